This is an optimization exercise on Yosys and OpenROAD, whose aim is small area, a short achievable clock period and few clock cycles, not a production implementation.
RTL that was checked went through simulation tests only; none was proved equivalent to the original.
The runs stand in the order in which they began. Some may have run side by side, so a run need not build on the results above it, and the first need not be the original design.
Some runs may be left out. An edit can pass the tests and still lose a function that they never use.
Only the layout flow was run in runs 3, 4, 6, 9, 16 and 20 to 23; the RTL was not checked for function there.
No activity file was given, so power comes from the tool's default toggle rates.

<file path="flow/constraint.sdc">
create_clock -name core_clock -period 10.0 [get_ports {clk}]
set_input_delay 2.0000 -clock core_clock [delete_from_list [all_inputs] [get_ports {clk}]]
set_output_delay 2.0000 -clock core_clock [all_outputs]
set_load 0.01 [all_outputs]
</file>
<file path="flow/config.mk">
export PLATFORM = sky130hd
export DESIGN_NAME = rle_tx_encoder
export DESIGN_NICKNAME = rle_tx_encoder
export VERILOG_FILES = /design/flow/design.v
export SDC_FILE = /design/flow/constraint.sdc
export NUM_CORES = 4
export LEC_CHECK = 0
export CAP_MARGIN = 20
export CORE_MARGIN = 2
export CORE_UTILIZATION = 40
export SLEW_MARGIN = 20
</file>
<file path="flow/run.sh">
#!/bin/bash
# synth_recipe.tcl (not shown) runs the flow's synth.tcl, then flattens the netlist and writes it again
# the make line also repeats each setting of config.mk as NAME=value (left out here)
make -C /OpenROAD-flow-scripts/flow DESIGN_CONFIG=/design/flow/config.mk WORK_HOME=/design/flow/orfs CLKGATE_MAP_FILE= SYNTH_SCRIPT=/design/flow/synth_recipe.tcl finish
</file>
<file path="flow/design.v">
module rle_tx_encoder (
    input  wire        clk,
    input  wire        rst,         
    input  wire        start,       
    input  wire        seg_new,     
    input  wire [15:0] width,       
    output wire        ready,
    output reg         rd_en,
    output reg  [15:0] rd_addr,
    input  wire [23:0] rd_data,
    output reg         out_valid,
    output reg  [7:0]  out_data,
    input  wire        out_ready,
    output wire [31:0] chk_value,
    output wire [31:0] byte_count
);
    localparam [16:0] X = 17'd65513;
    localparam [2:0] S_IDLE   = 3'd0,
                     S_SCAN   = 3'd1,
                     S_CTRL   = 3'd2,
                     S_RUNPX  = 3'd3,
                     S_RAWRD  = 3'd4,
                     S_RAWCAP = 3'd5,
                     S_RAWPX  = 3'd6;
    reg [2:0]  state;
    reg [15:0] w;           
    reg [15:0] s;           
    reg [15:0] ra;          
    reg [15:0] ak;          
    reg        rv;          
    reg        is_run;      
    reg [7:0]  cnt;         
    reg [23:0] v;           
    reg [23:0] prev;        
    reg [23:0] pix;         
    reg [7:0]  ri;          
    reg [1:0]  bsel;        
    reg [15:0] ca, cb, ci;
    reg [31:0] bc;
    assign ready      = (state == S_IDLE);
    assign chk_value  = {ca, cb};
    assign byte_count = bc;
    wire xfer = out_valid && out_ready;
    reg [23:0] epix;
    always @(*) begin
        out_valid = 1'b0;
        out_data  = 8'd0;
        epix      = (state == S_RUNPX) ? v : pix;
        case (state)
            S_CTRL: begin
                out_valid = 1'b1;
                out_data  = {is_run, cnt[6:0] - 7'd1};
            end
            S_RUNPX, S_RAWPX: begin
                out_valid = 1'b1;
                case (bsel)
                    2'd0:    out_data = epix[7:0];
                    2'd1:    out_data = epix[15:8];
                    default: out_data = epix[23:16];
                endcase
            end
            default: ;
        endcase
    end
    wire [15:0] raw_addr = s + {8'd0, ri};
    always @(*) begin
        rd_en   = 1'b0;
        rd_addr = 16'd0;
        if (state == S_SCAN && ra < w) begin
            rd_en   = 1'b1;
            rd_addr = ra;
        end else if (state == S_RAWRD) begin
            rd_en   = 1'b1;
            rd_addr = raw_addr;
        end
    end
    wire [17:0] a_sum  = {2'b00, ca} + {2'b00, ci} + {10'd0, out_data};
    wire [17:0] a_next = (a_sum >= {X, 1'b0}) ? a_sum - {X, 1'b0} :
                         (a_sum >= {1'b0, X}) ? a_sum - {1'b0, X} : a_sum;
    wire [16:0] b_sum  = {1'b0, cb} + a_next[16:0];
    wire [16:0] b_next = (b_sum >= X) ? b_sum - X : b_sum;
    wire [15:0] i_next = (ci == 16'd65512) ? 16'd0 : ci + 16'd1;
    always @(posedge clk) begin
        if (rst) begin
            ca <= 16'd0;
            cb <= 16'd1;
            ci <= 16'd1;
            bc <= 32'd0;
        end else if (state == S_IDLE && start && seg_new) begin
            ca <= 16'd0;
            cb <= 16'd1;
            ci <= 16'd1;
            bc <= 32'd0;
        end else if (xfer) begin
            ca <= a_next[15:0];
            cb <= b_next[15:0];
            ci <= i_next;
            bc <= bc + 32'd1;
        end
    end
    wire [15:0] off      = ak - s;              
    wire        last     = (ak + 16'd1 == w);   
    wire [15:0] pkt_end  = s + {8'd0, cnt};
    always @(posedge clk) begin
        if (rst) begin
            state  <= S_IDLE;
            w      <= 16'd0;
            s      <= 16'd0;
            ra     <= 16'd0;
            ak     <= 16'd0;
            rv     <= 1'b0;
            is_run <= 1'b0;
            cnt    <= 8'd0;
            v      <= 24'd0;
            prev   <= 24'd0;
            pix    <= 24'd0;
            ri     <= 8'd0;
            bsel   <= 2'd0;
        end else begin
            case (state)
                S_IDLE: begin
                    if (start) begin
                        w     <= width;
                        s     <= 16'd0;
                        ra    <= 16'd0;
                        rv    <= 1'b0;
                        state <= S_SCAN;
                    end
                end
                S_SCAN: begin
                    rv <= rd_en;
                    ak <= ra;
                    if (rd_en)
                        ra <= ra + 16'd1;
                    if (rv) begin
                        if (off == 16'd0) begin
                            v    <= rd_data;
                            prev <= rd_data;
                            if (last) begin
                                is_run <= 1'b0;
                                cnt    <= 8'd1;
                                state  <= S_CTRL;
                            end
                        end else if (off == 16'd1) begin
                            prev <= rd_data;
                            if (rd_data == v) begin
                                is_run <= 1'b1;
                                cnt    <= 8'd2;
                            end else begin
                                is_run <= 1'b0;
                                cnt    <= last ? 8'd2 : 8'd1;
                            end
                            if (last)
                                state <= S_CTRL;
                        end else if (is_run) begin
                            if (rd_data == v) begin
                                cnt <= cnt + 8'd1;
                                if (cnt == 8'd127 || last)
                                    state <= S_CTRL;
                            end else begin
                                state <= S_CTRL;
                            end
                        end else begin
                            prev <= rd_data;
                            if (rd_data == prev) begin
                                state <= S_CTRL;
                            end else if (cnt == 8'd127) begin
                                cnt   <= 8'd128;
                                state <= S_CTRL;
                            end else if (last) begin
                                cnt   <= cnt + 8'd2;
                                state <= S_CTRL;
                            end else begin
                                cnt <= cnt + 8'd1;
                            end
                        end
                    end
                end
                S_CTRL: begin
                    rv   <= 1'b0;
                    bsel <= 2'd0;
                    ri   <= 8'd0;
                    if (out_ready)
                        state <= is_run ? S_RUNPX : S_RAWRD;
                end
                S_RUNPX, S_RAWPX: begin
                    if (out_ready) begin
                        if (bsel == 2'd2) begin
                            bsel <= 2'd0;
                            if (state == S_RAWPX && ri + 8'd1 != cnt) begin
                                ri    <= ri + 8'd1;
                                state <= S_RAWRD;
                            end else begin
                                s  <= pkt_end;
                                ra <= pkt_end;
                                state <= (pkt_end == w) ? S_IDLE : S_SCAN;
                            end
                        end else begin
                            bsel <= bsel + 2'd1;
                        end
                    end
                end
                S_RAWRD: state <= S_RAWCAP;
                S_RAWCAP: begin
                    pix   <= rd_data;
                    state <= S_RAWPX;
                end
                default: state <= S_IDLE;
            endcase
        end
    end
endmodule
</file>
==> results of run 1 <==
## power breakdown
part / total, mW / switching [mW] / leakage, nW / internal, mW
sequential: 1.15 / 0.117 / 1.93 / 1.03
clock: 1.10 / 0.453 / 0.482 / 0.649
combinational: 1.78 / 1.11 / 5.19 / 0.669
total: 4.03 / 1.68 / 7.60 / 2.35
## state kept, by name (all words and copies together), names as in the netlist, 8 cells and up
name / flops
bc: 32
pix: 24
w: 16
ci: 16
ri: 8
prev: 24
s: 16
ak: 16
ra: 16
cb: 16
cnt: 8
v: 24
ca: 16
## how the worst max path moves through the flow
stage                                startpoint                 end  slack (ps)  cells after the start
after detailed placement  state[0]$_SDFFE_PP0P_  cb[9]$_SDFFE_PP0P_         890                     32
after floorplan           state[1]$_SDFFE_PP0P_  cb[9]$_SDFFE_PP0P_        1680                     33
after CTS                 state[0]$_SDFFE_PP0P_  cb[9]$_SDFFE_PP0P_         820                     32
after global routing      state[0]$_SDFFE_PP0P_  cb[9]$_SDFFE_PP0P_          40                     31
after global placement    state[0]$_SDFFE_PP0P_  cb[9]$_SDFFE_PP0P_        1270                     32
final                     state[0]$_SDFFE_PP0P_  cb[9]$_SDFFE_PP0P_         770                     32
## cell usage after synthesis (6+ instances only)
master | count | area (µm²)
nor3b_1 | 12 | 90.1
mux2i_1 | 66 | 661
mux4_2 | 8 | 180
nand4_1 | 34 | 213
xor2_1 | 75 | 657
or2_2 | 8 | 50.1
a21o_1 | 27 | 203
nor2_1 | 229 | 860
inv_1 | 100 | 375
or3_1 | 23 | 144
nand2_1 | 282 | 1060
nand3_1 | 79 | 395
and4_1 | 15 | 131
a31oi_1 | 17 | 106
o31ai_1 | 9 | 67.6
nand2b_1 | 31 | 194
o211a_1 | 6 | 60.1
nor3_1 | 44 | 220
o21a_1 | 29 | 218
a211oi_1 | 18 | 135
a21oi_1 | 195 | 976
nor4_1 | 22 | 138
ha_1 | 103 | 1290
a21boi_0 | 7 | 52.6
o211ai_1 | 21 | 158
and2_1 | 19 | 119
and3_1 | 31 | 194
clkbuf_1 | 93 | 349
dfxtp_1 | 239 | 4780
buf_2 | 12 | 60.1
o21bai_1 | 10 | 75.1
fa_1 | 13 | 260
o21ai_1 | 14 | 70.1
o22ai_1 | 7 | 43.8
a22oi_1 | 7 | 52.6
xnor2_1 | 141 | 1230
nor2b_1 | 11 | 68.8
o32ai_1 | 7 | 61.3
o21ai_0 | 127 | 636
## through the flow
| stage | setup slack (ps) | hold WS, ps | instances | power [mW] | utilization (%) |
|---|---|---|---|---|---|
| 2_1_floorplan | 1680 | 433 | 2294 | 2.36 | - |
| 3_3_place_gp | 1270 | 446 | 2918 | 2.91 | 44.8 |
| 3_5_place_dp | 892 | 447 | 2918 | 2.93 | 44.8 |
| 4_1_cts | 823 | 455 | 2973 | 4.05 | 47.1 |
| 5_1_grt | 41.6 | 477 | 2973 | 4.30 | 47.1 |
| 6_report | 765 | 455 | 2973 | 4.03 | 47.1 |
## critical path: cells and delay by family, from the launching register on
| kind | cells | cell delay [ps] |
|---|---|---|
| flip-flops | 1 | 330 |
| multiplexers | 1 | 210 |
| adder cells (fa/ha/maj) | 4 | 1580 |
| XOR/XNOR | 3 | 1120 |
| buffers and inverters | 3 | 510 |
| AND/OR/NAND/NOR | 6 | 1530 |
| AO/OA/AOI/OAI | 15 | 3830 |
## layer usage
layer  track usage [%]  vias up  wire length (µm)  share of wire [%]
met5                 0        -                 0                  0
met1              32.0     8002             25400                 46
met3              3.47       83              2670                4.9
met2              39.8      400             25500                 47
li1                  -     8239                 -                  -
met4              6.63        0              1270                2.3
## cell families (layout without fill, tap and decap cells)
group	Yosys count	in the layout
AND/OR/NAND/NOR	865	865
buffers and inverters	214	308
adder cells (fa/ha/maj)	116	116
flip-flops	239	239
multiplexers	77	77
AO/OA/AOI/OAI	567	567
XOR/XNOR	216	216
## final cells by class
class                           instances  area (µm²)
Multi-Input combinational cell       1841       12000
Fill cell                            4384       22800
Clock buffer                           44         863
Tap cell                              585         732
Timing Repair Buffer                  151        1470
Sequential cell                       239        4780
Inverter                              102         383
Clock inverter                         11         138
==> results.toml, run 1 <==
[outcome]
status = "no timing/DRC/antenna violations"

[sta]
finalSetupTns_ps = 0
setup_viol = 0
period_minus_slack_ps = 9230
maxSlewViolCount = 0
hold_viol_final = 0
fin_crit_sh_pct = 92.3
fmax_mhz = 108
slew_headroom_pct = 27.4
rsz0062_at_grt = "no"
worst_pin_slew_ps = 1090
finClkSkew_ps = 37.5

[pwr]
power_leakage_nw = 7.60
max-vdd-ir-drop_uv = 162
p_per_area_nw_per_um2 = 198

[floorplan]
die_w_um = 213
start_util_pct = 40.6
die_y_um = 213
coreArea_um2 = 43200
boundaryPins = 136
rows = 76
dieArea_um2 = 45600

[setup_path]
critical-path-max-stage-delay_ps = 680
r2r_cells = 32
crit_path_start_kind = "flop"
slowest_stage = "xor2_1"
crit_required_ps = 10500
worst_ep_arrival_time_ps = 9740
crit_path_end_kind = "flop"
crit_type = "flop to flop"
crit_path_max_fanout = 20
reg2reg_slack_ps = 770
rr_startpoint = "state[0]$_SDFFE_PP0P_"
r2r-end = "cb[9]$_SDFFE_PP0P_"

[cells_and_area]
diodes = 0
final_cell_mix = "nand2_1, dfxtp_1, nor2_1"
nets = 2526
syn2layout_area_growth_pct = 15.9
drive_above_1_share_pct = 4.27
layout_commonest_cell = "nand2_1"
final_area_um2 = 20300

[route]
drc_errors = 0
drtIter0Drc = 1155
via_count = 16700
drt_wl_total_mm = 54.9
ant_nets = 0
firstDrtPassIters = 5
wl_per_cell_um = 18.5
viasPerCell = 5.63

[synth]
synth_simple_gate_area_share_pct = 23.3
synth_compound_area_share_pct = 20.1
async_reset_ff_share_pct = 0
muxShareOfSynthArea_pct = 4.98
synth_comb_area_leader = "simple AND/OR/NAND/NOR gates"
synth.avg_cell_area_um2 = 7.65
synth_adder_area_share_pct = 8.83
ys_seq_area_share_pct = 27.3
yosys.area_share.xor_xnor_pct = 10.8
synth_nets = 2455
synthFlopType = "dfxtp_1"
synth_edf_count = 0
ys_seq_elements = 239
syn_area_um2 = 17500
yosys_warnings = 1
ys_types = 84
syn_inst = 2294

[worst_hold_path]
hp-class = "flop to flop"
hp-start = "pix[7]$_SDFFE_PP0P_"
holdPathStages = 2
hold_end = "pix[7]$_SDFFE_PP0P_"

[placement]
place_area_um2 = 19300
io_buffers = 135
gp_congestion = 0.920
hpwl_mm = 41.2

[cts]
clock_sinks = 239
postCtsHoldBufs = 0
htreeDepth = 1
cts_buffers = 30
root_buffer = "clkbuf_16"
cts_setup_buffers = 0
cts_tree = "built"
cts.repair.resized = 0
clockBufferDepth = 3
insertion_delay_ps = 600
clk_pin_slew_ps = 70

[global_route]
grt_pass1_wl_mm = 87.0
grt_max_degree = 96
grt_pass1_vias = 16100
track_usage_pct = 23.8
antenna_found_initial = 0
grt_overflow = 0

[job]
timing.max_cap.violations = 0
Testbench counts, summed over its fixed seeds: cycles 110,954.
==> run 2, diff against run 1 <==
==> flow/design.v (replaced) <==
module rle_tx_encoder (
    input  wire        clk,
    input  wire        rst,         
    input  wire        start,       
    input  wire        seg_new,     
    input  wire [15:0] width,       
    output wire        ready,
    output reg         rd_en,
    output reg  [15:0] rd_addr,
    input  wire [23:0] rd_data,
    output reg         out_valid,
    output reg  [7:0]  out_data,
    input  wire        out_ready,
    output wire [31:0] chk_value,
    output wire [31:0] byte_count
);
    localparam [16:0] X = 17'd65513;
    localparam        D = 4;             
    reg        rdy;
    reg [15:0] w;
    assign ready = rdy;
    wire accept = rdy && start;
    reg        rtag_s;        
    reg        rtag_first, rtag_last;
    reg        s1v, s1first, s1last;    
    reg        f1v;                     
    reg        p2v, p2first, p2last;    
    reg        e2;                      
    reg [15:0] sa;            
    reg        sfirst;        
    reg        sdone;         
    reg [23:0] prev;
    reg [15:0] ea;            
    reg [23:0] pix;
    reg        pv;            
    reg [1:0]  bsel;          
    reg        ekind;
    reg [6:0]  erem;          
    reg [7:0]  fm [0:D-1];
    reg [1:0]  fwp, frp;
    reg [2:0]  fcnt;
    wire       fempty = (fcnt == 3'd0);
    wire       ffull  = (fcnt == D);
    wire [7:0] fhead  = fm[frp];
    reg [1:0]  open;          
    reg [6:0]  pcnt;          
    reg        eprev;         
    reg [1:0]  fin;           
    reg        pdone;         
    reg [15:0] ca, cb, ci;
    reg [31:0] bc;
    reg        av;
    assign chk_value  = {ca, cb};
    assign byte_count = bc;
    wire ofree = !out_valid || out_ready;
    wire xfer  = out_valid && out_ready;
    reg        do_proc, ej, nej;
    reg        push;
    reg [7:0]  pdesc;
    reg [1:0]  open_n;
    reg [6:0]  pcnt_n;
    always @(*) begin
        do_proc = 1'b0;
        ej      = eprev;
        nej     = 1'b0;
        if (fin == 2'd1) begin
            do_proc = !ffull;
        end else if (p2v && !p2first) begin
            do_proc = 1'b1;
            nej     = e2;
        end
        push   = 1'b0;
        pdesc  = {open[1], pcnt};
        open_n = open;
        pcnt_n = pcnt;
        if (do_proc) begin
            if (open == 2'd2 && pcnt != 7'd127 && ej) begin
                pcnt_n = pcnt + 7'd1;
            end else if (open == 2'd1 && pcnt != 7'd127 && !nej) begin
                pcnt_n = pcnt + 7'd1;
            end else begin
                push   = (open != 2'd0);
                open_n = nej ? 2'd2 : 2'd1;
                pcnt_n = 7'd0;
            end
        end
        if (fin == 2'd2 && !ffull) begin
            push   = 1'b1;
            open_n = 2'd0;
        end
    end
    wire pop = (bsel == 2'd0) && pv && !fempty && ofree;
    wire busy_fetch = (rd_en && !rtag_s) || f1v;
    wire fetch_req  = !rdy && (ea != w) && !busy_fetch && (!pv || bsel != 2'd0);
    wire [2:0] occ  = fcnt + {2'b0, rd_en && rtag_s} + {2'b0, s1v} + {2'b0, p2v};
    wire scan_req   = !rdy && !sdone && (occ < D);
    wire [15:0] sa_inc = sa + 16'd1;
    always @(posedge clk) begin
        if (rst) begin
            rd_en  <= 1'b0;
            rtag_s <= 1'b0;
            s1v    <= 1'b0;
            f1v    <= 1'b0;
            p2v    <= 1'b0;
            sdone  <= 1'b1;
        end else begin
            s1v     <= rd_en && rtag_s;
            s1first <= rtag_first;
            s1last  <= rtag_last;
            f1v     <= rd_en && !rtag_s;
            p2v     <= s1v;
            p2first <= s1first;
            p2last  <= s1last;
            if (accept) begin
                rd_en  <= 1'b0;
                sa     <= 16'd0;
                sfirst <= 1'b1;
                sdone  <= 1'b0;
            end else if (fetch_req) begin
                rd_en   <= 1'b1;
                rd_addr <= ea;
                rtag_s  <= 1'b0;
            end else if (scan_req) begin
                rd_en      <= 1'b1;
                rd_addr    <= sa;
                rtag_s     <= 1'b1;
                rtag_first <= sfirst;
                rtag_last  <= (sa_inc == w);
                sfirst     <= 1'b0;
                sa         <= sa_inc;
                sdone      <= (sa_inc == w);
            end else begin
                rd_en <= 1'b0;
            end
        end
    end
    always @(posedge clk) begin
        if (s1v) begin
            prev <= rd_data;
            e2   <= (rd_data == prev);
        end
    end
    always @(posedge clk) begin
        if (rst) begin
            fwp   <= 2'd0;
            frp   <= 2'd0;
            fcnt  <= 3'd0;
            fin   <= 2'd0;
            pdone <= 1'b1;
            open  <= 2'd0;
        end else begin
            if (push) begin
                fm[fwp] <= pdesc;
                fwp     <= fwp + 2'd1;
            end
            if (pop)
                frp <= frp + 2'd1;
            fcnt <= fcnt + {2'b0, push} - {2'b0, pop};
            open <= open_n;
            pcnt <= pcnt_n;
            if (accept) begin
                pdone <= 1'b0;
                open  <= 2'd0;
            end
            if (p2v) begin
                eprev <= e2;
                if (p2last)
                    fin <= 2'd1;
            end
            if (fin == 2'd1 && !ffull)
                fin <= 2'd2;
            if (fin == 2'd2 && !ffull) begin
                fin   <= 2'd0;
                pdone <= 1'b1;
            end
        end
    end
    wire cap = f1v && (!pv || (bsel == 2'd3 && ofree));
    always @(posedge clk) begin
        if (rst) begin
            pv        <= 1'b0;
            bsel      <= 2'd0;
            out_valid <= 1'b0;
        end else begin
            if (accept)
                ea <= 16'd0;
            else if (pop && fhead[7])
                ea <= ea + {9'd0, fhead[6:0]};
            else if (cap)
                ea <= ea + 16'd1;
            if (cap)
                pix <= rd_data;
            if (ofree) begin
                out_valid <= 1'b0;
                case (bsel)
                    2'd0: if (pv && !fempty) begin
                        out_valid <= 1'b1;
                        out_data  <= fhead;
                        ekind     <= fhead[7];
                        erem      <= fhead[6:0];
                        bsel      <= 2'd1;
                    end
                    2'd1: if (pv) begin
                        out_valid <= 1'b1;
                        out_data  <= pix[7:0];
                        bsel      <= 2'd2;
                    end
                    2'd2: begin
                        out_valid <= 1'b1;
                        out_data  <= pix[15:8];
                        bsel      <= 2'd3;
                    end
                    default: begin
                        out_valid <= 1'b1;
                        out_data  <= pix[23:16];
                        if (!ekind && erem != 7'd0) begin
                            erem <= erem - 7'd1;
                            bsel <= 2'd1;
                        end else begin
                            bsel <= 2'd0;
                        end
                    end
                endcase
            end
            if (cap)
                pv <= 1'b1;
            else if (ofree && bsel == 2'd3)
                pv <= 1'b0;
        end
    end
    always @(posedge clk) begin
        if (rst)
            rdy <= 1'b1;
        else if (accept) begin
            rdy <= 1'b0;
            w   <= width;
        end else if (pdone && fempty && bsel == 2'd0 && !out_valid)
            rdy <= 1'b1;
    end
    wire [17:0] a_sum  = {2'b00, ca} + {2'b00, ci} + {10'd0, out_data};
    wire [17:0] a_next = (a_sum >= {X, 1'b0}) ? a_sum - {X, 1'b0} :
                         (a_sum >= {1'b0, X}) ? a_sum - {1'b0, X} : a_sum;
    wire [16:0] b_sum  = {1'b0, cb} + {1'b0, ca};
    wire [16:0] b_next = (b_sum >= X) ? b_sum - X : b_sum;
    wire [15:0] i_next = (ci == 16'd65512) ? 16'd0 : ci + 16'd1;
    always @(posedge clk) begin
        if (rst || (accept && seg_new)) begin
            ca <= 16'd0;
            cb <= 16'd1;
            ci <= 16'd1;
            bc <= 32'd0;
            av <= 1'b0;
        end else begin
            av <= xfer;
            if (xfer) begin
                ca <= a_next[15:0];
                ci <= i_next;
                bc <= bc + 32'd1;
            end
            if (av)
                cb <= b_next[15:0];
        end
    end
endmodule
==> run 2 against run 1 <==
  * Register-to-register slack improved by 4600 ps
  * Critical endpoint is now ea[14]$_SDFFCE_PP0P_
  * Core utilization grew 1.6 points
  * Via count fell by 36%
  * Setup slack gained 3600 ps
  * Wire length fell by 36%
  * Clock power grew about 10%
  * Critical path depth fell by 13
  * Sequential power up 16%
  * Synthesized cell count is 39% lower
  * Non-clock buffer count did not move
==> results.toml, run 2 <==
[outcome]
status = "no timing/DRC/antenna violations"

[floorplan]
rows = 70
die_w_um = 196
start_util_pct = 40.5
coreArea_um2 = 36500
boundaryPins = 136
dieArea_um2 = 38500
die_y_um = 196

[setup_path]
crit_path_start_kind = "primary input"
crit_path_max_fanout = 10
worst_ep_arrival_time_ps = 5930
crit_path_end_kind = "flop"
crit_type = "primary input to flop"
critPathTopFamily = "simple AND/OR/NAND/NOR gates"
crit_top_cell = "nor2_1"
critical-path-max-stage-delay_ps = 870
slowest_stage = "nor3_1"
rr_startpoint = "bsel[0]$_SDFFE_PP0P_"
r2r_cells = 20
path_cells = "clkdlybuf4s50_1 -> nor2_1 -> nor3_1 -> nand2_1 -> or2_2 -> ha_1 -> inv_1 -> fa_1 -> nor2b_1 -> o21ai_0 -> nand2b_1 -> a21oi_1 -> o21bai_1 -> a21o_1 -> nand2_1 -> nor2_1 -> nand4_1 -> xor2_1 -> nor2_1"
r2r-end = "ea[14]$_SDFFCE_PP0P_"
reg2reg_slack_ps = 5410
crit_required_ps = 10260
path_buf_inv = 2

[synth]
synthTopCellsByArea = "edfxtp_1, dfxtp_1, xor2_1"
synth.avg_cell_area_um2 = 10.7
synthFlopType = "edfxtp_1"
synth_nets = 1517
ys_seq_elements = 282
synth_common_cells = "edfxtp_1, nor2_1, xor2_1, dfxtp_1, nand2_1"
ys_seq_area_share_pct = 50.1
yosys_warnings = 1
synth_edf_count = 176
netlist.area_leader.share_pct = 35.7
synth_simple_gate_area_share_pct = 15.9
async_reset_ff_share_pct = 0
synth_adder_area_share_pct = 7.77
yosys.cell_count.top_type = "edfxtp_1"
yosys.area_share.xor_xnor_pct = 11.0
muxShareOfSynthArea_pct = 2.78
ys_types = 74
syn_area_um2 = 14800
synth_compound_area_share_pct = 10.4
yosysTopAreaCell = "edfxtp_1"
synth_comb_area_leader = "simple AND/OR/NAND/NOR gates"
syn_inst = 1388

[route]
ant_nets = 0
dr_wl_met2_mm = 16.9
wl_per_cell_um = 17.2
wl_met3_mm = 1.47
via_count = 10700
met1_length_mm = 15.9
drc_errors = 0
firstDrtPassIters = 4
drt_wl_total_mm = 35.0
drtIter0Drc = 560
top_layer_used = "met4"
viasPerCell = 5.26

[sta]
setup_viol = 0
setup_ws_ps = 4330
finClkSkew_ps = 17.9
hold_viol_final = 0
rsz0062_at_grt = "no"
fmax_mhz = 176
worst_pin_slew_ps = 1050
slew_headroom_pct = 29.5
period_minus_slack_ps = 5670
fin_crit_sh_pct = 56.7
maxSlewViolCount = 0
finalSetupTns_ps = 0

[cts]
clockBufferDepth = 3
clock_sinks = 282
htreeDepth = 2
cts.repair.resized = 0
root_buffer = "clkbuf_16"
postCtsHoldBufs = 0
cts_tree = "built"
cts_buffers = 34
clk_pin_slew_ps = 60
cts_setup_buffers = 0
insertion_delay_ps = 510

[placement]
place_ws_ps = 3880
hpwl_mm = 25.8
place_area_um2 = 16700
gp_congestion = 0.856
dp_cells = 1969
io_buffers = 135

[pwr]
p_per_area_nw_per_um2 = 167
power_leakage_nw = 6.48
max-vdd-ir-drop_uv = 99.4

[global_route]
track_usage_pct = 18.0
grt_overflow = 0
grt_pass1_wl_mm = 55.2
grt_pass1_vias = 10100
antenna_found_initial = 0
grt_max_degree = 50

[job]
timing.max_cap.violations = 0

[cells_and_area]
syn2layout_area_growth_pct = 20.3
final_area_um2 = 17800
nets = 1666
drive_above_1_share_pct = 7.11
diodes = 0
fin_cells = 2030
layout_commonest_cell = "edfxtp_1"
final_cell_mix = "edfxtp_1, nor2_1, clkdlybuf4s50_1"

[worst_hold_path]
hp-start = "sfirst$_SDFFCE_PP1P_"
holdPathStages = 0
hp-class = "flop to flop"
hold_end = "rtag_first$_DFFE_PP_"
[run 2: cell types whose count changed in the layout (fill, tap and decap cells not counted), moves of 32 or more]
cell,change
nand2_1,-179
edfxtp_1,+176
dfxtp_1,-133
a21oi_1,-113
nor2_1,-80
o21ai_0,-65
xnor2_1,-65
mux2i_1,-62
inv_1,-60
xor2_1,+35
ha_1,-32
nand3_1,-32
[run 2: worst max-delay path by stage]
stage / start / to / slack [ps] / depth (start not counted)
6_report: out_ready / ea[14]$_SDFFCE_PP0P_ / 4330 / 19
5_1_grt: out_ready / ea[14]$_SDFFCE_PP0P_ / 4050 / 19
4_1_cts: out_ready / ea[14]$_SDFFCE_PP0P_ / 4400 / 19
3_5_place_dp: out_ready / ea[14]$_SDFFCE_PP0P_ / 3880 / 19
3_3_place_gp: out_ready / ea[14]$_SDFFCE_PP0P_ / 3970 / 19
2_1_floorplan: out_ready / ea[14]$_SDFFCE_PP0P_ / 5140 / 18
[run 2: stage by stage]
step	hold WS, ps	power (mW)	util (%)
after CTS	417	3.01	48.7
after global routing	434	3.11	48.7
after detailed placement	407	1.79	45.7
after global placement	405	1.78	45.7
after floorplan	400	1.63	-
final	417	2.97	48.7
[run 2: area by class of cell]
class	count	area, µm²
inverter	41	154
timing repair buffer	151	1470
multi-input combinational	1027	7090
clock inverter	14	151
fill	3325	18700
tap	468	586
sequential	282	7410
clock buffer	47	941
[run 2: cells by family after synthesis]
family,Yosys count
AOI/OAI and AO/OA,247
xor gates and xnor gates,186
adders and majority gates,84
buffers and inverters,79
DFF,282
muxes,29
and+or+nand+nor,481
[run 2: where the power goes]
group          switching [mW]  leakage, nW  total, mW  internal (mW)
Clock                   0.472        0.523       1.21          0.736
Sequential             0.0446         2.49       1.33           1.29
Combinational           0.251         3.46      0.431          0.180
[run 2: per-layer routing]
metal	vias up	track usage [%]
li1	5307	-
met1	5093	23.9
met2	221	30.8
met3	58	2.84
met4	0	4.63
met5	-	0
Testbench counts for the RTL of run 2, summed over its fixed seeds: cycles 64,452.
==> run 3, diff against run 2 <==
--- a/flow/design.v
+++ b/flow/design.v
@@ -37,11 +37,11 @@
     reg        ekind;
     reg [6:0]  erem;          
     reg [7:0]  fm [0:D-1];
-    reg [1:0]  fwp, frp;
-    reg [2:0]  fcnt;
-    wire       fempty = (fcnt == 3'd0);
-    wire       ffull  = (fcnt == D);
-    wire [7:0] fhead  = fm[frp];
+    reg [2:0]  fwp, frp;      
+    wire [2:0] fcnt   = fwp - frp;
+    wire       fempty = (fwp == frp);
+    wire       ffull  = (fwp == {~frp[2], frp[1:0]});
+    wire [7:0] fhead  = fm[frp[1:0]];
     reg [1:0]  open;          
     reg [6:0]  pcnt;          
     reg        eprev;         
@@ -142,20 +142,18 @@
     end
     always @(posedge clk) begin
         if (rst) begin
-            fwp   <= 2'd0;
-            frp   <= 2'd0;
-            fcnt  <= 3'd0;
+            fwp   <= 3'd0;
+            frp   <= 3'd0;
             fin   <= 2'd0;
             pdone <= 1'b1;
             open  <= 2'd0;
         end else begin
             if (push) begin
-                fm[fwp] <= pdesc;
-                fwp     <= fwp + 2'd1;
+                fm[fwp[1:0]] <= pdesc;
+                fwp          <= fwp + 3'd1;
             end
             if (pop)
-                frp <= frp + 2'd1;
-            fcnt <= fcnt + {2'b0, push} - {2'b0, pop};
+                frp <= frp + 3'd1;
             open <= open_n;
             pcnt <= pcnt_n;
             if (accept) begin
@@ -176,6 +174,8 @@
         end
     end
     wire cap = f1v && (!pv || (bsel == 2'd3 && ofree));
+    wire        ea_skip = (bsel == 2'd0) && pv;
+    wire [15:0] ea_add  = ea + (ea_skip ? {9'd0, fhead[6:0]} : 16'd1);
     always @(posedge clk) begin
         if (rst) begin
             pv        <= 1'b0;
@@ -184,10 +184,8 @@
         end else begin
             if (accept)
                 ea <= 16'd0;
-            else if (pop && fhead[7])
-                ea <= ea + {9'd0, fhead[6:0]};
-            else if (cap)
-                ea <= ea + 16'd1;
+            else if ((pop && fhead[7]) || cap)
+                ea <= ea_add;
             if (cap)
                 pix <= rd_data;
             if (ofree) begin
@@ -237,11 +235,13 @@
         end else if (pdone && fempty && bsel == 2'd0 && !out_valid)
             rdy <= 1'b1;
     end
-    wire [17:0] a_sum  = {2'b00, ca} + {2'b00, ci} + {10'd0, out_data};
-    wire [17:0] a_next = (a_sum >= {X, 1'b0}) ? a_sum - {X, 1'b0} :
-                         (a_sum >= {1'b0, X}) ? a_sum - {1'b0, X} : a_sum;
-    wire [16:0] b_sum  = {1'b0, cb} + {1'b0, ca};
-    wire [16:0] b_next = (b_sum >= X) ? b_sum - X : b_sum;
+    wire [17:0] a_s0 = {2'b00, ca} + {2'b00, ci} + {10'd0, out_data};
+    wire [17:0] a_s1 = {2'b00, ca} + {2'b00, ci} + {10'd0, out_data} + 18'd23;   
+    wire [17:0] a_s2 = {2'b00, ca} + {2'b00, ci} + {10'd0, out_data} + 18'd46;   
+    wire [15:0] a_next = a_s2[17] ? a_s2[15:0] : (a_s1[17:16] != 2'b00) ? a_s1[15:0] : a_s0[15:0];
+    wire [16:0] b_s0 = {1'b0, cb} + {1'b0, ca};
+    wire [16:0] b_s1 = {1'b0, cb} + {1'b0, ca} + 17'd23;                         
+    wire [15:0] b_next = b_s1[16] ? b_s1[15:0] : b_s0[15:0];
     wire [15:0] i_next = (ci == 16'd65512) ? 16'd0 : ci + 16'd1;
     always @(posedge clk) begin
         if (rst || (accept && seg_new)) begin
@@ -253,12 +253,12 @@
         end else begin
             av <= xfer;
             if (xfer) begin
-                ca <= a_next[15:0];
+                ca <= a_next;
                 ci <= i_next;
                 bc <= bc + 32'd1;
             end
             if (av)
-                cb <= b_next[15:0];
+                cb <= b_next;
         end
     end
 endmodule
--- a/flow/config.mk
+++ b/flow/config.mk
@@ -8,4 +8,5 @@
 export CAP_MARGIN = 20
 export CORE_MARGIN = 2
 export CORE_UTILIZATION = 40
+export SETUP_SLACK_MARGIN = 5
 export SLEW_MARGIN = 20
==> run 3 against run 2 <==
  * Sequential power about the same
  * First-iteration DRC count increased by 4.6%
  * Register-to-register slack improved by 70 ps
  * Worst hold slack better by 9.6 ps
  * Still clean
  * Largest power group unchanged
  * Via count grew 4.0%
  * Maximum frequency rose by 25%
  * Setup slack gained 1200 ps
  * Clock-buffer cell count is 5 higher
  * Power down 5.8%
  * Core utilization decreased by 0.31 points
  * Synthesized cell count grew 4.0%
==> results.toml, run 3 <==
[floorplan]
rows = 71
dieArea_um2 = 39700
boundaryPins = 136
start_util_pct = 40.6
die_y_um = 199
die_w_um = 199
coreArea_um2 = 37600

[synth]
ys_seq_area_share_pct = 48.5
syn_area_um2 = 15200
ys_types = 90
ys_seq_elements = 281
synth_common_cells = "edfxtp_1, nor2_1, nand2_1, dfxtp_1, xor2_1"
async_reset_ff_share_pct = 0
synth_nets = 1571
yosysTopAreaCell = "edfxtp_1"
netlist.area_leader.share_pct = 34.7
synthFlopType = "edfxtp_1"
yosys.cell_count.top_type = "edfxtp_1"
syn_inst = 1444
synth.avg_cell_area_um2 = 10.6
synth_edf_count = 176
synthTopCellsByArea = "edfxtp_1, dfxtp_1, ha_1"
yosys_warnings = 1

[cells_and_area]
syn2layout_area_growth_pct = 19.4
layout_commonest_cell = "edfxtp_1"
nets = 1711
diodes = 0
drive_above_1_share_pct = 8.08
final_cell_mix = "edfxtp_1, nor2_1, clkdlybuf4s50_1"

[route]
firstDrtPassIters = 5
wl_met3_mm = 1.42
drtIter0Drc = 586
viasPerCell = 5.24
drt_wl_total_mm = 36.9
via_count = 11100
top_layer_used = "met4"
drc_errors = 0
met1_length_mm = 16.6
dr_wl_met2_mm = 17.9
wl_per_cell_um = 17.4
ant_nets = 0

[setup_path]
crit_path_start_kind = "flop"
crit_type = "flop to flop"
crit_top_cell = "fa_1"
crit_required_ps = 10500
critical-path-max-stage-delay_ps = 560
path_cells = "fa_1 -> ha_1 -> inv_1 -> fa_1 -> nor2b_2 -> o31a_2 -> o21ai_2 -> a311o_1 -> a21o_1 -> nor4_4 -> mux2i_2 -> nand3_1 -> a211o_1 -> xor2_1 -> a21oi_1"
crit_path_end_kind = "flop"
worst_ep_arrival_time_ps = 5010
critPathTopFamily = "compound AO/OA/AOI/OAI gates"
slowest_stage = "fa_1"
path_buf_inv = 1
crit_path_max_fanout = 8

[pwr]
power_leakage_nw = 6.63
p_total_mw = 2.80
p_per_area_nw_per_um2 = 154
max-vdd-ir-drop_uv = 140

[placement]
io_buffers = 135
gp_congestion = 0.877
hpwl_mm = 27.4

[outcome]
status = "no timing/DRC/antenna violations"

[cts]
root_buffer = "clkbuf_16"
insertion_delay_ps = 580
cts_buffers = 31
clockBufferDepth = 3
cts.repair.resized = 0
postCtsHoldBufs = 0
cts_tree = "built"
clock_sinks = 281
clk_pin_slew_ps = 60
htreeDepth = 1
cts_setup_buffers = 0

[worst_hold_path]
hp-class = "flop to flop"

[sta]
worst_pin_slew_ps = 1080
finalSetupTns_ps = 0
fin_crit_sh_pct = 45.2
slew_headroom_pct = 27.8
finClkSkew_ps = 16.2
fmax_mhz = 221
period_minus_slack_ps = 4520
maxSlewViolCount = 0
rsz0062_at_grt = "no"
hold_viol_final = 0
setup_viol = 0

[global_route]
track_usage_pct = 18.9
grt_max_degree = 44
antenna_found_initial = 0
grt_pass1_vias = 11100
grt_overflow = 0
grt_pass1_wl_mm = 59.6

[job]
timing.max_cap.violations = 0
## run 3: area by class of cell
class,instances,area [µm²]
repair buffers,148,1450
flip-flops and latches,281,7390
clock inverters,6,95.1
well taps,511,639
fillers,3460,19400
clock buffers,52,928
inverters,46,173
multi-input cells,1076,7530
## run 3: kinds of logic after synthesis
group	after synthesis	synth area share (%)
xor+xnor	175	10.1
fa+ha+maj	82	7.32
buf+inv	87	2.27
mux	38	3.37
simple gates	502	16.3
flops	281	48.5
compound gates	279	12.1
## run 3: power breakdown
part           total, mW  switching, mW  internal (mW)
Sequential          1.31         0.0364           1.27
Clock               1.14          0.456          0.681
Combinational      0.353          0.205          0.148
## run 3: metrics by stage
step	utilization (%)	hold WS [ps]	area [µm²]	std cells	setup slack, ps
finish	48.4	427	18200	2120	5480
global route	48.4	438	18200	2120	5100
CTS	48.4	428	18200	2120	5510
detailed placement	45.7	410	17200	2062	5200
global placement	45.7	411	17200	2062	5210
floorplan	-	400	15200	1444	5850
## run 3: worst paths after layout
kind                              start             endpoint  slack [ps]  depth (start not counted)
setup reg to reg  out_data[1]$_DFFE_PP_  ca[15]$_SDFFE_PP0P_        5480                         15
hold / removal        s1first$_DFFE_PN_    p2first$_DFFE_PN_         430                          0
setup / recovery  out_data[1]$_DFFE_PP_  ca[15]$_SDFFE_PP0P_        5480                         15
hold reg to reg       s1first$_DFFE_PN_    p2first$_DFFE_PN_         430                          0
## run 3: per-layer routing
layer | global-route usage (%) | vias to the layer above
li1 | - | 5542
met2 | 32.8 | 214
met1 | 24.9 | 5301
met4 | 5.14 | 0
met5 | 0 | -
met3 | 2.48 | 51
==> run 4, diff against run 3 <==
==> flow/flow/run.sh (new file) <==
#!/bin/bash
# Standard ORFS layout with stronger port buffers and a tighter repair target.
set -euo pipefail
export BUFFER_PORTS_ARGS="-buffer_cell sky130_fd_sc_hd__buf_2"
export SETUP_SLACK_MARGIN=6.5
bash standard.sh > flow_make.log 2>&1
==> flow/standard.sh (new file) <==
#!/bin/bash
# synth_recipe.tcl (not shown) runs the flow's synth.tcl, then flattens the netlist and writes it again
# the make line also repeats each setting of config.mk as NAME=value (left out here)
make -C /OpenROAD-flow-scripts/flow DESIGN_CONFIG=/design/flow/config.mk WORK_HOME=/design/flow/orfs CLKGATE_MAP_FILE= SYNTH_SCRIPT=/design/flow/synth_recipe.tcl "${@:-finish}"
--- a/flow/config.mk
+++ b/flow/config.mk
@@ -8,5 +8,4 @@
 export CAP_MARGIN = 20
 export CORE_MARGIN = 2
 export CORE_UTILIZATION = 40
-export SETUP_SLACK_MARGIN = 5
 export SLEW_MARGIN = 20
removed: flow/run.sh
==> run 4 against run 3 <==
  * Design area grew 2.6%
  * Setup slack gained 550 ps
  * Via count grew 3.5%
  * Power grew 5.1%
  * Clock skew grew 8.4 ps
  * Clock power grew 8%
  * Combinational power grew 13%
  * Register-to-register slack gained 550 ps
==> results.toml, run 4 <==
[cells_and_area]
syn2layout_area_growth_pct = 22.6
postLayoutCoreUtil_pct = 49.7
layout_commonest_cell = "edfxtp_1"
final_cell_mix = "edfxtp_1, nor2_1, buf_2"
drive_above_1_share_pct = 24.2
seq_area_um2 = 7410
fillerInstances = 3466
multi_input_area_um2 = 8170
nets = 1762

[setup_path]
worst_ep_arrival_time_ps = 4390
crit_required_ps = 10410
crit_path_max_fanout = 7
crit_start = "out_data[1]$_DFFE_PP_"
path_cells = "fa_1 -> ha_4 -> inv_2 -> fa_2 -> nor2b_4 -> o31a_4 -> o21ai_4 -> a311o_1 -> a21o_1 -> nor4_4 -> mux2i_4 -> nand3_2 -> a211o_1 -> xor2_1 -> a21oi_1"
reg2reg_slack_ps = 6030
crit_path_end_kind = "flop"
crit_type = "flop to flop"
critical-path-max-stage-delay_ps = 550
critPathTopFamily = "compound AO/OA/AOI/OAI gates"
r2r-end = "ca[15]$_SDFFE_PP0P_"
slowest_stage = "fa_1"
rr_startpoint = "out_data[1]$_DFFE_PP_"
r2r_cells = 15
path_buf_inv = 1
crit_path_start_kind = "flop"

[sta]
finClkSkew_ps = 24.5
worst_pin_slew_ps = 1030
maxSlewViolCount = 0
setup_viol = 0
period_minus_slack_ps = 3970
fin_crit_sh_pct = 39.7
fmax_mhz = 252
finalSetupTns_ps = 0
slew_headroom_pct = 31.1
setup_ws_ps = 6030
hold_viol_final = 0
rsz0062_at_grt = "yes"

[route]
ant_nets = 0
drc_errors = 0
wl_per_cell_um = 17.5
via_count = 11500
viasPerCell = 5.29
firstDrtPassIters = 5
drtIter0Drc = 640
drt_wl_total_mm = 38.0

[placement]
hpwl_mm = 27.2
gp_congestion = 0.904
place_ws_ps = 5590
io_buffers = 135

[worst_hold_path]
hold_end = "p2first$_DFFE_PN_"
holdPathStages = 0
hp-class = "flop to flop"
hp-start = "s1first$_DFFE_PN_"

[synth]
yosysTopAreaCell = "edfxtp_1"
syn_area_um2 = 15200
yosys_warnings = 1
netlist.area_leader.share_pct = 34.7
synth_common_cells = "edfxtp_1, nor2_1, nand2_1, dfxtp_1, xor2_1"
ys_types = 90
synthTopCellsByArea = "edfxtp_1, dfxtp_1, ha_1"
synth.avg_cell_area_um2 = 10.6
syn_inst = 1444
ys_seq_elements = 281
synth_nets = 1571
synthFlopType = "edfxtp_1"
synth_edf_count = 176
async_reset_ff_share_pct = 0
ys_seq_area_share_pct = 48.5
yosys.cell_count.top_type = "edfxtp_1"

[global_route]
grt_pass1_vias = 11000
grt_overflow = 0
antenna_found_initial = 0
track_usage_pct = 19.1
grt_max_degree = 44
grt_pass1_wl_mm = 59.2

[floorplan]
boundaryPins = 136
coreArea_um2 = 37600
rows = 71
die_y_um = 199
die_w_um = 199
start_util_pct = 40.6
dieArea_um2 = 39700

[cts]
root_buffer = "clkbuf_16"
insertion_delay_ps = 540
cts_tree = "built"
cts_buffers = 35
postCtsHoldBufs = 0
clk_pin_slew_ps = 60
clock_sinks = 281
htreeDepth = 2
clockBufferDepth = 3

[outcome]
status = "no timing/DRC/antenna violations"

[pwr]
max-vdd-ir-drop_uv = 125
p_per_area_nw_per_um2 = 157
power_leakage_nw = 7.17

[job]
timing.max_cap.violations = 0
## run 4: cell counts after synthesis
No cell type changed its count.
## run 4: layout make-up
| type | count | share of cell area, % |
|---|---|---|
| sequential | 281 | 39.7 |
| clock buffer | 49 | 5.24 |
| multi-input combinational | 1076 | 43.7 |
| tap | 511 | 3.42 |
| timing repair buffer | 195 | 6.23 |
| inverter | 46 | 0.944 |
| clock inverter | 15 | 0.764 |
| antenna | 1 | 0.0134 |
## run 4: cell families after synthesis
family                     share of synthesized area, %
AOI/OAI and AO/OA                                  12.1
xor gates and xnor gates                           10.1
adders and majority gates                          7.32
muxes                                              3.37
and+or+nand+nor                                    16.3
DFF                                                48.5
buffers and inverters                              2.27
## run 4: per-layer routing
metal | share of wire [%] | wire, µm | GRT usage [%]
met5 | 0 | 0 | 0
met4 | 2.8 | 1070 | 7.05
met3 | 4.4 | 1680 | 2.94
met2 | 48 | 18200 | 31.4
met1 | 45 | 17000 | 25.4
## run 4: through the flow
stage / power [mW] / area [µm²] / std cells / hold slack (ps)
6_report: 2.94 / 18700 / 2174 / 426
5_1_grt: 3.06 / 18700 / 2173 / 431
4_1_cts: 2.96 / 18300 / 2155 / 429
3_5_place_dp: 1.67 / 16500 / 2056 / 407
3_3_place_gp: 1.66 / 16500 / 2055 / 417
2_1_floorplan: 1.56 / 15300 / 1444 / 400
## run 4: timing repair
| action | 4_1_cts | 5_1_grt |
|---|---|---|
| endpoints found under the setup margin | 90 | 117 |
| gates resized for setup | 83 | 39 |
| pin swaps | 46 | 26 |
| setup buffers | 35 | 18 |
## run 4: worst max-delay path by stage
stage / end / cells past startpoint
6_report: ca[15]$_SDFFE_PP0P_ / 15
5_1_grt: ca[15]$_SDFFE_PP0P_ / 15
4_1_cts: ca[15]$_SDFFE_PP0P_ / 15
3_5_place_dp: cb[1]$_SDFFE_PP0P_ / 5
3_3_place_gp: cb[1]$_SDFFE_PP0P_ / 5
2_1_floorplan: ca[15]$_SDFFE_PP0P_ / 15
## run 4: where the power goes
part / switching (mW) / internal, mW
Clock: 0.494 / 0.740
Combinational: 0.233 / 0.166
Sequential: 0.0354 / 1.27
Total: 0.762 / 2.18
==> run 5, diff against run 4 <==
--- a/flow/design.v
+++ b/flow/design.v
@@ -50,6 +50,7 @@
     reg [15:0] ca, cb, ci;
     reg [31:0] bc;
     reg        av;
+    reg        ld;            
     assign chk_value  = {ca, cb};
     assign byte_count = bc;
     wire ofree = !out_valid || out_ready;
@@ -174,6 +175,16 @@
         end
     end
     wire cap = f1v && (!pv || (bsel == 2'd3 && ofree));
+    wire load = ofree && (bsel == 2'd0 ? (pv && !fempty) : (bsel != 2'd1 || pv));
+    reg [7:0] byte_n;
+    always @(*) begin
+        case (bsel)
+            2'd0:    byte_n = fhead;
+            2'd1:    byte_n = pix[7:0];
+            2'd2:    byte_n = pix[15:8];
+            default: byte_n = pix[23:16];
+        endcase
+    end
     wire        ea_skip = (bsel == 2'd0) && pv;
     wire [15:0] ea_add  = ea + (ea_skip ? {9'd0, fhead[6:0]} : 16'd1);
     always @(posedge clk) begin
@@ -188,29 +199,27 @@
                 ea <= ea_add;
             if (cap)
                 pix <= rd_data;
+            if (load)
+                out_data <= byte_n;
             if (ofree) begin
                 out_valid <= 1'b0;
                 case (bsel)
                     2'd0: if (pv && !fempty) begin
                         out_valid <= 1'b1;
-                        out_data  <= fhead;
                         ekind     <= fhead[7];
                         erem      <= fhead[6:0];
                         bsel      <= 2'd1;
                     end
                     2'd1: if (pv) begin
                         out_valid <= 1'b1;
-                        out_data  <= pix[7:0];
                         bsel      <= 2'd2;
                     end
                     2'd2: begin
                         out_valid <= 1'b1;
-                        out_data  <= pix[15:8];
                         bsel      <= 2'd3;
                     end
                     default: begin
                         out_valid <= 1'b1;
-                        out_data  <= pix[23:16];
                         if (!ekind && erem != 7'd0) begin
                             erem <= erem - 7'd1;
                             bsel <= 2'd1;
@@ -232,7 +241,7 @@
         else if (accept) begin
             rdy <= 1'b0;
             w   <= width;
-        end else if (pdone && fempty && bsel == 2'd0 && !out_valid)
+        end else if (pdone && fempty && bsel == 2'd0 && !out_valid && !ld)
             rdy <= 1'b1;
     end
     wire [17:0] a_s0 = {2'b00, ca} + {2'b00, ci} + {10'd0, out_data};
@@ -249,10 +258,12 @@
             cb <= 16'd1;
             ci <= 16'd1;
             bc <= 32'd0;
+            ld <= 1'b0;
             av <= 1'b0;
         end else begin
-            av <= xfer;
-            if (xfer) begin
+            ld <= load;
+            av <= ld;
+            if (ld) begin
                 ca <= a_next;
                 ci <= i_next;
                 bc <= bc + 32'd1;
==> run 5 against run 4 <==
  * Global-route usage up 0.069 points
  * Clock power down 12%
  * Combinational power down 7.3%
  * First-iteration DRC count down 9.8%
  * Sequential cell count up 1
  * Worst hold slack worse by 5.2 ps
  * Cell count down 0.87%
  * Setup slack better by 57 ps
  * Area after synthesis up 0.88%
  * Non-clock buffer count down 15
  * Largest cell class unchanged
==> results.toml, run 5 <==
[floorplan]
dieArea_um2 = 40000
start_util_pct = 40.7
rows = 71
die_y_um = 200
boundaryPins = 136
die_w_um = 200
coreArea_um2 = 37800

[sta]
maxSlewViolCount = 0
slew_headroom_pct = 30.2
fin_crit_sh_pct = 39.2
finalSetupTns_ps = 0
hold_viol_final = 0
rsz0062_at_grt = "yes"
period_minus_slack_ps = 3920
setup_viol = 0
finClkSkew_ps = 13.8
worst_pin_slew_ps = 1050
fmax_mhz = 255

[cts]
htreeDepth = 1
postCtsHoldBufs = 0
root_buffer = "clkbuf_16"
clockBufferDepth = 3
cts_tree = "built"
cts_buffers = 31
clk_pin_slew_ps = 60
clock_sinks = 282
insertion_delay_ps = 560

[synth]
yosys_warnings = 1
synthFlopType = "edfxtp_1"
yosysTopAreaCell = "edfxtp_1"
synth.avg_cell_area_um2 = 10.6
synth_nets = 1582
synth_edf_count = 176
synth_common_cells = "edfxtp_1, nor2_1, nand2_1, xor2_1, dfxtp_1"
ys_seq_area_share_pct = 48.2
synthTopCellsByArea = "edfxtp_1, dfxtp_1, xor2_1"
ys_types = 89
yosys.cell_count.top_type = "edfxtp_1"
syn_area_um2 = 15400
ys_seq_elements = 282
syn_inst = 1455
netlist.area_leader.share_pct = 34.4
async_reset_ff_share_pct = 0

[route]
via_count = 11400
top_layer_used = "met4"
dr_wl_met2_mm = 18.6
drt_wl_total_mm = 38.2
viasPerCell = 5.27
firstDrtPassIters = 5
wl_met3_mm = 1.67
met1_length_mm = 17.0
drtIter0Drc = 577
wl_per_cell_um = 17.7
ant_nets = 0
drc_errors = 0

[setup_path]
r2r-end = "ca[5]$_SDFFE_PP0P_"
crit_path_max_fanout = 4
crit_type = "flop to flop"
crit_start = "out_data[2]$_DFFE_PP_"
crit_end = "ca[5]$_SDFFE_PP0P_"
crit_path_end_kind = "flop"
reg2reg_slack_ps = 6080
r2r_cells = 14
worst_ep_arrival_time_ps = 4340
crit_required_ps = 10420
crit_path_start_kind = "flop"
rr_startpoint = "out_data[2]$_DFFE_PP_"

[placement]
hpwl_mm = 27.3
io_buffers = 135
gp_congestion = 0.844

[global_route]
grt_overflow = 0
grt_max_degree = 46
grt_pass1_vias = 11300
track_usage_pct = 19.1
antenna_found_initial = 0
grt_pass1_wl_mm = 60.7

[pwr]
power_leakage_nw = 7.06
max-vdd-ir-drop_uv = 99.5
p_per_area_nw_per_um2 = 149

[cells_and_area]
layout_commonest_cell = "edfxtp_1"
drive_above_1_share_pct = 24.1
diodes = 0
final_cell_mix = "edfxtp_1, nor2_1, buf_2"
nets = 1748
fillerInstances = 3472
syn2layout_area_growth_pct = 20.2
postLayoutCoreUtil_pct = 48.9

[worst_hold_path]
hp-class = "flop to flop"

[job]
timing.max_cap.violations = 0

[outcome]
status = "no timing/DRC/antenna violations"
run 5: cell count changes in the layout (fill, tap and decap cells not counted), moves of 11 or more:
cell / delta
xor2_1: +24
o21ai_0: -16
buf_4: -15
nor2_1: +14
or3_1: -14
mux2i_1: +11
run 5: per-layer routing:
layer,vias up,track usage (%)
met5,-,0
met4,0,5.43
met3,57,2.57
met2,201,32.9
met1,5518,25.3
li1,5580,-
run 5: layout make-up:
cell class / count / area, µm² / share of cell area [%]
multi-input combinational: 1080 / 8200 / 44.4
sequential: 282 / 7440 / 40.3
timing repair buffer: 180 / 1070 / 5.77
clock buffer: 41 / 833 / 4.51
tap: 511 / 639 / 3.46
inverter: 46 / 179 / 0.968
clock inverter: 15 / 113 / 0.610
run 5: how the worst min path moves through the flow:
stage                     slack, ps  cells past startpoint           endpoint                 from
after floorplan                 400                      0  p2first$_DFFE_PN_    s1first$_DFFE_PN_
after global placement          400                      0  p2first$_DFFE_PN_    s1first$_DFFE_PN_
after detailed placement        410                      0   s1last$_DFFE_PN_  rtag_last$_DFFE_PP_
after CTS                       420                      0  p2first$_DFFE_PN_    s1first$_DFFE_PN_
after global routing            430                      0   s1last$_DFFE_PN_  rtag_last$_DFFE_PP_
final                           420                      0  p2first$_DFFE_PN_    s1first$_DFFE_PN_
run 5: what timing repair did:
item,4_1_cts,5_1_grt
setup buffers,21,20
pin swaps,34,35
resized for setup,57,64
endpoints found under the hold margin,0,0
endpoints found under the setup margin,105,136
cloned,1,0
run 5: cells by family (layout without fill, tap and decap cells):
logic type	after synthesis	in the layout	synth area share (%)
XOR/XNOR	191	191	10.9
multiplexers	49	49	4.07
AND/OR/NAND/NOR	505	505	16.0
buffers and inverters	94	282	2.48
adder cells (fa/ha/maj)	82	82	7.26
flip-flops	282	282	48.2
AO/OA/AOI/OAI	252	253	11.1
run 5: worst max-delay path, cell delays in order, from the launching register on:
cell and delay [ps]:
edfxtp_1 410, fa_1 600, inv_2 50, fa_2 380
nand2b_4 170, a211o_4 370, a21oi_4 170, o211ai_1 140
nor3_2 240, nand4_1 250, mux2_4 430, a21boi_1 140
mux2i_1 190, xnor2_1 140, a21oi_1 80
run 5: through the flow:
step                area, µm²  total power, mW  setup WS (ps)  hold slack, ps  std cells
CTS                     18000             2.77           6070             423       2135
global placement        16600             1.65           5610             404       2057
finish                  18500             2.75           6080             421       2155
global route            18500             2.87           5930             428       2155
floorplan               15500             1.56           6140             400       1455
detailed placement      16600             1.66           5510             411       2057
run 5: where the power goes:
group | internal, mW | total (mW) | switching (mW)
Sequential | 1.27 | 1.31 | 0.0341
Combinational | 0.144 | 0.370 | 0.226
Clock | 0.610 | 1.08 | 0.467
Testbench counts for the RTL of run 5, summed over its fixed seeds: cycles 64,452.
==> run 6, diff against run 5 <==
--- a/flow/design.v
+++ b/flow/design.v
@@ -47,11 +47,9 @@
     reg        eprev;         
     reg [1:0]  fin;           
     reg        pdone;         
-    reg [15:0] ca, cb, ci;
     reg [31:0] bc;
     reg        av;
     reg        ld;            
-    assign chk_value  = {ca, cb};
     assign byte_count = bc;
     wire ofree = !out_valid || out_ready;
     wire xfer  = out_valid && out_ready;
@@ -235,27 +233,55 @@
                 pv <= 1'b0;
         end
     end
-    always @(posedge clk) begin
-        if (rst)
+    wire row_end = pdone && fempty && bsel == 2'd0 && !out_valid && !ld && !av;
+    wire settled;
+    reg  nrm;                                
+    always @(posedge clk) begin
+        if (rst) begin
             rdy <= 1'b1;
-        else if (accept) begin
+            nrm <= 1'b0;
+        end else if (accept) begin
             rdy <= 1'b0;
             w   <= width;
-        end else if (pdone && fempty && bsel == 2'd0 && !out_valid && !ld)
-            rdy <= 1'b1;
-    end
-    wire [17:0] a_s0 = {2'b00, ca} + {2'b00, ci} + {10'd0, out_data};
-    wire [17:0] a_s1 = {2'b00, ca} + {2'b00, ci} + {10'd0, out_data} + 18'd23;   
-    wire [17:0] a_s2 = {2'b00, ca} + {2'b00, ci} + {10'd0, out_data} + 18'd46;   
-    wire [15:0] a_next = a_s2[17] ? a_s2[15:0] : (a_s1[17:16] != 2'b00) ? a_s1[15:0] : a_s0[15:0];
-    wire [16:0] b_s0 = {1'b0, cb} + {1'b0, ca};
-    wire [16:0] b_s1 = {1'b0, cb} + {1'b0, ca} + 17'd23;                         
-    wire [15:0] b_next = b_s1[16] ? b_s1[15:0] : b_s0[15:0];
+        end else begin
+            nrm <= !rdy && row_end && !(nrm && settled);
+            if (nrm && settled)
+                rdy <= 1'b1;
+        end
+    end
+    reg [7:0]  al, ah, bl, bh;
+    reg [1:0]  ka, fa, kb, fb;
+    reg [15:0] ci;
+    assign chk_value = {ah, al, bh, bl};
+    assign settled   = (ka == 2'd0) && (fa == 2'd0) && (kb == 2'd0) && (fb == 2'd0);
+    function [6:0] x23;
+        input [2:0] k;
+        case (k)
+            3'd0:    x23 = 7'd0;
+            3'd1:    x23 = 7'd23;
+            3'd2:    x23 = 7'd46;
+            3'd3:    x23 = 7'd69;
+            default: x23 = 7'd92;
+        endcase
+    endfunction
+    wire [7:0]  a_il  = nrm ? 8'd0 : ci[7:0];
+    wire [7:0]  a_ih  = nrm ? 8'd0 : ci[15:8];
+    wire [7:0]  a_v   = nrm ? 8'd0 : out_data;
+    wire [9:0]  al_n  = {2'b0, al} + {2'b0, a_il} + {2'b0, a_v} + {3'b0, x23({1'b0, fa})};
+    wire [9:0]  ah_n  = {2'b0, ah} + {2'b0, a_ih} + {8'd0, ka};
+    wire [7:0]  b_al  = nrm ? 8'd0 : al;
+    wire [7:0]  b_ah  = nrm ? 8'd0 : ah;
+    wire [1:0]  b_ka  = nrm ? 2'd0 : ka;
+    wire [2:0]  b_k   = {1'b0, fb} + (nrm ? 3'd0 : {1'b0, fa});
+    wire [9:0]  bl_n  = {2'b0, bl} + {2'b0, b_al} + {3'b0, x23(b_k)};
+    wire [9:0]  bh_n  = {2'b0, bh} + {2'b0, b_ah} + {8'd0, b_ka} + {8'd0, kb};
+    wire        a_ge  = (ah == 8'hff) && (al >= 8'he9);
+    wire        b_ge  = (bh == 8'hff) && (bl >= 8'he9);
     wire [15:0] i_next = (ci == 16'd65512) ? 16'd0 : ci + 16'd1;
     always @(posedge clk) begin
         if (rst || (accept && seg_new)) begin
-            ca <= 16'd0;
-            cb <= 16'd1;
+            al <= 8'd0;  ah <= 8'd0;  ka <= 2'd0;  fa <= 2'd0;
+            bl <= 8'd1;  bh <= 8'd0;  kb <= 2'd0;  fb <= 2'd0;
             ci <= 16'd1;
             bc <= 32'd0;
             ld <= 1'b0;
@@ -264,12 +290,22 @@
             ld <= load;
             av <= ld;
             if (ld) begin
-                ca <= a_next;
                 ci <= i_next;
                 bc <= bc + 32'd1;
             end
-            if (av)
-                cb <= b_next;
+            if (nrm && settled) begin
+                if (a_ge) begin ah <= 8'd0; al <= al - 8'he9; end
+                if (b_ge) begin bh <= 8'd0; bl <= bl - 8'he9; end
+            end else begin
+                if (ld || nrm) begin
+                    {ka, al} <= al_n;
+                    {fa, ah} <= ah_n;
+                end
+                if (av || nrm) begin
+                    {kb, bl} <= bl_n;
+                    {fb, bh} <= bh_n;
+                end
+            end
         end
     end
 endmodule
--- a/flow/config.mk
+++ b/flow/config.mk
@@ -7,5 +7,7 @@
 export LEC_CHECK = 0
 export CAP_MARGIN = 20
 export CORE_MARGIN = 2
-export CORE_UTILIZATION = 40
+export CORE_UTILIZATION = 65
+export CTS_BUF_LIST = sky130_fd_sc_hd__clkbuf_4 sky130_fd_sc_hd__clkbuf_8
+export CTS_CLUSTER_SIZE = 30
 export SLEW_MARGIN = 20
==> run 6 against run 5 <==
  * Global-route usage up 8.6 points
  * Area after synthesis up 1.9%
  * Sequential cell count up 9
  * Combinational power down about 10%
  * Worst hold slack worse by 0.84 ps
  * Design area down 1.9%
  * First-iteration DRC count up 33%
  * Sequential share of layout area up 1.7 points
  * Wire length down 6.8%
  * Still clean on timing, DRC and antenna
==> results.toml, run 6 <==
[route]
drt_wl_total_mm = 35.6
wl_per_cell_um = 17.9
viasPerCell = 5.79
firstDrtPassIters = 7
via_count = 11500
drtIter0Drc = 768
ant_nets = 0
drc_errors = 0

[sta]
finClkSkew_ps = 25.2
period_minus_slack_ps = 3460
setup_viol = 0
hold_viol_final = 0
rsz0062_at_grt = "yes"
fmax_mhz = 289
slew_headroom_pct = 36.0
worst_pin_slew_ps = 960
finalSetupTns_ps = 0
maxSlewViolCount = 0
fin_crit_sh_pct = 34.6

[cts]
htreeDepth = 2
cts_buffers = 48
cts_tree = "built"
postCtsHoldBufs = 0
clk_pin_slew_ps = 60
clockBufferDepth = 3
root_buffer = "clkbuf_8"
insertion_delay_ps = 580
clock_sinks = 291

[global_route]
track_usage_pct = 27.7
grt_util_met1_pct = 36.4
grtUsageMet3_pct = 4.17
use_met2_pct = 47.3
grt_overflow = 0
grt_max_degree = 70
grt_pass1_vias = 11300
top_usage_layer = "met2"
antenna_found_initial = 0
grt_pass1_wl_mm = 57.0

[floorplan]
coreArea_um2 = 23500
boundaryPins = 136
dieArea_um2 = 25400
start_util_pct = 66.6
die_w_um = 159
die_y_um = 159
rows = 56

[pwr]
power_leakage_nw = 7.20
max-vdd-ir-drop_uv = 134
p_per_area_nw_per_um2 = 151

[job]
timing.max_cap.violations = 0

[synth]
synth_simple_gate_area_share_pct = 16.9
synth_common_cells = "edfxtp_1, nor2_1, dfxtp_1, nand2_1, xnor2_1"
ys_types = 71
syn_inst = 1459
netlist.area_leader.share_pct = 33.7
yosys.area_share.xor_xnor_pct = 9.03
yosysTopAreaCell = "edfxtp_1"
synth_nets = 1627
synth_comb_area_leader = "simple AND/OR/NAND/NOR gates"
syn_area_um2 = 15700
synth_edf_count = 176
synth_compound_area_share_pct = 8.26
synthFlopType = "edfxtp_1"
ys_seq_area_share_pct = 48.4
yosys_warnings = 1
ys_seq_elements = 291
muxShareOfSynthArea_pct = 3.03
async_reset_ff_share_pct = 0
yosys.cell_count.top_type = "edfxtp_1"
synthTopCellsByArea = "edfxtp_1, dfxtp_1, ha_1"
synth_adder_area_share_pct = 11.5
synth.avg_cell_area_um2 = 10.7

[setup_path]
crit_end = "kb[1]$_SDFFE_PP0P_"
crit_type = "flop to flop"
worst_ep_arrival_time_ps = 3920
crit_path_max_fanout = 8
crit_path_end_kind = "flop"
crit_path_start_kind = "flop"
rr_startpoint = "nrm$_SDFFE_PP0N_"
reg2reg_slack_ps = 6540
r2r-end = "kb[1]$_SDFFE_PP0P_"
r2r_cells = 16
crit_required_ps = 10460
crit_start = "nrm$_SDFFE_PP0N_"

[cells_and_area]
drive_above_1_share_pct = 20.8
fillerInstances = 1653
final_area_um2 = 18100
syn2layout_area_growth_pct = 15.6
nets = 1797
final_cell_mix = "edfxtp_1, nor2_1, buf_2"
layout_commonest_cell = "edfxtp_1"
diodes = 0

[outcome]
status = "no timing/DRC/antenna violations"

[placement]
hpwl_mm = 24.7
io_buffers = 135
place_area_um2 = 16700
gp_congestion = 0.871

[worst_hold_path]
hp-start = "s1first$_DFFE_PN_"
hp-class = "flop to flop"
-- run 6: cell count changes in the layout (fill, tap and decap cells not counted), sizes merged, moves of 20 or more --
| cell | previous run | this run |
|---|---|---|
| clkbuf | 41 | 66 |
| nand2 | 118 | 98 |
| fa | 12 | 34 |
| nor2b | 18 | 45 |
| xor2 | 116 | 62 |
| inv | 46 | 73 |
-- run 6: critical path, stage by stage, from the launching register on --
cell and delay [ps]:
dfxtp_4 420, nor2_4 50, and2_4 150, fa_2 550, inv_2 60, xnor2_1 110, nor2_1 140, fa_2 480
ha_4 180, fa_2 340, a21oi_2 130, nor2_1 60, nor2_2 120, o21bai_1 80, a21oi_2 170, o21bai_1 90
a32o_1 200
-- run 6: what timing repair did --
action | CTS | global route
gates resized for setup | 30 | 34
endpoints found under the setup margin | 110 | 48
pin swaps | 16 | 32
setup buffers | 12 | 8
cloned | 0 | 2
-- run 6: how the worst min path moves through the flow --
stage / end / depth (start not counted) / slack, ps
6_report: p2first$_DFFE_PN_ / 0 / 420
4_1_cts: p2first$_DFFE_PN_ / 0 / 420
3_5_place_dp: p2first$_DFFE_PN_ / 0 / 410
3_3_place_gp: rtag_first$_DFFE_PP_ / 0 / 400
5_1_grt: p2first$_DFFE_PN_ / 0 / 440
2_1_floorplan: p2first$_DFFE_PN_ / 0 / 400
-- run 6: where the power goes --
group          switching [mW]  internal (mW)  total (mW)
Sequential             0.0396           1.31        1.35
Clock                   0.486          0.577        1.06
Combinational           0.199          0.134       0.333
-- run 6: cell type report --
type                            count  area (µm²)  area share [%]
Multi-Input combinational cell   1050        7870            43.4
Sequential cell                   291        7600            42.0
Timing Repair Buffer              167         995            5.49
Clock buffer                       63         798            4.41
Tap cell                          319         399            2.20
Inverter                           71         277            1.53
Clock inverter                     26         180           0.994
-- run 6: per-layer routing --
layer  vias to the layer above  share of wire, %
met1                      5529                42
met5                         -                 0
met2                       376                50
li1                       5521                 -
met4                         0               2.6
met3                        73               5.4
-- run 6: kinds of logic (layout without fill, tap and decap cells) --
logic type	Yosys count	after routing
AO/OA/AOI/OAI	208	208
adder cells (fa/ha/maj)	123	123
AND/OR/NAND/NOR	526	526
flip-flops	291	291
multiplexers	35	35
buffers and inverters	118	327
XOR/XNOR	158	158
-- run 6: metrics by stage --
stage	util [%]	instances	setup WS, ps	power, mW	hold slack [ps]
detailed placement	70.9	1876	5630	1.67	409
floorplan	-	1459	6520	1.58	400
global placement	70.9	1876	5680	1.67	402
finish	77.0	1987	6540	2.74	420
global route	77.0	1987	6390	2.85	443
CTS	75.9	1977	6470	2.74	423
==> run 7, diff against run 6 <==
--- a/flow/design.v
+++ b/flow/design.v
@@ -21,13 +21,12 @@
     assign ready = rdy;
     wire accept = rdy && start;
     reg        rtag_s;        
-    reg        rtag_first, rtag_last;
-    reg        s1v, s1first, s1last;    
+    reg        rtag_last;
+    reg        s1v, s1last;             
     reg        f1v;                     
-    reg        p2v, p2first, p2last;    
+    reg        p2v, p2last;             
     reg        e2;                      
     reg [15:0] sa;            
-    reg        sfirst;        
     reg        sdone;         
     reg [23:0] prev;
     reg [15:0] ea;            
@@ -64,7 +63,7 @@
         nej     = 1'b0;
         if (fin == 2'd1) begin
             do_proc = !ffull;
-        end else if (p2v && !p2first) begin
+        end else if (p2v && open != 2'd3) begin
             do_proc = 1'b1;
             nej     = e2;
         end
@@ -83,6 +82,8 @@
                 pcnt_n = 7'd0;
             end
         end
+        if (p2v && open == 2'd3)
+            open_n = 2'd0;
         if (fin == 2'd2 && !ffull) begin
             push   = 1'b1;
             open_n = 2'd0;
@@ -104,16 +105,13 @@
             sdone  <= 1'b1;
         end else begin
             s1v     <= rd_en && rtag_s;
-            s1first <= rtag_first;
             s1last  <= rtag_last;
             f1v     <= rd_en && !rtag_s;
             p2v     <= s1v;
-            p2first <= s1first;
             p2last  <= s1last;
             if (accept) begin
                 rd_en  <= 1'b0;
                 sa     <= 16'd0;
-                sfirst <= 1'b1;
                 sdone  <= 1'b0;
             end else if (fetch_req) begin
                 rd_en   <= 1'b1;
@@ -123,9 +121,7 @@
                 rd_en      <= 1'b1;
                 rd_addr    <= sa;
                 rtag_s     <= 1'b1;
-                rtag_first <= sfirst;
                 rtag_last  <= (sa_inc == w);
-                sfirst     <= 1'b0;
                 sa         <= sa_inc;
                 sdone      <= (sa_inc == w);
             end else begin
@@ -157,7 +153,7 @@
             pcnt <= pcnt_n;
             if (accept) begin
                 pdone <= 1'b0;
-                open  <= 2'd0;
+                open  <= 2'd3;
             end
             if (p2v) begin
                 eprev <= e2;
@@ -233,7 +229,7 @@
                 pv <= 1'b0;
         end
     end
-    wire row_end = pdone && fempty && bsel == 2'd0 && !out_valid && !ld && !av;
+    wire row_end = pdone && fempty && bsel == 2'd0 && !out_valid && !ld;
     wire settled;
     reg  nrm;                                
     always @(posedge clk) begin
==> flow/flow/run.sh (replaced) <==
#!/bin/bash
# Standard ORFS layout with stronger port buffers and a tighter repair target.
set -euo pipefail
export BUFFER_PORTS_ARGS="-buffer_cell sky130_fd_sc_hd__buf_2"
export SETUP_SLACK_MARGIN=7.0
bash standard.sh > flow_make.log 2>&1
==> run 7 against run 6 <==
  * Still clean
  * First-iteration DRC count up 51%
  * Global-route usage grew 3.1 points
  * Clock-buffer cell count is 9 higher
  * Clock skew is 1.9 ps lower
  * Area after synthesis decreased by 0.52%
  * Sequential share of layout area shrank 3.3 points
  * Synthesized cell count grew 0.62%
  * Core utilization rose by 7.1 points
  * Clock power about the same
  * Design area increased by 9.2%
==> results.toml, run 7 <==
[outcome]
status = "no timing/DRC/antenna violations"

[sta]
setup_ws_ps = 6530
finalSetupTns_ps = 0
fmax_mhz = 288
worst_pin_slew_ps = 780
fin_crit_sh_pct = 34.7
maxSlewViolCount = 0
hold_ws_ps = 424
period_minus_slack_ps = 3470
rsz0062_at_grt = "yes"
hold_viol_final = 0
setup_viol = 0
finClkSkew_ps = 23.3
slew_headroom_pct = 47.5

[synth]
synthTopCellsByArea = "edfxtp_1, dfxtp_1, ha_1"
syn_inst = 1468
synth_adder_area_share_pct = 11.5
muxShareOfSynthArea_pct = 3.46
syn_area_um2 = 15600
synth_compound_area_share_pct = 8.64
yosys.area_share.xor_xnor_pct = 8.88
yosys_warnings = 1
synthFlopType = "edfxtp_1"
synth.avg_cell_area_um2 = 10.6
ys_types = 64
ys_seq_area_share_pct = 47.9
synth_simple_gate_area_share_pct = 16.6
synth_comb_area_leader = "simple AND/OR/NAND/NOR gates"
ys_seq_elements = 287
synth_common_cells = "edfxtp_1, nor2_1, dfxtp_1, nand2_1"
synth_nets = 1636
async_reset_ff_share_pct = 0
netlist.area_leader.share_pct = 33.1
yosysTopAreaCell = "edfxtp_1"
yosys.cell_count.top_type = "edfxtp_1"
synth_edf_count = 172

[global_route]
grt_util_met1_pct = 40.4
track_usage_pct = 30.8
grt_pass1_wl_mm = 62.7
grt_overflow = 0
antenna_found_initial = 0
grt_max_degree = 67
grt_pass1_vias = 12100
grtUsageMet3_pct = 3.87
top_usage_layer = "met2"
use_met2_pct = 52.8

[route]
viasPerCell = 5.92
firstDrtPassIters = 8
drt_wl_total_mm = 41.6
drtIter0Drc = 1163
wl_per_cell_um = 19.9
drc_errors = 0
via_count = 12400
ant_nets = 0

[setup_path]
crit_path_start_kind = "flop"
crit_path_end_kind = "flop"
reg2reg_slack_ps = 6530
crit_start = "nrm$_SDFFE_PP0N_"
r2r-end = "al[7]$_SDFFE_PP0P_"
crit_type = "flop to flop"
crit_path_max_fanout = 6
worst_ep_arrival_time_ps = 3920
crit_required_ps = 10450
rr_startpoint = "nrm$_SDFFE_PP0N_"
crit_end = "al[7]$_SDFFE_PP0P_"
r2r_cells = 13

[cells_and_area]
postLayoutCoreUtil_pct = 84.0
drive_above_1_share_pct = 32.1
final_area_um2 = 19800
fin_cells = 2091
syn2layout_area_growth_pct = 26.9
seq_area_um2 = 7650
fillerInstances = 1340
nets = 1902
final_cell_mix = "edfxtp_1, nor2_1, buf_4"
multi_input_area_um2 = 8230
layout_commonest_cell = "edfxtp_1"

[cts]
htreeDepth = 2
insertion_delay_ps = 590
root_buffer = "clkbuf_8"
clk_pin_slew_ps = 60
cts_tree = "built"
cts_buffers = 47
postCtsHoldBufs = 0
clock_sinks = 287
clockBufferDepth = 3

[floorplan]
boundaryPins = 136
dieArea_um2 = 25200
die_y_um = 159
start_util_pct = 66.2
die_w_um = 159
rows = 56
coreArea_um2 = 23500

[placement]
io_buffers = 135
place_area_um2 = 16700
gp_congestion = 0.884
hpwl_mm = 25.1
place_ws_ps = 5800
dp_cells = 1872

[pwr]
max-vdd-ir-drop_uv = 123
p_per_area_nw_per_um2 = 157
p_total_mw = 3.10
power_leakage_nw = 7.90

[job]
timing.max_cap.violations = 0

[worst_hold_path]
hp-class = "flop to flop"
==> run 7: changes by cell type in the layout (fill, tap and decap cells not counted), sizes merged, moves of 7 or more <==
cell	change
buf	+107
clkbuf	+7
clkinv	-10
inv	-10
nand3	-8
nand4	+7
nor3	-7
xor2	+7
==> run 7: worst min-delay path by stage <==
stage                     cells after the start                 from          endpoint  slack (ps)
final                                         0  rtag_last$_DFFE_PP_  s1last$_DFFE_PN_         420
after global placement                        0  rtag_last$_DFFE_PP_  s1last$_DFFE_PN_         410
after detailed placement                      0  rtag_last$_DFFE_PP_  s1last$_DFFE_PN_         410
after global routing                          0  rtag_last$_DFFE_PP_  s1last$_DFFE_PN_         430
after floorplan                               0     s1last$_DFFE_PN_  p2last$_DFFE_PN_         400
after CTS                                     0  rtag_last$_DFFE_PP_  s1last$_DFFE_PN_         420
==> run 7: what timing repair did <==
action	in CTS	in global routing
resized for setup	232	55
setup buffers	99	29
endpoints found under the hold margin	0	0
pin swaps	50	50
setup endpoints to repair	273	196
gates cloned	1	3
==> run 7: logic make-up (layout without fill, tap and decap cells) <==
kind of cell	after synthesis	in the layout
flip-flops	287	287
AO/OA/AOI/OAI	214	215
multiplexers	41	41
AND/OR/NAND/NOR	526	527
other	0	1
buffers and inverters	119	420
XOR/XNOR	158	158
adder cells (fa/ha/maj)	123	123
==> run 7: final cells by class <==
class	instances	area share, %
multi-input cells	1064	41.6
flip-flops and latches	287	38.7
repair buffers	272	11.6
clock buffers	72	4.34
well taps	319	2.02
inverters	62	1.21
clock inverters	14	0.538
diodes	1	0.0126
==> run 7: report_power, final <==
group / leakage, nW / internal [mW] / switching [mW]
registers: 2.55 / 1.31 / 0.0530
logic: 4.83 / 0.289 / 0.395
clock network: 0.516 / 0.577 / 0.474
total: 7.90 / 2.18 / 0.922
==> run 7: critical path, stage by stage, from the launching register on <==
cell and delay, ps:
dfxtp_4 370, buf_4 160, nand2b_4 130, fa_1 470, fa_1 500, inv_1 70, ha_4 180, fa_2 360
a21o_1 190, a21oi_2 180, o21bai_1 90, a21oi_2 170, xnor2_1 100, a2111oi_2 370
==> run 7: per-layer routing <==
| metal | up-vias | share of wire [%] |
|---|---|---|
| met5 | - | 0 |
| met4 | 0 | 3.3 |
| met3 | 114 | 5.8 |
| met2 | 482 | 50 |
| met1 | 6037 | 41 |
| li1 | 5751 | - |
Testbench counts for the RTL of run 7, summed over its fixed seeds: cycles 64,694.
==> run 8, diff against run 7 <==
==> flow/flow/run.sh (replaced) <==
#!/bin/bash
# Standard ORFS layout with stronger port buffers and a tighter repair target.
set -euo pipefail
export BUFFER_PORTS_ARGS="-buffer_cell sky130_fd_sc_hd__buf_2"
export SETUP_SLACK_MARGIN=6.5
bash standard.sh > flow_make.log 2>&1
==> run 8 against run 7 <==
  * Setup slack worse by 57 ps
  * Worst hold slack worse by 2.1 ps
  * Design area down 10%
  * Critical path depth unchanged
  * Largest power group unchanged
==> results.toml, run 8 <==
[outcome]
status = "no timing/DRC/antenna violations"

[global_route]
grt_pass1_wl_mm = 57.4
grt_pass1_vias = 11400
grt_max_degree = 67
grt_overflow = 0
antenna_found_initial = 1
track_usage_pct = 28.0

[sta]
fmax_mhz = 283
hold_ws_ps = 422
setup_ws_ps = 6470
rsz0062_at_grt = "yes"
slew_headroom_pct = 44.1
maxSlewViolCount = 0
finClkSkew_ps = 34.0
worst_pin_slew_ps = 836
setup_viol = 0
fin_crit_sh_pct = 35.3
finalSetupTns_ps = 0
period_minus_slack_ps = 3530
hold_viol_final = 0

[placement]
hpwl_mm = 24.9
place_ws_ps = 5710
place_area_um2 = 16600
dp_cells = 1875
gp_congestion = 0.898
io_buffers = 135

[route]
drtIter0Drc = 776
firstDrtPassIters = 5
viasPerCell = 5.85
ant_nets = 0
drc_errors = 0
drt_wl_total_mm = 35.2
via_count = 11500
wl_per_cell_um = 17.9

[synth]
netlist.area_leader.share_pct = 33.1
synth_common_cells = "edfxtp_1, nor2_1, dfxtp_1, nand2_1"
ys_seq_elements = 287
ys_types = 64
syn_area_um2 = 15600
yosysTopAreaCell = "edfxtp_1"
syn_inst = 1468
synth_comb_area_leader = "simple AND/OR/NAND/NOR gates"
synth_adder_area_share_pct = 11.5
synth_simple_gate_area_share_pct = 16.6
synth_nets = 1636
synthFlopType = "edfxtp_1"
muxShareOfSynthArea_pct = 3.46
yosys_warnings = 1
yosys.area_share.xor_xnor_pct = 8.88
synth_edf_count = 172
ys_seq_area_share_pct = 47.9
async_reset_ff_share_pct = 0
synth.avg_cell_area_um2 = 10.6
yosys.cell_count.top_type = "edfxtp_1"
synth_compound_area_share_pct = 8.64
synthTopCellsByArea = "edfxtp_1, dfxtp_1, ha_1"

[cells_and_area]
drive_above_1_share_pct = 19.0
final_cell_mix = "edfxtp_1, nor2_1, buf_2"
fin_cells = 1968
final_area_um2 = 17700
layout_commonest_cell = "edfxtp_1"
fillerInstances = 1689
nets = 1786
postLayoutCoreUtil_pct = 75.3
syn2layout_area_growth_pct = 13.8

[floorplan]
dieArea_um2 = 25200
boundaryPins = 136
die_y_um = 159
rows = 56
die_w_um = 159
coreArea_um2 = 23500
start_util_pct = 66.2

[pwr]
p_per_area_nw_per_um2 = 166
max-vdd-ir-drop_uv = 144
p_total_mw = 2.94
power_leakage_nw = 7.07

[setup_path]
crit_required_ps = 10450
worst_ep_arrival_time_ps = 3970
crit_path_end_kind = "flop"
reg2reg_slack_ps = 6470
crit_path_start_kind = "flop"
slowest_stage = "fa_2"
critical-path-max-stage-delay_ps = 580
path_buf_inv = 0
crit_top_cell = "fa_2"
critPathTopFamily = "adder cells"
crit_path_max_fanout = 12
path_cells = "nor2_4 -> and2_4 -> fa_2 -> or3_4 -> fa_2 -> ha_1 -> a21o_1 -> a21oi_2 -> nor2b_1 -> o21a_1 -> o41a_1 -> mux2i_1 -> nand2_1"
crit_type = "flop to flop"

[cts]
clk_pin_slew_ps = 60
cts_tree = "built"
htreeDepth = 2
postCtsHoldBufs = 0
clockBufferDepth = 3
cts_buffers = 47
root_buffer = "clkbuf_8"
clock_sinks = 287
insertion_delay_ps = 580

[worst_hold_path]
hp-class = "flop to flop"

[job]
timing.max_cap.violations = 0
==> run 8: cell counts after synthesis <==
Identical to the previous run, type by type.
==> run 8: per-layer routing <==
metal	wire length [µm]	share of wire, %	vias up	track usage (%)
met5	0	0	-	0
met4	906	2.6	0	9.17
met3	1830	5.2	72	4.05
met2	17100	49	342	47.2
met1	15300	44	5587	37.5
li1	-	-	5507	-
==> run 8: cell families (layout without fill, tap and decap cells) <==
logic type      Yosys count  in the layout
buf+inv                 119            299
flops                   287            287
mux                      41             41
simple gates            526            526
fa+ha+maj               123            123
xor+xnor                158            158
other cells               0              1
compound gates          214            214
==> run 8: power by group <==
group,total (mW),switching [mW],internal [mW]
Sequential,1.38,0.0647,1.31
Clock,1.00,0.458,0.546
Combinational,0.554,0.334,0.219
==> run 8: layout make-up <==
class | count | area (µm²) | area share, %
clock buffer | 65 | 807 | 4.55
antenna | 1 | 2.50 | 0.0141
multi-input combinational | 1062 | 7810 | 44.1
timing repair buffer | 158 | 891 | 5.02
tap | 319 | 399 | 2.25
clock inverter | 14 | 105 | 0.593
inverter | 62 | 238 | 1.34
sequential | 287 | 7480 | 42.2
==> run 8: worst paths after layout <==
path              depth (start not counted)                 from                 end
hold reg to reg                           0  rtag_last$_DFFE_PP_    s1last$_DFFE_PN_
setup / recovery                         13     nrm$_SDFFE_PP0N_  kb[0]$_SDFFE_PP0P_
setup reg to reg                         13     nrm$_SDFFE_PP0N_  kb[0]$_SDFFE_PP0P_
hold / removal                            0  rtag_last$_DFFE_PP_    s1last$_DFFE_PN_
==> run 8: repair_timing <==
item | in CTS | in global routing
resized for setup | 19 | 14
endpoints found under the setup margin | 46 | 53
setup buffers | 3 | 10
gates cloned | 0 | 0
pin swaps | 5 | 11
==> run 8: worst reg2reg max path, cell delays in order (launching register included) <==
cell and delay, ps:
dfxtp_4 400, nor2_4 140, and2_4 160, fa_2 460, or3_4 350, fa_2 580, ha_1 240, a21o_1 170
a21oi_2 140, nor2b_1 60, o21a_1 180, o41a_1 330, mux2i_1 160, nand2_1 60
==> run 9, diff against run 8 <==
--- a/flow/design.v
+++ b/flow/design.v
@@ -248,6 +248,8 @@
     reg [7:0]  al, ah, bl, bh;
     reg [1:0]  ka, fa, kb, fb;
     reg [15:0] ci;
+    reg [8:0]  vl;
+    reg [7:0]  vh;
     assign chk_value = {ah, al, bh, bl};
     assign settled   = (ka == 2'd0) && (fa == 2'd0) && (kb == 2'd0) && (fb == 2'd0);
     function [6:0] x23;
@@ -260,20 +262,16 @@
             default: x23 = 7'd92;
         endcase
     endfunction
-    wire [7:0]  a_il  = nrm ? 8'd0 : ci[7:0];
-    wire [7:0]  a_ih  = nrm ? 8'd0 : ci[15:8];
-    wire [7:0]  a_v   = nrm ? 8'd0 : out_data;
-    wire [9:0]  al_n  = {2'b0, al} + {2'b0, a_il} + {2'b0, a_v} + {3'b0, x23({1'b0, fa})};
-    wire [9:0]  ah_n  = {2'b0, ah} + {2'b0, a_ih} + {8'd0, ka};
-    wire [7:0]  b_al  = nrm ? 8'd0 : al;
-    wire [7:0]  b_ah  = nrm ? 8'd0 : ah;
-    wire [1:0]  b_ka  = nrm ? 2'd0 : ka;
-    wire [2:0]  b_k   = {1'b0, fb} + (nrm ? 3'd0 : {1'b0, fa});
-    wire [9:0]  bl_n  = {2'b0, bl} + {2'b0, b_al} + {3'b0, x23(b_k)};
-    wire [9:0]  bh_n  = {2'b0, bh} + {2'b0, b_ah} + {8'd0, b_ka} + {8'd0, kb};
+    wire [9:0]  al_n  = {2'b0, al} + {2'b0, vl[7:0]} + {3'b0, x23({1'b0, fa})};
+    wire [9:0]  ah_n  = {2'b0, ah} + {2'b0, vh} + {8'd0, ka} + {9'd0, vl[8]};
+    wire [9:0]  bl_n  = {2'b0, bl} + {2'b0, al} + {3'b0, x23({1'b0, fa})} + {3'b0, x23({1'b0, fb})};
+    wire [9:0]  bh_n  = {2'b0, bh} + {2'b0, ah} + {8'd0, ka} + {8'd0, kb};
+    wire [9:0]  bl_f  = {2'b0, bl} + {3'b0, x23({1'b0, fb})};
+    wire [9:0]  bh_f  = {2'b0, bh} + {8'd0, kb};
     wire        a_ge  = (ah == 8'hff) && (al >= 8'he9);
     wire        b_ge  = (bh == 8'hff) && (bl >= 8'he9);
     wire [15:0] i_next = (ci == 16'd65512) ? 16'd0 : ci + 16'd1;
+    wire [8:0]  vl_n  = {1'b0, ci[7:0]} + {1'b0, byte_n};
     always @(posedge clk) begin
         if (rst || (accept && seg_new)) begin
             al <= 8'd0;  ah <= 8'd0;  ka <= 2'd0;  fa <= 2'd0;
@@ -282,13 +280,21 @@
             bc <= 32'd0;
             ld <= 1'b0;
             av <= 1'b0;
+            vl <= 9'd0;
+            vh <= 8'd0;
         end else begin
             ld <= load;
             av <= ld;
-            if (ld) begin
+            if (load) begin
+                vl <= vl_n;
+                vh <= ci[15:8];
                 ci <= i_next;
-                bc <= bc + 32'd1;
+            end else begin
+                vl <= 9'd0;
+                vh <= 8'd0;
             end
+            if (ld)
+                bc <= bc + 32'd1;
             if (nrm && settled) begin
                 if (a_ge) begin ah <= 8'd0; al <= al - 8'he9; end
                 if (b_ge) begin bh <= 8'd0; bl <= bl - 8'he9; end
@@ -297,9 +303,12 @@
                     {ka, al} <= al_n;
                     {fa, ah} <= ah_n;
                 end
-                if (av || nrm) begin
+                if (av) begin
                     {kb, bl} <= bl_n;
                     {fb, bh} <= bh_n;
+                end else if (nrm) begin
+                    {kb, bl} <= bl_f;
+                    {fb, bh} <= bh_f;
                 end
             end
         end
==> flow/flow/run.sh (replaced) <==
#!/bin/bash
# Standard ORFS layout with stronger port buffers and a tighter repair target.
set -euo pipefail
export BUFFER_PORTS_ARGS="-buffer_cell sky130_fd_sc_hd__buf_2"
export SETUP_SLACK_MARGIN=6.8
bash standard.sh > flow_make.log 2>&1
==> run 9 against run 8 <==
  * Still clean on timing, DRC and antenna
  * First-iteration DRC count increased by 39%
  * Clock skew fell by 14 ps
  * Via count rose by 5.4%
  * Cell count increased by 6.7%
  * Critical path depth is 3 higher
  * Core utilization up 0.93 points
  * Maximum frequency rose by 1.7%
  * Worst hold slack better by 1.9 ps
  * Critical endpoint is now bl[7]$_SDFFE_PP0P_
  * Highest routed layer unchanged
==> results.toml, run 9 <==
[cells_and_area]
nets = 1922
drive_above_1_share_pct = 22.8
final_cell_mix = "edfxtp_1, nor2_1, buf_2"
layout_commonest_cell = "edfxtp_1"
syn2layout_area_growth_pct = 15.8
diodes = 0
postLayoutCoreUtil_pct = 76.3
fillerInstances = 1715

[route]
firstDrtPassIters = 5
drc_errors = 0
viasPerCell = 5.78
drtIter0Drc = 1078
ant_nets = 0
wl_per_cell_um = 17.6
drt_wl_total_mm = 37.0
via_count = 12100

[global_route]
grt_pass1_wl_mm = 58.1
antenna_found_initial = 0
grt_overflow = 0
grt_max_degree = 68
grt_pass1_vias = 11600
track_usage_pct = 27.3

[cts]
htreeDepth = 2
cts_buffers = 50
cts_tree = "built"
clk_pin_slew_ps = 60
root_buffer = "clkbuf_8"
clockBufferDepth = 3
postCtsHoldBufs = 0
insertion_delay_ps = 580
clock_sinks = 304

[pwr]
power_leakage_nw = 7.68
max-vdd-ir-drop_uv = 113
p_per_area_nw_per_um2 = 147

[synth]
ys_seq_area_share_pct = 47.4
synthTopCellsByArea = "edfxtp_1, dfxtp_1, ha_1"
async_reset_ff_share_pct = 0
yosys_warnings = 1
yosys.cell_count.top_type = "edfxtp_1"
ys_types = 69
netlist.area_leader.share_pct = 31.3
yosysTopAreaCell = "edfxtp_1"
synth_nets = 1744
synth_common_cells = "edfxtp_1, nor2_1, dfxtp_1, ha_1, inv_1"
synthFlopType = "edfxtp_1"
synth.avg_cell_area_um2 = 10.6
ys_seq_elements = 304
syn_area_um2 = 16500
syn_inst = 1550
synth_edf_count = 172

[job]
timing.max_cap.violations = 0

[floorplan]
rows = 58
dieArea_um2 = 26700
coreArea_um2 = 25000
boundaryPins = 136
die_y_um = 163
start_util_pct = 65.8
die_w_um = 163

[sta]
slew_headroom_pct = 38.5
finalSetupTns_ps = 0
worst_pin_slew_ps = 919
finClkSkew_ps = 19.6
fmax_mhz = 288
period_minus_slack_ps = 3470
setup_viol = 0
rsz0062_at_grt = "yes"
fin_crit_sh_pct = 34.7
maxSlewViolCount = 0
hold_viol_final = 0

[setup_path]
crit_required_ps = 10490
worst_ep_arrival_time_ps = 3960
crit_path_max_fanout = 4
crit_path_start_kind = "flop"
crit_path_end_kind = "flop"
crit_type = "flop to flop"

[outcome]
status = "no timing/DRC/antenna violations"

[placement]
io_buffers = 135
gp_congestion = 0.838
hpwl_mm = 25.6

[worst_hold_path]
hp-class = "flop to flop"
-- run 9: changes by cell type in the layout (fill, tap and decap cells not counted), sizes merged, moves of 12 or more --
cell and change:
o21ai +16, inv +45, ha +24, dfxtp +17, nor2b -28, and3 +12, buf +17, nand2 -13
-- run 9: logic make-up after synthesis --
| family | count (synthesis) | synth area share (%) |
|---|---|---|
| AO/OA/AOI/OAI | 247 | 9.58 |
| XOR/XNOR | 175 | 9.30 |
| adder cells (fa/ha/maj) | 149 | 12.9 |
| buffers and inverters | 155 | 3.64 |
| flip-flops | 304 | 47.4 |
| multiplexers | 37 | 3.01 |
| AND/OR/NAND/NOR | 483 | 14.2 |
-- run 9: repair_timing --
item | in CTS | in global routing
pin swaps | 15 | 27
setup buffers | 19 | 13
cloned | 0 | 1
setup endpoints to repair | 145 | 67
resized for setup | 60 | 58
-- run 9: cell type report --
| cell class | instances | area (µm²) | share of cell area, % |
|---|---|---|---|
| clock buffers | 74 | 881 | 4.61 |
| clock inverters | 19 | 120 | 0.629 |
| inverters | 106 | 405 | 2.12 |
| multi-input cells | 1092 | 8360 | 43.8 |
| flip-flops and latches | 304 | 7890 | 41.3 |
| well taps | 330 | 413 | 2.16 |
| repair buffers | 174 | 1030 | 5.37 |
-- run 9: per-stage QoR --
stage	power [mW]	area, µm²	setup WS [ps]	cells	hold WS, ps
6_report	2.82	19100	6530	2099	424
5_1_grt	2.92	19100	6400	2099	432
4_1_cts	2.82	18900	6530	2085	414
3_5_place_dp	1.73	17500	5790	1973	415
3_3_place_gp	1.72	17500	5830	1973	406
2_1_floorplan	1.64	16600	6660	1550	400
-- run 9: routing by layer --
metal	share of wire, %	GRT usage [%]	routed length, µm
met3	5.7	4.24	2120
met5	0	0	0
met2	48	45.8	17800
met4	2.6	8.97	957
met1	44	36.6	16200
-- run 9: worst max-delay path, stage by stage (launching register included) --
cell and delay [ps]:
dfxtp_4 380, inv_4 40, ha_4 270, inv_2 40
fa_1 490, fa_1 420, inv_1 80, ha_2 190
inv_2 40, fa_2 350, nor2b_4 130, o21a_1 150
nor2_2 50, o21ai_2 150, xnor2_1 90, a221o_1 300
a221oi_2 210
-- run 9: where the power goes --
group	switching, mW	leakage [nW]	internal [mW]	total [mW]
clock network	0.495	0.532	0.593	1.09
logic	0.203	4.49	0.129	0.332
registers	0.0366	2.66	1.36	1.40
total	0.734	7.68	2.08	2.82
-- run 9: worst paths after layout --
path              depth (start not counted)  slack (ps)                 from                 end
setup / recovery                         16        6530   fa[0]$_SDFFE_PP0P_  bl[7]$_SDFFE_PP0P_
setup reg to reg                         16        6530   fa[0]$_SDFFE_PP0P_  bl[7]$_SDFFE_PP0P_
hold reg to reg                           0         420  rtag_last$_DFFE_PP_    s1last$_DFFE_PN_
hold / removal                            0         420  rtag_last$_DFFE_PP_    s1last$_DFFE_PN_
==> run 10, diff against run 9 <==
==> flow/design.v: back to that of run 7 <==
==> run 10 against run 9 <==
  * Design area fell by 4.0%
  * Die area fell by 5.3%
  * Highest routed layer unchanged
  * Critical endpoint is now kb[1]$_SDFFE_PP0P_
  * Via count fell by 4.7%
  * Critical path depth fell by 2
  * Global-route usage rose by 1.2 points
  * Worst hold slack improved by 11 ps
  * Wire length fell by 2.2%
==> results.toml, run 10 <==
[synth]
yosys_warnings = 1
syn_inst = 1468
synthTopCellsByArea = "edfxtp_1, dfxtp_1, ha_1"
yosysTopAreaCell = "edfxtp_1"
muxShareOfSynthArea_pct = 3.46
syn_area_um2 = 15600
synth_common_cells = "edfxtp_1, nor2_1, dfxtp_1, nand2_1"
async_reset_ff_share_pct = 0
synth.avg_cell_area_um2 = 10.6
synth_comb_area_leader = "simple AND/OR/NAND/NOR gates"
ys_seq_elements = 287
synthFlopType = "edfxtp_1"
synth_simple_gate_area_share_pct = 16.6
ys_types = 64
synth_nets = 1636
synth_edf_count = 172
ys_seq_area_share_pct = 47.9
synth_adder_area_share_pct = 11.5
synth_compound_area_share_pct = 8.64
netlist.area_leader.share_pct = 33.1
yosys.cell_count.top_type = "edfxtp_1"
yosys.area_share.xor_xnor_pct = 8.88

[setup_path]
slowest_stage = "fa_2"
worst_ep_arrival_time_ps = 3980
path_buf_inv = 2
crit_required_ps = 10470
crit_type = "flop to flop"
crit_path_end_kind = "flop"
crit_top_cell = "fa_2"
crit_path_start_kind = "flop"
path_cells = "inv_6 -> nor2_4 -> and2_4 -> fa_2 -> or3_4 -> fa_2 -> buf_4 -> fa_2 -> a21o_1 -> a21oi_2 -> o21bai_1 -> a21oi_2 -> o21bai_1 -> a32o_1"
critPathTopFamily = "adder cells"
crit_path_max_fanout = 4
critical-path-max-stage-delay_ps = 510

[global_route]
grt_max_degree = 67
grt_pass1_vias = 11500
track_usage_pct = 28.6
grt_pass1_wl_mm = 58.5
antenna_found_initial = 1
grt_overflow = 0

[sta]
worst_pin_slew_ps = 801
fin_crit_sh_pct = 35.1
fmax_mhz = 285
period_minus_slack_ps = 3510
hold_viol_final = 0
maxSlewViolCount = 0
rsz0062_at_grt = "yes"
setup_viol = 0
slew_headroom_pct = 46.2
finClkSkew_ps = 25.9
finalSetupTns_ps = 0

[floorplan]
die_w_um = 159
start_util_pct = 66.2
boundaryPins = 136
dieArea_um2 = 25200
die_y_um = 159
coreArea_um2 = 23500
rows = 56

[pwr]
p_per_area_nw_per_um2 = 170
max-vdd-ir-drop_uv = 184
power_leakage_nw = 7.30

[route]
viasPerCell = 5.81
drc_errors = 0
via_count = 11600
firstDrtPassIters = 4
wl_per_cell_um = 18.2
drtIter0Drc = 714
drt_wl_total_mm = 36.2
ant_nets = 0

[cts]
insertion_delay_ps = 590
clockBufferDepth = 3
htreeDepth = 2
clock_sinks = 287
root_buffer = "clkbuf_8"
cts_tree = "built"
clk_pin_slew_ps = 70
cts_buffers = 48
postCtsHoldBufs = 0

[worst_hold_path]
hp-class = "flop to flop"

[cells_and_area]
final_cell_mix = "edfxtp_1, nor2_1, buf_2"
fillerInstances = 1585
postLayoutCoreUtil_pct = 77.8
drive_above_1_share_pct = 24.6
seq_area_um2 = 7530
fin_cells = 1990
nets = 1803
layout_commonest_cell = "edfxtp_1"
syn2layout_area_growth_pct = 17.5
multi_input_area_um2 = 8060

[placement]
gp_congestion = 0.896
hpwl_mm = 24.9
io_buffers = 135
dp_cells = 1873

[job]
timing.max_cap.violations = 0

[outcome]
status = "no timing/DRC/antenna violations"
run 10: cell count changes after synthesis, moves of 7 or more:
cell,delta
o21ai_0,-13
ha_1,-24
nand2_1,+13
nor3_1,-7
and3_1,-12
dfxtp_1,-17
xnor2_1,-11
inv_1,-44
o21bai_1,+11
nor2b_1,+28
nand2b_1,+10
buf_2,+9
or3_1,+10
run 10: path summary, 6_finish.rpt:
check | startpoint | to | slack (ps) | depth (start not counted)
worst max register to register | fa[0]$_SDFFE_PP0P_ | kb[1]$_SDFFE_PP0P_ | 6490 | 14
worst max-delay path | fa[0]$_SDFFE_PP0P_ | kb[1]$_SDFFE_PP0P_ | 6490 | 14
worst min-delay path | rtag_last$_DFFE_PP_ | s1last$_DFFE_PN_ | 430 | 0
worst min register to register | rtag_last$_DFFE_PP_ | s1last$_DFFE_PN_ | 430 | 0
run 10: logic make-up after synthesis:
| family | count (synthesis) |
|---|---|
| muxes | 41 |
| DFF | 287 |
| xor gates and xnor gates | 158 |
| and+or+nand+nor | 526 |
| AOI/OAI and AO/OA | 214 |
| buffers and inverters | 119 |
| adders and majority gates | 123 |
run 10: timing repair:
action                                  CTS  global route
setup buffers                            26             5
gates resized for setup                  72            44
pin swaps                                46            29
endpoints found under the setup margin  139            65
gates cloned                              0             0
run 10: per-layer routing:
metal	vias up	global-route usage, %	wire [µm]
met5	-	0	0
li1	5534	-	-
met3	85	4.99	1970
met4	0	9.42	983
met1	5596	37.7	15700
met2	342	48.2	17500
run 10: area by class of cell:
type	count	area share, %
multi-input cells	1062	44.0
flip-flops and latches	287	41.1
repair buffers	174	5.77
clock inverters	11	0.676
diodes	1	0.0137
clock buffers	74	4.98
well taps	319	2.18
inverters	62	1.30
run 10: power breakdown:
part	internal (mW)	switching [mW]	leakage, nW
sequential	1.32	0.0655	2.52
combinational	0.257	0.354	4.22
clock	0.636	0.484	0.553
total	2.21	0.904	7.30
run 10: worst register-to-register path, delay by kind of cell (launching register included):
family          cells  cell delay, ps
fa+ha+maj           3            1350
simple gates        3             610
compound gates      6             880
buf+inv             2             210
flops               1             370
run 10: through the flow:
step                      hold WS (ps)  instance area (µm²)  setup WS, ps  total power [mW]
after detailed placement           412                16600          5790              1.93
after floorplan                    400                15800          6520              1.78
after CTS                          434                18100          6520              3.10
final                              435                18300          6490              3.11
after global routing               443                18300          6350              3.25
after global placement             422                16600          5910              1.91
Testbench counts for the RTL of run 10, summed over its fixed seeds: cycles 64,694.
==> run 11, diff against run 10 <==
--- a/flow/design.v
+++ b/flow/design.v
@@ -98,7 +98,6 @@
     always @(posedge clk) begin
         if (rst) begin
             rd_en  <= 1'b0;
-            rtag_s <= 1'b0;
             s1v    <= 1'b0;
             f1v    <= 1'b0;
             p2v    <= 1'b0;
@@ -115,13 +114,8 @@
                 sdone  <= 1'b0;
             end else if (fetch_req) begin
                 rd_en   <= 1'b1;
-                rd_addr <= ea;
-                rtag_s  <= 1'b0;
             end else if (scan_req) begin
                 rd_en      <= 1'b1;
-                rd_addr    <= sa;
-                rtag_s     <= 1'b1;
-                rtag_last  <= (sa_inc == w);
                 sa         <= sa_inc;
                 sdone      <= (sa_inc == w);
             end else begin
@@ -130,10 +124,14 @@
         end
     end
     always @(posedge clk) begin
-        if (s1v) begin
+        rd_addr   <= fetch_req ? ea : sa;
+        rtag_s    <= !fetch_req;
+        rtag_last <= (sa_inc == w);
+    end
+    always @(posedge clk) begin
+        if (s1v)
             prev <= rd_data;
-            e2   <= (rd_data == prev);
-        end
+        e2 <= (rd_data == prev);
     end
     always @(posedge clk) begin
         if (rst) begin
@@ -246,61 +244,71 @@
         end
     end
     reg [7:0]  al, ah, bl, bh;
-    reg [1:0]  ka, fa, kb, fb;
+    reg [1:0]  ka, kb;
+    reg [5:0]  fa23, fb23;    
     reg [15:0] ci;
+    reg [8:0]  vl;
+    reg [7:0]  vh;
     assign chk_value = {ah, al, bh, bl};
-    assign settled   = (ka == 2'd0) && (fa == 2'd0) && (kb == 2'd0) && (fb == 2'd0);
-    function [6:0] x23;
-        input [2:0] k;
+    assign settled   = (ka == 2'd0) && (fa23 == 6'd0) && (kb == 2'd0) && (fb23 == 6'd0);
+    function [5:0] x23;
+        input [1:0] k;
         case (k)
-            3'd0:    x23 = 7'd0;
-            3'd1:    x23 = 7'd23;
-            3'd2:    x23 = 7'd46;
-            3'd3:    x23 = 7'd69;
-            default: x23 = 7'd92;
+            2'd0:    x23 = 6'd0;
+            2'd1:    x23 = 6'd23;
+            default: x23 = 6'd46;
         endcase
     endfunction
-    wire [7:0]  a_il  = nrm ? 8'd0 : ci[7:0];
-    wire [7:0]  a_ih  = nrm ? 8'd0 : ci[15:8];
-    wire [7:0]  a_v   = nrm ? 8'd0 : out_data;
-    wire [9:0]  al_n  = {2'b0, al} + {2'b0, a_il} + {2'b0, a_v} + {3'b0, x23({1'b0, fa})};
-    wire [9:0]  ah_n  = {2'b0, ah} + {2'b0, a_ih} + {8'd0, ka};
-    wire [7:0]  b_al  = nrm ? 8'd0 : al;
-    wire [7:0]  b_ah  = nrm ? 8'd0 : ah;
-    wire [1:0]  b_ka  = nrm ? 2'd0 : ka;
-    wire [2:0]  b_k   = {1'b0, fb} + (nrm ? 3'd0 : {1'b0, fa});
-    wire [9:0]  bl_n  = {2'b0, bl} + {2'b0, b_al} + {3'b0, x23(b_k)};
-    wire [9:0]  bh_n  = {2'b0, bh} + {2'b0, b_ah} + {8'd0, b_ka} + {8'd0, kb};
     wire        a_ge  = (ah == 8'hff) && (al >= 8'he9);
     wire        b_ge  = (bh == 8'hff) && (bl >= 8'he9);
+    wire        fix_b = settled && b_ge;   
+    wire [9:0]  al_n  = {2'b0, al} + {2'b0, vl[7:0]} + {4'b0, fa23};
+    wire [9:0]  ah_n  = {2'b0, ah} + {2'b0, vh} + {8'd0, ka} + {9'd0, vl[8]};
+    wire [9:0]  bl_n  = {2'b0, bl} + {2'b0, al} + {4'b0, fa23} + {4'b0, fb23};
+    wire [9:0]  bh_n  = {2'b0, bh} + {2'b0, ah} + {8'd0, ka} + {8'd0, kb};
+    wire [9:0]  bl_f  = {2'b0, bl} + {4'b0, fb23 | {1'b0, fix_b, 1'b0, fix_b, fix_b, fix_b}};
+    wire [9:0]  bh_f  = {2'b0, bh} + {8'd0, kb | {1'b0, fix_b}};
     wire [15:0] i_next = (ci == 16'd65512) ? 16'd0 : ci + 16'd1;
+    wire [8:0]  vl_n  = {1'b0, ci[7:0]} + {1'b0, byte_n};
     always @(posedge clk) begin
         if (rst || (accept && seg_new)) begin
-            al <= 8'd0;  ah <= 8'd0;  ka <= 2'd0;  fa <= 2'd0;
-            bl <= 8'd1;  bh <= 8'd0;  kb <= 2'd0;  fb <= 2'd0;
+            al <= 8'd0;  ah <= 8'd0;  ka <= 2'd0;  fa23 <= 6'd0;
+            bl <= 8'd1;  bh <= 8'd0;  kb <= 2'd0;  fb23 <= 6'd0;
             ci <= 16'd1;
             bc <= 32'd0;
             ld <= 1'b0;
             av <= 1'b0;
+            vl <= 9'd0;
+            vh <= 8'd0;
         end else begin
             ld <= load;
             av <= ld;
-            if (ld) begin
+            if (load) begin
+                vl <= vl_n;
+                vh <= ci[15:8];
                 ci <= i_next;
-                bc <= bc + 32'd1;
+            end else begin
+                vl <= 9'd0;
+                vh <= 8'd0;
             end
+            if (ld)
+                bc <= bc + 32'd1;
             if (nrm && settled) begin
                 if (a_ge) begin ah <= 8'd0; al <= al - 8'he9; end
-                if (b_ge) begin bh <= 8'd0; bl <= bl - 8'he9; end
-            end else begin
-                if (ld || nrm) begin
-                    {ka, al} <= al_n;
-                    {fa, ah} <= ah_n;
-                end
-                if (av || nrm) begin
-                    {kb, bl} <= bl_n;
-                    {fb, bh} <= bh_n;
-                end
+            end else if (ld || nrm) begin
+                {ka, al} <= al_n;
+                ah       <= ah_n[7:0];
+                fa23     <= x23(ah_n[9:8]);
+            end
+            if (av) begin
+                {kb, bl} <= bl_n;
+                bh       <= bh_n[7:0];
+                fb23     <= x23(bh_n[9:8]);
+            end else if (nrm) begin
+                bl   <= bl_f[7:0];
+                bh   <= bh_f[7:0];
+                kb   <= fix_b ? 2'd0 : bl_f[9:8];
+                fb23 <= fix_b ? 6'd0 : x23(bh_f[9:8]);
             end
         end
     end
==> flow/flow/run.sh (replaced) <==
#!/bin/bash
# Standard ORFS layout with stronger port buffers and a tighter repair target.
set -euo pipefail
export BUFFER_PORTS_ARGS="-buffer_cell sky130_fd_sc_hd__buf_2"
export SETUP_SLACK_MARGIN=6.5
bash standard.sh > flow_make.log 2>&1
==> run 11 against run 10 <==
  * Still clean
  * Power down 14%
  * Worst hold slack worse by 33 ps
  * Clock skew shrank 13 ps
  * Clock power down 7%
  * First-iteration DRC count grew 26%
  * Sequential cell count rose by 19
  * Combinational power fell by 59%
  * Design area down 1.7%
  * Area after synthesis rose by 2.8%
  * Critical path depth decreased by 1
  * Maximum frequency up 5.4%
  * Sequential share of layout area increased by 1.5 points
  * Critical endpoint is now bh[6]$_SDFFE_PP0P_
  * Largest cell class unchanged
==> results.toml, run 11 <==
[route]
via_count = 11400
viasPerCell = 5.72
drtIter0Drc = 900
drc_errors = 0
drt_wl_total_mm = 34.4
ant_nets = 0
firstDrtPassIters = 5
wl_per_cell_um = 17.2

[pwr]
p_sw_uw = 680
pwr-share-clk_pct = 38.6
swShare_pct = 25.3
max-vdd-ir-drop_uv = 139
p_per_area_nw_per_um2 = 149
power_leakage_nw = 7.38
p_int_mw = 2.01
seqPwrFrac_pct = 52.0
combPwrFrac_pct = 9.4

[outcome]
status = "no timing/DRC/antenna violations"

[cts]
htreeDepth = 2
postCtsHoldBufs = 0
clock_sinks = 306
cts_tree = "built"
cts_buffers = 49
clk_pin_slew_ps = 60
insertion_delay_ps = 570
root_buffer = "clkbuf_8"
clockBufferDepth = 3

[floorplan]
boundaryPins = 136
die_w_um = 161
coreArea_um2 = 24200
die_y_um = 161
rows = 57
start_util_pct = 66.1
dieArea_um2 = 25900

[synth]
synth_common_cells = "nor2_1, edfxtp_1, dfxtp_1, ha_1, xor2_1"
ys_seq_area_share_pct = 47.9
yosys_warnings = 1
ys_types = 74
syn_inst = 1490
synthTopCellsByArea = "edfxtp_1, dfxtp_1, ha_1"
ys_seq_elements = 306
yosys.cell_count.top_type = "nor2_1"
synth_edf_count = 154
syn_area_um2 = 16000
yosysTopAreaCell = "edfxtp_1"
synth.avg_cell_area_um2 = 10.8
netlist.area_leader.share_pct = 28.9
synth_nets = 1670
synthFlopType = "edfxtp_1"
async_reset_ff_share_pct = 0

[sta]
maxSlewViolCount = 0
worst_pin_slew_ps = 998
hold_viol_final = 0
fin_crit_sh_pct = 33.3
hold_ws_ps = 402
rsz0062_at_grt = "yes"
period_minus_slack_ps = 3330
fmax_mhz = 300
setup_viol = 0
slew_headroom_pct = 33.2
finClkSkew_ps = 12.9
finalSetupTns_ps = 0

[setup_path]
crit_type = "flop to flop"
crit_path_start_kind = "flop"
crit_path_max_fanout = 5
crit_top_cell = "a21oi_1"
crit_required_ps = 10500
worst_ep_arrival_time_ps = 3840
crit_start = "fb23[2]$_SDFFE_PP0P_"
r2r_cells = 13
critical-path-max-stage-delay_ps = 610
path_cells = "or4_1 -> nor4_4 -> o211ai_1 -> nand2b_1 -> ha_1 -> inv_1 -> fa_1 -> nor2b_2 -> nand3_2 -> or3_1 -> a21oi_1 -> a21oi_1 -> nor2_1"
rr_startpoint = "fb23[2]$_SDFFE_PP0P_"
crit_path_end_kind = "flop"
slowest_stage = "or4_1"

[global_route]
grt_pass1_vias = 11000
grt_max_degree = 69
track_usage_pct = 26.4
antenna_found_initial = 1
grt_overflow = 0
grt_pass1_wl_mm = 55.2

[cells_and_area]
syn2layout_area_growth_pct = 12.4
fillerInstances = 1759
nets = 1818
final_cell_mix = "nor2_1, edfxtp_1, dfxtp_1"
layout_commonest_cell = "nor2_1"
final_area_um2 = 18000
drive_above_1_share_pct = 17.8

[worst_hold_path]
hp-class = "flop to flop"
hp-start = "rtag_last$_DFF_P_"
holdPathStages = 0

[placement]
io_buffers = 135
hpwl_mm = 24.8
place_area_um2 = 17000
gp_congestion = 0.875

[job]
timing.max_cap.violations = 0
run 11: changes by cell type after synthesis, sizes merged, moves of 7 or more:
cell	before	now
a21o	9	20
ha	89	102
nor2	166	180
xor2	69	97
dfxtp	115	152
nand2b	17	10
o21bai	14	5
or3	21	10
clkbuf	37	29
a22oi	9	16
nor2b	41	21
edfxtp	172	154
nand3	45	32
xnor2	89	81
run 11: cell type report:
cell class	instances	area (µm²)	share of cell area, %
clock inverters	19	105	0.584
diodes	1	2.50	0.0139
multi-input cells	1072	7980	44.3
repair buffers	146	762	4.23
flip-flops and latches	306	7680	42.6
inverters	63	236	1.31
well taps	324	405	2.25
clock buffers	70	845	4.69
run 11: per-stage QoR:
step           utilization (%)  setup slack, ps  power (mW)  std cells
3_5_place_dp              70.1             6060        1.67       1909
6_report                  74.3             6670        2.69       2001
4_1_cts                   74.0             6540        2.70       2000
3_3_place_gp              70.1             6120        1.67       1909
2_1_floorplan                -             6520        1.59       1490
5_1_grt                   74.3             6480        2.78       2001
run 11: critical path, delay by kind of cell, from the launching register on:
| kind | cells | cell delay [ps] |
|---|---|---|
| adder cells (fa/ha/maj) | 2 | 540 |
| AND/OR/NAND/NOR | 7 | 1800 |
| AO/OA/AOI/OAI | 3 | 460 |
| flip-flops | 1 | 420 |
| buffers and inverters | 1 | 60 |
run 11: kinds of logic after synthesis:
| family | share of synthesized area [%] |
|---|---|
| fa+ha+maj | 12.1 |
| xor+xnor | 9.73 |
| mux | 3.49 |
| compound gates | 9.00 |
| buf+inv | 2.80 |
| simple gates | 15.0 |
| flops | 47.9 |
run 11: power by group through the flow:
| stage | Clock, mW | Sequential (mW) | Combinational, mW |
|---|---|---|---|
| after CTS | 1.05 | 1.40 | 0.252 |
| after floorplan | 0 | 1.41 | 0.174 |
| after detailed placement | 0 | 1.42 | 0.249 |
| after global placement | 0 | 1.42 | 0.244 |
| final | 1.04 | 1.40 | 0.253 |
| after global routing | 1.10 | 1.40 | 0.280 |
run 11: layer usage:
layer	vias to the layer above	global-route usage [%]	routed length (µm)
li1	5597	-	-
met1	5480	36.2	15400
met2	288	43.7	16500
met3	72	3.52	1590
met4	0	8.81	950
met5	-	0	0
run 11: worst paths after layout:
kind / slack (ps) / endpoint
setup / recovery: 6670 / bh[6]$_SDFFE_PP0P_
hold / removal: 400 / s1last$_DFFE_PN_
setup reg to reg: 6670 / bh[6]$_SDFFE_PP0P_
hold reg to reg: 400 / s1last$_DFFE_PN_
run 11: repair_timing:
item | 4_1_cts | 5_1_grt
hold endpoints to repair | 0 | 0
gates resized for setup | 2 | 16
setup endpoints to repair | 12 | 20
pin swaps | 1 | 1
setup buffers | 2 | 0
Testbench counts for the RTL of run 11, summed over its fixed seeds: cycles 64,689.
==> run 12, diff against run 11 <==
==> flow/flow/run.sh (replaced) <==
#!/bin/bash
# Standard ORFS layout with stronger port buffers and a tighter repair target.
set -euo pipefail
export BUFFER_PORTS_ARGS="-buffer_cell sky130_fd_sc_hd__buf_2"
export SETUP_SLACK_MARGIN=6.7
bash standard.sh > flow_make.log 2>&1
==> run 12 against run 11 <==
  * Global-route usage is 0.42 points higher
  * Wire length rose by 2.1%
  * First-iteration DRC count fell by 5.8%
  * Critical path depth down 12
  * Largest cell class unchanged
  * Sequential power hardly changed
==> results.toml, run 12 <==
[route]
via_count = 11600
drc_errors = 0
drt_wl_total_mm = 35.1
ant_nets = 0
dr_wl_met2_mm = 17.0
wl_per_cell_um = 17.4
met1_length_mm = 15.3
top_layer_used = "met4"
firstDrtPassIters = 5
viasPerCell = 5.75
drtIter0Drc = 848
wl_met3_mm = 1.74

[job]
timing.max_cap.violations = 0

[placement]
io_buffers = 135
hpwl_mm = 24.6
place_area_um2 = 17000
gp_congestion = 0.875
dp_cells = 1908

[cells_and_area]
final_cell_mix = "nor2_1, edfxtp_1, buf_2"
seq_area_um2 = 7710
layout_commonest_cell = "nor2_1"
final_area_um2 = 18400
nets = 1831
fillerInstances = 1740
drive_above_1_share_pct = 20.7
fin_cells = 2018
multi_input_area_um2 = 8080
syn2layout_area_growth_pct = 14.9

[cts]
htreeDepth = 2
clockBufferDepth = 3
cts_buffers = 50
cts_tree = "built"
insertion_delay_ps = 580
clk_pin_slew_ps = 60
root_buffer = "clkbuf_8"
clock_sinks = 306

[sta]
finClkSkew_ps = 19.8
slew_headroom_pct = 35.7
maxSlewViolCount = 0
fmax_mhz = 307
worst_pin_slew_ps = 961
fin_crit_sh_pct = 32.6
hold_viol_final = 0
finalSetupTns_ps = 0
rsz0062_at_grt = "yes"
setup_viol = 0
period_minus_slack_ps = 3260

[floorplan]
coreArea_um2 = 24200
start_util_pct = 66.1
boundaryPins = 136
dieArea_um2 = 25900
rows = 57
die_y_um = 161
die_w_um = 161

[pwr]
p_int_mw = 2.12
p_per_area_nw_per_um2 = 153
seqPwrFrac_pct = 49.5
p_total_mw = 2.81
pwr-share-clk_pct = 41.2
max-vdd-ir-drop_uv = 145
swShare_pct = 24.6
combPwrFrac_pct = 9.3
p_sw_uw = 692
power_leakage_nw = 7.52

[synth]
syn_area_um2 = 16000
ys_types = 74
ys_seq_area_share_pct = 47.9
synth.avg_cell_area_um2 = 10.8
yosys.cell_count.top_type = "nor2_1"
synth_common_cells = "nor2_1, edfxtp_1, dfxtp_1, ha_1, xor2_1"
synth_nets = 1670
synth_edf_count = 154
synthFlopType = "edfxtp_1"
synthTopCellsByArea = "edfxtp_1, dfxtp_1, ha_1"
yosys_warnings = 1
async_reset_ff_share_pct = 0
yosysTopAreaCell = "edfxtp_1"
ys_seq_elements = 306
netlist.area_leader.share_pct = 28.9
syn_inst = 1490

[global_route]
antenna_found_initial = 1
grt_pass1_wl_mm = 56.0
grt_max_degree = 69
track_usage_pct = 26.8
grt_pass1_vias = 11300
grt_overflow = 0

[setup_path]
critical-path-max-stage-delay_ps = 500
crit_path_max_fanout = 7
reg2reg_slack_ps = 6790
critPathTopFamily = "flip-flops"
crit_path_end_kind = "output pin"
crit_path_start_kind = "flop"
crit_type = "flop to output pin"
path_cells = "buf_2"
slowest_stage = "dfxtp_1"
crit_required_ps = 8000
path_buf_inv = 1
worst_ep_arrival_time_ps = 1260

[outcome]
status = "no timing/DRC/antenna violations"

[worst_hold_path]
hp-class = "flop to flop"
==> run 12: worst paths after layout <==
path,start,depth (start not counted),endpoint
hold / removal,s1last$_DFFE_PN_,0,p2last$_DFFE_PN_
setup reg to reg,fb23[3]$_SDFFE_PP0P_,13,bh[6]$_SDFFE_PP0P_
setup / recovery,bh[2]$_SDFFE_PP0P_,1,chk_value[10]
hold reg to reg,s1last$_DFFE_PN_,0,p2last$_DFFE_PN_
==> run 12: logic make-up after synthesis <==
| family | Yosys count | synth area share (%) |
|---|---|---|
| compound gates | 222 | 9.00 |
| xor+xnor | 178 | 9.73 |
| fa+ha+maj | 135 | 12.1 |
| buf+inv | 112 | 2.80 |
| flops | 306 | 47.9 |
| mux | 43 | 3.49 |
| simple gates | 494 | 15.0 |
==> run 12: power groups by stage <==
stage / combinational, mW / clock [mW] / sequential, mW
after floorplan: 0.175 / 0 / 1.41
after detailed placement: 0.253 / 0 / 1.42
after global routing: 0.290 / 1.23 / 1.40
final: 0.262 / 1.16 / 1.39
after global placement: 0.248 / 0 / 1.42
after CTS: 0.259 / 1.18 / 1.39
==> run 12: what timing repair did <==
action | 4_1_cts | 5_1_grt
resized for setup | 22 | 43
hold endpoints to repair | 0 | 0
pin swaps | 4 | 15
setup buffers | 5 | 10
gates cloned | 0 | 0
endpoints found under the setup margin | 44 | 28
hold buffers | 0 | 0
==> run 12: area by class of cell <==
cell class | instances | share of cell area (%)
inverter | 63 | 1.28
clock buffer | 75 | 4.93
sequential | 306 | 41.9
antenna | 1 | 0.0136
clock inverter | 19 | 0.959
timing repair buffer | 158 | 4.78
multi-input combinational | 1072 | 43.9
tap | 324 | 2.20
==> run 12: metrics by stage <==
step	util, %	worst slack (ps)	hold WS, ps
6_report	75.9	6740	431
3_3_place_gp	70.1	6070	409
5_1_grt	75.9	6610	468
3_5_place_dp	70.1	6020	408
4_1_cts	75.0	6630	442
2_1_floorplan	-	6690	386
==> run 12: layer usage <==
metal	vias up	global-route usage, %
li1	5632	-
met1	5597	36.0
met2	302	44.6
met3	81	3.52
met4	0	10.4
met5	-	0
==> run 13, diff against run 12 <==
==> flow/flow/run.sh (replaced) <==
#!/bin/bash
# Standard ORFS layout with stronger port buffers and a tighter repair target.
set -euo pipefail
export BUFFER_PORTS_ARGS="-buffer_cell sky130_fd_sc_hd__buf_2"
export SETUP_SLACK_MARGIN=6.85
bash standard.sh > flow_make.log 2>&1
--- a/flow/config.mk
+++ b/flow/config.mk
@@ -7,7 +7,8 @@
 export LEC_CHECK = 0
 export CAP_MARGIN = 20
 export CORE_MARGIN = 2
-export CORE_UTILIZATION = 65
+export CORE_UTILIZATION = 75
 export CTS_BUF_LIST = sky130_fd_sc_hd__clkbuf_4 sky130_fd_sc_hd__clkbuf_8
+export CTS_CLUSTER_DIAMETER = 40
 export CTS_CLUSTER_SIZE = 30
 export SLEW_MARGIN = 20
==> run 13 against run 12 <==
  * Largest power group unchanged
  * Combinational power increased by 8.8%
  * Clock skew is 2.0 ps lower
  * Critical endpoint is now bh[6]$_SDFFE_PP0P_
  * Non-clock buffer count grew 22
  * Worst hold slack improved by 15 ps
==> results.toml, run 13 <==
[setup_path]
crit_required_ps = 10470
crit_path_start_kind = "flop"
rr_startpoint = "fa23[4]$_SDFFE_PP0P_"
path_depth = 13
path_buf_inv = 1
r2r_cells = 13
path_cells = "or4_4 -> nor4_4 -> o211ai_1 -> nand2b_1 -> ha_2 -> inv_2 -> fa_2 -> nor2b_4 -> nand3_2 -> or3_4 -> a21oi_4 -> a21oi_2 -> nor2_1"
r2r-end = "bh[6]$_SDFFE_PP0P_"
critPathTopFamily = "simple AND/OR/NAND/NOR gates"
crit_type = "flop to flop"
critical-path-max-stage-delay_ps = 540
slowest_stage = "or4_4"
crit_path_end_kind = "flop"
reg2reg_slack_ps = 6790
crit_path_max_fanout = 3
worst_ep_arrival_time_ps = 3680

[sta]
worst_pin_slew_ps = 929
fmax_mhz = 311
finalSetupTns_ps = 0
setup_ws_ps = 6790
fin_crit_sh_pct = 32.1
setup_viol = 0
hold_viol_final = 0
maxSlewViolCount = 0
period_minus_slack_ps = 3210
rsz0062_at_grt = "yes"
slew_headroom_pct = 37.8
finClkSkew_ps = 17.8

[floorplan]
boundaryPins = 136
die_w_um = 150
dieArea_um2 = 22500
die_y_um = 150
rows = 53
coreArea_um2 = 21000
start_util_pct = 76.2

[cells_and_area]
syn2layout_area_growth_pct = 16.3
diodes = 0
nets = 1840
fillerInstances = 1001
drive_above_1_share_pct = 25.8
final_cell_mix = "nor2_1, edfxtp_1, buf_2"
layout_commonest_cell = "nor2_1"

[global_route]
grt_max_degree = 69
antenna_found_initial = 0
grt_pass1_wl_mm = 59.0
grt_pass1_vias = 11900
track_usage_pct = 33.3
grt_overflow = 0

[synth]
ys_types = 74
synth_edf_count = 154
yosys_warnings = 1
synth_nets = 1670
synth.avg_cell_area_um2 = 10.8
yosysTopAreaCell = "edfxtp_1"
synth_common_cells = "nor2_1, edfxtp_1, dfxtp_1, ha_1, xor2_1"
syn_area_um2 = 16000
async_reset_ff_share_pct = 0
synthFlopType = "edfxtp_1"
yosys.cell_count.top_type = "nor2_1"
ys_seq_area_share_pct = 47.9
netlist.area_leader.share_pct = 28.9
syn_inst = 1490
synthTopCellsByArea = "edfxtp_1, dfxtp_1, ha_1"
ys_seq_elements = 306

[outcome]
status = "no timing/DRC/antenna violations"

[cts]
insertion_delay_ps = 560
cts_buffers = 37
postCtsHoldBufs = 0
root_buffer = "clkbuf_8"
htreeDepth = 2
clock_sinks = 306
clockBufferDepth = 3
clk_pin_slew_ps = 80
cts_tree = "built"

[pwr]
max-vdd-ir-drop_uv = 192
p_per_area_nw_per_um2 = 145
swShare_pct = 27.1
seqPwrFrac_pct = 51.4
p_int_mw = 1.97
combPwrFrac_pct = 10.5
p_sw_uw = 733
power_leakage_nw = 7.55
pwr-share-clk_pct = 38.1

[route]
firstDrtPassIters = 7
wl_per_cell_um = 20.3
drc_errors = 0
via_count = 12300
viasPerCell = 6.25
ant_nets = 0
drt_wl_total_mm = 39.9
drtIter0Drc = 1052

[worst_hold_path]
hold_end = "p2last$_DFFE_PN_"
holdPathStages = 0
hp-start = "s1last$_DFFE_PN_"
hp-class = "flop to flop"

[placement]
gp_congestion = 0.877
hpwl_mm = 24.8
place_ws_ps = 6020
io_buffers = 135

[job]
timing.max_cap.violations = 0
## run 13: cells by family (layout without fill, tap and decap cells)
kind of cell               after synthesis  after routing  share of synthesized area [%]
muxes                                   43             43                           3.49
and+or+nand+nor                        494            494                           15.0
adders and majority gates              135            135                           12.1
AOI/OAI and AO/OA                      222            222                           9.00
xor gates and xnor gates               178            178                           9.73
DFF                                    306            306                           47.9
buffers and inverters                  112            310                           2.80
## run 13: power by group through the flow
| stage | logic (mW) | registers [mW] | clock network, mW |
|---|---|---|---|
| 6_report | 0.285 | 1.39 | 1.03 |
| 5_1_grt | 0.308 | 1.39 | 1.08 |
| 4_1_cts | 0.267 | 1.39 | 1.04 |
| 3_5_place_dp | 0.250 | 1.42 | 0 |
| 3_3_place_gp | 0.243 | 1.42 | 0 |
| 2_1_floorplan | 0.177 | 1.41 | 0 |
## run 13: worst max path at each step
stage | from | end | slack, ps
detailed placement | rst | ka[0]$_SDFFE_PP0P_ | 6020
finish | fa23[4]$_SDFFE_PP0P_ | bh[6]$_SDFFE_PP0P_ | 6790
global route | fa23[4]$_SDFFE_PP0P_ | bh[6]$_SDFFE_PP0P_ | 6710
global placement | rst | ka[0]$_SDFFE_PP0P_ | 6060
floorplan | start | bc[0]$_SDFFE_PP0P_ | 6830
CTS | flop | vl[6]$_SDFF_PP0_ | 6770
## run 13: routing by layer
layer / global-route usage, % / share of wire, %
met5: 0 / 0
met4: 14.5 / 3.9
met3: 4.76 / 6.7
met2: 58.0 / 51
met1: 41.7 / 39
## run 13: final cells by class
type / count / area [µm²] / share of cell area (%)
Multi-Input combinational cell: 1072 / 8320 / 44.7
Inverter: 63 / 239 / 1.28
Clock inverter: 26 / 318 / 1.71
Sequential cell: 306 / 7800 / 41.9
Tap cell: 275 / 344 / 1.85
Timing Repair Buffer: 180 / 1040 / 5.58
Clock buffer: 41 / 558 / 3.00
## run 13: timing repair
action | 4_1_cts | 5_1_grt
setup buffers | 17 | 22
pin swaps | 21 | 53
setup endpoints to repair | 139 | 63
resized for setup | 95 | 77
## run 13: metrics by stage
step / cells / power (mW) / hold slack [ps] / utilization, % / cell area (µm²)
2_1_floorplan: 1490 / 1.59 / 386 / - / 16100
3_3_place_gp: 1857 / 1.66 / 399 / 80.7 / 17000
3_5_place_dp: 1857 / 1.67 / 421 / 80.7 / 17000
4_1_cts: 1941 / 2.69 / 445 / 86.6 / 18200
5_1_grt: 1963 / 2.78 / 464 / 88.6 / 18600
6_report: 1963 / 2.71 / 446 / 88.6 / 18600
==> run 14, diff against run 13 <==
==> flow/flow/run.sh (replaced) <==
#!/bin/bash
# Standard ORFS layout with stronger port buffers and a tighter repair target.
set -euo pipefail
export BUFFER_PORTS_ARGS="-buffer_cell sky130_fd_sc_hd__buf_2"
export SETUP_SLACK_MARGIN=6.7
bash standard.sh > flow_make.log 2>&1
==> flow/config.mk (replaced) <==
export PLATFORM = sky130hd
export DESIGN_NAME = rle_tx_encoder
export DESIGN_NICKNAME = rle_tx_encoder
export VERILOG_FILES = /design/flow/design.v
export SDC_FILE = /design/flow/constraint.sdc
export NUM_CORES = 4
export LEC_CHECK = 0
export CAP_MARGIN = 20
export CORE_MARGIN = 2
export CORE_UTILIZATION = 65
export CTS_BUF_LIST = sky130_fd_sc_hd__clkbuf_8
export CTS_CLUSTER_SIZE = 24
export SLEW_MARGIN = 20
==> run 14 against run 13 <==
  * Still clean on timing, DRC and antenna
  * Design area shrank 1.6%
  * Sequential power is essentially flat
  * Synthesized cell count is the same
  * Area after synthesis is the same
  * Global-route usage shrank 6.6 points
  * Via count shrank 5.2%
  * Clock skew grew 5.9 ps
  * Combinational power shrank 7.7%
  * Clock-buffer cell count grew 13
  * Largest power group unchanged
  * Highest routed layer unchanged
==> results.toml, run 14 <==
[global_route]
grt_max_degree = 69
top_usage_layer = "met2"
track_usage_pct = 26.7
grt_pass1_wl_mm = 56.0
antenna_found_initial = 1
grt_overflow = 0
grt_util_met1_pct = 36.0
grtUsageMet3_pct = 3.44
use_met2_pct = 44.4
grt_pass1_vias = 11300

[route]
drtIter0Drc = 826
viasPerCell = 5.76
firstDrtPassIters = 5
ant_nets = 0
drc_errors = 0
via_count = 11600
wl_per_cell_um = 17.3
drt_wl_total_mm = 34.9

[cells_and_area]
final_area_um2 = 18300
layout_commonest_cell = "nor2_1"
seq_area_um2 = 7710
fin_cells = 2020
multi_input_area_um2 = 8100
fillerInstances = 1749
drive_above_1_share_pct = 19.8
nets = 1834
final_cell_mix = "nor2_1, edfxtp_1, buf_2"
postLayoutCoreUtil_pct = 75.6
syn2layout_area_growth_pct = 14.4

[synth]
yosys_warnings = 1
synth.avg_cell_area_um2 = 10.8
yosysTopAreaCell = "edfxtp_1"
async_reset_ff_share_pct = 0
ys_seq_elements = 306
syn_inst = 1490
synth_nets = 1670
syn_area_um2 = 16000
netlist.area_leader.share_pct = 28.9
synth_edf_count = 154
synthTopCellsByArea = "edfxtp_1, dfxtp_1, ha_1"
synth_common_cells = "nor2_1, edfxtp_1, dfxtp_1, ha_1, xor2_1"
yosys.cell_count.top_type = "nor2_1"
synthFlopType = "edfxtp_1"
ys_types = 74
ys_seq_area_share_pct = 47.9

[worst_hold_path]
hp-start = "s1last$_DFFE_PN_"
hp-class = "flop to flop"
holdPathStages = 0
hold_end = "p2last$_DFFE_PN_"

[sta]
hold_viol_final = 0
fmax_mhz = 306
slew_headroom_pct = 36.1
maxSlewViolCount = 0
worst_pin_slew_ps = 955
setup_ws_ps = 6730
setup_viol = 0
finalSetupTns_ps = 0
fin_crit_sh_pct = 32.7
finClkSkew_ps = 23.7
period_minus_slack_ps = 3270
rsz0062_at_grt = "yes"
hold_ws_ps = 418

[setup_path]
crit_path_start_kind = "flop"
slowest_stage = "dfxtp_1"
r2r_cells = 13
crit_path_max_fanout = 5
critPathTopFamily = "flip-flops"
crit_type = "flop to output pin"
critical-path-max-stage-delay_ps = 500
r2r-end = "bh[6]$_SDFFE_PP0P_"
path_depth = 1
reg2reg_slack_ps = 6790
worst_ep_arrival_time_ps = 1270
rr_startpoint = "fb23[2]$_SDFFE_PP0P_"
crit_required_ps = 8000
path_cells = "buf_2"
path_buf_inv = 1
crit_path_end_kind = "output pin"

[floorplan]
coreArea_um2 = 24200
die_y_um = 161
die_w_um = 161
start_util_pct = 66.1
rows = 57
dieArea_um2 = 25900
boundaryPins = 136

[placement]
place_area_um2 = 17000
hpwl_mm = 24.6
io_buffers = 135
place_ws_ps = 6020
gp_congestion = 0.875
dp_cells = 1908

[cts]
postCtsHoldBufs = 0
clockBufferDepth = 3
insertion_delay_ps = 580
htreeDepth = 2
clk_pin_slew_ps = 60
clock_sinks = 306
cts_buffers = 50
root_buffer = "clkbuf_8"
cts_tree = "built"

[pwr]
p_per_area_nw_per_um2 = 148
p_total_mw = 2.70
max-vdd-ir-drop_uv = 134
power_leakage_nw = 7.53

[outcome]
status = "no timing/DRC/antenna violations"

[job]
timing.max_cap.violations = 0
[run 14: repair_timing]
| item | in CTS | in global routing |
|---|---|---|
| resized for setup | 22 | 47 |
| setup buffers | 5 | 13 |
| pin swaps | 4 | 13 |
| setup endpoints to repair | 44 | 30 |
[run 14: how the worst max path moves through the flow]
stage          slack, ps                 start                 end
6_report            6730    bl[5]$_SDFFE_PP0P_        chk_value[5]
3_3_place_gp        6070                   rst  ka[0]$_SDFFE_PP0P_
4_1_cts             6630  fb23[3]$_SDFFE_PP0P_  bh[6]$_SDFFE_PP0P_
5_1_grt             6630  fb23[2]$_SDFFE_PP0P_  bh[6]$_SDFFE_PP0P_
2_1_floorplan       6690                   rst      w[0]$_DFFE_PP_
3_5_place_dp        6020                   rst  ka[0]$_SDFFE_PP0P_
[run 14: where the power goes]
part | switching (mW) | total, mW | internal (mW) | leakage [nW]
combinational | 0.159 | 0.263 | 0.104 | 4.31
clock | 0.494 | 1.05 | 0.553 | 0.565
sequential | 0.0372 | 1.39 | 1.36 | 2.66
total | 0.690 | 2.70 | 2.01 | 7.53
[run 14: layout make-up]
class,instances,area share (%)
inverter,63,1.29
tap,324,2.21
clock inverter,39,1.24
antenna,1,0.0137
multi-input combinational,1072,44.2
sequential,306,42.1
clock buffer,54,4.06
timing repair buffer,161,4.92
[run 14: kinds of logic after synthesis]
| family | synth area share (%) |
|---|---|
| AND/OR/NAND/NOR | 15.0 |
| multiplexers | 3.49 |
| XOR/XNOR | 9.73 |
| flip-flops | 47.9 |
| adder cells (fa/ha/maj) | 12.1 |
| AO/OA/AOI/OAI | 9.00 |
| buffers and inverters | 2.80 |
[run 14: per-layer routing]
layer  share of wire, %  vias up  routed length [µm]
met5                  0        -                   0
met4                3.3        0                1140
met3                5.0       92                1740
met2                 48      317               16800
met1                 44     5579               15300
li1                   -     5639                   -
==> run 15, diff against run 14 <==
--- a/flow/config.mk
+++ b/flow/config.mk
@@ -7,7 +7,7 @@
 export LEC_CHECK = 0
 export CAP_MARGIN = 20
 export CORE_MARGIN = 2
-export CORE_UTILIZATION = 65
-export CTS_BUF_LIST = sky130_fd_sc_hd__clkbuf_8
-export CTS_CLUSTER_SIZE = 24
+export CORE_UTILIZATION = 75
+export CTS_BUF_LIST = sky130_fd_sc_hd__clkbuf_4 sky130_fd_sc_hd__clkbuf_8
+export CTS_CLUSTER_SIZE = 30
 export SLEW_MARGIN = 20
==> run 15 against run 14 <==
  * Maximum frequency grew 0.16%
  * Sequential cell count is the same
  * Die area shrank 13%
  * Worst hold slack is essentially flat
  * Largest cell class unchanged
  * Still clean
  * Clock-buffer cell count grew 25
  * Setup slack gained 5.2 ps
  * Critical path type is now flop to flop
==> results.toml, run 15 <==
[outcome]
status = "no timing/DRC/antenna violations"

[floorplan]
dieArea_um2 = 22500
die_w_um = 150
die_y_um = 150
start_util_pct = 76.2
boundaryPins = 136
coreArea_um2 = 21000
rows = 53

[cells_and_area]
fillerInstances = 1092
final_cell_mix = "nor2_1, edfxtp_1, buf_2"
postLayoutCoreUtil_pct = 86.5
syn2layout_area_growth_pct = 13.5
diodes = 0
layout_commonest_cell = "nor2_1"
drive_above_1_share_pct = 20.5
nets = 1823

[route]
ant_nets = 0
viasPerCell = 6.06
drt_wl_total_mm = 36.0
drtIter0Drc = 944
wl_per_cell_um = 18.4
firstDrtPassIters = 6
drc_errors = 0
via_count = 11900

[worst_hold_path]
hp-class = "flop to flop"
hold_end = "s1last$_DFFE_PN_"
hp-start = "rtag_last$_DFF_P_"
holdPathStages = 0

[synth]
yosys.cell_count.top_type = "nor2_1"
ys_seq_area_share_pct = 47.9
ys_types = 74
syn_area_um2 = 16000
synth_edf_count = 154
yosys_warnings = 1
syn_inst = 1490
synth_common_cells = "nor2_1, edfxtp_1, dfxtp_1, ha_1, xor2_1"
synth.avg_cell_area_um2 = 10.8
netlist.area_leader.share_pct = 28.9
async_reset_ff_share_pct = 0
ys_seq_elements = 306
yosysTopAreaCell = "edfxtp_1"
synthFlopType = "edfxtp_1"
synth_nets = 1670
synthTopCellsByArea = "edfxtp_1, dfxtp_1, ha_1"

[cts]
clockBufferDepth = 3
clock_sinks = 306
cts_tree = "built"
insertion_delay_ps = 580
htreeDepth = 2
root_buffer = "clkbuf_8"
postCtsHoldBufs = 0
clk_pin_slew_ps = 70
cts_buffers = 48

[sta]
finClkSkew_ps = 30.4
setup_ws_ps = 6740
slew_headroom_pct = 34.3
hold_viol_final = 0
period_minus_slack_ps = 3260
finalSetupTns_ps = 0
fin_crit_sh_pct = 32.6
setup_viol = 0
rsz0062_at_grt = "yes"
maxSlewViolCount = 0
worst_pin_slew_ps = 982
fmax_mhz = 306

[global_route]
grt_pass1_wl_mm = 55.9
antenna_found_initial = 0
track_usage_pct = 31.4
grt_max_degree = 69
grt_pass1_vias = 11500
grt_overflow = 0

[job]
timing.max_cap.violations = 0

[setup_path]
crit_path_end_kind = "flop"
reg2reg_slack_ps = 6740
worst_ep_arrival_time_ps = 3770
rr_startpoint = "fb23[4]$_SDFFE_PP0P_"
r2r_cells = 13
crit_required_ps = 10500
crit_path_max_fanout = 5
r2r-end = "bh[6]$_SDFFE_PP0P_"
crit_path_start_kind = "flop"
crit_type = "flop to flop"

[placement]
io_buffers = 135
place_ws_ps = 5990
hpwl_mm = 24.9
gp_congestion = 0.922

[pwr]
p_per_area_nw_per_um2 = 151
power_leakage_nw = 7.46
max-vdd-ir-drop_uv = 141
==> run 15: cell count changes in the layout (fill, tap and decap cells not counted), sizes merged <==
cell and change:
buf -9, bufinv -2, clkbuf +25, clkinv -7, clkinvlp -1, diode -1, inv -19
==> run 15: critical path: stages (launching register included) <==
cell      delay, ps
dfxtp_1         390
or4_4           520
nor4_4          270
o211ai_1        250
nand2b_1        140
ha_2            180
inv_1            50
fa_1            370
nor2b_2         180
nand3_2         140
or3_4           400
a21oi_2         130
a21oi_1          60
nor2_1          110
==> run 15: how the worst max path moves through the flow <==
stage	depth (start not counted)	to	slack, ps	from
finish	13	bh[6]$_SDFFE_PP0P_	6740	fb23[4]$_SDFFE_PP0P_
global route	13	bh[6]$_SDFFE_PP0P_	6560	fb23[4]$_SDFFE_PP0P_
CTS	13	bh[6]$_SDFFE_PP0P_	6710	fb23[2]$_SDFFE_PP0P_
detailed placement	7	ka[0]$_SDFFE_PP0P_	5990	rst
global placement	7	ka[0]$_SDFFE_PP0P_	6080	rst
floorplan	3	w[0]$_DFFE_PP_	6690	rst
==> run 15: what timing repair did <==
| item | CTS | global route |
|---|---|---|
| pin swaps | 3 | 9 |
| setup endpoints to repair | 42 | 46 |
| gates resized for setup | 19 | 38 |
| setup buffers | 6 | 6 |
==> run 15: area by class of cell <==
type	instances	area, µm²	area share, %
Clock inverter	10	68.8	0.378
Tap cell	275	344	1.89
Sequential cell	306	7710	42.4
Timing Repair Buffer	152	822	4.52
Inverter	63	236	1.30
Clock buffer	79	950	5.22
Multi-Input combinational cell	1072	8060	44.3
==> run 15: kinds of logic (layout without fill, tap and decap cells) <==
logic type / count (synthesis) / after routing / synth area share [%]
XOR/XNOR: 178 / 178 / 9.73
AO/OA/AOI/OAI: 222 / 222 / 9.00
multiplexers: 43 / 43 / 3.49
buffers and inverters: 112 / 304 / 2.80
flip-flops: 306 / 306 / 47.9
adder cells (fa/ha/maj): 135 / 135 / 12.1
AND/OR/NAND/NOR: 494 / 494 / 15.0
==> run 15: report_power, final <==
group,internal [mW],switching (mW),total (mW)
registers,1.36,0.0421,1.40
clock network,0.605,0.490,1.10
logic,0.102,0.156,0.258
==> run 15: through the flow <==
stage	power [mW]	instance area [µm²]	cells	hold WS, ps
floorplan	1.59	16100	1490	386
global placement	1.66	16900	1856	396
detailed placement	1.67	16900	1856	401
CTS	2.76	18000	1951	411
global route	2.84	18200	1957	418
finish	2.75	18200	1957	418
==> run 15: layer usage <==
layer | routed length [µm] | global-route usage (%) | part of all wire [%]
met4 | 985 | 10.8 | 2.7
met2 | 18300 | 54.9 | 51
met5 | 0 | 0 | 0
met1 | 14700 | 39.8 | 41
met3 | 2030 | 5.36 | 5.7
==> run 16, diff against run 15 <==
--- a/flow/design.v
+++ b/flow/design.v
@@ -16,6 +16,7 @@
 );
     localparam [16:0] X = 17'd65513;
     localparam        D = 4;             
+    localparam        S = 4;             
     reg        rdy;
     reg [15:0] w;
     assign ready = rdy;
@@ -57,15 +58,22 @@
     reg [7:0]  pdesc;
     reg [1:0]  open_n;
     reg [6:0]  pcnt_n;
+    reg  [1:0] qm [0:S-1];    
+    reg  [2:0] qwp, qrp;
+    wire [2:0] qn     = qwp - qrp;
+    wire       qempty = (qwp == qrp);
+    wire       cur_v  = !qempty || p2v;
+    wire [1:0] cur    = qempty ? {e2, p2last} : qm[qrp[1:0]];
+    reg        take;          
     always @(*) begin
         do_proc = 1'b0;
         ej      = eprev;
         nej     = 1'b0;
         if (fin == 2'd1) begin
             do_proc = !ffull;
-        end else if (p2v && open != 2'd3) begin
+        end else if (cur_v && open != 2'd3) begin
             do_proc = 1'b1;
-            nej     = e2;
+            nej     = cur[1];
         end
         push   = 1'b0;
         pdesc  = {open[1], pcnt};
@@ -82,7 +90,14 @@
                 pcnt_n = 7'd0;
             end
         end
-        if (p2v && open == 2'd3)
+        take = cur_v;
+        if (fin != 2'd1 && push && ffull) begin
+            take   = 1'b0;
+            push   = 1'b0;
+            open_n = open;
+            pcnt_n = pcnt;
+        end
+        if (cur_v && open == 2'd3)
             open_n = 2'd0;
         if (fin == 2'd2 && !ffull) begin
             push   = 1'b1;
@@ -92,8 +107,8 @@
     wire pop = (bsel == 2'd0) && pv && !fempty && ofree;
     wire busy_fetch = (rd_en && !rtag_s) || f1v;
     wire fetch_req  = !rdy && (ea != w) && !busy_fetch && (!pv || bsel != 2'd0);
-    wire [2:0] occ  = fcnt + {2'b0, rd_en && rtag_s} + {2'b0, s1v} + {2'b0, p2v};
-    wire scan_req   = !rdy && !sdone && (occ < D);
+    wire [2:0] occ  = qn + {2'b0, rd_en && rtag_s} + {2'b0, s1v} + {2'b0, p2v};
+    wire scan_req   = !rdy && !sdone && (occ < S);
     wire [15:0] sa_inc = sa + 16'd1;
     always @(posedge clk) begin
         if (rst) begin
@@ -137,6 +152,8 @@
         if (rst) begin
             fwp   <= 3'd0;
             frp   <= 3'd0;
+            qwp   <= 3'd0;
+            qrp   <= 3'd0;
             fin   <= 2'd0;
             pdone <= 1'b1;
             open  <= 2'd0;
@@ -153,11 +170,17 @@
                 pdone <= 1'b0;
                 open  <= 2'd3;
             end
-            if (p2v) begin
-                eprev <= e2;
-                if (p2last)
+            if (take) begin
+                eprev <= cur[1];
+                if (cur[0])
                     fin <= 2'd1;
             end
+            if (p2v && !(qempty && take)) begin
+                qm[qwp[1:0]] <= {e2, p2last};
+                qwp          <= qwp + 3'd1;
+            end
+            if (take && !qempty)
+                qrp <= qrp + 3'd1;
             if (fin == 2'd1 && !ffull)
                 fin <= 2'd2;
             if (fin == 2'd2 && !ffull) begin
--- a/flow/config.mk
+++ b/flow/config.mk
@@ -7,7 +7,7 @@
 export LEC_CHECK = 0
 export CAP_MARGIN = 20
 export CORE_MARGIN = 2
-export CORE_UTILIZATION = 75
+export CORE_UTILIZATION = 65
 export CTS_BUF_LIST = sky130_fd_sc_hd__clkbuf_4 sky130_fd_sc_hd__clkbuf_8
 export CTS_CLUSTER_SIZE = 30
 export SLEW_MARGIN = 20
==> run 16 against run 15 <==
  * Still clean on timing, DRC and antenna
  * Sequential power grew 11%
  * Sequential share of layout area shrank 0.55 points
  * Maximum frequency shrank 0.67%
  * Clock power grew 8%
  * Setup slack lost 22 ps
  * Wire length grew 3.8%
  * Global-route usage shrank 4.2 points
  * Sequential cell count grew 16
  * Via count grew 4.2%
  * Die area grew 21%
  * Critical path type unchanged
  * Largest cell class unchanged
  * Largest power group unchanged
  * Highest routed layer unchanged
==> results.toml, run 16 <==
[setup_path]
reg2reg_slack_ps = 6710
worst_ep_arrival_time_ps = 3790
crit_type = "flop to flop"
crit_required_ps = 10510
crit_path_max_fanout = 3
crit_path_end_kind = "flop"
crit_start = "ka[1]$_SDFFE_PP0P_"
crit_path_start_kind = "flop"
rr_startpoint = "ka[1]$_SDFFE_PP0P_"

[synth]
synth_edf_count = 162
synthTopCellsByArea = "edfxtp_1, dfxtp_1, ha_1"
syn_inst = 1582
ys_seq_elements = 322
muxShareOfSynthArea_pct = 3.61
synth_nets = 1767
synth_simple_gate_area_share_pct = 14.7
synth_compound_area_share_pct = 10.2
synthFlopType = "edfxtp_1"
synth_common_cells = "nor2_1, edfxtp_1, dfxtp_1, ha_1, xor2_1"
netlist.area_leader.share_pct = 28.7
yosys.area_share.xor_xnor_pct = 9.33
ys_types = 81
synth_comb_area_leader = "simple AND/OR/NAND/NOR gates"
yosysTopAreaCell = "edfxtp_1"
async_reset_ff_share_pct = 0
yosys_warnings = 1
yosys.cell_count.top_type = "nor2_1"
synth_adder_area_share_pct = 11.8
syn_area_um2 = 17000
ys_seq_area_share_pct = 47.6
synth.avg_cell_area_um2 = 10.7

[sta]
worst_pin_slew_ps = 950
period_minus_slack_ps = 3290
rsz0062_at_grt = "yes"
hold_ws_ps = 412
hold_viol_final = 0
setup_ws_ps = 6710
setup_viol = 0
finalSetupTns_ps = 0
finClkSkew_ps = 35.6
maxSlewViolCount = 0
fin_crit_sh_pct = 32.9
fmax_mhz = 304
slew_headroom_pct = 36.7

[cells_and_area]
fin_cells = 2125
layout_commonest_cell = "nor2_1"
final_area_um2 = 19400
final_cell_mix = "nor2_1, edfxtp_1, dfxtp_1"
nets = 1931
drive_above_1_share_pct = 20.2
diodes = 0
syn2layout_area_growth_pct = 14.4
postLayoutCoreUtil_pct = 75.0

[job]
timing.max_cap.violations = 0

[placement]
place_area_um2 = 18000
dp_cells = 2011
place_ws_ps = 5770
hpwl_mm = 26.4
gp_congestion = 0.906
io_buffers = 135

[route]
ant_nets = 0
drt_wl_total_mm = 37.3
drc_errors = 0
wl_per_cell_um = 17.6
firstDrtPassIters = 5
via_count = 12400
viasPerCell = 5.82
drtIter0Drc = 853

[cts]
clockBufferDepth = 3
clk_pin_slew_ps = 60
root_buffer = "clkbuf_8"
insertion_delay_ps = 600
cts_tree = "built"
htreeDepth = 2
cts_buffers = 52
clock_sinks = 322
postCtsHoldBufs = 0

[global_route]
grt_max_degree = 70
track_usage_pct = 27.2
grt_overflow = 0
grt_pass1_vias = 11900
grt_pass1_wl_mm = 59.3
antenna_found_initial = 0

[floorplan]
die_y_um = 165
dieArea_um2 = 27400
die_w_um = 165
boundaryPins = 136
coreArea_um2 = 25800
rows = 59
start_util_pct = 65.6

[worst_hold_path]
hp-start = "rtag_last$_DFF_P_"
hp-class = "flop to flop"

[pwr]
p_total_mw = 3.32
p_int_mw = 2.37
pwr-share-clk_pct = 36.0
max-vdd-ir-drop_uv = 132
power_leakage_nw = 7.95
p_per_area_nw_per_um2 = 171
combPwrFrac_pct = 17.0
seqPwrFrac_pct = 47.0
swShare_pct = 28.6
p_sw_uw = 949

[outcome]
status = "no timing/DRC/antenna violations"
## run 16: changes by cell type after synthesis, moves of 5 or more
| cell | delta |
|---|---|
| ha_1 | +5 |
| nand3_1 | +15 |
| o21ai_0 | +12 |
| inv_1 | +8 |
| a21oi_1 | +18 |
| and3_1 | +9 |
| nand2b_1 | +5 |
| edfxtp_1 | +8 |
| nor3_1 | -9 |
| dfxtp_1 | +8 |
| nand4_1 | -5 |
| nand2_1 | -13 |
## run 16: logic make-up after synthesis
family	count (synthesis)
adders and majority gates	140
buffers and inverters	122
and+or+nand+nor	505
DFF	322
xor gates and xnor gates	179
AOI/OAI and AO/OA	268
muxes	46
## run 16: path summary, 6_finish.rpt
path / endpoint / cells past startpoint
worst min register to register: s1last$_DFFE_PN_ / 0
worst max register to register: fb23[4]$_SDFFE_PP0P_ / 12
worst min-delay path: s1last$_DFFE_PN_ / 0
worst max-delay path: fb23[4]$_SDFFE_PP0P_ / 12
## run 16: power groups by stage
stage / Sequential [mW] / Clock (mW) / Combinational, mW
after global routing: 1.57 / 1.27 / 0.631
after global placement: 1.58 / 0 / 0.531
final: 1.56 / 1.19 / 0.565
after CTS: 1.56 / 1.21 / 0.551
after floorplan: 1.56 / 0 / 0.400
after detailed placement: 1.59 / 0 / 0.543
## run 16: critical path, cell delays in order, from the launching register on
cell and delay, ps:
dfxtp_4 360, inv_2 50, fa_1 460, fa_1 490, inv_1 40, ha_2 180, fa_2 340, a21o_1 220
a21oi_4 170, o21ai_2 90, or4b_1 480, a31o_2 220, a21boi_2 120
## run 16: routing by layer
layer	vias up	routed length (µm)	track usage [%]
met1	5949	16600	36.8
met2	339	17900	45.5
met3	68	2010	3.90
met4	0	863	8.50
li1	6001	-	-
met5	-	0	0
## run 16: cell type report
| cell class | count | area (µm²) |
|---|---|---|
| flip-flops and latches | 322 | 8110 |
| well taps | 335 | 419 |
| fillers | 1890 | 6450 |
| clock inverters | 19 | 151 |
| repair buffers | 160 | 892 |
| clock buffers | 79 | 956 |
| multi-input cells | 1138 | 8580 |
| inverters | 72 | 274 |
## run 16: repair_timing
action | CTS | global route
pin swaps | 3 | 9
setup buffers | 4 | 12
endpoints found under the setup margin | 77 | 73
hold endpoints to repair | 0 | 0
resized for setup | 22 | 37
==> run 17, diff against run 16 <==
==> flow/design.v: back to that of run 11 <==
--- a/flow/config.mk
+++ b/flow/config.mk
@@ -8,6 +8,6 @@
 export CAP_MARGIN = 20
 export CORE_MARGIN = 2
 export CORE_UTILIZATION = 65
-export CTS_BUF_LIST = sky130_fd_sc_hd__clkbuf_4 sky130_fd_sc_hd__clkbuf_8
+export CTS_BUF_LIST = sky130_fd_sc_hd__clkbuf_16
 export CTS_CLUSTER_SIZE = 30
 export SLEW_MARGIN = 20
==> run 17 against run 16 <==
  * Setup slack gained 27 ps
  * Worst hold slack better by 28 ps
  * Register-to-register slack better by 96 ps
==> results.toml, run 17 <==
[setup_path]
critPathTopFamily = "flip-flops"
r2r_cells = 13
r2r-end = "vl[6]$_SDFF_PP0_"
crit_type = "flop to output pin"
critical-path-max-stage-delay_ps = 510
crit_required_ps = 8000
crit_path_end_kind = "output pin"
path_depth = 1
worst_ep_arrival_time_ps = 1260
slowest_stage = "dfxtp_1"
path_cells = "buf_2"
crit_path_start_kind = "flop"
crit_path_max_fanout = 5
reg2reg_slack_ps = 6810
path_buf_inv = 1

[cts]
root_buffer = "clkbuf_16"
clockBufferDepth = 3
cts_tree = "built"
insertion_delay_ps = 560
htreeDepth = 1
clk_pin_slew_ps = 60
clock_sinks = 306
postCtsHoldBufs = 0
cts_buffers = 31

[sta]
rsz0062_at_grt = "yes"
worst_pin_slew_ps = 958
period_minus_slack_ps = 3260
slew_headroom_pct = 35.9
setup_viol = 0
hold_viol_final = 0
fin_crit_sh_pct = 32.6
fmax_mhz = 307
finalSetupTns_ps = 0
maxSlewViolCount = 0
finClkSkew_ps = 18.3
hold_ws_ps = 440

[cells_and_area]
nets = 1815
fillerInstances = 1728
final_cell_mix = "nor2_1, edfxtp_1, buf_2"
drive_above_1_share_pct = 18.6
final_area_um2 = 18300
syn2layout_area_growth_pct = 14.1
layout_commonest_cell = "nor2_1"

[synth]
ys_seq_elements = 306
yosysTopAreaCell = "edfxtp_1"
async_reset_ff_share_pct = 0
yosys.cell_count.top_type = "nor2_1"
synth_nets = 1670
synthFlopType = "edfxtp_1"
synth_edf_count = 154
yosys_warnings = 1
ys_types = 74
ys_seq_area_share_pct = 47.9
synthTopCellsByArea = "edfxtp_1, dfxtp_1, ha_1"
synth.avg_cell_area_um2 = 10.8
syn_inst = 1490
netlist.area_leader.share_pct = 28.9
synth_common_cells = "nor2_1, edfxtp_1, dfxtp_1, ha_1, xor2_1"
syn_area_um2 = 16000

[worst_hold_path]
hold_end = "s1last$_DFFE_PN_"
hp-class = "flop to flop"
holdPathStages = 0
hp-start = "rtag_last$_DFF_P_"

[global_route]
antenna_found_initial = 1
grt_pass1_vias = 11200
grt_pass1_wl_mm = 55.9
track_usage_pct = 26.5
grt_max_degree = 69
grt_overflow = 0

[pwr]
power_leakage_nw = 7.44
p_per_area_nw_per_um2 = 150
swShare_pct = 24.4
max-vdd-ir-drop_uv = 153
p_int_mw = 2.07
seqPwrFrac_pct = 50.8
pwr-share-clk_pct = 39.5
p_sw_uw = 669
combPwrFrac_pct = 9.6

[floorplan]
dieArea_um2 = 25900
rows = 57
boundaryPins = 136
die_w_um = 161
coreArea_um2 = 24200
start_util_pct = 66.1
die_y_um = 161

[placement]
place_area_um2 = 17000
gp_congestion = 0.875
hpwl_mm = 24.6
io_buffers = 135

[route]
wl_per_cell_um = 17.6
firstDrtPassIters = 7
ant_nets = 0
drt_wl_total_mm = 34.9
drtIter0Drc = 713
via_count = 11500
drc_errors = 0
viasPerCell = 5.80

[outcome]
status = "no timing/DRC/antenna violations"

[job]
timing.max_cap.violations = 0
==> run 17: cell types whose count changed after synthesis, moves of 9 or more <==
| cell | previous run | this run |
|---|---|---|
| nand2_1 | 80 | 93 |
| nand3_1 | 47 | 32 |
| a21oi_1 | 91 | 73 |
| and3_1 | 32 | 23 |
| o21ai_0 | 51 | 39 |
| nor3_1 | 24 | 33 |
==> run 17: through the flow <==
step / std cells / utilization [%] / setup WS [ps] / power, mW
final: 1985 / 75.4 / 6740 / 2.74
after global routing: 1985 / 75.4 / 6660 / 2.83
after CTS: 1972 / 74.4 / 6630 / 2.75
after detailed placement: 1908 / 70.1 / 6020 / 1.67
after global placement: 1908 / 70.1 / 6070 / 1.67
after floorplan: 1490 / - / 6690 / 1.59
==> run 17: power groups by stage <==
stage               clock [mW]  combinational [mW]  sequential (mW)
finish                    1.08               0.264             1.39
global route              1.15               0.291             1.40
CTS                       1.10               0.260             1.39
detailed placement           0               0.253             1.42
global placement             0               0.248             1.42
floorplan                    0               0.175             1.41
==> run 17: per-layer routing <==
metal	GRT usage, %	part of all wire [%]	vias to the layer above
li1	-	-	5589
met1	36.3	44	5528
met2	44.7	48	317
met3	2.65	4.4	88
met4	8.93	3.5	0
met5	0	0	-
==> run 17: timing repair <==
action / 4_1_cts / 5_1_grt
setup endpoints to repair: 41 / 29
setup buffers: 6 / 12
cloned: 0 / 0
pin swaps: 2 / 12
resized for setup: 15 / 50
==> run 17: how the worst max path moves through the flow <==
stage / from / endpoint / slack, ps
CTS: fb23[3]$_SDFFE_PP0P_ / bh[6]$_SDFFE_PP0P_ / 6630
global route: flop / vl[8]$_SDFF_PP0_ / 6660
global placement: rst / ka[0]$_SDFFE_PP0P_ / 6070
finish: bl[5]$_SDFFE_PP0P_ / chk_value[5] / 6740
floorplan: rst / w[0]$_DFFE_PP_ / 6690
detailed placement: rst / ka[0]$_SDFFE_PP0P_ / 6020
==> run 17: cells by family (layout without fill, tap and decap cells) <==
group,count (synthesis),in the layout,synth area share (%)
adder cells (fa/ha/maj),135,135,12.1
other,0,1,0
flip-flops,306,306,47.9
buffers and inverters,112,282,2.80
AO/OA/AOI/OAI,222,222,9.00
multiplexers,43,43,3.49
XOR/XNOR,178,178,9.73
AND/OR/NAND/NOR,494,494,15.0
==> run 17: area by class of cell <==
class / count / area, µm² / share of cell area, %
diodes: 1 / 2.50 / 0.0137
clock buffers: 31 / 776 / 4.24
clock inverters: 27 / 169 / 0.924
inverters: 63 / 236 / 1.29
multi-input cells: 1072 / 8090 / 44.3
flip-flops and latches: 306 / 7710 / 42.2
well taps: 324 / 405 / 2.22
repair buffers: 161 / 890 / 4.87
Testbench counts for the RTL of run 17, summed over its fixed seeds: cycles 64,689.
==> run 18, diff against run 17 <==
==> flow/flow/run.sh (replaced) <==
#!/bin/bash
# Standard ORFS layout with stronger port buffers and a tighter repair target.
set -euo pipefail
export BUFFER_PORTS_ARGS="-buffer_cell sky130_fd_sc_hd__buf_2"
export SETUP_SLACK_MARGIN=6.8
bash standard.sh > flow_make.log 2>&1
==> run 18 against run 17 <==
  * Still clean
  * First-iteration DRC count increased by 19%
  * Maximum frequency up 2.1%
  * Clock skew shrank 4.3 ps
  * Cell count increased by 0.30%
  * Core utilization is 0.65 points higher
  * Non-clock buffer count is 7 higher
  * Largest power group unchanged
==> results.toml, run 18 <==
[setup_path]
r2r_cells = 17
r2r-end = "bh[2]$_SDFFE_PP0P_"
crit_path_end_kind = "output pin"
rr_startpoint = "fa23[3]$_SDFFE_PP0P_"
worst_ep_arrival_time_ps = 1190
crit_type = "flop to output pin"
crit_required_ps = 8000
critical-path-max-stage-delay_ps = 360
path_cells = "buf_4 -> buf_2"
slowest_stage = "dfxtp_4"
crit_start = "ah[1]$_SDFFE_PP0P_"
reg2reg_slack_ps = 6840
crit_path_start_kind = "flop"
crit_path_max_fanout = 4

[cts]
root_buffer = "clkbuf_16"
htreeDepth = 1
clock_sinks = 306
postCtsHoldBufs = 0
cts_tree = "built"
cts_buffers = 31
clk_pin_slew_ps = 60
clockBufferDepth = 3
insertion_delay_ps = 570

[cells_and_area]
syn2layout_area_growth_pct = 15.0
diodes = 0
nets = 1822
final_cell_mix = "nor2_1, edfxtp_1, buf_2"
layout_commonest_cell = "nor2_1"
drive_above_1_share_pct = 21.2

[route]
via_count = 11600
ant_nets = 0
drtIter0Drc = 852
drc_errors = 0
drt_wl_total_mm = 35.4
firstDrtPassIters = 5
wl_per_cell_um = 17.8
viasPerCell = 5.81

[placement]
gp_congestion = 0.869
io_buffers = 135
hpwl_mm = 24.8

[synth]
ys_seq_elements = 306
syn_inst = 1490
synth_common_cells = "nor2_1, edfxtp_1, dfxtp_1, ha_1, xor2_1"
yosysTopAreaCell = "edfxtp_1"
synthFlopType = "edfxtp_1"
ys_types = 74
yosys.cell_count.top_type = "nor2_1"
synthTopCellsByArea = "edfxtp_1, dfxtp_1, ha_1"
syn_area_um2 = 16000
synth_nets = 1670
synth.avg_cell_area_um2 = 10.8
yosys_warnings = 1
synth_edf_count = 154
ys_seq_area_share_pct = 47.9
netlist.area_leader.share_pct = 28.9
async_reset_ff_share_pct = 0

[floorplan]
rows = 57
die_y_um = 161
die_w_um = 161
start_util_pct = 66.1
coreArea_um2 = 24200
boundaryPins = 136
dieArea_um2 = 25900

[worst_hold_path]
hp-start = "rtag_last$_DFF_P_"
hp-class = "flop to flop"
hold_end = "s1last$_DFFE_PN_"
holdPathStages = 0

[global_route]
track_usage_pct = 26.7
grt_pass1_wl_mm = 56.3
antenna_found_initial = 0
grt_overflow = 0
grt_max_degree = 69
grt_pass1_vias = 11000

[sta]
hold_viol_final = 0
rsz0062_at_grt = "yes"
period_minus_slack_ps = 3190
finalSetupTns_ps = 0
finClkSkew_ps = 14.0
worst_pin_slew_ps = 1070
setup_viol = 0
slew_headroom_pct = 28.4
fmax_mhz = 313
maxSlewViolCount = 0
fin_crit_sh_pct = 31.9

[job]
timing.max_cap.violations = 0

[pwr]
p_total_mw = 2.74
p_per_area_nw_per_um2 = 149
power_leakage_nw = 7.52
max-vdd-ir-drop_uv = 163

[outcome]
status = "no timing/DRC/antenna violations"
run 18: report_power, final:
| group | internal (mW) | leakage, nW | total, mW | switching (mW) |
|---|---|---|---|---|
| Clock | 0.611 | 0.504 | 1.09 | 0.475 |
| Sequential | 1.35 | 2.67 | 1.39 | 0.0380 |
| Combinational | 0.105 | 4.34 | 0.264 | 0.159 |
| Total | 2.07 | 7.52 | 2.74 | 0.671 |
run 18: metal layers:
| layer | track usage, % | up-vias | part of all wire [%] |
|---|---|---|---|
| met5 | 0 | - | 0 |
| met4 | 6.45 | 0 | 2.2 |
| met3 | 2.98 | 60 | 4.6 |
| met2 | 45.2 | 324 | 49 |
| met1 | 37.4 | 5593 | 44 |
| li1 | - | 5594 | - |
run 18: layout make-up:
cell class                      count  area (µm²)
Multi-Input combinational cell   1072        8130
Sequential cell                   306        7760
Fill cell                        1735        5810
Timing Repair Buffer              168         953
Clock buffer                       31         776
Tap cell                          324         405
Inverter                           63         236
Clock inverter                     27         174
run 18: how the worst max path moves through the flow:
stage                          endpoint  slack, ps  cells past startpoint
global placement     ka[0]$_SDFFE_PP0P_       6060                      7
global route         bl[6]$_SDFFE_PP0P_       6730                     13
floorplan           ea[0]$_SDFFCE_PP0P_       6800                      4
finish                    chk_value[25]       6810                      2
detailed placement   ka[0]$_SDFFE_PP0P_       5990                      7
CTS                    vl[7]$_SDFF_PP0_       6770                     12
run 18: metrics by stage:
step	worst slack [ps]	hold WS, ps	area, µm²	instances	util [%]
4_1_cts	6770	416	18200	1978	74.9
5_1_grt	6730	436	18400	1991	76.0
3_3_place_gp	6060	396	17000	1907	70.1
3_5_place_dp	5990	399	17000	1907	70.1
6_report	6810	427	18400	1991	76.0
2_1_floorplan	6800	386	16100	1490	-
run 18: kinds of logic (layout without fill, tap and decap cells):
logic type / after synthesis / in the layout / share of synthesized area [%]
DFF: 306 / 306 / 47.9
xor gates and xnor gates: 178 / 178 / 9.73
AOI/OAI and AO/OA: 222 / 222 / 9.00
adders and majority gates: 135 / 135 / 12.1
buffers and inverters: 112 / 289 / 2.80
muxes: 43 / 43 / 3.49
and+or+nand+nor: 494 / 494 / 15.0
run 18: what timing repair did:
item,4_1_cts,5_1_grt
endpoints found under the hold margin,0,0
setup endpoints to repair,128,53
setup buffers,13,13
pin swaps,7,20
gates resized for setup,56,55
run 18: worst max-delay path: cells and delay by family (launching register included):
family,cells,cell delay (ps)
DFF,1,360
buffers and inverters,2,280
==> run 19, diff against run 18 <==
--- a/flow/config.mk
+++ b/flow/config.mk
@@ -9,5 +9,5 @@
 export CORE_MARGIN = 2
 export CORE_UTILIZATION = 65
 export CTS_BUF_LIST = sky130_fd_sc_hd__clkbuf_16
-export CTS_CLUSTER_SIZE = 30
+export CTS_CLUSTER_SIZE = 40
 export SLEW_MARGIN = 20
==> run 19 against run 18 <==
  * Still clean on timing, DRC and antenna
  * Synthesized cell count unchanged
  * Sequential power about the same
  * Via count unchanged
  * Die area unchanged
  * Global-route usage unchanged
  * Clock-buffer cell count unchanged
  * Design area unchanged
  * Critical path type unchanged
==> results.toml, run 19 <==
[outcome]
status = "no timing/DRC/antenna violations"

[sta]
fin_crit_sh_pct = 31.9
fmax_mhz = 313
rsz0062_at_grt = "yes"
slew_headroom_pct = 28.4
hold_viol_final = 0
setup_viol = 0
finalSetupTns_ps = 0
finClkSkew_ps = 14.0
period_minus_slack_ps = 3190
worst_pin_slew_ps = 1070
maxSlewViolCount = 0

[floorplan]
dieArea_um2 = 25900
coreArea_um2 = 24200
rows = 57
start_util_pct = 66.1
die_y_um = 161
boundaryPins = 136
die_w_um = 161

[cts]
insertion_delay_ps = 570
clock_sinks = 306
clk_pin_slew_ps = 60
htreeDepth = 1
root_buffer = "clkbuf_16"
cts_buffers = 31
cts_tree = "built"
clockBufferDepth = 3

[route]
firstDrtPassIters = 5
wl_per_cell_um = 17.8
drt_wl_total_mm = 35.4
drtIter0Drc = 852
viasPerCell = 5.81
via_count = 11600
drc_errors = 0
ant_nets = 0

[global_route]
track_usage_pct = 26.7
grt_pass1_vias = 11000
grt_pass1_wl_mm = 56.3
antenna_found_initial = 0
grt_max_degree = 69
grt_overflow = 0

[synth]
synthFlopType = "edfxtp_1"
yosys.cell_count.top_type = "nor2_1"
synth_nets = 1670
syn_inst = 1490
ys_seq_elements = 306
synth.avg_cell_area_um2 = 10.8
ys_seq_area_share_pct = 47.9
async_reset_ff_share_pct = 0
syn_area_um2 = 16000
ys_types = 74
synthTopCellsByArea = "edfxtp_1, dfxtp_1, ha_1"
yosysTopAreaCell = "edfxtp_1"
yosys_warnings = 1
netlist.area_leader.share_pct = 28.9
synth_edf_count = 154
synth_common_cells = "nor2_1, edfxtp_1, dfxtp_1, ha_1, xor2_1"

[pwr]
seqPwrFrac_pct = 50.8
power_leakage_nw = 7.52
combPwrFrac_pct = 9.6
swShare_pct = 24.5
pwr-share-clk_pct = 39.6
max-vdd-ir-drop_uv = 163
p_int_mw = 2.07
p_per_area_nw_per_um2 = 149
p_total_mw = 2.74
p_sw_uw = 671

[cells_and_area]
layout_commonest_cell = "nor2_1"
fin_cells = 1991
diodes = 0
nets = 1822
postLayoutCoreUtil_pct = 76.0
final_area_um2 = 18400
drive_above_1_share_pct = 21.2
final_cell_mix = "nor2_1, edfxtp_1, buf_2"
syn2layout_area_growth_pct = 15.0

[setup_path]
path_buf_inv = 2
slowest_stage = "dfxtp_4"
worst_ep_arrival_time_ps = 1190
critPathTopFamily = "flip-flops"
path_cells = "buf_4 -> buf_2"
crit_path_end_kind = "output pin"
r2r-end = "bh[2]$_SDFFE_PP0P_"
crit_path_start_kind = "flop"
crit_path_max_fanout = 4
reg2reg_slack_ps = 6840
crit_type = "flop to output pin"
critical-path-max-stage-delay_ps = 360
rr_startpoint = "fa23[3]$_SDFFE_PP0P_"
r2r_cells = 17
crit_required_ps = 8000

[placement]
io_buffers = 135
place_area_um2 = 17000
dp_cells = 1907
hpwl_mm = 24.8
gp_congestion = 0.869

[worst_hold_path]
hold_end = "s1last$_DFFE_PN_"
hp-start = "rtag_last$_DFF_P_"
holdPathStages = 0
hp-class = "flop to flop"

[job]
timing.max_cap.violations = 0
run 19: cell counts in the layout (fill, tap and decap cells not counted):
No cell type changed its count.
run 19: how the worst max path moves through the flow:
stage                               startpoint  cells after the start                   to  slack (ps)
after floorplan                      out_ready                      4  ea[0]$_SDFFCE_PP0P_        6800
after global placement                     rst                      7   ka[0]$_SDFFE_PP0P_        6060
after detailed placement                   rst                      7   ka[0]$_SDFFE_PP0P_        5990
after CTS                                 flop                     12     vl[7]$_SDFF_PP0_        6770
after global routing      fa23[3]$_SDFFE_PP0P_                     13   bl[6]$_SDFFE_PP0P_        6730
final                       ah[1]$_SDFFE_PP0P_                      2        chk_value[25]        6810
run 19: routing by layer:
layer / GRT usage, % / routed length, µm / share of wire (%)
met1: 37.4 / 15700 / 44
met2: 45.2 / 17300 / 49
met3: 2.98 / 1640 / 4.6
met4: 6.45 / 776 / 2.2
met5: 0 / 0 / 0
run 19: cell type report:
type / count / area (µm²)
Multi-Input combinational cell: 1072 / 8130
Sequential cell: 306 / 7760
Fill cell: 1735 / 5810
Inverter: 63 / 236
Clock buffer: 31 / 776
Timing Repair Buffer: 168 / 953
Clock inverter: 27 / 174
Tap cell: 324 / 405
run 19: timing repair:
action,in CTS,in global routing
resized for setup,56,55
setup buffers,13,13
endpoints found under the setup margin,128,53
pin swaps,7,20
hold buffers,0,0
run 19: power groups by stage:
stage / Combinational [mW] / Sequential (mW) / Clock, mW
after floorplan: 0.175 / 1.41 / 0
after global placement: 0.245 / 1.42 / 0
after detailed placement: 0.250 / 1.42 / 0
after CTS: 0.259 / 1.39 / 1.10
after global routing: 0.290 / 1.40 / 1.14
final: 0.264 / 1.39 / 1.09
run 19: worst register-to-register path, stage by stage (launching register included):
cell and delay [ps]:
dfxtp_4 350, or4_4 520, nor4_4 310, o211ai_1 200, buf_4 190, nand2b_4 70
ha_4 130, inv_2 40, fa_2 370, nor2b_2 150, buf_4 120, buf_6 80
buf_6 80, buf_6 90, xnor2_2 100, nor2_1 60, a21oi_1 120, nor2_1 50
run 19: per-stage QoR:
stage / hold slack, ps / setup WS (ps)
finish: 427 / 6810
global route: 436 / 6730
global placement: 396 / 6060
floorplan: 386 / 6800
detailed placement: 399 / 5990
CTS: 416 / 6770
run 19: logic make-up (layout without fill, tap and decap cells):
group                      count (synthesis)  count (layout)  synth area share [%]
DFF                                      306             306                  47.9
and+or+nand+nor                          494             494                  15.0
adders and majority gates                135             135                  12.1
AOI/OAI and AO/OA                        222             222                  9.00
buffers and inverters                    112             289                  2.80
muxes                                     43              43                  3.49
xor gates and xnor gates                 178             178                  9.73
==> run 20, diff against run 19 <==
--- a/flow/design.v
+++ b/flow/design.v
@@ -15,7 +15,7 @@
     output wire [31:0] byte_count
 );
     localparam [16:0] X = 17'd65513;
-    localparam        D = 4;             
+    localparam        D = 8;             
     reg        rdy;
     reg [15:0] w;
     assign ready = rdy;
@@ -36,11 +36,11 @@
     reg        ekind;
     reg [6:0]  erem;          
     reg [7:0]  fm [0:D-1];
-    reg [2:0]  fwp, frp;      
-    wire [2:0] fcnt   = fwp - frp;
+    reg [3:0]  fwp, frp;      
+    wire [3:0] fcnt   = fwp - frp;
     wire       fempty = (fwp == frp);
-    wire       ffull  = (fwp == {~frp[2], frp[1:0]});
-    wire [7:0] fhead  = fm[frp[1:0]];
+    wire       ffull  = (fwp == {~frp[3], frp[2:0]});
+    wire [7:0] fhead  = fm[frp[2:0]];
     reg [1:0]  open;          
     reg [6:0]  pcnt;          
     reg        eprev;         
@@ -92,7 +92,7 @@
     wire pop = (bsel == 2'd0) && pv && !fempty && ofree;
     wire busy_fetch = (rd_en && !rtag_s) || f1v;
     wire fetch_req  = !rdy && (ea != w) && !busy_fetch && (!pv || bsel != 2'd0);
-    wire [2:0] occ  = fcnt + {2'b0, rd_en && rtag_s} + {2'b0, s1v} + {2'b0, p2v};
+    wire [3:0] occ  = fcnt + {3'b0, rd_en && rtag_s} + {3'b0, s1v} + {3'b0, p2v};
     wire scan_req   = !rdy && !sdone && (occ < D);
     wire [15:0] sa_inc = sa + 16'd1;
     always @(posedge clk) begin
@@ -135,18 +135,18 @@
     end
     always @(posedge clk) begin
         if (rst) begin
-            fwp   <= 3'd0;
-            frp   <= 3'd0;
+            fwp   <= 4'd0;
+            frp   <= 4'd0;
             fin   <= 2'd0;
             pdone <= 1'b1;
             open  <= 2'd0;
         end else begin
             if (push) begin
-                fm[fwp[1:0]] <= pdesc;
-                fwp          <= fwp + 3'd1;
+                fm[fwp[2:0]] <= pdesc;
+                fwp          <= fwp + 4'd1;
             end
             if (pop)
-                frp <= frp + 3'd1;
+                frp <= frp + 4'd1;
             open <= open_n;
             pcnt <= pcnt_n;
             if (accept) begin
--- a/flow/config.mk
+++ b/flow/config.mk
@@ -9,5 +9,5 @@
 export CORE_MARGIN = 2
 export CORE_UTILIZATION = 65
 export CTS_BUF_LIST = sky130_fd_sc_hd__clkbuf_16
-export CTS_CLUSTER_SIZE = 40
+export CTS_CLUSTER_SIZE = 30
 export SLEW_MARGIN = 20
==> run 20 against run 19 <==
  * Still clean
  * Global-route usage rose by 1.0 points
  * Maximum frequency fell by 2.0%
  * Clock power increased by 16%
  * Die area is 9.7% higher
  * Setup slack worse by 65 ps
  * Power rose by 23%
  * Clock-buffer cell count is 7 higher
  * Synthesized cell count grew 6.5%
  * Sequential power rose by 15%
  * Via count rose by 11%
  * Area after synthesis rose by 9.9%
  * Sequential cell count up 35
  * Critical path type is now flop to flop
  * Critical endpoint is now vl[7]$_SDFF_PP0_
==> results.toml, run 20 <==
[sta]
finalSetupTns_ps = 0
maxSlewViolCount = 0
finClkSkew_ps = 17.0
rsz0062_at_grt = "yes"
setup_viol = 0
fin_crit_sh_pct = 32.6
period_minus_slack_ps = 3260
worst_pin_slew_ps = 971
slew_headroom_pct = 35.2
fmax_mhz = 307
hold_viol_final = 0

[global_route]
grt_pass1_wl_mm = 63.2
track_usage_pct = 27.8
grt_pass1_vias = 12100
antenna_found_initial = 0
grt_overflow = 0
grt_max_degree = 71

[cells_and_area]
drive_above_1_share_pct = 24.6
largest_reg_flops = 64
nets = 1939
fillerInstances = 1763
layout_commonest_cell = "edfxtp_1"
seq_area_um2 = 8760
multi_input_area_um2 = 9120
postLayoutCoreUtil_pct = 77.8
syn2layout_area_growth_pct = 18.4
diodes = 0
final_cell_mix = "edfxtp_1, nor2_1, buf_2"
final_area_um2 = 20900

[placement]
io_buffers = 135
place_area_um2 = 18600
hpwl_mm = 27.1
gp_congestion = 0.887

[synth]
yosysTopAreaCell = "edfxtp_1"
synth_edf_count = 186
synth_common_cells = "edfxtp_1, nor2_1, dfxtp_1, ha_1, xor2_1"
netlist.area_leader.share_pct = 31.7
ys_types = 88
yosys_warnings = 1
synth.avg_cell_area_um2 = 11.1
synthFlopType = "edfxtp_1"
synthTopCellsByArea = "edfxtp_1, dfxtp_1, ha_1"
ys_seq_area_share_pct = 49.3
synth_nets = 1767
yosys.cell_count.top_type = "edfxtp_1"
ys_seq_elements = 341
syn_inst = 1587
async_reset_ff_share_pct = 0
syn_area_um2 = 17600

[setup_path]
crit_path_start_kind = "flop"
crit_path_max_fanout = 5
crit_type = "flop to flop"
worst_ep_arrival_time_ps = 3640
crit_path_end_kind = "flop"
crit_required_ps = 10390
reg2reg_slack_ps = 6740

[floorplan]
rows = 60
boundaryPins = 136
die_w_um = 169
coreArea_um2 = 26800
die_y_um = 169
start_util_pct = 65.7
dieArea_um2 = 28400

[route]
via_count = 12900
drt_wl_total_mm = 42.1
firstDrtPassIters = 5
ant_nets = 0
wl_per_cell_um = 19.8
drc_errors = 0
viasPerCell = 6.05
drtIter0Drc = 1122

[pwr]
p_total_mw = 3.38
combPwrFrac_pct = 15.5
power_leakage_nw = 8.32
seqPwrFrac_pct = 47.3
pwr-share-clk_pct = 37.2
p_int_mw = 2.46
max-vdd-ir-drop_uv = 146
p_per_area_nw_per_um2 = 162
swShare_pct = 27.2
p_sw_uw = 919

[cts]
insertion_delay_ps = 510
cts_buffers = 37
cts_tree = "built"
clockBufferDepth = 3
clk_pin_slew_ps = 60
htreeDepth = 2
clock_sinks = 341
root_buffer = "clkbuf_16"
postCtsHoldBufs = 0

[worst_hold_path]
hp-class = "flop to flop"

[job]
timing.max_cap.violations = 0

[outcome]
status = "no timing/DRC/antenna violations"
==> run 20: final cells by class <==
cell class                      instances  area share (%)
Sequential cell                       341            42.0
Inverter                               66            1.21
Tap cell                              341            2.05
Clock inverter                         29           0.756
Multi-Input combinational cell       1127            43.7
Clock buffer                           38            4.56
Timing Repair Buffer                  186            5.75
==> run 20: cell families (layout without fill, tap and decap cells) <==
family / Yosys count / count (layout) / share of synthesized area [%]
and+or+nand+nor: 512 / 513 / 14.6
DFF: 341 / 341 / 49.3
AOI/OAI and AO/OA: 255 / 255 / 9.35
xor gates and xnor gates: 169 / 169 / 8.49
adders and majority gates: 136 / 136 / 11.1
buffers and inverters: 120 / 319 / 2.81
muxes: 54 / 54 / 4.38
==> run 20: final timing paths <==
check	end	cells past startpoint	from
min	s1last$_DFFE_PN_	0	rtag_last$_DFF_P_
max reg2reg	vl[7]$_SDFF_PP0_	13	flop
min reg2reg	s1last$_DFFE_PN_	0	rtag_last$_DFF_P_
max	vl[7]$_SDFF_PP0_	13	flop
==> run 20: power by group through the flow <==
stage               sequential, mW  clock (mW)  combinational [mW]
floorplan                     1.61           0               0.320
global placement              1.62           0               0.437
detailed placement            1.63           0               0.447
CTS                           1.60        1.27               0.476
global route                  1.60        1.33               0.573
finish                        1.60        1.26               0.525
==> run 20: worst max-delay path, cell delays in order (launching register included) <==
cell,delay [ps]
dfxtp_4,390
mux4_2,520
mux2i_1,180
nor2_2,100
a221o_1,280
mux2_4,310
ha_4,220
a21o_1,190
a21oi_2,180
nor2b_2,70
o21a_1,190
o41a_1,320
xnor2_1,130
nor2_1,50
==> run 20: what timing repair did <==
item                                    4_1_cts  5_1_grt
pin swaps                                    10       52
gates resized for setup                      64      124
setup buffers                                16       27
cloned                                        0        2
endpoints found under the setup margin      182      119
==> run 20: through the flow <==
step	cells	setup WS (ps)	hold slack, ps
after global placement	2016	5710	407
final	2128	6740	436
after CTS	2099	6740	437
after detailed placement	2016	5730	424
after global routing	2128	6620	447
after floorplan	1587	6590	386
==> run 20: layer usage <==
metal,track usage [%],vias to the layer above,wire length (µm)
met5,0,-,0
met4,8.17,0,1070
met3,4.12,90,2770
met2,46.9,482,20800
met1,37.5,6222,17400
li1,-,6071,-
==> run 21, diff against run 20 <==
--- a/flow/design.v
+++ b/flow/design.v
@@ -15,7 +15,7 @@
     output wire [31:0] byte_count
 );
     localparam [16:0] X = 17'd65513;
-    localparam        D = 8;             
+    localparam        D = 4;             
     reg        rdy;
     reg [15:0] w;
     assign ready = rdy;
@@ -24,8 +24,7 @@
     reg        rtag_last;
     reg        s1v, s1last;             
     reg        f1v;                     
-    reg        p2v, p2last;             
-    reg        e2;                      
+    wire       e2;                      
     reg [15:0] sa;            
     reg        sdone;         
     reg [23:0] prev;
@@ -36,11 +35,11 @@
     reg        ekind;
     reg [6:0]  erem;          
     reg [7:0]  fm [0:D-1];
-    reg [3:0]  fwp, frp;      
-    wire [3:0] fcnt   = fwp - frp;
+    reg [2:0]  fwp, frp;      
+    wire [2:0] fcnt   = fwp - frp;
     wire       fempty = (fwp == frp);
-    wire       ffull  = (fwp == {~frp[3], frp[2:0]});
-    wire [7:0] fhead  = fm[frp[2:0]];
+    wire       ffull  = (fwp == {~frp[2], frp[1:0]});
+    wire [7:0] fhead  = fm[frp[1:0]];
     reg [1:0]  open;          
     reg [6:0]  pcnt;          
     reg        eprev;         
@@ -63,7 +62,7 @@
         nej     = 1'b0;
         if (fin == 2'd1) begin
             do_proc = !ffull;
-        end else if (p2v && open != 2'd3) begin
+        end else if (s1v && open != 2'd3) begin
             do_proc = 1'b1;
             nej     = e2;
         end
@@ -82,7 +81,7 @@
                 pcnt_n = 7'd0;
             end
         end
-        if (p2v && open == 2'd3)
+        if (s1v && open == 2'd3)
             open_n = 2'd0;
         if (fin == 2'd2 && !ffull) begin
             push   = 1'b1;
@@ -92,7 +91,7 @@
     wire pop = (bsel == 2'd0) && pv && !fempty && ofree;
     wire busy_fetch = (rd_en && !rtag_s) || f1v;
     wire fetch_req  = !rdy && (ea != w) && !busy_fetch && (!pv || bsel != 2'd0);
-    wire [3:0] occ  = fcnt + {3'b0, rd_en && rtag_s} + {3'b0, s1v} + {3'b0, p2v};
+    wire [2:0] occ  = fcnt + {2'b0, rd_en && rtag_s} + {2'b0, s1v};
     wire scan_req   = !rdy && !sdone && (occ < D);
     wire [15:0] sa_inc = sa + 16'd1;
     always @(posedge clk) begin
@@ -100,14 +99,11 @@
             rd_en  <= 1'b0;
             s1v    <= 1'b0;
             f1v    <= 1'b0;
-            p2v    <= 1'b0;
             sdone  <= 1'b1;
         end else begin
             s1v     <= rd_en && rtag_s;
             s1last  <= rtag_last;
             f1v     <= rd_en && !rtag_s;
-            p2v     <= s1v;
-            p2last  <= s1last;
             if (accept) begin
                 rd_en  <= 1'b0;
                 sa     <= 16'd0;
@@ -128,34 +124,34 @@
         rtag_s    <= !fetch_req;
         rtag_last <= (sa_inc == w);
     end
+    assign e2 = (rd_data == prev);
     always @(posedge clk) begin
         if (s1v)
             prev <= rd_data;
-        e2 <= (rd_data == prev);
     end
     always @(posedge clk) begin
         if (rst) begin
-            fwp   <= 4'd0;
-            frp   <= 4'd0;
+            fwp   <= 3'd0;
+            frp   <= 3'd0;
             fin   <= 2'd0;
             pdone <= 1'b1;
             open  <= 2'd0;
         end else begin
-            if (push) begin
-                fm[fwp[2:0]] <= pdesc;
-                fwp          <= fwp + 4'd1;
-            end
+            if (!ffull)
+                fm[fwp[1:0]] <= pdesc;
+            if (push)
+                fwp <= fwp + 3'd1;
             if (pop)
-                frp <= frp + 4'd1;
+                frp <= frp + 3'd1;
             open <= open_n;
             pcnt <= pcnt_n;
             if (accept) begin
                 pdone <= 1'b0;
                 open  <= 2'd3;
             end
-            if (p2v) begin
+            if (s1v) begin
                 eprev <= e2;
-                if (p2last)
+                if (s1last)
                     fin <= 2'd1;
             end
             if (fin == 2'd1 && !ffull)
==> run 21 against run 20 <==
  * Die area decreased by 8.7%
  * Worst hold slack got worse by 27 ps
  * Non-clock buffer count decreased by 8
  * Power decreased by 17%
  * Critical path type is now primary input to flop
==> results.toml, run 21 <==
[route]
viasPerCell = 5.91
firstDrtPassIters = 5
wl_per_cell_um = 18.2
drc_errors = 0
ant_nets = 0
via_count = 11900
drtIter0Drc = 949
drt_wl_total_mm = 36.6

[sta]
maxSlewViolCount = 0
setup_viol = 0
slew_headroom_pct = 41.3
rsz0062_at_grt = "yes"
hold_viol_final = 0
worst_pin_slew_ps = 873
finalSetupTns_ps = 0
period_minus_slack_ps = 3400
finClkSkew_ps = 21.5
fmax_mhz = 295
fin_crit_sh_pct = 34.0

[pwr]
max-vdd-ir-drop_uv = 194
p_per_area_nw_per_um2 = 150
power_leakage_nw = 7.76
p_total_mw = 2.82

[synth]
synthTopCellsByArea = "edfxtp_1, dfxtp_1, ha_1"
yosysTopAreaCell = "edfxtp_1"
ys_seq_elements = 303
syn_inst = 1501
ys_seq_area_share_pct = 47.4
yosys_warnings = 1
netlist.area_leader.share_pct = 28.6
syn_area_um2 = 16000
ys_types = 78
synth_edf_count = 153
synth_common_cells = "nor2_1, edfxtp_1, dfxtp_1, ha_1, xor2_1"
async_reset_ff_share_pct = 0
synth.avg_cell_area_um2 = 10.7
synth_nets = 1680
yosys.cell_count.top_type = "nor2_1"
synthFlopType = "edfxtp_1"

[global_route]
track_usage_pct = 27.8
antenna_found_initial = 0
grt_pass1_wl_mm = 58.2
grt_overflow = 0
grt_max_degree = 65
grt_pass1_vias = 11700

[setup_path]
crit_top_cell = "o21a_1"
critical-path-max-stage-delay_ps = 370
critPathTopFamily = "simple AND/OR/NAND/NOR gates"
path_cells = "buf_2 -> xor2_1 -> nor4_1 -> nand4_1 -> nor3b_4 -> buf_6 -> o21bai_4 -> o21a_1 -> o21a_1"
worst_ep_arrival_time_ps = 3800
crit_type = "primary input to flop"
path_buf_inv = 2
slowest_stage = "nor4_1"
crit_path_max_fanout = 4
crit_path_end_kind = "flop"
crit_required_ps = 10400
crit_path_start_kind = "primary input"

[cts]
clk_pin_slew_ps = 60
clock_sinks = 303
clockBufferDepth = 3
htreeDepth = 2
cts_tree = "built"
cts_buffers = 34
root_buffer = "clkbuf_16"
insertion_delay_ps = 500

[placement]
dp_cells = 1919
io_buffers = 135
hpwl_mm = 25.6
gp_congestion = 0.887

[floorplan]
start_util_pct = 66.2
die_w_um = 161
dieArea_um2 = 26000
coreArea_um2 = 24200
boundaryPins = 136
die_y_um = 161
rows = 57

[cells_and_area]
layout_commonest_cell = "nor2_1"
nets = 1846
drive_above_1_share_pct = 22.5
postLayoutCoreUtil_pct = 77.4
diodes = 0
final_cell_mix = "nor2_1, edfxtp_1, buf_2"
syn2layout_area_growth_pct = 17.0
fin_cells = 2011

[job]
timing.max_cap.violations = 0

[outcome]
status = "no timing/DRC/antenna violations"

[worst_hold_path]
hp-class = "flop to flop"
## run 21: cell types whose count changed after synthesis, sizes merged, moves of 7 or more
cell	before	now
edfxtp	186	153
o21ai	61	53
mux4	16	8
xor2	92	103
nand4	29	20
nor3	47	25
and3	26	37
xnor2	76	66
nor2b	14	21
## run 21: layout make-up
type | instances | area, µm²
clock buffer | 35 | 876
sequential | 303 | 7660
clock inverter | 21 | 128
multi-input combinational | 1086 | 8400
tap | 324 | 405
fill | 1625 | 5480
timing repair buffer | 178 | 1050
inverter | 64 | 243
## run 21: logic make-up after synthesis
kind of cell,Yosys count,synth area share [%]
AND/OR/NAND/NOR,499,15.4
adder cells (fa/ha/maj),134,11.9
multiplexers,40,3.28
flip-flops,303,47.4
XOR/XNOR,170,9.41
buffers and inverters,112,2.78
AO/OA/AOI/OAI,243,9.79
## run 21: path summary, 6_finish.rpt
| kind | start | end | slack, ps | cells past startpoint |
|---|---|---|---|---|
| hold reg to reg | rtag_last$_DFF_P_ | s1last$_DFFE_PN_ | 410 | 0 |
| setup reg to reg | kb[0]$_SDFFE_PP0P_ | bl[6]$_SDFFE_PP0P_ | 6790 | 14 |
| setup / recovery | rd_data[10] | fwp[2]$_SDFFE_PP0P_ | 6600 | 9 |
| hold / removal | rtag_last$_DFF_P_ | s1last$_DFFE_PN_ | 410 | 0 |
## run 21: per-layer routing
metal  track usage, %  share of wire [%]
met4             9.29                2.7
met5                0                  0
met2             48.1                 50
met3             3.78                5.2
met1             36.2                 42
## run 21: report_power, final
| group | internal (mW) | switching (mW) | total, mW |
|---|---|---|---|
| Combinational | 0.123 | 0.168 | 0.292 |
| Clock | 0.658 | 0.482 | 1.14 |
| Sequential | 1.34 | 0.0403 | 1.38 |
| Total | 2.13 | 0.690 | 2.82 |
## run 21: timing repair
item / in CTS / in global routing
setup endpoints to repair: 113 / 96
cloned: 0 / 0
hold buffers: 0 / 0
setup buffers: 18 / 18
pin swaps: 29 / 38
gates resized for setup: 59 / 68
## run 21: stage by stage
| stage | setup slack, ps | hold WS [ps] | cell area, µm² |
|---|---|---|---|
| 2_1_floorplan | 6460 | 386 | 16100 |
| 3_3_place_gp | 5960 | 398 | 17000 |
| 3_5_place_dp | 5910 | 410 | 17000 |
| 4_1_cts | 6650 | 415 | 18400 |
| 5_1_grt | 6590 | 418 | 18800 |
| 6_report | 6600 | 410 | 18800 |
==> run 22, diff against run 21 <==
--- a/flow/design.v
+++ b/flow/design.v
@@ -24,7 +24,8 @@
     reg        rtag_last;
     reg        s1v, s1last;             
     reg        f1v;                     
-    wire       e2;                      
+    reg        p2v, p2last;             
+    reg        e2;                      
     reg [15:0] sa;            
     reg        sdone;         
     reg [23:0] prev;
@@ -62,7 +63,7 @@
         nej     = 1'b0;
         if (fin == 2'd1) begin
             do_proc = !ffull;
-        end else if (s1v && open != 2'd3) begin
+        end else if (p2v && open != 2'd3) begin
             do_proc = 1'b1;
             nej     = e2;
         end
@@ -81,7 +82,7 @@
                 pcnt_n = 7'd0;
             end
         end
-        if (s1v && open == 2'd3)
+        if (p2v && open == 2'd3)
             open_n = 2'd0;
         if (fin == 2'd2 && !ffull) begin
             push   = 1'b1;
@@ -91,7 +92,7 @@
     wire pop = (bsel == 2'd0) && pv && !fempty && ofree;
     wire busy_fetch = (rd_en && !rtag_s) || f1v;
     wire fetch_req  = !rdy && (ea != w) && !busy_fetch && (!pv || bsel != 2'd0);
-    wire [2:0] occ  = fcnt + {2'b0, rd_en && rtag_s} + {2'b0, s1v};
+    wire [2:0] occ  = fcnt + {2'b0, rd_en && rtag_s} + {2'b0, s1v} + {2'b0, push};
     wire scan_req   = !rdy && !sdone && (occ < D);
     wire [15:0] sa_inc = sa + 16'd1;
     always @(posedge clk) begin
@@ -99,11 +100,14 @@
             rd_en  <= 1'b0;
             s1v    <= 1'b0;
             f1v    <= 1'b0;
+            p2v    <= 1'b0;
             sdone  <= 1'b1;
         end else begin
             s1v     <= rd_en && rtag_s;
             s1last  <= rtag_last;
             f1v     <= rd_en && !rtag_s;
+            p2v     <= s1v;
+            p2last  <= s1last;
             if (accept) begin
                 rd_en  <= 1'b0;
                 sa     <= 16'd0;
@@ -124,10 +128,10 @@
         rtag_s    <= !fetch_req;
         rtag_last <= (sa_inc == w);
     end
-    assign e2 = (rd_data == prev);
     always @(posedge clk) begin
         if (s1v)
             prev <= rd_data;
+        e2 <= (rd_data == prev);
     end
     always @(posedge clk) begin
         if (rst) begin
@@ -137,10 +141,10 @@
             pdone <= 1'b1;
             open  <= 2'd0;
         end else begin
-            if (!ffull)
+            if (push) begin
                 fm[fwp[1:0]] <= pdesc;
-            if (push)
-                fwp <= fwp + 3'd1;
+                fwp          <= fwp + 3'd1;
+            end
             if (pop)
                 frp <= frp + 3'd1;
             open <= open_n;
@@ -149,9 +153,9 @@
                 pdone <= 1'b0;
                 open  <= 2'd3;
             end
-            if (s1v) begin
+            if (p2v) begin
                 eprev <= e2;
-                if (s1last)
+                if (p2last)
                     fin <= 2'd1;
             end
             if (fin == 2'd1 && !ffull)
==> run 22 against run 21 <==
  * Clock power increased by 13%
  * First-iteration DRC count rose by 11%
  * Setup slack better by 57 ps
  * Via count is the same
  * Critical path type is now flop to flop
==> results.toml, run 22 <==
[global_route]
grt_max_degree = 65
track_usage_pct = 28.2
grt_overflow = 0
grt_pass1_wl_mm = 58.9
grt_pass1_vias = 11500
antenna_found_initial = 0
grtUsageMet3_pct = 4.29
top_usage_layer = "met2"
grt_util_met1_pct = 37.8
use_met2_pct = 47.9

[setup_path]
worst_ep_arrival_time_ps = 3560
rr_startpoint = "fwp[1]$_SDFFE_PP0N_"
crit_path_max_fanout = 8
crit_start = "fwp[1]$_SDFFE_PP0N_"
crit_path_start_kind = "flop"
crit_required_ps = 10220
crit_type = "flop to flop"
r2r_cells = 13
crit_end = "sa[10]$_SDFFCE_PP0P_"
crit_path_end_kind = "flop"
r2r-end = "sa[10]$_SDFFCE_PP0P_"
reg2reg_slack_ps = 6660

[synth]
yosysTopAreaCell = "edfxtp_1"
synth_edf_count = 154
ys_seq_elements = 306
synth_common_cells = "nor2_1, edfxtp_1, dfxtp_1, nand2_1, ha_1"
synthFlopType = "edfxtp_1"
ys_seq_area_share_pct = 47.9
netlist.area_leader.share_pct = 28.9
yosys.cell_count.top_type = "nor2_1"
yosys_warnings = 1
syn_inst = 1495
synthTopCellsByArea = "edfxtp_1, dfxtp_1, ha_1"
synth_nets = 1675
syn_area_um2 = 16000
synth.avg_cell_area_um2 = 10.7
async_reset_ff_share_pct = 0
ys_types = 75

[outcome]
status = "no timing/DRC/antenna violations"

[cts]
root_buffer = "clkbuf_16"
insertion_delay_ps = 510
cts_tree = "built"
postCtsHoldBufs = 0
clk_pin_slew_ps = 60
clock_sinks = 306
clockBufferDepth = 3
htreeDepth = 2
cts_buffers = 34

[route]
via_count = 11900
wl_per_cell_um = 18.6
firstDrtPassIters = 5
drt_wl_total_mm = 37.5
viasPerCell = 5.90
drc_errors = 0
drtIter0Drc = 1050
ant_nets = 0

[cells_and_area]
seq_area_um2 = 7740
layout_commonest_cell = "nor2_1"
diodes = 0
fillerInstances = 1590
final_area_um2 = 19000
final_cell_mix = "nor2_1, edfxtp_1, buf_2"
drive_above_1_share_pct = 22.8
syn2layout_area_growth_pct = 18.9
nets = 1845
multi_input_area_um2 = 8400

[sta]
maxSlewViolCount = 0
finalSetupTns_ps = 0
period_minus_slack_ps = 3340
finClkSkew_ps = 16.7
fin_crit_sh_pct = 33.4
slew_headroom_pct = 35.6
setup_ws_ps = 6660
setup_viol = 0
worst_pin_slew_ps = 966
rsz0062_at_grt = "yes"
fmax_mhz = 300
hold_viol_final = 0

[pwr]
max-vdd-ir-drop_uv = 184
p_sw_uw = 706
combPwrFrac_pct = 9.9
p_per_area_nw_per_um2 = 156
p_int_mw = 2.27
pwr-share-clk_pct = 43.3
swShare_pct = 23.7
power_leakage_nw = 7.79
seqPwrFrac_pct = 46.8

[floorplan]
coreArea_um2 = 24200
start_util_pct = 65.9
die_w_um = 161
die_y_um = 161
rows = 57
dieArea_um2 = 25900
boundaryPins = 136

[placement]
gp_congestion = 0.846
place_ws_ps = 5940
hpwl_mm = 24.6
io_buffers = 135
place_area_um2 = 17100

[worst_hold_path]
hp-class = "flop to flop"

[job]
timing.max_cap.violations = 0
-- run 22: worst max-delay path: stages, from the launching register on --
cell     delay [ps]
dfxtp_1         390
ha_4            350
a31oi_2         120
nand2_2         170
o31ai_4         110
fa_2            390
ha_4            290
a31oi_4          80
xnor2_1         130
or3_1           340
or2_4           260
a21oi_4         170
buf_6           130
buf_12          120
-- run 22: cell families (layout without fill, tap and decap cells) --
| family | count (synthesis) | in the layout | synth area share, % |
|---|---|---|---|
| compound gates | 234 | 234 | 9.43 |
| xor+xnor | 173 | 173 | 9.47 |
| fa+ha+maj | 135 | 135 | 12.1 |
| buf+inv | 105 | 299 | 2.67 |
| flops | 306 | 306 | 47.9 |
| mux | 38 | 38 | 3.16 |
| simple gates | 504 | 505 | 15.2 |
-- run 22: cell type report --
| cell class | count | area share [%] |
|---|---|---|
| timing repair buffer | 183 | 5.82 |
| clock buffer | 35 | 4.61 |
| tap | 324 | 2.13 |
| inverter | 55 | 1.09 |
| multi-input combinational | 1085 | 44.2 |
| sequential | 306 | 40.7 |
| clock inverter | 26 | 1.42 |
-- run 22: how the worst min path moves through the flow --
stage	start	endpoint	slack (ps)	cells after the start
floorplan	rtag_last$_DFF_P_	s1last$_DFFE_PN_	390	0
global placement	s1last$_DFFE_PN_	p2last$_DFFE_PN_	400	0
detailed placement	s1last$_DFFE_PN_	p2last$_DFFE_PN_	420	0
CTS	s1last$_DFFE_PN_	p2last$_DFFE_PN_	410	0
global route	s1last$_DFFE_PN_	p2last$_DFFE_PN_	420	0
finish	s1last$_DFFE_PN_	p2last$_DFFE_PN_	420	0
-- run 22: what timing repair did --
action	CTS	global route
setup buffers	21	18
pin swaps	18	51
endpoints found under the setup margin	104	84
endpoints found under the hold margin	0	0
resized for setup	66	61
cloned	1	1
-- run 22: through the flow --
stage | std cells | hold slack (ps) | total power, mW | util [%]
2_1_floorplan | 1495 | 386 | 1.59 | -
3_3_place_gp | 1912 | 402 | 1.67 | 70.4
3_5_place_dp | 1912 | 420 | 1.68 | 70.4
4_1_cts | 1995 | 406 | 2.97 | 76.9
5_1_grt | 2014 | 424 | 3.07 | 78.4
6_report | 2014 | 419 | 2.97 | 78.4
-- run 22: power groups by stage --
| stage | Clock, mW | Combinational, mW | Sequential [mW] |
|---|---|---|---|
| after floorplan | 0 | 0.180 | 1.41 |
| after global placement | 0 | 0.252 | 1.42 |
| after global routing | 1.35 | 0.324 | 1.40 |
| after CTS | 1.30 | 0.282 | 1.39 |
| after detailed placement | 0 | 0.257 | 1.42 |
| final | 1.29 | 0.295 | 1.39 |
-- run 22: routing by layer --
metal / wire [µm] / up-vias
met5: 0 / -
li1: - / 5653
met4: 929 / 0
met1: 15700 / 5743
met2: 18700 / 408
met3: 2210 / 74
==> run 23, diff against run 22 <==
--- a/flow/design.v
+++ b/flow/design.v
@@ -92,8 +92,10 @@
     wire pop = (bsel == 2'd0) && pv && !fempty && ofree;
     wire busy_fetch = (rd_en && !rtag_s) || f1v;
     wire fetch_req  = !rdy && (ea != w) && !busy_fetch && (!pv || bsel != 2'd0);
-    wire [2:0] occ  = fcnt + {2'b0, rd_en && rtag_s} + {2'b0, s1v} + {2'b0, push};
-    wire scan_req   = !rdy && !sdone && (occ < D);
+    wire [2:0] occ  = fcnt + {2'b0, rd_en && rtag_s} + {2'b0, s1v};
+    wire room0      = (occ < D);
+    wire room1      = (occ < D - 1);
+    wire scan_req   = !rdy && !sdone && (push ? room1 : room0);
     wire [15:0] sa_inc = sa + 16'd1;
     always @(posedge clk) begin
         if (rst) begin
==> run 23 against run 22 <==
  * Area after synthesis grew 0.31%
  * Setup slack gained 74 ps
  * Clock skew shrank 2.8 ps
  * Critical endpoint is now fb23[4]$_SDFFE_PP0P_
  * Largest power group unchanged
  * Highest routed layer unchanged
==> results.toml, run 23 <==
[outcome]
status = "no timing/DRC/antenna violations"

[synth]
async_reset_ff_share_pct = 0
synth_edf_count = 154
synthFlopType = "edfxtp_1"
ys_types = 80
syn_area_um2 = 16000
ys_seq_area_share_pct = 47.8
synthTopCellsByArea = "edfxtp_1, dfxtp_1, ha_1"
yosys_warnings = 1
ys_seq_elements = 306
synth.avg_cell_area_um2 = 10.7
yosys.cell_count.top_type = "nor2_1"
yosysTopAreaCell = "edfxtp_1"
synth_nets = 1681
synth_common_cells = "nor2_1, edfxtp_1, dfxtp_1, ha_1, nand2_1"
netlist.area_leader.share_pct = 28.8
syn_inst = 1502

[pwr]
max-vdd-ir-drop_uv = 156
pwr-share-clk_pct = 41.5
p_per_area_nw_per_um2 = 153
power_leakage_nw = 7.58
p_total_mw = 2.90
p_sw_uw = 724
seqPwrFrac_pct = 48.4
combPwrFrac_pct = 10.1
p_int_mw = 2.17
swShare_pct = 25.0

[cts]
insertion_delay_ps = 520
postCtsHoldBufs = 0
cts_buffers = 35
root_buffer = "clkbuf_16"
clk_pin_slew_ps = 60
clockBufferDepth = 3
htreeDepth = 2
clock_sinks = 306
cts_tree = "built"

[sta]
maxSlewViolCount = 0
finClkSkew_ps = 14.0
hold_ws_ps = 432
slew_headroom_pct = 35.4
hold_viol_final = 0
rsz0062_at_grt = "yes"
setup_viol = 0
fin_crit_sh_pct = 32.6
worst_pin_slew_ps = 969
fmax_mhz = 306
finalSetupTns_ps = 0
period_minus_slack_ps = 3260

[route]
via_count = 12000
wl_per_cell_um = 18.5
viasPerCell = 5.93
firstDrtPassIters = 6
drt_wl_total_mm = 37.4
drc_errors = 0
ant_nets = 0
drtIter0Drc = 902

[placement]
hpwl_mm = 25.2
io_buffers = 135
gp_congestion = 0.902

[global_route]
grt_pass1_vias = 11800
grt_max_degree = 72
track_usage_pct = 28.5
grt_pass1_wl_mm = 59.5
grt_overflow = 0
antenna_found_initial = 0

[setup_path]
crit_path_end_kind = "flop"
r2r-end = "fb23[4]$_SDFFE_PP0P_"
crit_end = "fb23[4]$_SDFFE_PP0P_"
crit_path_start_kind = "flop"
crit_required_ps = 10440
crit_start = "ka[1]$_SDFFE_PP0P_"
crit_type = "flop to flop"
r2r_cells = 13
crit_path_max_fanout = 4
rr_startpoint = "ka[1]$_SDFFE_PP0P_"
worst_ep_arrival_time_ps = 3700
reg2reg_slack_ps = 6740

[floorplan]
die_w_um = 161
rows = 57
coreArea_um2 = 24200
boundaryPins = 136
die_y_um = 161
dieArea_um2 = 26000
start_util_pct = 66.2

[cells_and_area]
syn2layout_area_growth_pct = 17.7
drive_above_1_share_pct = 22.8
diodes = 0
layout_commonest_cell = "nor2_1"
multi_input_area_um2 = 8350
nets = 1849
final_cell_mix = "nor2_1, edfxtp_1, buf_2"
seq_area_um2 = 7730
postLayoutCoreUtil_pct = 77.8
fillerInstances = 1622

[worst_hold_path]
hp-class = "flop to flop"

[job]
timing.max_cap.violations = 0
[run 23: worst min-delay path by stage]
stage / startpoint / to / slack [ps] / depth (start not counted)
6_report: rtag_last$_DFF_P_ / s1last$_DFFE_PN_ / 430 / 0
5_1_grt: rtag_last$_DFF_P_ / s1last$_DFFE_PN_ / 440 / 0
4_1_cts: rtag_last$_DFF_P_ / s1last$_DFFE_PN_ / 430 / 0
3_5_place_dp: rtag_last$_DFF_P_ / s1last$_DFFE_PN_ / 420 / 0
3_3_place_gp: rtag_last$_DFF_P_ / s1last$_DFFE_PN_ / 400 / 0
2_1_floorplan: rtag_last$_DFF_P_ / s1last$_DFFE_PN_ / 390 / 0
[run 23: per-stage QoR]
stage | cell area, µm² | setup WS, ps | instances
4_1_cts | 18500 | 6780 | 1998
3_5_place_dp | 17000 | 5790 | 1919
3_3_place_gp | 17000 | 5830 | 1919
6_report | 18900 | 6740 | 2019
5_1_grt | 18900 | 6590 | 2019
2_1_floorplan | 16100 | 6790 | 1502
[run 23: routing by layer]
layer  track usage (%)  vias to the layer above  share of wire [%]
met3              3.98                       88                5.3
met5                 0                        -                  0
met1              38.1                     5829                 43
met4              10.3                        0                3.2
li1                  -                     5696                  -
met2              47.9                      367                 49
[run 23: logic make-up (layout without fill, tap and decap cells)]
logic type	after synthesis	in the layout	share of synthesized area, %
AOI/OAI and AO/OA	239	239	9.71
xor gates and xnor gates	166	166	9.06
adders and majority gates	134	134	12.0
buffers and inverters	116	308	2.85
DFF	306	306	47.8
muxes	42	42	3.42
and+or+nand+nor	499	500	15.1
[run 23: critical path, stage by stage, from the launching register on]
cell     delay, ps
dfxtp_4        340
buf_6          120
nor4_4         320
nand3_1        120
or4_4          590
nor2_4         160
or2_4          160
ha_4           130
inv_2           40
fa_2           390
nor2b_4        160
a41oi_1        160
a221o_1        330
a31oi_2        180
[run 23: final cells by class]
type / instances / area share, %
clock buffers: 37 / 4.91
clock inverters: 25 / 0.802
inverters: 67 / 1.37
multi-input cells: 1081 / 44.2
flip-flops and latches: 306 / 40.9
well taps: 324 / 2.15
repair buffers: 179 / 5.60
[run 23: power by group through the flow]
| stage | Combinational (mW) | Clock, mW | Sequential (mW) |
|---|---|---|---|
| final | 0.294 | 1.20 | 1.40 |
| after global routing | 0.323 | 1.27 | 1.40 |
| after CTS | 0.282 | 1.22 | 1.40 |
| after detailed placement | 0.266 | 0 | 1.43 |
| after global placement | 0.259 | 0 | 1.42 |
| after floorplan | 0.185 | 0 | 1.42 |
[run 23: what timing repair did]
item	4_1_cts	5_1_grt
gates cloned	1	0
endpoints found under the setup margin	160	102
setup buffers	16	21
pin swaps	19	54
resized for setup	76	66

[what the ideal ports hide]
Ports are ideal in the flow. The routed layouts listed here were re-timed in OpenROAD. Step 1 sets driving cells, clkbuf_16 on the clock port and buf_2 on the other inputs (assumed; they add their load-dependent delay and slew). Step 2 also shifts input and output timing later by t, the mid clock arrival at the registers, as if the neighbouring blocks saw the same clock. Three values: ideal ports, drivers, drivers and shift; two values: the first two.
run | shift t [ns] | setup WS [ns] | worst setup path at the end
run 1 | 0.640 | 0.765 / 0.765 / 0.765 | register to register
run 2 | 0.559 | 4.329 / 4.361 / 3.801 | input to register
run 3 | 0.618 | 5.480 / 5.480 / 5.180 | input to register
run 4 | 0.585 | 6.027 / 6.027 / 6.011 | input to register
run 5 | 0.604 | 6.084 / 6.084 / 5.995 | input to register
run 6 | 0.618 | 6.543 / 6.543 / 5.991 | input to register
run 7 | 0.619 | 6.529 / 6.529 / 6.465 | input to register
run 8 | 0.607 | 6.472 / 6.472 / 6.182 | input to register
run 9 | 0.616 | 6.530 / 6.530 / 6.325 | input to register
run 10 | 0.620 | 6.487 / 6.487 / 6.335 | input to register
run 11 | 0.613 | 6.666 / 6.624 / 6.166 | input to register
run 12 | 0.619 | 6.737 / 6.691 / 6.326 | input to register
run 13 | 0.599 | 6.789 / 6.781 / 6.274 | input to register
run 14 | 0.616 | 6.731 / 6.685 / 6.333 | input to register
run 15 | 0.615 | 6.736 / 6.707 / 6.280 | input to register
run 16 | 0.631 | 6.714 / 6.714 / 6.187 | input to register
run 17 | 0.601 | 6.741 / 6.692 / 6.307 | input to register
run 18 | 0.607 | 6.808 / 6.759 / 6.335 | input to register
run 19 | 0.607 | 6.808 / 6.759 / 6.335 | input to register
run 20 | 0.555 | 6.743 / 6.743 / 6.281 | input to register
run 21 | 0.544 | 6.605 / 6.627 / 6.083 | input to register
run 22 | 0.550 | 6.662 / 6.662 / 6.300 | input to register
run 23 | 0.566 | 6.735 / 6.735 / 6.362 | input to register
After both steps setup and hold are still met in every run listed. For run 6, which loses most, drivers alone change the setup slack by 0.000 ns; drivers and shift together by -0.552 ns.
